This is an optimization exercise on Yosys and OpenROAD, whose aim is small area, a short achievable clock period and few clock cycles, not a production implementation. At most, simulation tests tie the RTL to the original design; equivalence was not proved. Order is by start time. A run may have started before the one above it ended, and the first run may already hold edits. The series may have gaps, and a smaller design here may also do less where the tests do not look. The RTL of runs 2 to 9, 13 to 15, 19, 20 and 22 to 24 was laid out without a check of its function. Power figures rest on the tool's default switching activity, not on a simulated workload.

### flow/run.sh
#!/bin/bash
# synth_recipe.tcl (not shown) runs the flow's synth.tcl, then flattens the netlist and writes it again
# the make line also repeats each setting of config.mk as NAME=value (left out here)
make -C /OpenROAD-flow-scripts/flow DESIGN_CONFIG=/design/flow/config.mk WORK_HOME=/design/flow/orfs CLKGATE_MAP_FILE= SYNTH_SCRIPT=/design/flow/synth_recipe.tcl finish
### flow/config.mk
export PLATFORM = sky130hd
export DESIGN_NAME = upe_link
export DESIGN_NICKNAME = upe_link
export VERILOG_FILES = /design/flow/design.v
export SDC_FILE = /design/flow/constraint.sdc
export NUM_CORES = 4
export LEC_CHECK = 0
export CAP_MARGIN = 20
export CORE_MARGIN = 2
export CORE_UTILIZATION = 40
export SLEW_MARGIN = 20
### flow/constraint.sdc
create_clock -name core_clock -period 4.0 [get_ports {clk}]
set_input_delay 0.8000 -clock core_clock [delete_from_list [all_inputs] [get_ports {clk}]]
set_output_delay 0.8000 -clock core_clock [all_outputs]
set_load 0.01 [all_outputs]
### flow/design.v
module upe_link (
    input  wire        clk,
    input  wire        rst,
    input  wire        strict,
    input  wire        rx_valid,
    input  wire [7:0]  rx_data,
    output wire        rx_ready,
    output reg         ro_valid,
    input  wire        ro_ready,
    output reg  [1:0]  ro_kind,
    output reg  [7:0]  ro_data,
    output reg  [15:0] ro_crc_calc,
    output reg  [15:0] ro_crc_recv,
    input  wire        ti_valid,
    input  wire [7:0]  ti_data,
    output wire        ti_ready,
    output reg         to_valid,
    input  wire        to_ready,
    output reg  [7:0]  to_data
);
    localparam [1:0] K_BYTE  = 2'd0;
    localparam [1:0] K_FRAME = 2'd1;
    localparam [1:0] K_DROP  = 2'd2;
    localparam [1:0] R_FOOTER = 2'd0;
    localparam [1:0] R_SHORT  = 2'd1;
    localparam [1:0] R_CRC    = 2'd2;
    localparam [127:0] KEY_TABLE = {
        8'h80, 8'hE9, 8'h03, 8'h13, 8'h40, 8'hD5, 8'h35, 8'h21,
        8'h40, 8'h0D, 8'h91, 8'h2E, 8'hE6, 8'h14, 8'h6C, 8'h16
    };
    function [7:0] key;
        input [3:0] i;
        begin
            key = KEY_TABLE[{i, 3'b000} +: 8];
        end
    endfunction
    function [15:0] crc_update;
        input [7:0]  b;
        input [15:0] crc;
        integer k;
        reg [15:0] c;
        begin
            c = crc ^ {b, 8'h00};
            for (k = 0; k < 8; k = k + 1)
                c = c[15] ? ((c << 1) ^ 16'h1021) : (c << 1);
            crc_update = c;
        end
    endfunction
    localparam [3:0] S_IDLE    = 4'd0;
    localparam [3:0] S_SYNC2   = 4'd1;
    localparam [3:0] S_LENLO   = 4'd2;
    localparam [3:0] S_LENHI   = 4'd3;
    localparam [3:0] S_PAYLOAD = 4'd4;
    localparam [3:0] S_CKLO    = 4'd5;
    localparam [3:0] S_CKHI    = 4'd6;
    localparam [3:0] S_FOOT1   = 4'd7;
    localparam [3:0] S_FOOT2   = 4'd8;
    reg [3:0]  stage;
    reg [15:0] len;
    reg [15:0] rcnt;
    reg [15:0] crc_calc;
    reg [15:0] crc_recv;
    assign rx_ready = !ro_valid || ro_ready;
    wire       rx_take  = rx_valid && rx_ready;
    wire [7:0] rx_plain = rx_data ^ key(rcnt[3:0]);
    wire [15:0] len_full = {rx_data, len[7:0]};
    wire        crc_ok   = (crc_calc == crc_recv);
    wire [15:0] crc_next = crc_update(rx_plain, crc_calc);
    wire [7:0]  key_cklo = key(len[3:0]);
    wire [7:0]  key_ckhi = key(len[3:0] + 4'd1);
    always @(posedge clk) begin
        if (rst) begin
            stage       <= S_IDLE;
            len         <= 16'd0;
            rcnt        <= 16'd0;
            crc_calc    <= 16'd0;
            crc_recv    <= 16'd0;
            ro_valid    <= 1'b0;
            ro_kind     <= K_BYTE;
            ro_data     <= 8'd0;
            ro_crc_calc <= 16'd0;
            ro_crc_recv <= 16'd0;
        end else begin
            if (ro_valid && ro_ready)
                ro_valid <= 1'b0;
            if (rx_take) begin
                case (stage)
                    S_IDLE: begin
                        if (rx_data == 8'hAB)
                            stage <= S_SYNC2;
                    end
                    S_SYNC2: begin
                        if (rx_data == 8'hCD)
                            stage <= S_LENLO;
                        else
                            stage <= S_IDLE;
                    end
                    S_LENLO: begin
                        len   <= {8'd0, rx_data};
                        stage <= S_LENHI;
                    end
                    S_LENHI: begin
                        len      <= len_full;
                        rcnt     <= 16'd0;
                        crc_calc <= 16'd0;
                        if (len_full == 16'd0)
                            stage <= S_CKLO;
                        else
                            stage <= S_PAYLOAD;
                    end
                    S_PAYLOAD: begin
                        crc_calc <= crc_next;
                        rcnt     <= rcnt + 16'd1;
                        if (rcnt + 16'd1 == len)
                            stage <= S_CKLO;
                        ro_valid <= 1'b1;
                        ro_kind  <= K_BYTE;
                        ro_data  <= rx_plain;
                    end
                    S_CKLO: begin
                        crc_recv <= {8'd0, rx_data ^ key_cklo};
                        stage    <= S_CKHI;
                    end
                    S_CKHI: begin
                        crc_recv[15:8] <= rx_data ^ key_ckhi;
                        stage          <= S_FOOT1;
                    end
                    S_FOOT1: begin
                        if (rx_data == 8'hDC) begin
                            stage <= S_FOOT2;
                        end else begin
                            stage       <= S_IDLE;
                            ro_valid    <= 1'b1;
                            ro_kind     <= K_DROP;
                            ro_data     <= {6'd0, R_FOOTER};
                            ro_crc_calc <= crc_calc;
                            ro_crc_recv <= crc_recv;
                        end
                    end
                    S_FOOT2: begin
                        stage       <= S_IDLE;
                        ro_valid    <= 1'b1;
                        ro_crc_calc <= crc_calc;
                        ro_crc_recv <= crc_recv;
                        if (rx_data != 8'hBA) begin
                            ro_kind <= K_DROP;
                            ro_data <= {6'd0, R_FOOTER};
                        end else if (len < 16'd2) begin
                            ro_kind <= K_DROP;
                            ro_data <= {6'd0, R_SHORT};
                        end else if (strict && !crc_ok) begin
                            ro_kind <= K_DROP;
                            ro_data <= {6'd0, R_CRC};
                        end else begin
                            ro_kind <= K_FRAME;
                            ro_data <= {7'd0, crc_ok};
                        end
                    end
                    default: stage <= S_IDLE;
                endcase
            end
        end
    end
    localparam [3:0] T_LENLO   = 4'd0;
    localparam [3:0] T_LENHI   = 4'd1;
    localparam [3:0] T_SYNC1   = 4'd2;
    localparam [3:0] T_SYNC2   = 4'd3;
    localparam [3:0] T_OLENLO  = 4'd4;
    localparam [3:0] T_OLENHI  = 4'd5;
    localparam [3:0] T_PAYLOAD = 4'd6;
    localparam [3:0] T_CKLO    = 4'd7;
    localparam [3:0] T_CKHI    = 4'd8;
    localparam [3:0] T_FOOT1   = 4'd9;
    localparam [3:0] T_FOOT2   = 4'd10;
    reg [3:0]  tstate;
    reg [15:0] tlen;
    reg [15:0] tcnt;
    reg [15:0] tcrc;
    wire out_free = !to_valid || to_ready;
    wire tin_stage = (tstate == T_LENLO) || (tstate == T_LENHI) ||
                     (tstate == T_PAYLOAD);
    assign ti_ready = tin_stage && out_free;
    wire tx_take = ti_valid && ti_ready;
    wire [7:0]  tkey_pay  = key(tcnt[3:0]);
    wire [7:0]  tkey_cklo = key(tlen[3:0]);
    wire [7:0]  tkey_ckhi = key(tlen[3:0] + 4'd1);
    wire [15:0] tcrc_next = crc_update(ti_data, tcrc);
    always @(posedge clk) begin
        if (rst) begin
            tstate   <= T_LENLO;
            tlen     <= 16'd0;
            tcnt     <= 16'd0;
            tcrc     <= 16'd0;
            to_valid <= 1'b0;
            to_data  <= 8'd0;
        end else begin
            if (to_valid && to_ready)
                to_valid <= 1'b0;
            case (tstate)
                T_LENLO: begin
                    if (tx_take) begin
                        tlen   <= {8'd0, ti_data};
                        tstate <= T_LENHI;
                    end
                end
                T_LENHI: begin
                    if (tx_take) begin
                        tlen   <= {ti_data, tlen[7:0]};
                        tstate <= T_SYNC1;
                    end
                end
                T_SYNC1: begin
                    if (out_free) begin
                        to_valid <= 1'b1;
                        to_data  <= 8'hAB;
                        tstate   <= T_SYNC2;
                    end
                end
                T_SYNC2: begin
                    if (out_free) begin
                        to_valid <= 1'b1;
                        to_data  <= 8'hCD;
                        tstate   <= T_OLENLO;
                    end
                end
                T_OLENLO: begin
                    if (out_free) begin
                        to_valid <= 1'b1;
                        to_data  <= tlen[7:0];
                        tstate   <= T_OLENHI;
                    end
                end
                T_OLENHI: begin
                    if (out_free) begin
                        to_valid <= 1'b1;
                        to_data  <= tlen[15:8];
                        tcnt     <= 16'd0;
                        tcrc     <= 16'd0;
                        if (tlen == 16'd0)
                            tstate <= T_CKLO;
                        else
                            tstate <= T_PAYLOAD;
                    end
                end
                T_PAYLOAD: begin
                    if (tx_take) begin
                        to_valid <= 1'b1;
                        to_data  <= ti_data ^ tkey_pay;
                        tcrc     <= tcrc_next;
                        tcnt     <= tcnt + 16'd1;
                        if (tcnt + 16'd1 == tlen)
                            tstate <= T_CKLO;
                    end
                end
                T_CKLO: begin
                    if (out_free) begin
                        to_valid <= 1'b1;
                        to_data  <= tcrc[7:0] ^ tkey_cklo;
                        tstate   <= T_CKHI;
                    end
                end
                T_CKHI: begin
                    if (out_free) begin
                        to_valid <= 1'b1;
                        to_data  <= tcrc[15:8] ^ tkey_ckhi;
                        tstate   <= T_FOOT1;
                    end
                end
                T_FOOT1: begin
                    if (out_free) begin
                        to_valid <= 1'b1;
                        to_data  <= 8'hDC;
                        tstate   <= T_FOOT2;
                    end
                end
                T_FOOT2: begin
                    if (out_free) begin
                        to_valid <= 1'b1;
                        to_data  <= 8'hBA;
                        tstate   <= T_LENLO;
                    end
                end
                default: tstate <= T_LENLO;
            endcase
        end
    end
endmodule
==> impl_metrics.yaml, run 1 <==
final_layout:
  diodes: 0
  layout_common_cells: "nor2_1, dfxtp_1, nand2_1, a21oi_1, xor2_1"
  fin_area_sq_um: 12500
  final_common_cell: "nor2_1"
  final_layout_size_suffix_gt1_share_pct: 6.90
  area_growth_pct: 15.7
  fin_nets: 1459
critical_path:
  cp-end-kind: "output pin"
  worstPathCellList: "clkdlybuf4s50_1 > nor2b_1 > nor3_1 > clkdlybuf4s50_1"
  worst_path_largest_cell_delay_ns: 0.52
  startpoint_type: "input port"
  worstReg2RegStart: "rcnt[1]"
  slowest_stage: "nor2b_1"
  cp_common_cell: "clkdlybuf4s50_1"
  r2r_cells: 8
  crit_required_ns: 3.20
  crit_arrival_ns: 2.43
  critPathLaunch: "to_ready"
  crit_family: "buffers and inverters"
  cp_num_buf_inv: 2
  crit_cells: 4
  path_class: "in2out"
  crit_fanout: 9
sta:
  worst_slack_ns: 0.774
  slew_headroom_pct: 39.5
  finalClockSkew_ns: 0.0147
  setup_viol: 0
  fmax_mhz: 310
  min_period_over_period_pct: 80.7
  slew_viol_final: 0
  hold_violations: 0
  fin_tns_setup_ns: 0
  layout_min_cycle_time_ns: 3.23
  rsz0062_at_grt: "no"
  max_slew.worst_pin.slew_ns: 0.907
synthesis:
  synth-edff-count: 0
  syn-num-nets: 1433
  synth-seq-cells: 172
  syn_avg_cell_area_sq_um: 7.82
  ys_seq_area_share_pct: 31.9
  syn_area_sq_um: 10800
  yosysUniqueCellTypes: 67
  dominantRegCellSynth: "dfxtp_1"
  synthArstFlopShare_pct: 0
  ys_warn_count: 1
  postSynthCellCount: 1381
placed_design:
  hpwl_mm: 22.6
  place_ws_ns: 0.708
  portBuffers: 76
  dpl_cell_area_sq_um: 11800
  gp_congestion: 0.900
power:
  p_sw_share_pct: 35.5
  pwr-share-comb_pct: 26.8
  pwr-share-clk_pct: 34.4
  power_density_nw_per_um2: 405
  p_int_w: 0.00326
  ir_drop_mv: 0.206
  seq_power_share_pct: 38.7
  total_leakage_power_nw: 4.57
  switchingPower_w: 0.00180
clocking:
  ctsResizeCount: 0
  postCtsSetupRepairBufs: 0
  cts-root-buf: "clkbuf_16"
  cts_tree: "built"
  clock_latency_ns: 0.44
  cts_hold_buffers: 0
  htree_levels: 4
  cts_buffers: 17
  numClockSinks: 172
  clock_path_buffers: 2
  clk_pin_slew_ns: 0.09
worst_hold_path:
  hp-class: "reg2reg"
  min_from: "ro_crc_calc[12]"
  holdPathStages: 2
route:
  dr.pass1.iters: 6
  vias: 9844
  final_antenna_net_count: 0
  finalWirelength_mm: 31.2
  vias_per_cell: 5.59
  drc_errors: 0
  wl_per_cell_um: 17.7
  dr.first_iter.drc_count: 908
grt:
  overflow: 0
  antenna_found_initial: 0
  grt_pass1_vias: 8956
  grt_max_degree: 82
  grt_first_pass_wirelength_mm: 49.9
  track_usage_pct: 22.0
die:
  die_w_um: 168
  pin_count: 77
  die_h_um: 168
  die-area_sq_um: 28300
  rows: 60
  core_sq_um: 26700
  initial_core_util_pct: 40.4
run_status:
  outcome: "timing/DRC/antenna clean"
job:
  drv_cap: 0
-- per-layer routing --
layer  global-route usage (%)  up-vias  share of wire [%]
met5                        0        -                  0
li1                         -     4862                  -
met2                     33.1      283                 44
met1                     33.0     4667                 50
met3                     3.55       32                5.0
met4                     5.06        0                1.4
-- synth_stat cells (3+ instances only) --
cell         n  share of area (%)
or3_1        7               0.41
a2111oi_0    3               0.24
xnor2_1     65                5.3
ha_1        29                3.4
or2_2        4               0.23
inv_1       27               0.94
dfxtp_1    172                 32
xnor3_1      3               0.63
a22oi_1     45                3.1
a21oi_1    140                6.5
a21o_1       6               0.42
nor2_1     173                6.0
nor2b_1     20                1.2
nor4_1      20                1.2
nand3b_1    12               0.83
a31oi_1     10               0.58
o21ai_0     63                2.9
buf_2        6               0.28
xor3_1       3               0.66
and3_1       7               0.41
buf_4        3               0.21
o22ai_1      6               0.35
mux4_2      13                2.7
a211oi_1    13               0.90
clkbuf_2     3               0.14
or3b_2       3               0.24
nand2_1    148                5.1
and2_1       4               0.23
nor3_1      28                1.3
nand2b_1    22                1.3
buf_1        5               0.17
a221oi_1     6               0.49
and4_1       4               0.32
mux2i_1     35                3.2
o32ai_1      3               0.24
nand4_1      9               0.52
nand3_1     54                2.5
xor2_1      84                6.8
clkbuf_1    85                3.0
-- area by class of cell --
cell class              instances  area (sq um)
flip-flops and latches        172          3440
multi-input cells            1079          6860
fillers                      2661         14200
clock buffers                  17           425
well taps                     341           427
inverters                      28           105
repair buffers                109          1020
clock inverters                15           211
-- path summary, 6_finish.rpt --
kind	end	slack [ns]
hold / removal	ro_crc_calc[12]	0.46
setup reg to reg	stage[0]	0.88
hold reg to reg	ro_crc_calc[12]	0.46
setup / recovery	ti_ready	0.77
-- flip-flops by register name, summed over array words and instances (netlist names) --
register     cells
ro_kind          2
stage            4
len             16
tlen            16
tcnt            16
rcnt            16
ro_data          8
ro_valid         1
tcrc            16
crc_recv        16
to_valid         1
to_data          8
tstate           4
ro_crc_recv     16
ro_crc_calc     16
crc_calc        16
-- power by group through the flow --
stage | sequential, W | clock (W) | combinational (W)
detailed placement | 0.00200 | 0 | 0.00134
floorplan | 0.00192 | 0 | 0.000973
CTS | 0.00196 | 0.00179 | 0.00135
global route | 0.00197 | 0.00186 | 0.00148
finish | 0.00196 | 0.00174 | 0.00136
global placement | 0.00200 | 0 | 0.00133
-- per-stage QoR --
step                util, %  hold WS [ns]  instances  total power [W]
floorplan                 -         0.456       1381          0.00289
global placement       44.3         0.443       1729          0.00333
detailed placement     44.3         0.448       1729          0.00334
CTS                    46.7         0.461       1761          0.00509
global route           46.7         0.480       1761          0.00531
finish                 46.7         0.456       1761          0.00506
-- logic make-up after synthesis --
group / count (synthesis) / synth area share (%)
flip-flops: 172 / 31.9
adder cells (fa/ha/maj): 29 / 3.36
XOR/XNOR: 155 / 13.4
AND/OR/NAND/NOR: 525 / 22.7
AO/OA/AOI/OAI: 321 / 17.9
buffers and inverters: 130 / 4.73
multiplexers: 49 / 6.06
-- worst reg2reg max path: stages (launching register included) --
cell       delay [ns]
dfxtp_1          0.48
ha_1             0.34
nand2_1          0.17
or4_1            0.66
or3b_1           0.42
a2111oi_0        0.37
and4_1           0.30
or2_4            0.15
mux2i_1          0.17
Testbench counts, summed over its fixed seeds: cycles 29,769.
==> inputs of run 2 (changes only) <==
==> flow/design.v (replaced) <==
module upe_link (
    input  wire        clk,
    input  wire        rst,
    input  wire        strict,
    input  wire        rx_valid,
    input  wire [7:0]  rx_data,
    output wire        rx_ready,
    output reg         ro_valid,
    input  wire        ro_ready,
    output reg  [1:0]  ro_kind,
    output reg  [7:0]  ro_data,
    output wire [15:0] ro_crc_calc,
    output wire [15:0] ro_crc_recv,
    input  wire        ti_valid,
    input  wire [7:0]  ti_data,
    output wire        ti_ready,
    output reg         to_valid,
    input  wire        to_ready,
    output reg  [7:0]  to_data
);
    localparam [1:0] K_BYTE  = 2'd0;
    localparam [1:0] K_FRAME = 2'd1;
    localparam [1:0] K_DROP  = 2'd2;
    localparam [127:0] KEY_TABLE = {
        8'h80, 8'hE9, 8'h03, 8'h13, 8'h40, 8'hD5, 8'h35, 8'h21,
        8'h40, 8'h0D, 8'h91, 8'h2E, 8'hE6, 8'h14, 8'h6C, 8'h16
    };
    function [7:0] key;
        input [3:0] i;
        begin
            key = KEY_TABLE[{i, 3'b000} +: 8];
        end
    endfunction
    function [15:0] crc_update;
        input [7:0]  b;
        input [15:0] crc;
        integer k;
        reg [15:0] c;
        begin
            c = crc ^ {b, 8'h00};
            for (k = 0; k < 8; k = k + 1)
                c = c[15] ? ((c << 1) ^ 16'h1021) : (c << 1);
            crc_update = c;
        end
    endfunction
    localparam [3:0] S_IDLE    = 4'd0;
    localparam [3:0] S_SYNC2   = 4'd1;
    localparam [3:0] S_LENLO   = 4'd2;
    localparam [3:0] S_LENHI   = 4'd3;
    localparam [3:0] S_PAYLOAD = 4'd4;
    localparam [3:0] S_CKLO    = 4'd5;
    localparam [3:0] S_CKHI    = 4'd6;
    localparam [3:0] S_FOOT1   = 4'd7;
    localparam [3:0] S_FOOT2   = 4'd8;
    reg [3:0]  stage;
    reg [15:0] rcnt;
    reg [3:0]  rkidx;
    reg        rshort;
    reg [15:0] crc_calc;
    assign rx_ready    = !ro_valid || ro_ready;
    assign ro_crc_calc = crc_calc;
    assign ro_crc_recv = rcnt;
    wire       rx_take  = rx_valid && rx_ready;
    wire [7:0] rx_plain = rx_data ^ key(rkidx);
    wire       crc_ok   = (crc_calc == rcnt);
    always @(posedge clk) begin
        if (rst) begin
            stage    <= S_IDLE;
            ro_valid <= 1'b0;
        end else begin
            if (ro_valid && ro_ready)
                ro_valid <= 1'b0;
            if (rx_take) begin
                case (stage)
                    S_IDLE: begin
                        if (rx_data == 8'hAB)
                            stage <= S_SYNC2;
                    end
                    S_SYNC2: begin
                        if (rx_data == 8'hCD)
                            stage <= S_LENLO;
                        else
                            stage <= S_IDLE;
                    end
                    S_LENLO: begin
                        rcnt[7:0] <= rx_data;
                        stage     <= S_LENHI;
                    end
                    S_LENHI: begin
                        rcnt[15:8] <= rx_data;
                        rkidx      <= 4'd0;
                        crc_calc   <= 16'd0;
                        rshort     <= (rx_data == 8'd0) && (rcnt[7:1] == 7'd0);
                        if (rx_data == 8'd0 && rcnt[7:0] == 8'd0)
                            stage <= S_CKLO;
                        else
                            stage <= S_PAYLOAD;
                    end
                    S_PAYLOAD: begin
                        crc_calc <= crc_update(rx_plain, crc_calc);
                        rcnt     <= rcnt - 16'd1;
                        rkidx    <= rkidx + 4'd1;
                        if (rcnt == 16'd1)
                            stage <= S_CKLO;
                        ro_valid <= 1'b1;
                        ro_kind  <= K_BYTE;
                        ro_data  <= rx_plain;
                    end
                    S_CKLO: begin
                        rcnt[7:0] <= rx_plain;
                        rkidx     <= rkidx + 4'd1;
                        stage     <= S_CKHI;
                    end
                    S_CKHI: begin
                        rcnt[15:8] <= rx_plain;
                        stage      <= S_FOOT1;
                    end
                    S_FOOT1: begin
                        if (rx_data == 8'hDC) begin
                            stage <= S_FOOT2;
                        end else begin
                            stage    <= S_IDLE;
                            ro_valid <= 1'b1;
                            ro_kind  <= K_DROP;
                            ro_data  <= 8'd0;
                        end
                    end
                    S_FOOT2: begin
                        stage    <= S_IDLE;
                        ro_valid <= 1'b1;
                        if (rx_data != 8'hBA) begin
                            ro_kind <= K_DROP;
                            ro_data <= 8'd0;
                        end else if (rshort) begin
                            ro_kind <= K_DROP;
                            ro_data <= 8'd1;
                        end else if (strict && !crc_ok) begin
                            ro_kind <= K_DROP;
                            ro_data <= 8'd2;
                        end else begin
                            ro_kind <= K_FRAME;
                            ro_data <= {7'd0, crc_ok};
                        end
                    end
                    default: stage <= S_IDLE;
                endcase
            end
        end
    end
    localparam [3:0] T_AB   = 4'd0;
    localparam [3:0] T_CD   = 4'd1;
    localparam [3:0] T_L0   = 4'd2;
    localparam [3:0] T_L1   = 4'd3;
    localparam [3:0] T_PAY  = 4'd4;
    localparam [3:0] T_K0   = 4'd5;
    localparam [3:0] T_K1   = 4'd6;
    localparam [3:0] T_DC   = 4'd7;
    localparam [3:0] T_BA   = 4'd8;
    localparam [1:0] I_L0   = 2'd0;    
    localparam [1:0] I_L1   = 2'd1;    
    localparam [1:0] I_PAY  = 2'd2;    
    localparam [1:0] I_HOLD = 2'd3;    
    reg [3:0]  tstate;
    reg [1:0]  tin;
    reg [15:0] tcnt;
    reg [3:0]  tkidx;
    reg [15:0] tcrc;
    wire out_free = !to_valid || to_ready;
    assign ti_ready = (tin == I_L0) || (tin == I_L1) ||
                      ((tin == I_PAY) && (tstate == T_PAY) && out_free);
    wire tx_take = ti_valid && ti_ready;
    always @(posedge clk) begin
        if (rst) begin
            tstate   <= T_AB;
            tin      <= I_L0;
            to_valid <= 1'b0;
        end else begin
            if (to_valid && to_ready)
                to_valid <= 1'b0;
            if (tx_take && tin == I_L0) begin
                tcnt[7:0] <= ti_data;
                tin       <= I_L1;
            end
            if (tx_take && tin == I_L1) begin
                tcnt[15:8] <= ti_data;
                tin        <= (ti_data == 8'd0 && tcnt[7:0] == 8'd0) ? I_HOLD : I_PAY;
            end
            if (out_free) begin
                case (tstate)
                    T_AB: begin
                        if (tin != I_L0 || ti_valid) begin
                            to_valid <= 1'b1;
                            to_data  <= 8'hAB;
                            tstate   <= T_CD;
                        end
                    end
                    T_CD: begin
                        to_valid <= 1'b1;
                        to_data  <= 8'hCD;
                        tstate   <= T_L0;
                    end
                    T_L0: begin
                        if (tin == I_PAY || tin == I_HOLD) begin
                            to_valid <= 1'b1;
                            to_data  <= tcnt[7:0];
                            tstate   <= T_L1;
                        end
                    end
                    T_L1: begin
                        if (tin == I_PAY || tin == I_HOLD) begin
                            to_valid <= 1'b1;
                            to_data  <= tcnt[15:8];
                            tkidx    <= 4'd0;
                            tcrc     <= 16'd0;
                            if (tin == I_HOLD) begin
                                tin    <= I_L0;
                                tstate <= T_K0;
                            end else begin
                                tstate <= T_PAY;
                            end
                        end
                    end
                    T_PAY: begin
                        if (tx_take) begin
                            to_valid <= 1'b1;
                            to_data  <= ti_data ^ key(tkidx);
                            tcrc     <= crc_update(ti_data, tcrc);
                            tcnt     <= tcnt - 16'd1;
                            tkidx    <= tkidx + 4'd1;
                            if (tcnt == 16'd1) begin
                                tin    <= I_L0;
                                tstate <= T_K0;
                            end
                        end
                    end
                    T_K0: begin
                        to_valid <= 1'b1;
                        to_data  <= tcrc[7:0] ^ key(tkidx);
                        tkidx    <= tkidx + 4'd1;
                        tstate   <= T_K1;
                    end
                    T_K1: begin
                        to_valid <= 1'b1;
                        to_data  <= tcrc[15:8] ^ key(tkidx);
                        tstate   <= T_DC;
                    end
                    T_DC: begin
                        to_valid <= 1'b1;
                        to_data  <= 8'hDC;
                        tstate   <= T_BA;
                    end
                    T_BA: begin
                        to_valid <= 1'b1;
                        to_data  <= 8'hBA;
                        tstate   <= T_AB;
                    end
                    default: tstate <= T_AB;
                endcase
            end
        end
    end
endmodule
==> run 2 against run 1 <==
Critical path depth fell by 1. Largest power group unchanged. Highest routed layer unchanged. Wire length fell by 33%. Register-to-register slack improved by 0.14 ns. Via count fell by 36%. Combinational power fell by 9%. Global-route usage fell by 0.76 points. Cell count fell by 37%. Clock skew fell by 0.0066 ns. Critical endpoint unchanged. Die area fell by 30%. Maximum frequency fell by 4.8%. Sequential share of layout area rose by 6.3 points.
==> impl_metrics.yaml, run 2 <==
critical_path:
  crit_arrival_ns: 2.59
  worstPathCellList: "or4b_4 > o31ai_4 > clkdlybuf4s50_1"
  r2r_setup_slack_ns: 1.02
  path_class: "reg2out"
  crit_fanout: 18
  slowest_stage: "or4b_4"
  startpoint_type: "flop"
  crit_required_ns: 3.20
  cp-end-kind: "output pin"
  worst_path_largest_cell_delay_ns: 0.76
synthesis:
  synth_mux_area_share_pct: 3.75
  synth_comb_area_leader: "simple AND/OR/NAND/NOR gates"
  yosys.area_share.adder_pct: 2.85
  yosys.area.top_type: "edfxtp_1"
  synth_xor_xnor_area_share_pct: 11.5
  synth_compound_area_share_pct: 16.2
  synth.top_cell.area_share_pct: 36.6
  synth-seq-cells: 103
  syn_avg_cell_area_sq_um: 9.07
  ys_seq_area_share_pct: 39.8
  ys_warn_count: 1
  yosysMostFrequentCell: "nor2_1"
  yosysUniqueCellTypes: 71
  syn_area_sq_um: 7470
  dominantRegCellSynth: "edfxtp_1"
  synth_area_leaders: "edfxtp_1, xnor2_1, nor2_1"
  postSynthCellCount: 824
  synth_common_cells: "nor2_1, edfxtp_1, a21oi_1"
  syn-num-nets: 864
  synth-edff-count: 91
  synthArstFlopShare_pct: 0
  yosys.area_share.simple_pct: 21.0
final_layout:
  final_layout_size_suffix_gt1_share_pct: 6.60
  area_growth_pct: 17.4
  layout_common_cells: "nor2_1, edfxtp_1, clkdlybuf4s50_1, a21oi_1, nand2_1"
  fin_area_sq_um: 8770
  regArea_sq_um: 2970
  multi_input_comb_area_sq_um: 4140
  diodes: 0
  final_common_cell: "nor2_1"
  final_util_pct: 48.3
  fin_nets: 914
  fillCellCount: 1738
sta:
  fmax_mhz: 295
  fin_tns_setup_ns: 0
  slew_viol_final: 0
  hold_violations: 0
  max_slew.worst_pin.slew_ns: 0.827
  rsz0062_at_grt: "no"
  layout_min_cycle_time_ns: 3.39
  finalClockSkew_ns: 0.00812
  slew_headroom_pct: 44.6
  fin_hold_ws_ns: 0.591
  min_period_over_period_pct: 84.7
  setup_viol: 0
power:
  p_sw_share_pct: 33.8
  switchingPower_w: 0.00125
  power_density_nw_per_um2: 421
  p_int_w: 0.00244
  pwr-share-comb_pct: 33.7
  ir_drop_mv: 0.266
  pwr-share-clk_pct: 27.7
  seq_power_share_pct: 38.6
  total_leakage_power_nw: 3.10
job:
  drv_cap: 0
run_status:
  outcome: "timing/DRC/antenna clean"
clocking:
  clock_latency_ns: 0.36
  clk_pin_slew_ns: 0.07
  cts_buffers: 9
  cts_tree: "built"
  clock_path_buffers: 2
  cts_hold_buffers: 0
  postCtsSetupRepairBufs: 0
  numClockSinks: 103
  cts-root-buf: "clkbuf_16"
  htree_levels: 3
  ctsResizeCount: 0
grt:
  grt_pass1_vias: 5710
  track_usage_pct: 21.3
  grt_first_pass_wirelength_mm: 32.9
  overflow: 0
  grt_max_degree: 53
  antenna_found_initial: 0
die:
  pin_count: 77
  die_w_um: 141
  die-area_sq_um: 19800
  rows: 49
  core_sq_um: 18100
  initial_core_util_pct: 41.2
  die_h_um: 141
placed_design:
  dpl_cell_area_sq_um: 8440
  gp_congestion: 0.898
  hpwl_mm: 15.3
  portBuffers: 76
worst_hold_path:
  hp-class: "reg2reg"
route:
  vias_per_cell: 5.72
  top_layer_used: "met4"
  dr.pass1.iters: 5
  wl_per_cell_um: 18.9
  vias: 6339
  final_antenna_net_count: 0
  wirelength_met1_mm: 10.3
  dr.first_iter.drc_count: 833
  finalWirelength_mm: 21.0
  dr_wl_met2_mm: 9.03
  wl_met3_mm: 1.45
  drc_errors: 0
==> run 2: cell families after synthesis <==
group | Yosys count
AOI/OAI and AO/OA | 191
xor gates and xnor gates | 90
adders and majority gates | 17
buffers and inverters | 93
DFF | 103
muxes | 19
and+or+nand+nor | 311
==> run 2: critical path: cells and delay by family, from the launching register on <==
kind | cells | cell delay [ns]
buf+inv | 1 | 0.60
compound gates | 1 | 0.37
simple gates | 1 | 0.76
flops | 1 | 0.50
==> run 2: metrics by stage <==
stage                     setup WS [ns]  power [W]  cells
after floorplan                    1.05    0.00231    824
after global placement            0.893    0.00267   1092
after detailed placement          0.847    0.00267   1092
after CTS                         0.611    0.00369   1108
after global routing              0.515    0.00388   1108
final                             0.610    0.00369   1108
==> run 2: final cells by class <==
type / count / area share, %
clock buffer: 9 / 2.57
clock inverter: 7 / 1.27
inverter: 37 / 1.58
multi-input combinational: 628 / 47.1
sequential: 103 / 33.9
tap: 229 / 3.27
timing repair buffer: 95 / 10.3
==> run 2: worst paths after layout <==
path / end / cells after the start / start
worst max register to register: crc_calc[14] / 8 / rkidx[0]
worst min-delay path: to_valid / 2 / to_valid
worst min register to register: to_valid / 2 / to_valid
worst max-delay path: ti_ready / 3 / tstate[3]
==> run 2: power by group through the flow <==
stage	Clock, W	Sequential [W]	Combinational [W]
floorplan	0	0.00142	0.000895
global placement	0	0.00145	0.00122
detailed placement	0	0.00145	0.00123
CTS	0.00104	0.00142	0.00123
global route	0.00107	0.00144	0.00137
finish	0.00102	0.00143	0.00124
==> run 2: metal layers <==
metal / GRT usage, % / up-vias
met3: 2.85 / 16
met2: 30.2 / 240
met4: 6.00 / 0
li1: - / 3081
met1: 33.7 / 3002
met5: 0 / -
==> inputs of run 3 (changes only) <==
--- a/flow/config.mk
+++ b/flow/config.mk
@@ -5,7 +5,9 @@
 export SDC_FILE = /design/flow/constraint.sdc
 export NUM_CORES = 4
 export LEC_CHECK = 0
+export ABC_CLOCK_PERIOD_IN_PS = 2000
 export CAP_MARGIN = 20
 export CORE_MARGIN = 2
 export CORE_UTILIZATION = 40
+export SETUP_SLACK_MARGIN = 1.5
 export SLEW_MARGIN = 20
==> run 3 against run 2 <==
Design area up 5.1%. Setup slack better by 0.76 ns. Flip-flop and latch count unchanged. Largest power group unchanged.
==> impl_metrics.yaml, run 3 <==
run_status:
  outcome: "timing/DRC/antenna clean"
sta:
  slew_viol_final: 0
  rsz0062_at_grt: "yes"
  worst_slack_ns: 1.37
  hold_violations: 0
  max_slew.worst_pin.slew_ns: 0.736
  finalClockSkew_ns: 0.00735
  setup_viol: 0
  min_period_over_period_pct: 65.8
  fin_tns_setup_ns: 0
  fmax_mhz: 380
  layout_min_cycle_time_ns: 2.63
  slew_headroom_pct: 50.9
  fin_hold_ws_ns: 0.575
die:
  die_w_um: 141
  pin_count: 77
  core_sq_um: 18100
  rows: 49
  initial_core_util_pct: 41.2
  die_h_um: 141
  die-area_sq_um: 19800
synthesis:
  synth-seq-cells: 103
  dominantRegCellSynth: "edfxtp_1"
  ys_seq_area_share_pct: 39.8
  ys_warn_count: 1
  syn_avg_cell_area_sq_um: 9.07
  synth-edff-count: 91
  syn-num-nets: 864
  synth.top_cell.area_share_pct: 36.6
  yosysUniqueCellTypes: 71
  postSynthCellCount: 824
  syn_area_sq_um: 7470
  yosysMostFrequentCell: "nor2_1"
  synthArstFlopShare_pct: 0
  synth_area_leaders: "edfxtp_1, xnor2_1, nor2_1"
  synth_common_cells: "nor2_1, edfxtp_1, a21oi_1"
  yosys.area.top_type: "edfxtp_1"
route:
  vias: 6548
  drc_errors: 0
  finalWirelength_mm: 21.4
  vias_per_cell: 5.79
  dr.first_iter.drc_count: 807
  wl_per_cell_um: 19.0
  final_antenna_net_count: 0
  dr.pass1.iters: 6
final_layout:
  layout.cells.non_filler: 1130
  diodes: 0
  fin_nets: 936
  layout_common_cells: "nor2_1, edfxtp_1, clkdlybuf4s50_1, nand2_1, a21oi_1"
  area_growth_pct: 23.4
  final_common_cell: "nor2_1"
  final_layout_size_suffix_gt1_share_pct: 13.2
placed_design:
  portBuffers: 76
  place_ws_ns: 0.887
  hpwl_mm: 15.4
  gp_congestion: 0.904
  placed_cells: 1089
grt:
  grt_use_met1_pct: 33.0
  antenna_found_initial: 0
  overflow: 0
  grt_max_degree: 53
  grt_first_pass_wirelength_mm: 33.4
  grt_pass1_vias: 5890
  gr-usage-met2_pct: 30.9
  grt-busiest-layer: "met1"
  gr-usage-met3_pct: 3.60
  track_usage_pct: 21.6
power:
  total_leakage_power_nw: 3.31
  power_density_nw_per_um2: 408
  ir_drop_mv: 0.221
critical_path:
  worst_path_largest_cell_delay_ns: 0.55
  slowest_stage: "mux4_2"
  worstPathCellList: "inv_2 > ha_4 > or2_4 > mux4_2 > xnor3_2 > xor3_2 > xnor2_1 > nor2_1"
  cp-end-kind: "flop"
  path_class: "reg2reg"
  startpoint_type: "flop"
  crit_arrival_ns: 2.74
  crit_required_ns: 4.11
  crit_fanout: 5
clocking:
  cts_buffers: 9
  numClockSinks: 103
  cts_hold_buffers: 0
  clock_latency_ns: 0.36
  clock_path_buffers: 2
  clk_pin_slew_ns: 0.07
  htree_levels: 3
  cts_tree: "built"
  cts-root-buf: "clkbuf_16"
job:
  drv_cap: 0
worst_hold_path:
  hp-class: "reg2reg"
==> run 3: cell count changes in the layout (fill, tap and decap cells not counted), sizes merged <==
cell / delta
dlygate4sd2: +6
inv: +1
dlymetal6s2s: +2
clkinvlp: -1
clkdlybuf4s50: -10
buf: +22
clkinv: -1
clkbuf: +3
==> run 3: per-layer routing <==
metal | wire length [um] | up-vias
met1 | 10100 | 3153
met4 | 371 | 0
met3 | 1620 | 30
met5 | 0 | -
met2 | 9370 | 238
li1 | - | 3127
==> run 3: path summary, 6_finish.rpt <==
check	startpoint	end	slack (ns)	cells after the start
max	rkidx[0]	crc_calc[5]	1.37	8
min	to_valid	to_valid	0.58	2
max reg2reg	rkidx[0]	crc_calc[5]	1.37	8
min reg2reg	to_valid	to_valid	0.58	2
==> run 3: cells by family after synthesis <==
group / after synthesis / synth area share (%)
mux: 19 / 3.75
flops: 103 / 39.8
xor+xnor: 90 / 11.5
fa+ha+maj: 17 / 2.85
simple gates: 311 / 21.0
buf+inv: 93 / 4.92
compound gates: 191 / 16.2
==> run 3: stage by stage <==
stage                     total power (W)  area, sq um  util (%)
final                             0.00376         9220      50.8
after global routing              0.00395         9220      50.8
after CTS                         0.00373         9070      50.0
after detailed placement          0.00267         8460      46.6
after global placement            0.00267         8460      46.6
after floorplan                   0.00231         7520         -
==> run 3: area by class of cell <==
type                       instances  area [sq um]
clock buffer                      10           229
fill                            1712          8930
inverter                          37           139
multi-input combinational        628          4410
tap                              229           287
timing repair buffer             117          1070
clock inverter                     6           116
sequential                       103          2970
==> run 3: repair_timing <==
item | CTS | global route
pin swaps | 9 | 8
endpoints found under the setup margin | 92 | 86
setup buffers | 17 | 8
gates resized for setup | 32 | 24
==> run 3: critical path: cells and delay by family, from the launching register on <==
kind	cells	cell delay [ns]
xor+xnor	3	0.77
mux	1	0.55
flops	1	0.48
simple gates	2	0.29
fa+ha+maj	1	0.19
buf+inv	1	0.11
==> run 3: power breakdown <==
part           leakage (nW)  total [W]  internal [W]  switching [W]
clock network         0.167    0.00104      0.000617       0.000421
registers             0.941    0.00143       0.00132       0.000115
logic                  2.20    0.00129      0.000534       0.000751
total                  3.31    0.00376       0.00247        0.00129
==> inputs of run 4 (changes only) <==
==> flow/design.v (replaced) <==
module upe_link (
    input  wire        clk,
    input  wire        rst,
    input  wire        strict,
    input  wire        rx_valid,
    input  wire [7:0]  rx_data,
    output wire        rx_ready,
    output reg         ro_valid,
    input  wire        ro_ready,
    output reg  [1:0]  ro_kind,
    output reg  [7:0]  ro_data,
    output wire [15:0] ro_crc_calc,
    output wire [15:0] ro_crc_recv,
    input  wire        ti_valid,
    input  wire [7:0]  ti_data,
    output wire        ti_ready,
    output reg         to_valid,
    input  wire        to_ready,
    output reg  [7:0]  to_data
);
    localparam [1:0] K_BYTE  = 2'd0;
    localparam [1:0] K_FRAME = 2'd1;
    localparam [1:0] K_DROP  = 2'd2;
    function [7:0] key;
        input [3:0] i;
        begin
            case (i)
                4'd0:    key = 8'h16;
                4'd1:    key = 8'h6C;
                4'd2:    key = 8'h14;
                4'd3:    key = 8'hE6;
                4'd4:    key = 8'h2E;
                4'd5:    key = 8'h91;
                4'd6:    key = 8'h0D;
                4'd7:    key = 8'h40;
                4'd8:    key = 8'h21;
                4'd9:    key = 8'h35;
                4'd10:   key = 8'hD5;
                4'd11:   key = 8'h40;
                4'd12:   key = 8'h13;
                4'd13:   key = 8'h03;
                4'd14:   key = 8'hE9;
                default: key = 8'h80;
            endcase
        end
    endfunction
    function [15:0] crc_update;
        input [7:0]  b;
        input [15:0] crc;
        integer k;
        reg [15:0] c;
        begin
            c = crc ^ {b, 8'h00};
            for (k = 0; k < 8; k = k + 1)
                c = c[15] ? ((c << 1) ^ 16'h1021) : (c << 1);
            crc_update = c;
        end
    endfunction
    localparam [3:0] S_IDLE    = 4'b0000;
    localparam [3:0] S_SYNC2   = 4'b0001;
    localparam [3:0] S_LENHI   = 4'b0010;
    localparam [3:0] S_PAYLOAD = 4'b0011;
    localparam [3:0] S_CKLO    = 4'b0100;
    localparam [3:0] S_CKHI    = 4'b0101;
    localparam [3:0] S_FOOT1   = 4'b0110;
    localparam [3:0] S_FOOT2   = 4'b0111;
    localparam [3:0] S_LENLO   = 4'b1000;
    reg [3:0]  stage;
    reg [15:0] rcnt;
    reg [3:0]  rkidx;
    reg        rshort;
    reg [15:0] crc_calc;
    reg        ro_end;       
    reg        ro_new;       
    reg        rsk_valid;
    reg [1:0]  rsk_kind;
    reg [7:0]  rsk_data;
    assign rx_ready    = !rsk_valid && !(stage[3] && ro_end);
    assign ro_crc_calc = crc_calc;
    assign ro_crc_recv = rcnt;
    wire       rx_take  = rx_valid && rx_ready;
    wire       ro_free  = !ro_valid || ro_ready;
    wire [7:0] rx_plain = rx_data ^ key(rkidx);
    wire       crc_ok   = (crc_calc == rcnt);
    reg        rp;
    reg [1:0]  rp_kind;
    reg [7:0]  rp_data;
    always @(*) begin
        rp      = 1'b0;
        rp_kind = K_BYTE;
        rp_data = rx_plain;
        if (rx_take) begin
            case (stage)
                S_PAYLOAD: rp = 1'b1;
                S_FOOT1: begin
                    if (rx_data != 8'hDC) begin
                        rp      = 1'b1;
                        rp_kind = K_DROP;
                        rp_data = 8'd0;
                    end
                end
                S_FOOT2: begin
                    rp = 1'b1;
                    if (rx_data != 8'hBA) begin
                        rp_kind = K_DROP;
                        rp_data = 8'd0;
                    end else if (rshort) begin
                        rp_kind = K_DROP;
                        rp_data = 8'd1;
                    end else if (strict && !crc_ok) begin
                        rp_kind = K_DROP;
                        rp_data = 8'd2;
                    end else begin
                        rp_kind = K_FRAME;
                        rp_data = {7'd0, crc_ok};
                    end
                end
                default: ;
            endcase
        end
    end
    always @(posedge clk) begin
        if (ro_new)
            crc_calc <= crc_update(ro_data, crc_calc);
        if (rx_take) begin
            case (stage)
                S_LENLO: rcnt[7:0] <= rx_data;
                S_LENHI: begin
                    rcnt[15:8] <= rx_data;
                    rkidx      <= 4'd0;
                    crc_calc   <= 16'd0;
                    rshort     <= (rx_data == 8'd0) && (rcnt[7:1] == 7'd0);
                end
                S_PAYLOAD: begin
                    rcnt  <= rcnt - 16'd1;
                    rkidx <= rkidx + 4'd1;
                end
                S_CKLO: begin
                    rcnt[7:0] <= rx_plain;
                    rkidx     <= rkidx + 4'd1;
                end
                S_CKHI: rcnt[15:8] <= rx_plain;
                default: ;
            endcase
        end
        if (ro_free) begin
            if (rsk_valid) begin
                ro_kind <= rsk_kind;
                ro_data <= rsk_data;
            end else if (rp) begin
                ro_kind <= rp_kind;
                ro_data <= rp_data;
            end
        end else if (rp) begin
            rsk_kind <= rp_kind;
            rsk_data <= rp_data;
        end
        if (rst) begin
            stage     <= S_IDLE;
            ro_valid  <= 1'b0;
            ro_end    <= 1'b0;
            ro_new    <= 1'b0;
            rsk_valid <= 1'b0;
        end else begin
            if (ro_free) begin
                if (rsk_valid) begin
                    ro_valid  <= 1'b1;
                    ro_end    <= (rsk_kind != K_BYTE);
                    ro_new    <= (rsk_kind == K_BYTE);
                    rsk_valid <= 1'b0;
                end else begin
                    ro_valid <= rp;
                    ro_end   <= rp && (rp_kind != K_BYTE);
                    ro_new   <= rp && (rp_kind == K_BYTE);
                end
            end else begin
                ro_new <= 1'b0;
                if (rp)
                    rsk_valid <= 1'b1;
            end
            if (rx_take) begin
                case (stage)
                    S_IDLE:    if (rx_data == 8'hAB) stage <= S_SYNC2;
                    S_SYNC2:   stage <= (rx_data == 8'hCD) ? S_LENLO : S_IDLE;
                    S_LENLO:   stage <= S_LENHI;
                    S_LENHI:   stage <= (rx_data == 8'd0 && rcnt[7:0] == 8'd0) ?
                                        S_CKLO : S_PAYLOAD;
                    S_PAYLOAD: if (rcnt == 16'd1) stage <= S_CKLO;
                    S_CKLO:    stage <= S_CKHI;
                    S_CKHI:    stage <= S_FOOT1;
                    S_FOOT1:   stage <= (rx_data == 8'hDC) ? S_FOOT2 : S_IDLE;
                    S_FOOT2:   stage <= S_IDLE;
                    default:   stage <= S_IDLE;
                endcase
            end
        end
    end
    localparam [3:0] T_AB   = 4'b0000;
    localparam [3:0] T_CD   = 4'b0001;
    localparam [3:0] T_L0   = 4'b0010;
    localparam [3:0] T_L1   = 4'b0011;
    localparam [3:0] T_K0   = 4'b0100;
    localparam [3:0] T_K1   = 4'b0101;
    localparam [3:0] T_DC   = 4'b0110;
    localparam [3:0] T_BA   = 4'b0111;
    localparam [3:0] T_PAY  = 4'b1000;
    localparam [1:0] I_L0   = 2'b00;   
    localparam [1:0] I_L1   = 2'b01;   
    localparam [1:0] I_PAY  = 2'b10;   
    localparam [1:0] I_HOLD = 2'b11;   
    reg [3:0]  tstate;
    reg [1:0]  tin;
    reg [15:0] tcnt;
    reg [3:0]  tkidx;
    reg [15:0] tcrc;
    reg        tsk_valid;
    reg [7:0]  tsk_data;
    wire to_free = !to_valid || to_ready;
    assign ti_ready = !tin[1] || (tstate[3] && !tsk_valid);
    wire tx_take = ti_valid && ti_ready;
    reg       tg;
    reg [7:0] tg_data;
    always @(*) begin
        tg      = 1'b0;
        tg_data = 8'hAB;
        if (!tsk_valid) begin
            case (tstate)
                T_AB: begin
                    tg      = (tin != I_L0) || ti_valid;
                    tg_data = 8'hAB;
                end
                T_CD: begin
                    tg      = 1'b1;
                    tg_data = 8'hCD;
                end
                T_L0: begin
                    tg      = tin[1];
                    tg_data = tcnt[7:0];
                end
                T_L1: begin
                    tg      = tin[1];
                    tg_data = tcnt[15:8];
                end
                T_PAY: begin
                    tg      = ti_valid;
                    tg_data = ti_data ^ key(tkidx);
                end
                T_K0: begin
                    tg      = 1'b1;
                    tg_data = tcrc[7:0] ^ key(tkidx);
                end
                T_K1: begin
                    tg      = 1'b1;
                    tg_data = tcrc[15:8] ^ key(tkidx);
                end
                T_DC: begin
                    tg      = 1'b1;
                    tg_data = 8'hDC;
                end
                default: begin
                    tg      = 1'b1;
                    tg_data = 8'hBA;
                end
            endcase
        end
    end
    always @(posedge clk) begin
        if (to_free) begin
            if (tsk_valid)
                to_data <= tsk_data;
            else if (tg)
                to_data <= tg_data;
        end else if (tg) begin
            tsk_data <= tg_data;
        end
        if (tx_take && !tin[0] && !tin[1])
            tcnt[7:0] <= ti_data;
        if (tx_take && tin[0] && !tin[1])
            tcnt[15:8] <= ti_data;
        if (tg && tstate == T_L1) begin
            tkidx <= 4'd0;
            tcrc  <= 16'd0;
        end
        if (tg && tstate == T_PAY) begin
            tcrc  <= crc_update(ti_data, tcrc);
            tcnt  <= tcnt - 16'd1;
            tkidx <= tkidx + 4'd1;
        end
        if (tg && tstate == T_K0)
            tkidx <= tkidx + 4'd1;
        if (rst) begin
            tstate    <= T_AB;
            tin       <= I_L0;
            to_valid  <= 1'b0;
            tsk_valid <= 1'b0;
        end else begin
            if (to_free) begin
                to_valid  <= tsk_valid || tg;
                tsk_valid <= 1'b0;
            end else if (tg) begin
                tsk_valid <= 1'b1;
            end
            if (tx_take && tin == I_L0)
                tin <= I_L1;
            if (tx_take && tin == I_L1)
                tin <= (ti_data == 8'd0 && tcnt[7:0] == 8'd0) ? I_HOLD : I_PAY;
            if (tg) begin
                case (tstate)
                    T_AB: tstate <= T_CD;
                    T_CD: tstate <= T_L0;
                    T_L0: tstate <= T_L1;
                    T_L1: begin
                        if (tin == I_HOLD) begin
                            tin    <= I_L0;
                            tstate <= T_K0;
                        end else begin
                            tstate <= T_PAY;
                        end
                    end
                    T_PAY: begin
                        if (tcnt == 16'd1) begin
                            tin    <= I_L0;
                            tstate <= T_K0;
                        end
                    end
                    T_K0: tstate <= T_K1;
                    T_K1: tstate <= T_DC;
                    T_DC: tstate <= T_BA;
                    default: tstate <= T_AB;
                endcase
            end
        end
    end
endmodule
==> run 4 against run 3 <==
Still clean. Clock skew rose by 0.0039 ns. Design area grew 14%. Synthesized cell count grew 1.2%. Global-route usage is 1.9 points lower. Cell count increased by 6.9%. Setup slack better by 0.20 ns. Flip-flop and latch count up 38. Largest cell class unchanged.
==> impl_metrics.yaml, run 4 <==
sta:
  fmax_mhz: 411
  layout_min_cycle_time_ns: 2.43
  fin_tns_setup_ns: 0
  max_slew.worst_pin.slew_ns: 1.03
  slew_viol_final: 0
  rsz0062_at_grt: "no"
  slew_headroom_pct: 31.2
  setup_viol: 0
  min_period_over_period_pct: 60.8
  finalClockSkew_ns: 0.0112
  hold_violations: 0
synthesis:
  synth.top_cell.area_share_pct: 33.9
  syn_area_sq_um: 8250
  synth-edff-count: 93
  ys_seq_area_share_pct: 45.5
  synth-seq-cells: 141
  dominantRegCellSynth: "edfxtp_1"
  yosysUniqueCellTypes: 62
  syn-num-nets: 871
  yosys.area.top_type: "edfxtp_1"
  synth_area_leaders: "edfxtp_1, dfxtp_1, xnor2_1"
  syn_avg_cell_area_sq_um: 9.89
  yosysMostFrequentCell: "nor2_1"
  synthArstFlopShare_pct: 0
  synth_common_cells: "nor2_1, edfxtp_1, xnor2_1"
  postSynthCellCount: 834
  ys_warn_count: 1
critical_path:
  crit_arrival_ns: 2.72
  startpoint_type: "flop"
  r2r_cells: 9
  crit_required_ns: 4.29
  path_class: "reg2reg"
  crit_fanout: 7
  worstReg2RegStart: "tstate[0]"
  cp-end-kind: "flop"
  r2r_setup_slack_ns: 1.57
grt:
  gr-usage-met2_pct: 27.9
  gr-usage-met3_pct: 4.04
  track_usage_pct: 19.7
  antenna_found_initial: 0
  grt-busiest-layer: "met1"
  grt_first_pass_wirelength_mm: 33.7
  grt_use_met1_pct: 29.7
  grt_pass1_vias: 6126
  grt_max_degree: 29
  overflow: 0
worst_hold_path:
  min_from: "tsk_data[4]"
  holdPathStages: 1
  min_to: "to_data[4]"
  hp-class: "reg2reg"
final_layout:
  area_growth_pct: 26.9
  diodes: 0
  multi_input_comb_area_sq_um: 4430
  fillCellCount: 1803
  layout_common_cells: "nor2_1, edfxtp_1, xnor2_1, clkdlybuf4s50_1, nand2_1"
  fin_area_sq_um: 10500
  final_common_cell: "nor2_1"
  fin_nets: 963
  regArea_sq_um: 3790
  final_layout_size_suffix_gt1_share_pct: 14.2
die:
  initial_core_util_pct: 40.8
  die-area_sq_um: 21800
  pin_count: 77
  die_h_um: 148
  core_sq_um: 20200
  die_w_um: 148
  rows: 52
route:
  dr.pass1.iters: 6
  final_antenna_net_count: 0
  wl_per_cell_um: 17.6
  drc_errors: 0
  vias: 6531
  vias_per_cell: 5.41
  dr.first_iter.drc_count: 537
  finalWirelength_mm: 21.3
clocking:
  cts_hold_buffers: 0
  clk_pin_slew_ns: 0.06
  numClockSinks: 141
  cts_tree: "built"
  clock_path_buffers: 2
  cts_buffers: 17
  htree_levels: 4
  cts-root-buf: "clkbuf_16"
  clock_latency_ns: 0.42
power:
  ir_drop_mv: 0.317
  total_leakage_power_nw: 3.78
  power_density_nw_per_um2: 518
placed_design:
  dpl_cell_area_sq_um: 9270
  hpwl_mm: 14.9
  gp_congestion: 0.834
  portBuffers: 76
run_status:
  outcome: "timing/DRC/antenna clean"
job:
  drv_cap: 0
-- run 4: what timing repair did --
action | in CTS | in global routing
hold endpoints to repair | 0 | 0
cloned | 0 | 1
gates resized for setup | 33 | 43
setup buffers | 13 | 12
setup endpoints to repair | 44 | 50
pin swaps | 6 | 6
-- run 4: how the worst max path moves through the flow --
| stage | from | depth (start not counted) | to |
|---|---|---|---|
| after CTS | tstate[3] | 3 | ti_ready |
| after floorplan | ti_valid | 7 | flop |
| after global placement | ti_valid | 8 | flop |
| after global routing | rcnt[2] | 6 | rcnt[13] |
| after detailed placement | ti_valid | 8 | flop |
| final | tstate[0] | 9 | flop |
-- run 4: cells by family (layout without fill, tap and decap cells) --
logic type,count (synthesis),in the layout,share of synthesized area [%]
AO/OA/AOI/OAI,178,179,14.2
buffers and inverters,67,170,3.54
adder cells (fa/ha/maj),14,14,2.12
multiplexers,42,42,5.81
flip-flops,141,141,45.5
XOR/XNOR,110,110,11.7
AND/OR/NAND/NOR,282,282,17.1
-- run 4: final cells by class --
class | instances | share of cell area, %
clock buffers | 19 | 4.14
well taps | 270 | 3.23
inverters | 25 | 0.897
multi-input cells | 627 | 42.3
clock inverters | 12 | 3.00
flip-flops and latches | 141 | 36.2
repair buffers | 114 | 10.3
-- run 4: worst max-delay path: stages, from the launching register on --
cell and delay [ns]:
dfxtp_4 0.38, buf_8 0.13, nor4b_2 0.26, buf_4 0.17
a41oi_4 0.04, a21o_1 0.25, a21o_1 0.23, ha_4 0.20
or2_4 0.21, mux4_2 0.44
-- run 4: metal layers --
metal / vias up / part of all wire (%)
met5: - / 0
met4: 0 / 1.8
met3: 28 / 5.6
met2: 188 / 43
met1: 3120 / 50
li1: 3195 / -
-- run 4: power by group --
part           internal (W)  total, W  switching (W)
Sequential          0.00179   0.00194       0.000151
Clock               0.00142   0.00202       0.000600
Combinational      0.000711   0.00146       0.000747
Total               0.00392   0.00542        0.00150
-- run 4: metrics by stage --
| stage | worst slack, ns | power, W | utilization (%) | hold WS [ns] | std cells |
|---|---|---|---|---|---|
| after floorplan | 1.40 | 0.00283 | - | 0.484 | 834 |
| after global placement | 0.653 | 0.00324 | 45.8 | 0.509 | 1151 |
| after detailed placement | 0.603 | 0.00325 | 45.8 | 0.514 | 1151 |
| after CTS | 1.47 | 0.00532 | 50.4 | 0.527 | 1195 |
| after global routing | 1.49 | 0.00567 | 51.7 | 0.551 | 1208 |
| final | 1.57 | 0.00542 | 51.7 | 0.525 | 1208 |
==> inputs of run 5 (changes only) <==
==> flow/flow/run.sh (new file) <==
#!/bin/bash
# Standard layout, but let the resizer change a cell's footprint (so it can
# upsize gates and port buffers) and buffer the ports with buf_2.
set -euo pipefail
bash standard.sh MATCH_CELL_FOOTPRINT=0 'BUFFER_PORTS_ARGS=-buffer_cell sky130_fd_sc_hd__buf_2' finish > make_finish.log 2>&1
==> flow/standard.sh (new file) <==
#!/bin/bash
# synth_recipe.tcl (not shown) runs the flow's synth.tcl, then flattens the netlist and writes it again
# the make line also repeats each setting of config.mk as NAME=value (left out here)
make -C /OpenROAD-flow-scripts/flow DESIGN_CONFIG=/design/flow/config.mk WORK_HOME=/design/flow/orfs CLKGATE_MAP_FILE= SYNTH_SCRIPT=/design/flow/synth_recipe.tcl "${@:-finish}"
removed: flow/run.sh
==> run 5 against run 4 <==
Setup slack got worse by 0.13 ns. Wire length decreased by 4.9%. Largest cell class unchanged. Maximum frequency decreased by 5.0%. Register-to-register slack got worse by 0.13 ns. First-iteration DRC count increased by 30%. Clock skew about the same. Clock power decreased by 11%. Sequential power about the same. Total power decreased by 8.4%. Non-clock buffer count decreased by 23. Still clean.
==> impl_metrics.yaml, run 5 <==
sta:
  worst_slack_ns: 1.44
  setup_viol: 0
  slew_viol_final: 0
  fmax_mhz: 391
  fin_tns_setup_ns: 0
  hold_violations: 0
  max_slew.worst_pin.slew_ns: 1.03
  slew_headroom_pct: 31.4
  layout_min_cycle_time_ns: 2.56
  rsz0062_at_grt: "yes"
  min_period_over_period_pct: 64.0
  finalClockSkew_ns: 0.0112
final_layout:
  fin_area_sq_um: 9670
  fillCellCount: 1849
  final_util_pct: 47.8
  area_growth_pct: 17.3
  fin_nets: 939
  final_common_cell: "nor2_1"
  final_layout_size_suffix_gt1_share_pct: 18.8
  layout.cells.non_filler: 1185
  diodes: 0
  layout_common_cells: "nor2_1, edfxtp_1, buf_2, xnor2_1, o21ai_0"
placed_design:
  placed_cells: 1145
  portBuffers: 76
  dpl_cell_area_sq_um: 8840
  place_ws_ns: 0.898
  hpwl_mm: 14.7
  gp_congestion: 0.848
route:
  final_antenna_net_count: 0
  dr.first_iter.drc_count: 698
  dr.pass1.iters: 5
  drc_errors: 0
  wl_per_cell_um: 17.1
  finalWirelength_mm: 20.2
  vias_per_cell: 5.32
  vias: 6300
power:
  ir_drop_mv: 0.230
  power_density_nw_per_um2: 513
  p_sw_share_pct: 29.3
  total_leakage_power_nw: 3.57
  pwr-share-clk_pct: 36.1
  p_int_w: 0.00351
  pwr-share-comb_pct: 24.3
  seq_power_share_pct: 39.5
  switchingPower_w: 0.00145
clocking:
  cts-root-buf: "clkbuf_16"
  clock_path_buffers: 2
  numClockSinks: 141
  htree_levels: 4
  cts_buffers: 17
  cts_tree: "built"
  clock_latency_ns: 0.42
  clk_pin_slew_ns: 0.06
grt:
  antenna_found_initial: 0
  track_usage_pct: 18.9
  grt_max_degree: 29
  grt_first_pass_wirelength_mm: 32.5
  overflow: 0
  grt_pass1_vias: 5983
synthesis:
  yosysMostFrequentCell: "nor2_1"
  postSynthCellCount: 834
  syn_avg_cell_area_sq_um: 9.89
  synth_area_leaders: "edfxtp_1, dfxtp_1, xnor2_1"
  yosysUniqueCellTypes: 62
  synth.top_cell.area_share_pct: 33.9
  dominantRegCellSynth: "edfxtp_1"
  synthArstFlopShare_pct: 0
  ys_warn_count: 1
  synth-edff-count: 93
  synth_common_cells: "nor2_1, edfxtp_1, xnor2_1"
  synth-seq-cells: 141
  syn-num-nets: 871
  syn_area_sq_um: 8250
  yosys.area.top_type: "edfxtp_1"
  ys_seq_area_share_pct: 45.5
die:
  rows: 52
  die_h_um: 148
  pin_count: 77
  initial_core_util_pct: 40.8
  die-area_sq_um: 21800
  die_w_um: 148
  core_sq_um: 20200
job:
  drv_cap: 0
run_status:
  outcome: "timing/DRC/antenna clean"
critical_path:
  crit_required_ns: 4.29
  crit_arrival_ns: 2.85
  path_class: "reg2reg"
  cp-end-kind: "flop"
  crit_fanout: 17
  startpoint_type: "flop"
worst_hold_path:
  hp-class: "reg2reg"
-- run 5: cell counts after synthesis --
Identical to the previous run, type by type.
-- run 5: worst max-delay path: stages, from the launching register on --
cell and delay (ns):
dfxtp_4 0.47, inv_1 0.15, a41oi_1 0.35, a21o_1 0.24, a21o_1 0.23, inv_1 0.11, ha_2 0.20, or2_4 0.24
mux4_2 0.44
-- run 5: final timing paths --
check                                 start    endpoint  slack, ns  depth (start not counted)
worst min-delay path            rsk_data[2]  ro_data[2]       0.54                          2
worst max-delay path              tstate[2]        flop       1.44                          8
worst max register to register    tstate[2]        flop       1.44                          8
worst min register to register  rsk_data[2]  ro_data[2]       0.54                          2
-- run 5: metal layers --
metal	wire, um	GRT usage [%]
met1	10200	28.4
met4	193	5.67
met3	1000	3.52
met5	0	0
met2	8800	27.6
-- run 5: cells by family (layout without fill, tap and decap cells) --
| group | after synthesis | count (layout) | share of synthesized area [%] |
|---|---|---|---|
| XOR/XNOR | 110 | 110 | 11.7 |
| flip-flops | 141 | 141 | 45.5 |
| AO/OA/AOI/OAI | 178 | 178 | 14.2 |
| AND/OR/NAND/NOR | 282 | 282 | 17.1 |
| buffers and inverters | 67 | 148 | 3.54 |
| multiplexers | 42 | 42 | 5.81 |
| adder cells (fa/ha/maj) | 14 | 14 | 2.12 |
-- run 5: stage by stage --
stage / power [W] / hold WS (ns)
after detailed placement: 0.00315 / 0.516
after CTS: 0.00497 / 0.534
after global placement: 0.00314 / 0.505
final: 0.00496 / 0.536
after floorplan: 0.00283 / 0.484
after global routing: 0.00522 / 0.562
-- run 5: final cells by class --
cell class | instances | area [sq um] | area share, %
Multi-Input combinational cell | 626 | 4290 | 44.3
Sequential cell | 141 | 3780 | 39.1
Timing Repair Buffer | 91 | 504 | 5.21
Clock buffer | 18 | 429 | 4.44
Tap cell | 270 | 338 | 3.49
Clock inverter | 14 | 241 | 2.50
Inverter | 25 | 93.8 | 0.970
-- run 5: timing repair --
action,4_1_cts,5_1_grt
setup endpoints to repair,45,46
setup buffers,3,5
gates resized for setup,16,20
hold buffers,0,0
pin swaps,2,2
-- run 5: power groups by stage --
| stage | Sequential (W) | Combinational, W | Clock, W |
|---|---|---|---|
| 6_report | 0.00196 | 0.00121 | 0.00179 |
| 5_1_grt | 0.00199 | 0.00134 | 0.00189 |
| 4_1_cts | 0.00196 | 0.00119 | 0.00182 |
| 3_5_place_dp | 0.00199 | 0.00117 | 0 |
| 3_3_place_gp | 0.00198 | 0.00116 | 0 |
| 2_1_floorplan | 0.00194 | 0.000890 | 0 |
==> inputs of run 6 (changes only) <==
--- a/flow/design.v
+++ b/flow/design.v
@@ -80,7 +80,9 @@
     assign ro_crc_recv = rcnt;
     wire       rx_take  = rx_valid && rx_ready;
     wire       ro_free  = !ro_valid || ro_ready;
-    wire [7:0] rx_plain = rx_data ^ key(rkidx);
+    wire [7:0]  rkey     = key(rkidx);
+    wire [7:0]  rx_plain = rx_data ^ rkey;
+    wire [15:0] crc_next = crc_update(ro_data, crc_calc);
     wire       crc_ok   = (crc_calc == rcnt);
     reg        rp;
     reg [1:0]  rp_kind;
@@ -121,7 +123,7 @@
     end
     always @(posedge clk) begin
         if (ro_new)
-            crc_calc <= crc_update(ro_data, crc_calc);
+            crc_calc <= crc_next;
         if (rx_take) begin
             case (stage)
                 S_LENLO: rcnt[7:0] <= rx_data;
@@ -218,6 +220,8 @@
     wire to_free = !to_valid || to_ready;
     assign ti_ready = !tin[1] || (tstate[3] && !tsk_valid);
     wire tx_take = ti_valid && ti_ready;
+    wire [7:0]  tkey      = key(tkidx);
+    wire [15:0] tcrc_next = crc_update(ti_data, tcrc);
     reg       tg;
     reg [7:0] tg_data;
     always @(*) begin
@@ -243,15 +247,15 @@
                 end
                 T_PAY: begin
                     tg      = ti_valid;
-                    tg_data = ti_data ^ key(tkidx);
+                    tg_data = ti_data ^ tkey;
                 end
                 T_K0: begin
                     tg      = 1'b1;
-                    tg_data = tcrc[7:0] ^ key(tkidx);
+                    tg_data = tcrc[7:0] ^ tkey;
                 end
                 T_K1: begin
                     tg      = 1'b1;
-                    tg_data = tcrc[15:8] ^ key(tkidx);
+                    tg_data = tcrc[15:8] ^ tkey;
                 end
                 T_DC: begin
                     tg      = 1'b1;
@@ -282,7 +286,7 @@
             tcrc  <= 16'd0;
         end
         if (tg && tstate == T_PAY) begin
-            tcrc  <= crc_update(ti_data, tcrc);
+            tcrc  <= tcrc_next;
             tcnt  <= tcnt - 16'd1;
             tkidx <= tkidx + 4'd1;
         end
==> flow/run.sh (new file) <==
#!/bin/bash
# synth_recipe.tcl (not shown) runs the flow's synth.tcl, then flattens the netlist and writes it again
# the make line also repeats each setting of config.mk as NAME=value (left out here)
make -C /OpenROAD-flow-scripts/flow DESIGN_CONFIG=/design/flow/config.mk WORK_HOME=/design/flow/orfs CLKGATE_MAP_FILE= SYNTH_SCRIPT=/design/flow/synth_recipe.tcl finish
removed: flow/flow/run.sh
removed: flow/standard.sh
==> run 6 against run 5 <==
Still clean on timing, DRC and antenna. Area after synthesis barely moved. Sequential power is essentially flat. Critical path depth decreased by 3. Worst hold slack lost 0.022 ns. Cell count increased by 1.6%. Clock power decreased by 15%. Register-to-register slack improved by 0.07 ns.
==> impl_metrics.yaml, run 6 <==
final_layout:
  final_common_cell: "nor2_1"
  final_layout_size_suffix_gt1_share_pct: 14.0
  fin_nets: 958
  fillCellCount: 1855
  fin_area_sq_um: 10200
  layout_common_cells: "nor2_1, edfxtp_1, clkdlybuf4s50_1, xnor2_1, a21oi_1"
  regArea_sq_um: 3770
  area_growth_pct: 23.8
  diodes: 0
  multi_input_comb_area_sq_um: 4390
placed_design:
  hpwl_mm: 15.7
  dpl_cell_area_sq_um: 9230
  gp_congestion: 0.831
  portBuffers: 76
power:
  power_density_nw_per_um2: 472
  ir_drop_mv: 0.295
  total_leakage_power_nw: 3.57
route:
  vias_per_cell: 5.52
  wl_per_cell_um: 18.2
  finalWirelength_mm: 21.9
  drc_errors: 0
  final_antenna_net_count: 0
  vias: 6644
  dr.pass1.iters: 5
  dr.first_iter.drc_count: 631
synthesis:
  synthArstFlopShare_pct: 0
  synth_area_leaders: "edfxtp_1, dfxtp_1, xnor2_1"
  syn_avg_cell_area_sq_um: 9.83
  syn-num-nets: 875
  synth-seq-cells: 141
  synth-edff-count: 93
  synth_common_cells: "nor2_1, edfxtp_1, xnor2_1"
  syn_area_sq_um: 8240
  ys_warn_count: 1
  yosysMostFrequentCell: "nor2_1"
  yosys.area.top_type: "edfxtp_1"
  synth.top_cell.area_share_pct: 33.9
  ys_seq_area_share_pct: 45.6
  postSynthCellCount: 838
  dominantRegCellSynth: "edfxtp_1"
  yosysUniqueCellTypes: 76
critical_path:
  crit_required_ns: 4.14
  startpoint_type: "flop"
  worstPathCellList: "or4_4 > or4b_4 > or3_4 > xor2_1 > o221ai_1"
  r2r_cells: 5
  crit_cells: 5
  crit_family: "simple AND/OR/NAND/NOR gates"
  crit_fanout: 4
  crit_arrival_ns: 2.63
  cp_num_buf_inv: 0
  path_class: "reg2reg"
  worst_path_largest_cell_delay_ns: 0.58
  slowest_stage: "or4_4"
  cp-end-kind: "flop"
sta:
  slew_headroom_pct: 35.7
  min_period_over_period_pct: 62.2
  setup_viol: 0
  max_slew.worst_pin.slew_ns: 0.963
  hold_violations: 0
  rsz0062_at_grt: "yes"
  slew_viol_final: 0
  fin_tns_setup_ns: 0
  finalClockSkew_ns: 0.00838
  fmax_mhz: 402
  layout_min_cycle_time_ns: 2.49
grt:
  gr-usage-met2_pct: 29.5
  grt_use_met1_pct: 30.2
  antenna_found_initial: 0
  grt_max_degree: 28
  grt_first_pass_wirelength_mm: 34.8
  grt_pass1_vias: 6304
  grt-busiest-layer: "met1"
  overflow: 0
  track_usage_pct: 20.4
  gr-usage-met3_pct: 4.88
die:
  die_h_um: 148
  pin_count: 77
  die_w_um: 148
  rows: 52
  die-area_sq_um: 21800
  initial_core_util_pct: 40.7
  core_sq_um: 20200
job:
  drv_cap: 0
clocking:
  cts_tree: "built"
  htree_levels: 4
  cts-root-buf: "clkbuf_16"
  cts_hold_buffers: 0
  cts_buffers: 17
  numClockSinks: 141
  clock_path_buffers: 2
  clock_latency_ns: 0.42
  clk_pin_slew_ns: 0.06
worst_hold_path:
  hp-class: "reg2reg"
  holdPathStages: 2
run_status:
  outcome: "timing/DRC/antenna clean"
-- run 6: cell count changes after synthesis, moves of 6 or more --
cell and delta:
mux2i_1 -8, buf_2 +6, nor2b_1 +6, o211ai_1 +9, xnor2_1 -10, o21ai_0 -8
-- run 6: report_power, final --
group	total (W)	internal, W	switching [W]
registers	0.00198	0.00180	0.000185
logic	0.00131	0.000606	0.000703
clock network	0.00153	0.000910	0.000616
-- run 6: final timing paths --
kind                start  endpoint  slack, ns
setup / recovery  rcnt[4]  rcnt[10]       1.51
hold / removal     ro_end    ro_end       0.51
setup reg to reg  rcnt[4]  rcnt[10]       1.51
hold reg to reg    ro_end    ro_end       0.51
-- run 6: kinds of logic (layout without fill, tap and decap cells) --
family | Yosys count | count (layout) | share of synthesized area, %
compound gates | 201 | 201 | 16.7
xor+xnor | 101 | 101 | 10.7
fa+ha+maj | 14 | 14 | 2.13
buf+inv | 72 | 168 | 3.52
flops | 141 | 141 | 45.6
mux | 35 | 35 | 4.71
simple gates | 274 | 274 | 16.7
-- run 6: area by class of cell --
type	count	share of cell area [%]
clock inverter	9	0.846
multi-input combinational	625	43.0
inverter	24	0.883
timing repair buffer	112	10.3
sequential	141	37.0
tap	270	3.31
clock buffer	23	4.70
-- run 6: tightest hold or removal path, stage by stage (launching register included) --
cell     delay, ns
dfxtp_1       0.34
nand2_1       0.07
a21oi_1       0.05
-- run 6: what timing repair did --
| action | in CTS | in global routing |
|---|---|---|
| setup endpoints to repair | 75 | 55 |
| gates resized for setup | 36 | 34 |
| pin swaps | 5 | 6 |
| setup buffers | 12 | 13 |
-- run 6: per-stage QoR --
| stage | total power (W) | hold slack, ns | util, % | worst slack [ns] | instances |
|---|---|---|---|---|---|
| 2_1_floorplan | 0.00283 | 0.444 | - | 1.50 | 838 |
| 3_3_place_gp | 0.00322 | 0.457 | 45.6 | 0.668 | 1147 |
| 3_5_place_dp | 0.00323 | 0.466 | 45.6 | 0.569 | 1147 |
| 4_1_cts | 0.00480 | 0.519 | 49.4 | 1.36 | 1191 |
| 5_1_grt | 0.00505 | 0.536 | 50.4 | 1.36 | 1204 |
| 6_report | 0.00482 | 0.514 | 50.4 | 1.51 | 1204 |
-- run 6: routing by layer --
layer	vias up	part of all wire, %	wire length, um
li1	3243	-	-
met5	-	0	0
met1	3172	49	10800
met4	0	1.3	286
met2	207	43	9470
met3	22	6.2	1350
==> inputs of run 7 (changes only) <==
==> flow/flow/run.sh (new file) <==
#!/bin/bash
# Standard layout, but let the resizer change a cell's footprint (so it can
# upsize gates and port buffers) and buffer the ports with buf_2.
set -euo pipefail
bash standard.sh MATCH_CELL_FOOTPRINT=0 'BUFFER_PORTS_ARGS=-buffer_cell sky130_fd_sc_hd__buf_2' finish > make_finish.log 2>&1
==> flow/standard.sh (new file) <==
#!/bin/bash
# synth_recipe.tcl (not shown) runs the flow's synth.tcl, then flattens the netlist and writes it again
# the make line also repeats each setting of config.mk as NAME=value (left out here)
make -C /OpenROAD-flow-scripts/flow DESIGN_CONFIG=/design/flow/config.mk WORK_HOME=/design/flow/orfs CLKGATE_MAP_FILE= SYNTH_SCRIPT=/design/flow/synth_recipe.tcl "${@:-finish}"
removed: flow/run.sh
==> run 7 against run 6 <==
Still clean. First-iteration DRC count fell by 17%. Wire length fell by 1.3%. Non-clock buffer count fell by 8. Total power fell by 0.77%. Die area did not move. Clock skew rose by 0.0011 ns. Count of clock-buffer cells in the layout fell by 4. Design area fell by 4.8%. Utilization fell by 2.4 points. Largest power group unchanged.
==> impl_metrics.yaml, run 7 <==
run_status:
  outcome: "timing/DRC/antenna clean"
critical_path:
  crit_arrival_ns: 2.60
  path_class: "reg2reg"
  crit_fanout: 4
  worstPathCellList: "or4_4 > or4b_4 > or3_1 > xor2_1 > o221ai_1"
  cp-end-kind: "flop"
  worst_path_largest_cell_delay_ns: 0.58
  startpoint_type: "flop"
  crit_required_ns: 4.15
  slowest_stage: "or4_4"
synthesis:
  syn_area_sq_um: 8240
  ys_warn_count: 1
  synth-edff-count: 93
  synth_comb_area_leader: "simple AND/OR/NAND/NOR gates"
  yosys.area_share.simple_pct: 16.7
  yosysMostFrequentCell: "nor2_1"
  postSynthCellCount: 838
  synth_common_cells: "nor2_1, edfxtp_1, xnor2_1"
  yosysUniqueCellTypes: 76
  synth_compound_area_share_pct: 16.7
  syn_avg_cell_area_sq_um: 9.83
  synth_mux_area_share_pct: 4.71
  yosys.area.top_type: "edfxtp_1"
  synth_xor_xnor_area_share_pct: 10.7
  synthArstFlopShare_pct: 0
  syn-num-nets: 875
  ys_seq_area_share_pct: 45.6
  synth.top_cell.area_share_pct: 33.9
  dominantRegCellSynth: "edfxtp_1"
  yosys.area_share.adder_pct: 2.13
  synth_area_leaders: "edfxtp_1, dfxtp_1, xnor2_1"
  synth-seq-cells: 141
die:
  die-area_sq_um: 21800
  die_w_um: 148
  pin_count: 77
  die_h_um: 148
  initial_core_util_pct: 40.7
  rows: 52
  core_sq_um: 20200
placed_design:
  placed_cells: 1145
  gp_congestion: 0.869
  portBuffers: 76
  hpwl_mm: 15.5
clocking:
  clk_pin_slew_ns: 0.06
  clock_latency_ns: 0.43
  cts_buffers: 17
  htree_levels: 4
  clock_path_buffers: 2
  cts_tree: "built"
  cts-root-buf: "clkbuf_16"
  numClockSinks: 141
  cts_hold_buffers: 0
route:
  wl_per_cell_um: 18.1
  drc_errors: 0
  vias_per_cell: 5.58
  dr.first_iter.drc_count: 521
  final_antenna_net_count: 0
  dr.pass1.iters: 5
  finalWirelength_mm: 21.6
  vias: 6675
worst_hold_path:
  hp-class: "reg2reg"
grt:
  overflow: 0
  track_usage_pct: 20.1
  antenna_found_initial: 0
  grt_max_degree: 28
  grt_first_pass_wirelength_mm: 34.5
  grt_pass1_vias: 6203
sta:
  hold_violations: 0
  finalClockSkew_ns: 0.00944
  min_period_over_period_pct: 61.2
  slew_viol_final: 0
  fin_tns_setup_ns: 0
  layout_min_cycle_time_ns: 2.45
  fmax_mhz: 408
  slew_headroom_pct: 33.4
  rsz0062_at_grt: "yes"
  max_slew.worst_pin.slew_ns: 0.998
  setup_viol: 0
job:
  drv_cap: 0
final_layout:
  area_growth_pct: 17.9
  fillCellCount: 1930
  layout.cells.non_filler: 1196
  multi_input_comb_area_sq_um: 4330
  fin_nets: 950
  layout_common_cells: "nor2_1, edfxtp_1, buf_2, xnor2_1, a21oi_1"
  regArea_sq_um: 3780
  final_common_cell: "nor2_1"
  final_layout_size_suffix_gt1_share_pct: 20.6
  diodes: 0
power:
  ir_drop_mv: 0.223
  power_density_nw_per_um2: 492
  total_leakage_power_nw: 3.51
-- run 7: cell counts after synthesis --
Identical to the previous run, type by type.
-- run 7: critical path, delay by kind of cell, from the launching register on --
| family | cells | cell delay (ns) |
|---|---|---|
| AND/OR/NAND/NOR | 3 | 1.49 |
| flip-flops | 1 | 0.41 |
| XOR/XNOR | 1 | 0.14 |
| AO/OA/AOI/OAI | 1 | 0.13 |
-- run 7: final timing paths --
path / cells past startpoint / start / slack (ns) / to
worst max-delay path: 5 / rcnt[6] / 1.55 / rcnt[10]
worst min-delay path: 2 / ro_end / 0.48 / ro_end
worst max register to register: 5 / rcnt[6] / 1.55 / rcnt[10]
worst min register to register: 2 / ro_end / 0.48 / ro_end
-- run 7: kinds of logic (layout without fill, tap and decap cells) --
group	count (synthesis)	after routing
XOR/XNOR	101	101
multiplexers	35	35
adder cells (fa/ha/maj)	14	14
AND/OR/NAND/NOR	274	274
buffers and inverters	72	160
flip-flops	141	141
AO/OA/AOI/OAI	201	201
-- run 7: where the power goes --
part / leakage, nW / switching, W / internal (W)
registers: 1.24 / 0.000185 / 0.00179
clock network: 0.266 / 0.000643 / 0.000920
logic: 2.01 / 0.000692 / 0.000547
-- run 7: final cells by class --
type                       instances  area share, %
inverter                          24          0.927
clock inverter                    13           1.47
tap                              270           3.48
clock buffer                      19           4.45
timing repair buffer             104           6.21
sequential                       141           38.9
multi-input combinational        625           44.6
-- run 7: what timing repair did --
item,CTS,global route
setup endpoints to repair,60,59
setup buffers,8,11
hold endpoints to repair,0,0
gates resized for setup,17,25
pin swaps,4,4
-- run 7: metrics by stage --
stage / setup WS (ns) / utilization (%) / area, sq um / power [W] / hold slack [ns]
2_1_floorplan: 1.50 / - / 8250 / 0.00283 / 0.444
3_3_place_gp: 1.06 / 43.7 / 8840 / 0.00314 / 0.463
3_5_place_dp: 0.980 / 43.7 / 8840 / 0.00315 / 0.466
5_1_grt: 1.49 / 48.0 / 9720 / 0.00501 / 0.520
6_report: 1.55 / 48.0 / 9720 / 0.00478 / 0.482
4_1_cts: 1.48 / 47.2 / 9550 / 0.00475 / 0.479
-- run 7: routing by layer --
| layer | vias up | wire [um] | GRT usage [%] |
|---|---|---|---|
| met2 | 230 | 9300 | 28.9 |
| li1 | 3217 | - | - |
| met1 | 3197 | 10600 | 30.7 |
| met4 | 0 | 347 | 5.82 |
| met3 | 31 | 1310 | 3.70 |
| met5 | - | 0 | 0 |
==> inputs of run 8 (changes only) <==
--- a/flow/design.v
+++ b/flow/design.v
@@ -21,27 +21,31 @@
     localparam [1:0] K_BYTE  = 2'd0;
     localparam [1:0] K_FRAME = 2'd1;
     localparam [1:0] K_DROP  = 2'd2;
+    localparam [15:0] KEY_B0 = 16'h7760;
+    localparam [15:0] KEY_B1 = 16'h3019;
+    localparam [15:0] KEY_B2 = 16'h065F;
+    localparam [15:0] KEY_B3 = 16'h4052;
+    localparam [15:0] KEY_B4 = 16'h1625;
+    localparam [15:0] KEY_B5 = 16'h431A;
+    localparam [15:0] KEY_B6 = 16'h4C8A;
+    localparam [15:0] KEY_B7 = 16'hC428;
     function [7:0] key;
         input [3:0] i;
         begin
-            case (i)
-                4'd0:    key = 8'h16;
-                4'd1:    key = 8'h6C;
-                4'd2:    key = 8'h14;
-                4'd3:    key = 8'hE6;
-                4'd4:    key = 8'h2E;
-                4'd5:    key = 8'h91;
-                4'd6:    key = 8'h0D;
-                4'd7:    key = 8'h40;
-                4'd8:    key = 8'h21;
-                4'd9:    key = 8'h35;
-                4'd10:   key = 8'hD5;
-                4'd11:   key = 8'h40;
-                4'd12:   key = 8'h13;
-                4'd13:   key = 8'h03;
-                4'd14:   key = 8'hE9;
-                default: key = 8'h80;
-            endcase
+            key = {KEY_B7[i], KEY_B6[i], KEY_B5[i], KEY_B4[i],
+                   KEY_B3[i], KEY_B2[i], KEY_B1[i], KEY_B0[i]};
+        end
+    endfunction
+    function [15:0] dec16;
+        input [15:0] c;
+        integer k;
+        reg borrow;
+        begin
+            borrow = 1'b1;
+            for (k = 0; k < 16; k = k + 1) begin
+                dec16[k] = c[k] ^ borrow;
+                borrow   = borrow & ~c[k];
+            end
         end
     endfunction
     function [15:0] crc_update;
@@ -75,7 +79,8 @@
     reg        rsk_valid;
     reg [1:0]  rsk_kind;
     reg [7:0]  rsk_data;
-    assign rx_ready    = !rsk_valid && !(stage[3] && ro_end);
+    reg        rx_rdy;       
+    assign rx_ready    = rx_rdy;
     assign ro_crc_calc = crc_calc;
     assign ro_crc_recv = rcnt;
     wire       rx_take  = rx_valid && rx_ready;
@@ -83,6 +88,7 @@
     wire [7:0]  rkey     = key(rkidx);
     wire [7:0]  rx_plain = rx_data ^ rkey;
     wire [15:0] crc_next = crc_update(ro_data, crc_calc);
+    wire [15:0] rcnt_dec = dec16(rcnt);
     wire       crc_ok   = (crc_calc == rcnt);
     reg        rp;
     reg [1:0]  rp_kind;
@@ -121,6 +127,28 @@
             endcase
         end
     end
+    reg  [3:0] stage_n;
+    always @(*) begin
+        stage_n = stage;
+        if (rx_take) begin
+            case (stage)
+                S_IDLE:    if (rx_data == 8'hAB) stage_n = S_SYNC2;
+                S_SYNC2:   stage_n = (rx_data == 8'hCD) ? S_LENLO : S_IDLE;
+                S_LENLO:   stage_n = S_LENHI;
+                S_LENHI:   stage_n = (rx_data == 8'd0 && rcnt[7:0] == 8'd0) ?
+                                     S_CKLO : S_PAYLOAD;
+                S_PAYLOAD: if (rcnt == 16'd1) stage_n = S_CKLO;
+                S_CKLO:    stage_n = S_CKHI;
+                S_CKHI:    stage_n = S_FOOT1;
+                S_FOOT1:   stage_n = (rx_data == 8'hDC) ? S_FOOT2 : S_IDLE;
+                default:   stage_n = S_IDLE;
+            endcase
+        end
+    end
+    wire rsk_valid_n = !ro_free && (rsk_valid || rp);
+    wire ro_end_n    = ro_free ? (rsk_valid ? (rsk_kind != K_BYTE)
+                                            : (rp && rp_kind != K_BYTE))
+                               : ro_end;
     always @(posedge clk) begin
         if (ro_new)
             crc_calc <= crc_next;
@@ -134,7 +162,7 @@
                     rshort     <= (rx_data == 8'd0) && (rcnt[7:1] == 7'd0);
                 end
                 S_PAYLOAD: begin
-                    rcnt  <= rcnt - 16'd1;
+                    rcnt  <= rcnt_dec;
                     rkidx <= rkidx + 4'd1;
                 end
                 S_CKLO: begin
@@ -159,6 +187,7 @@
         end
         if (rst) begin
             stage     <= S_IDLE;
+            rx_rdy    <= 1'b1;
             ro_valid  <= 1'b0;
             ro_end    <= 1'b0;
             ro_new    <= 1'b0;
@@ -180,21 +209,8 @@
                 if (rp)
                     rsk_valid <= 1'b1;
             end
-            if (rx_take) begin
-                case (stage)
-                    S_IDLE:    if (rx_data == 8'hAB) stage <= S_SYNC2;
-                    S_SYNC2:   stage <= (rx_data == 8'hCD) ? S_LENLO : S_IDLE;
-                    S_LENLO:   stage <= S_LENHI;
-                    S_LENHI:   stage <= (rx_data == 8'd0 && rcnt[7:0] == 8'd0) ?
-                                        S_CKLO : S_PAYLOAD;
-                    S_PAYLOAD: if (rcnt == 16'd1) stage <= S_CKLO;
-                    S_CKLO:    stage <= S_CKHI;
-                    S_CKHI:    stage <= S_FOOT1;
-                    S_FOOT1:   stage <= (rx_data == 8'hDC) ? S_FOOT2 : S_IDLE;
-                    S_FOOT2:   stage <= S_IDLE;
-                    default:   stage <= S_IDLE;
-                endcase
-            end
+            stage  <= stage_n;
+            rx_rdy <= !rsk_valid_n && !(stage_n[3] && ro_end_n);
         end
     end
     localparam [3:0] T_AB   = 4'b0000;
@@ -218,10 +234,12 @@
     reg        tsk_valid;
     reg [7:0]  tsk_data;
     wire to_free = !to_valid || to_ready;
-    assign ti_ready = !tin[1] || (tstate[3] && !tsk_valid);
+    reg  ti_rdy;      
+    assign ti_ready = ti_rdy;
     wire tx_take = ti_valid && ti_ready;
     wire [7:0]  tkey      = key(tkidx);
     wire [15:0] tcrc_next = crc_update(ti_data, tcrc);
+    wire [15:0] tcnt_dec  = dec16(tcnt);
     reg       tg;
     reg [7:0] tg_data;
     always @(*) begin
@@ -268,6 +286,42 @@
             endcase
         end
     end
+    reg [3:0] tstate_n;
+    reg [1:0] tin_n;
+    always @(*) begin
+        tin_n    = tin;
+        tstate_n = tstate;
+        if (tx_take && tin == I_L0)
+            tin_n = I_L1;
+        if (tx_take && tin == I_L1)
+            tin_n = (ti_data == 8'd0 && tcnt[7:0] == 8'd0) ? I_HOLD : I_PAY;
+        if (tg) begin
+            case (tstate)
+                T_AB: tstate_n = T_CD;
+                T_CD: tstate_n = T_L0;
+                T_L0: tstate_n = T_L1;
+                T_L1: begin
+                    if (tin == I_HOLD) begin
+                        tin_n    = I_L0;
+                        tstate_n = T_K0;
+                    end else begin
+                        tstate_n = T_PAY;
+                    end
+                end
+                T_PAY: begin
+                    if (tcnt == 16'd1) begin
+                        tin_n    = I_L0;
+                        tstate_n = T_K0;
+                    end
+                end
+                T_K0: tstate_n = T_K1;
+                T_K1: tstate_n = T_DC;
+                T_DC: tstate_n = T_BA;
+                default: tstate_n = T_AB;
+            endcase
+        end
+    end
+    wire tsk_valid_n = !to_free && (tsk_valid || tg);
     always @(posedge clk) begin
         if (to_free) begin
             if (tsk_valid)
@@ -287,7 +341,7 @@
         end
         if (tg && tstate == T_PAY) begin
             tcrc  <= tcrc_next;
-            tcnt  <= tcnt - 16'd1;
+            tcnt  <= tcnt_dec;
             tkidx <= tkidx + 4'd1;
         end
         if (tg && tstate == T_K0)
@@ -295,6 +349,7 @@
         if (rst) begin
             tstate    <= T_AB;
             tin       <= I_L0;
+            ti_rdy    <= 1'b1;
             to_valid  <= 1'b0;
             tsk_valid <= 1'b0;
         end else begin
@@ -304,35 +359,9 @@
             end else if (tg) begin
                 tsk_valid <= 1'b1;
             end
-            if (tx_take && tin == I_L0)
-                tin <= I_L1;
-            if (tx_take && tin == I_L1)
-                tin <= (ti_data == 8'd0 && tcnt[7:0] == 8'd0) ? I_HOLD : I_PAY;
-            if (tg) begin
-                case (tstate)
-                    T_AB: tstate <= T_CD;
-                    T_CD: tstate <= T_L0;
-                    T_L0: tstate <= T_L1;
-                    T_L1: begin
-                        if (tin == I_HOLD) begin
-                            tin    <= I_L0;
-                            tstate <= T_K0;
-                        end else begin
-                            tstate <= T_PAY;
-                        end
-                    end
-                    T_PAY: begin
-                        if (tcnt == 16'd1) begin
-                            tin    <= I_L0;
-                            tstate <= T_K0;
-                        end
-                    end
-                    T_K0: tstate <= T_K1;
-                    T_K1: tstate <= T_DC;
-                    T_DC: tstate <= T_BA;
-                    default: tstate <= T_AB;
-                endcase
-            end
+            tin    <= tin_n;
+            tstate <= tstate_n;
+            ti_rdy <= !tin_n[1] || (tstate_n[3] && !tsk_valid_n);
         end
     end
 endmodule
==> flow/config.mk (replaced) <==
export PLATFORM = sky130hd
export DESIGN_NAME = upe_link
export DESIGN_NICKNAME = upe_link
export VERILOG_FILES = /design/flow/design.v
export SDC_FILE = /design/flow/constraint.sdc
export NUM_CORES = 4
export LEC_CHECK = 0
export ABC_CLOCK_PERIOD_IN_PS = 1500
export CAP_MARGIN = 20
export CORE_MARGIN = 2
export CORE_UTILIZATION = 40
export SETUP_SLACK_MARGIN = 2.2
export SLEW_MARGIN = 20
==> run 8 against run 7 <==
Design area rose by 20%. Maximum frequency fell by 22%. Setup slack got worse by 0.68 ns. Clock skew rose by 0.0022 ns. Critical path depth rose by 12. Worst hold slack got worse by 0.018 ns. Critical path type unchanged. Area after synthesis fell by 2.6%. Highest routed layer unchanged. Combinational power rose by 62%. Wire length rose by 10%. Cell count rose by 2.2%. Global-route usage rose by 1.4 points. Still clean on timing, DRC and antenna.
==> impl_metrics.yaml, run 8 <==
critical_path:
  crit_arrival_ns: 3.28
  worstReg2RegStart: "rcnt[1]"
  crit_family: "adder cells"
  cp_common_cell: "ha_4"
  worst_path_largest_cell_delay_ns: 0.36
  slowest_stage: "edfxtp_1"
  crit_fanout: 2
  r2r_cells: 17
  r2r-end: "rcnt[15]"
  cp_num_buf_inv: 1
  critPathCapture: "rcnt[15]"
  critPathLaunch: "rcnt[1]"
  cp-end-kind: "flop"
  r2r_setup_slack_ns: 0.87
  crit_cells: 17
  startpoint_type: "flop"
  crit_required_ns: 4.15
  worstPathCellList: "inv_2 > ha_4 > ha_4 > ha_4 > ha_4 > ha_4 > ha_4 > ha_4 > ha_4 > ha_4 > ha_4 > ha_4 > ha_4 > ha_4 > ha_4 > xnor2_2 > o221ai_2"
  path_class: "reg2reg"
die:
  die_h_um: 146
  die_w_um: 146
  core_sq_um: 19600
  pin_count: 77
  initial_core_util_pct: 41.0
  rows: 51
  die-area_sq_um: 21200
synthesis:
  dominantRegCellSynth: "edfxtp_1"
  syn-num-nets: 841
  ys_warn_count: 1
  yosys.area.top_type: "edfxtp_1"
  yosysUniqueCellTypes: 82
  synth_common_cells: "edfxtp_1, nor2_1, xnor2_1"
  yosysMostFrequentCell: "edfxtp_1"
  syn_area_sq_um: 8030
  postSynthCellCount: 778
  ys_seq_area_share_pct: 43.3
  synth-edff-count: 93
  syn_avg_cell_area_sq_um: 10.3
  synth.top_cell.area_share_pct: 34.8
  synth-seq-cells: 127
  synthArstFlopShare_pct: 0
  synth_area_leaders: "edfxtp_1, dfxtp_1, ha_1"
run_status:
  outcome: "timing/DRC/antenna clean"
clocking:
  clk_pin_slew_ns: 0.06
  htree_levels: 4
  cts_hold_buffers: 0
  numClockSinks: 127
  cts_buffers: 17
  cts_tree: "built"
  clock_path_buffers: 2
  clock_latency_ns: 0.42
  cts-root-buf: "clkbuf_16"
placed_design:
  portBuffers: 76
  hpwl_mm: 16.0
  dpl_cell_area_sq_um: 9120
  gp_congestion: 0.829
sta:
  max_slew.worst_pin.slew_ns: 0.964
  fmax_mhz: 320
  min_period_over_period_pct: 78.2
  rsz0062_at_grt: "yes"
  hold_violations: 0
  layout_min_cycle_time_ns: 3.13
  fin_hold_ws_ns: 0.464
  slew_headroom_pct: 35.6
  slew_viol_final: 0
  finalClockSkew_ns: 0.0117
  fin_tns_setup_ns: 0
  setup_viol: 0
power:
  ir_drop_mv: 0.362
  switchingPower_w: 0.00191
  total_leakage_power_nw: 4.29
  seq_power_share_pct: 34.5
  pwr-share-clk_pct: 29.5
  p_int_w: 0.00367
  power_density_nw_per_um2: 480
  pwr-share-comb_pct: 36.0
  p_sw_share_pct: 34.2
grt:
  grt_pass1_vias: 6361
  overflow: 0
  track_usage_pct: 21.5
  grt_max_degree: 23
  antenna_found_initial: 0
  grt_first_pass_wirelength_mm: 36.0
route:
  dr.pass1.iters: 5
  drc_errors: 0
  vias_per_cell: 5.56
  wl_per_cell_um: 19.5
  finalWirelength_mm: 23.8
  final_antenna_net_count: 0
  vias: 6793
  dr.first_iter.drc_count: 668
final_layout:
  area_growth_pct: 45.0
  multi_input_comb_area_sq_um: 5560
  fin_area_sq_um: 11600
  regArea_sq_um: 3520
  fin_nets: 1007
  final_common_cell: "edfxtp_1"
  final_layout_size_suffix_gt1_share_pct: 44.9
  layout_common_cells: "edfxtp_1, nor2_1, buf_4, buf_2, xor2_1"
  diodes: 0
  fillCellCount: 1557
worst_hold_path:
  hp-class: "reg2reg"
job:
  drv_cap: 0
run 8: changes by cell type in the layout (fill, tap and decap cells not counted), sizes merged, moves of 10 or more:
cell   change
buf       +76
ha        +26
inv       +26
a21oi     -16
nor2      -15
xnor2     -15
dfxtp     -14
o21ai     -10
run 8: cell families (layout without fill, tap and decap cells):
| group | count (synthesis) | after routing | synth area share [%] |
|---|---|---|---|
| xor gates and xnor gates | 88 | 88 | 9.60 |
| adders and majority gates | 40 | 40 | 6.23 |
| muxes | 34 | 34 | 5.24 |
| AOI/OAI and AO/OA | 164 | 165 | 15.1 |
| DFF | 127 | 127 | 43.3 |
| buffers and inverters | 84 | 261 | 4.35 |
| and+or+nand+nor | 241 | 242 | 16.3 |
run 8: cell type report:
cell class / count / share of cell area, %
clock buffer: 22 / 4.45
inverter: 47 / 1.58
tap: 265 / 2.85
timing repair buffer: 182 / 12.1
sequential: 127 / 30.3
clock inverter: 10 / 0.999
multi-input combinational: 569 / 47.7
run 8: worst reg2reg max path, stage by stage, from the launching register on:
cell and delay [ns]:
edfxtp_1 0.36, inv_2 0.06, ha_4 0.16, ha_4 0.16, ha_4 0.15, ha_4 0.15, ha_4 0.15, ha_4 0.15
ha_4 0.15, ha_4 0.16, ha_4 0.16, ha_4 0.16, ha_4 0.16, ha_4 0.15, ha_4 0.15, ha_4 0.15
xnor2_2 0.14, o221ai_2 0.12
run 8: worst min-delay path by stage:
stage / start / end / slack [ns] / depth (start not counted)
after CTS: ro_end / ro_end / 0.47 / 2
after floorplan: ro_end / ro_end / 0.44 / 2
after global routing: ro_end / ro_end / 0.50 / 2
after detailed placement: ro_end / ro_end / 0.46 / 2
final: ro_end / ro_end / 0.46 / 2
after global placement: ro_end / ro_end / 0.45 / 2
run 8: per-stage QoR:
stage                     power [W]  instances  setup WS, ns  utilization [%]
final                       0.00558       1222         0.872             59.4
after global routing        0.00584       1222         0.810             59.4
after CTS                   0.00541       1178         0.893             55.2
after detailed placement    0.00346       1088         0.733             46.6
after global placement      0.00346       1088         0.832             46.6
after floorplan             0.00303        778         0.833                -
run 8: power groups by stage:
stage                     Combinational [W]  Clock, W  Sequential, W
final                               0.00201   0.00165        0.00193
after global routing                0.00217   0.00172        0.00195
after CTS                           0.00183   0.00166        0.00191
after detailed placement            0.00153         0        0.00193
after global placement              0.00153         0        0.00193
after floorplan                     0.00117         0        0.00186
run 8: timing repair:
item | CTS | global route
resized for setup | 139 | 91
gates cloned | 0 | 2
endpoints found under the setup margin | 236 | 176
pin swaps | 65 | 47
setup buffers | 58 | 42
run 8: layer usage:
metal  global-route usage [%]  vias up  wire length (um)
met1                     33.2     3291             11800
met5                        0        -                 0
li1                         -     3205                 -
met4                     6.08        0               380
met2                     30.7      267             10300
met3                     3.82       30              1310
==> inputs of run 9 (changes only) <==
==> flow/config.mk (replaced) <==
export PLATFORM = sky130hd
export DESIGN_NAME = upe_link
export DESIGN_NICKNAME = upe_link
export VERILOG_FILES = /design/flow/design.v
export SDC_FILE = /design/flow/constraint.sdc
export NUM_CORES = 4
export LEC_CHECK = 0
export ABC_CLOCK_PERIOD_IN_PS = 2000
export CAP_MARGIN = 20
export CORE_MARGIN = 2
export CORE_UTILIZATION = 40
export SETUP_SLACK_MARGIN = 1.5
export SLEW_MARGIN = 20
==> run 9 against run 8 <==
Cell count fell by 7.4%. Via count is 8.1% lower. Total power down 11%. Wire length shrank 10%. Synthesized cell count is the same. Die area did not move. Clock skew is essentially flat. Critical path type unchanged. Largest power group is now sequential cells.
==> impl_metrics.yaml, run 9 <==
run_status:
  outcome: "timing/DRC/antenna clean"
sta:
  hold_violations: 0
  layout_min_cycle_time_ns: 3.11
  fin_tns_setup_ns: 0
  min_period_over_period_pct: 77.7
  slew_headroom_pct: 35.5
  max_slew.worst_pin.slew_ns: 0.966
  finalClockSkew_ns: 0.0114
  fmax_mhz: 322
  setup_viol: 0
  rsz0062_at_grt: "yes"
  slew_viol_final: 0
final_layout:
  final_layout_size_suffix_gt1_share_pct: 24.5
  final_common_cell: "edfxtp_1"
  area_growth_pct: 20.9
  diodes: 0
  fin_nets: 917
  final_util_pct: 49.5
  layout_common_cells: "edfxtp_1, nor2_1, buf_2, xnor2_1, inv_1"
critical_path:
  path_class: "reg2reg"
  crit_arrival_ns: 3.26
  r2r-end: "rcnt[15]"
  crit_required_ns: 4.15
  crit_fanout: 2
  cp-end-kind: "flop"
  critPathLaunch: "rcnt[0]"
  r2r_cells: 17
  startpoint_type: "flop"
  r2r_setup_slack_ns: 0.89
  worstReg2RegStart: "rcnt[0]"
route:
  vias_per_cell: 5.52
  final_antenna_net_count: 0
  dr.pass1.iters: 5
  wl_per_cell_um: 18.9
  drc_errors: 0
  finalWirelength_mm: 21.4
  vias: 6243
  dr.first_iter.drc_count: 453
die:
  core_sq_um: 19600
  die_h_um: 146
  initial_core_util_pct: 41.0
  rows: 51
  die_w_um: 146
  pin_count: 77
  die-area_sq_um: 21200
grt:
  grt_first_pass_wirelength_mm: 33.3
  overflow: 0
  antenna_found_initial: 0
  grt_pass1_vias: 5832
  grt_max_degree: 29
  track_usage_pct: 20.2
power:
  total_leakage_power_nw: 3.49
  ir_drop_mv: 0.340
  power_density_nw_per_um2: 513
placed_design:
  hpwl_mm: 16.0
  gp_congestion: 0.839
  portBuffers: 76
worst_hold_path:
  holdPathStages: 2
  min_from: "ro_end"
  min_to: "ro_end"
  hp-class: "reg2reg"
synthesis:
  ys_warn_count: 1
  ys_seq_area_share_pct: 43.3
  synth_common_cells: "edfxtp_1, nor2_1, xnor2_1"
  dominantRegCellSynth: "edfxtp_1"
  syn_avg_cell_area_sq_um: 10.3
  synth.top_cell.area_share_pct: 34.8
  synth-edff-count: 93
  synthArstFlopShare_pct: 0
  yosys.area.top_type: "edfxtp_1"
  syn_area_sq_um: 8030
  synth-seq-cells: 127
  postSynthCellCount: 778
  syn-num-nets: 841
  synth_area_leaders: "edfxtp_1, dfxtp_1, ha_1"
  yosysMostFrequentCell: "edfxtp_1"
  yosysUniqueCellTypes: 82
clocking:
  clk_pin_slew_ns: 0.07
  htree_levels: 4
  cts-root-buf: "clkbuf_16"
  numClockSinks: 127
  clock_path_buffers: 2
  cts_buffers: 17
  cts_hold_buffers: 0
  cts_tree: "built"
  clock_latency_ns: 0.43
job:
  drv_cap: 0
[run 9: routing by layer]
metal  vias to the layer above  part of all wire (%)  routed length, um  track usage (%)
met2                       158                    45               9640             30.0
met5                         -                     0                  0                0
li1                       3015                     -                  -                -
met1                      3051                    49              10500             30.3
met4                         0                   1.3                280             5.78
met3                        19                   4.5                970             3.35
[run 9: worst max path at each step]
stage,end,slack (ns),cells past startpoint
after floorplan,rcnt[15],0.83,17
after global placement,rcnt[15],0.84,17
after detailed placement,rcnt[15],0.77,17
after CTS,rcnt[15],0.87,17
after global routing,rcnt[15],0.79,17
final,rcnt[15],0.89,17
[run 9: kinds of logic after synthesis]
kind of cell / synth area share, %
AO/OA/AOI/OAI: 15.1
adder cells (fa/ha/maj): 6.23
buffers and inverters: 4.35
flip-flops: 43.3
AND/OR/NAND/NOR: 16.3
XOR/XNOR: 9.60
multiplexers: 5.24
[run 9: metrics by stage]
stage,cell area [sq um],instances,hold WS [ns],total power (W),setup slack [ns]
after floorplan,8380,778,0.445,0.00297,0.833
after global placement,8980,1091,0.460,0.00341,0.838
after detailed placement,8980,1091,0.464,0.00342,0.773
after CTS,9650,1128,0.496,0.00498,0.867
after global routing,9710,1132,0.532,0.00523,0.791
final,9710,1132,0.492,0.00497,0.891
[run 9: final cells by class]
| class | instances | area, sq um |
|---|---|---|
| fillers | 1794 | 9880 |
| multi-input cells | 567 | 4610 |
| flip-flops and latches | 127 | 3480 |
| clock buffers | 20 | 500 |
| repair buffers | 94 | 515 |
| clock inverters | 12 | 92.6 |
| well taps | 265 | 332 |
| inverters | 47 | 176 |
[run 9: power breakdown]
group          switching, W  internal [W]
sequential         0.000227       0.00167
combinational      0.000876      0.000650
clock              0.000638      0.000914
[run 9: critical path, stage by stage (launching register included)]
cell and delay, ns:
edfxtp_1 0.37, inv_2 0.06, ha_4 0.16, ha_4 0.16, ha_4 0.15, ha_4 0.15, ha_4 0.16, ha_4 0.15
ha_4 0.15, ha_4 0.16, ha_4 0.16, ha_4 0.15, ha_4 0.15, ha_4 0.16, ha_4 0.15, ha_4 0.15
xnor2_2 0.13, o221ai_2 0.10
[run 9: timing repair]
item	in CTS	in global routing
cloned	0	0
pin swaps	7	2
endpoints found under the setup margin	52	39
gates resized for setup	8	9
setup buffers	5	4
endpoints found under the hold margin	0	0
==> inputs of run 10 (changes only) <==
==> flow/design.v (replaced) <==
module upe_link (
    input  wire        clk,
    input  wire        rst,
    input  wire        strict,
    input  wire        rx_valid,
    input  wire [7:0]  rx_data,
    output wire        rx_ready,
    output reg         ro_valid,
    input  wire        ro_ready,
    output reg  [1:0]  ro_kind,
    output reg  [7:0]  ro_data,
    output wire [15:0] ro_crc_calc,
    output wire [15:0] ro_crc_recv,
    input  wire        ti_valid,
    input  wire [7:0]  ti_data,
    output wire        ti_ready,
    output reg         to_valid,
    input  wire        to_ready,
    output reg  [7:0]  to_data
);
    localparam [1:0] K_BYTE  = 2'd0;
    localparam [1:0] K_FRAME = 2'd1;
    localparam [1:0] K_DROP  = 2'd2;
    localparam [15:0] KEY_B0 = 16'h7760;
    localparam [15:0] KEY_B1 = 16'h3019;
    localparam [15:0] KEY_B2 = 16'h065F;
    localparam [15:0] KEY_B3 = 16'h4052;
    localparam [15:0] KEY_B4 = 16'h1625;
    localparam [15:0] KEY_B5 = 16'h431A;
    localparam [15:0] KEY_B6 = 16'h4C8A;
    localparam [15:0] KEY_B7 = 16'hC428;
    function [7:0] key;
        input [3:0] i;
        begin
            key = {KEY_B7[i], KEY_B6[i], KEY_B5[i], KEY_B4[i],
                   KEY_B3[i], KEY_B2[i], KEY_B1[i], KEY_B0[i]};
        end
    endfunction
    function [15:0] dec16;
        input [15:0] c;
        integer k;
        begin
            dec16[0] = ~c[0];
            for (k = 1; k < 16; k = k + 1)
                dec16[k] = c[k] ^ ~|(c & ((16'd1 << k) - 16'd1));
        end
    endfunction
    function [15:0] crc_update;
        input [7:0]  b;
        input [15:0] crc;
        integer k;
        reg [15:0] c;
        begin
            c = crc ^ {b, 8'h00};
            for (k = 0; k < 8; k = k + 1)
                c = c[15] ? ((c << 1) ^ 16'h1021) : (c << 1);
            crc_update = c;
        end
    endfunction
    localparam [3:0] S_IDLE    = 4'd0;
    localparam [3:0] S_SYNC2   = 4'd1;
    localparam [3:0] S_LENLO   = 4'd2;
    localparam [3:0] S_LENHI   = 4'd3;
    localparam [3:0] S_PAYLOAD = 4'd4;
    localparam [3:0] S_CKLO    = 4'd5;
    localparam [3:0] S_CKHI    = 4'd6;
    localparam [3:0] S_FOOT1   = 4'd7;
    localparam [3:0] S_FOOT2   = 4'd8;
    reg [3:0]  stage;
    reg [15:0] rcnt;
    reg [3:0]  rkidx;
    reg        rshort;
    reg [15:0] crc_calc;
    reg        ro_new;       
    assign rx_ready    = !ro_valid || ro_ready;
    assign ro_crc_calc = crc_calc;
    assign ro_crc_recv = rcnt;
    wire       rx_take  = rx_valid && rx_ready;
    wire [7:0]  rkey     = key(rkidx);
    wire [7:0]  rx_plain = rx_data ^ rkey;
    wire [15:0] crc_next = crc_update(ro_data, crc_calc);
    wire [15:0] rcnt_dec = dec16(rcnt);
    wire        crc_ok   = (crc_calc == rcnt);
    always @(posedge clk) begin
        if (rst) begin
            stage    <= S_IDLE;
            ro_valid <= 1'b0;
            ro_new   <= 1'b0;
        end else begin
            if (ro_valid && ro_ready)
                ro_valid <= 1'b0;
            ro_new <= rx_take && stage == S_PAYLOAD;
            if (ro_new)
                crc_calc <= crc_next;
            if (rx_take) begin
                case (stage)
                    S_IDLE: begin
                        if (rx_data == 8'hAB)
                            stage <= S_SYNC2;
                    end
                    S_SYNC2: begin
                        if (rx_data == 8'hCD)
                            stage <= S_LENLO;
                        else
                            stage <= S_IDLE;
                    end
                    S_LENLO: begin
                        rcnt[7:0] <= rx_data;
                        stage     <= S_LENHI;
                    end
                    S_LENHI: begin
                        rcnt[15:8] <= rx_data;
                        rkidx      <= 4'd0;
                        crc_calc   <= 16'd0;
                        rshort     <= (rx_data == 8'd0) && (rcnt[7:1] == 7'd0);
                        if (rx_data == 8'd0 && rcnt[7:0] == 8'd0)
                            stage <= S_CKLO;
                        else
                            stage <= S_PAYLOAD;
                    end
                    S_PAYLOAD: begin
                        rcnt     <= rcnt_dec;
                        rkidx    <= rkidx + 4'd1;
                        if (rcnt == 16'd1)
                            stage <= S_CKLO;
                        ro_valid <= 1'b1;
                        ro_kind  <= K_BYTE;
                        ro_data  <= rx_plain;
                    end
                    S_CKLO: begin
                        rcnt[7:0] <= rx_plain;
                        rkidx     <= rkidx + 4'd1;
                        stage     <= S_CKHI;
                    end
                    S_CKHI: begin
                        rcnt[15:8] <= rx_plain;
                        stage      <= S_FOOT1;
                    end
                    S_FOOT1: begin
                        if (rx_data == 8'hDC) begin
                            stage <= S_FOOT2;
                        end else begin
                            stage    <= S_IDLE;
                            ro_valid <= 1'b1;
                            ro_kind  <= K_DROP;
                            ro_data  <= 8'd0;
                        end
                    end
                    S_FOOT2: begin
                        stage    <= S_IDLE;
                        ro_valid <= 1'b1;
                        if (rx_data != 8'hBA) begin
                            ro_kind <= K_DROP;
                            ro_data <= 8'd0;
                        end else if (rshort) begin
                            ro_kind <= K_DROP;
                            ro_data <= 8'd1;
                        end else if (strict && !crc_ok) begin
                            ro_kind <= K_DROP;
                            ro_data <= 8'd2;
                        end else begin
                            ro_kind <= K_FRAME;
                            ro_data <= {7'd0, crc_ok};
                        end
                    end
                    default: stage <= S_IDLE;
                endcase
            end
        end
    end
    localparam [3:0] T_AB   = 4'b0000;
    localparam [3:0] T_CD   = 4'b0001;
    localparam [3:0] T_L0   = 4'b0010;
    localparam [3:0] T_L1   = 4'b0011;
    localparam [3:0] T_PAY  = 4'b1000;
    localparam [3:0] T_K0   = 4'b0100;
    localparam [3:0] T_K1   = 4'b0101;
    localparam [3:0] T_DC   = 4'b0110;
    localparam [3:0] T_BA   = 4'b0111;
    localparam [1:0] I_L0   = 2'b00;    
    localparam [1:0] I_L1   = 2'b01;    
    localparam [1:0] I_PAY  = 2'b10;    
    localparam [1:0] I_HOLD = 2'b11;    
    reg [3:0]  tstate;
    reg [1:0]  tin;
    reg [15:0] tcnt;
    reg [3:0]  tkidx;
    reg [15:0] tcrc;
    wire out_free = !to_valid || to_ready;
    assign ti_ready = !tin[1] || (tstate[3] && out_free);
    wire tx_take = ti_valid && ti_ready;
    wire [7:0]  tkey      = key(tkidx);
    wire [15:0] tcrc_next = crc_update(ti_data, tcrc);
    wire [15:0] tcnt_dec  = dec16(tcnt);
    always @(posedge clk) begin
        if (rst) begin
            tstate   <= T_AB;
            tin      <= I_L0;
            to_valid <= 1'b0;
        end else begin
            if (to_valid && to_ready)
                to_valid <= 1'b0;
            if (tx_take && tin == I_L0) begin
                tcnt[7:0] <= ti_data;
                tin       <= I_L1;
            end
            if (tx_take && tin == I_L1) begin
                tcnt[15:8] <= ti_data;
                tin        <= (ti_data == 8'd0 && tcnt[7:0] == 8'd0) ? I_HOLD : I_PAY;
            end
            if (out_free) begin
                case (tstate)
                    T_AB: begin
                        if (tin != I_L0 || ti_valid) begin
                            to_valid <= 1'b1;
                            to_data  <= 8'hAB;
                            tstate   <= T_CD;
                        end
                    end
                    T_CD: begin
                        to_valid <= 1'b1;
                        to_data  <= 8'hCD;
                        tstate   <= T_L0;
                    end
                    T_L0: begin
                        if (tin == I_PAY || tin == I_HOLD) begin
                            to_valid <= 1'b1;
                            to_data  <= tcnt[7:0];
                            tstate   <= T_L1;
                        end
                    end
                    T_L1: begin
                        if (tin == I_PAY || tin == I_HOLD) begin
                            to_valid <= 1'b1;
                            to_data  <= tcnt[15:8];
                            tkidx    <= 4'd0;
                            tcrc     <= 16'd0;
                            if (tin == I_HOLD) begin
                                tin    <= I_L0;
                                tstate <= T_K0;
                            end else begin
                                tstate <= T_PAY;
                            end
                        end
                    end
                    T_PAY: begin
                        if (tx_take) begin
                            to_valid <= 1'b1;
                            to_data  <= ti_data ^ tkey;
                            tcrc     <= tcrc_next;
                            tcnt     <= tcnt_dec;
                            tkidx    <= tkidx + 4'd1;
                            if (tcnt == 16'd1) begin
                                tin    <= I_L0;
                                tstate <= T_K0;
                            end
                        end
                    end
                    T_K0: begin
                        to_valid <= 1'b1;
                        to_data  <= tcrc[7:0] ^ tkey;
                        tkidx    <= tkidx + 4'd1;
                        tstate   <= T_K1;
                    end
                    T_K1: begin
                        to_valid <= 1'b1;
                        to_data  <= tcrc[15:8] ^ tkey;
                        tstate   <= T_DC;
                    end
                    T_DC: begin
                        to_valid <= 1'b1;
                        to_data  <= 8'hDC;
                        tstate   <= T_BA;
                    end
                    T_BA: begin
                        to_valid <= 1'b1;
                        to_data  <= 8'hBA;
                        tstate   <= T_AB;
                    end
                    default: tstate <= T_AB;
                endcase
            end
        end
    end
endmodule
--- a/flow/config.mk
+++ b/flow/config.mk
@@ -5,9 +5,10 @@
 export SDC_FILE = /design/flow/constraint.sdc
 export NUM_CORES = 4
 export LEC_CHECK = 0
+export ABC_AREA = 1
 export ABC_CLOCK_PERIOD_IN_PS = 2000
 export CAP_MARGIN = 20
 export CORE_MARGIN = 2
 export CORE_UTILIZATION = 40
-export SETUP_SLACK_MARGIN = 1.5
+export SETUP_SLACK_MARGIN = 1.7
 export SLEW_MARGIN = 20
==> run 10 against run 9 <==
Total power decreased by 14%. Largest cell class unchanged. Critical endpoint is now ti_ready. Critical path depth decreased by 11. Still clean. Non-clock buffer count decreased by 15. Flip-flop and latch count decreased by 23. Design area decreased by 14%. Clock skew increased by 0.0012 ns. Sequential share of layout area increased by 0.20 points. Via count increased by 5.7%. Global-route usage increased by 1.4 points. Wire length decreased by 2.3%. Highest routed layer unchanged.
==> impl_metrics.yaml, run 10 <==
power:
  ir_drop_mv: 0.333
  power_density_nw_per_um2: 514
  total_leakage_power_nw: 3.54
route:
  drc_errors: 0
  top_layer_used: "met4"
  dr_wl_met2_mm: 10.1
  dr.pass1.iters: 5
  final_antenna_net_count: 0
  wirelength_met1_mm: 9.14
  vias_per_cell: 5.25
  dr.first_iter.drc_count: 459
  vias: 6597
  wl_per_cell_um: 16.6
  finalWirelength_mm: 20.9
  wl_met3_mm: 1.28
grt:
  grt_pass1_vias: 6195
  grt_first_pass_wirelength_mm: 33.3
  antenna_found_initial: 0
  overflow: 0
  track_usage_pct: 21.6
  grt_max_degree: 29
final_layout:
  final_common_cell: "nand2_1"
  fin_area_sq_um: 8310
  area_growth_pct: 12.9
  diodes: 0
  final_util_pct: 46.1
  fin_nets: 1066
  layout_common_cells: "nand2_1, inv_1, nor2_1, edfxtp_1, buf_2"
  final_layout_size_suffix_gt1_share_pct: 14.8
critical_path:
  crit_required_ns: 3.20
  crit_fanout: 3
  crit_arrival_ns: 1.41
  r2r_cells: 13
  startpoint_type: "input port"
  path_class: "in2out"
  cp-end-kind: "output pin"
synthesis:
  postSynthCellCount: 949
  synth_xor_xnor_area_share_pct: 7.72
  syn_area_sq_um: 7360
  dominantRegCellSynth: "edfxtp_1"
  synth_common_cells: "nand2_1, inv_1, nor2_1"
  syn-num-nets: 991
  synth_mux_area_share_pct: 0
  yosysUniqueCellTypes: 48
  ys_seq_area_share_pct: 40.7
  ys_warn_count: 1
  yosys.area_share.simple_pct: 27.4
  syn_avg_cell_area_sq_um: 7.76
  synth-seq-cells: 104
  yosysMostFrequentCell: "nand2_1"
  synth_area_leaders: "edfxtp_1, nand2_1, inv_1"
  synth.top_cell.area_share_pct: 37.1
  synthArstFlopShare_pct: 0
  yosys.area.top_type: "edfxtp_1"
  yosys.area_share.adder_pct: 3.23
  synth_comb_area_leader: "simple AND/OR/NAND/NOR gates"
  synth_compound_area_share_pct: 13.1
  synth-edff-count: 91
clocking:
  cts-root-buf: "clkbuf_16"
  clock_path_buffers: 2
  clock_latency_ns: 0.35
  clk_pin_slew_ns: 0.06
  cts_hold_buffers: 0
  numClockSinks: 104
  cts_tree: "built"
  cts_buffers: 9
  htree_levels: 3
worst_hold_path:
  hp-class: "reg2reg"
  holdPathStages: 2
sta:
  layout_min_cycle_time_ns: 2.21
  rsz0062_at_grt: "no"
  slew_headroom_pct: 47.7
  max_slew.worst_pin.slew_ns: 0.784
  slew_viol_final: 0
  fmax_mhz: 452
  fin_hold_ws_ns: 0.537
  fin_tns_setup_ns: 0
  min_period_over_period_pct: 55.3
  finalClockSkew_ns: 0.0125
  setup_viol: 0
  hold_violations: 0
die:
  core_sq_um: 18000
  die-area_sq_um: 19500
  rows: 49
  initial_core_util_pct: 40.8
  pin_count: 77
  die_h_um: 140
  die_w_um: 140
placed_design:
  dpl_cell_area_sq_um: 7990
  gp_congestion: 0.873
  hpwl_mm: 16.0
  portBuffers: 76
job:
  drv_cap: 0
run_status:
  outcome: "timing/DRC/antenna clean"
run 10: area by class of cell:
type,count,area (sq um)
fillers,1864,9710
multi-input cells,698,3860
flip-flops and latches,104,2990
inverters,132,500
repair buffers,79,415
well taps,229,287
clock buffers,11,233
clock inverters,4,22.5
run 10: what timing repair did:
item,CTS,global route
setup buffers,2,0
pin swaps,1,0
gates resized for setup,2,6
setup endpoints to repair,35,61
run 10: critical path: stages:
cell and delay (ns):
buf_2 0.09, inv_1 0.04, nand2_1 0.11, nand2_2 0.12, nand2_2 0.09, buf_2 0.16
run 10: routing by layer:
layer	global-route usage [%]	vias up
li1	-	3307
met1	28.8	3043
met2	36.0	220
met3	3.99	27
met4	6.47	0
met5	0	-
run 10: logic make-up after synthesis:
kind of cell	Yosys count
adders and majority gates	19
buffers and inverters	147
AOI/OAI and AO/OA	167
xor gates and xnor gates	64
and+or+nand+nor	448
DFF	104
run 10: worst paths after layout:
path         slack, ns  startpoint  endpoint
max               1.79    to_ready  ti_ready
min               0.54    stage[3]  stage[3]
max reg2reg       1.88     tcnt[0]  tcnt[12]
min reg2reg       0.54    stage[3]  stage[3]
run 10: stage by stage:
stage / power [W] / setup WS [ns] / instances
global route: 0.00459 / 1.71 / 1257
finish: 0.00428 / 1.79 / 1257
floorplan: 0.00295 / 1.70 / 949
detailed placement: 0.00343 / 1.30 / 1240
global placement: 0.00341 / 1.33 / 1240
CTS: 0.00427 / 1.69 / 1257
run 10: report_power, final:
part / internal, W / switching (W)
combinational: 0.000600 / 0.00113
clock: 0.000417 / 0.000404
sequential: 0.00149 / 0.000237
total: 0.00251 / 0.00177
Testbench counts for the RTL of run 10, summed over its fixed seeds: cycles 28,518.
==> inputs of run 11 (changes only) <==
--- a/flow/config.mk
+++ b/flow/config.mk
@@ -9,6 +9,7 @@
 export ABC_CLOCK_PERIOD_IN_PS = 2000
 export CAP_MARGIN = 20
 export CORE_MARGIN = 2
-export CORE_UTILIZATION = 40
+export CORE_UTILIZATION = 55
+export CTS_BUF_LIST = sky130_fd_sc_hd__clkbuf_8
 export SETUP_SLACK_MARGIN = 1.7
 export SLEW_MARGIN = 20
==> run 11 against run 10 <==
Non-clock buffer count unchanged. Sequential share of layout area increased by 0.57 points. Count of clock-buffer cells in the layout decreased by 2. Maximum frequency decreased by 0.21%. Wire length decreased by 5.8%. Critical path type unchanged. Largest cell class unchanged. Largest power group unchanged.
==> impl_metrics.yaml, run 11 <==
final_layout:
  diodes: 0
  final_common_cell: "nand2_1"
  area_growth_pct: 11.2
  layout.cells.non_filler: 1205
  layout_common_cells: "nand2_1, inv_1, nor2_1, edfxtp_1, buf_2"
  fin_nets: 1066
  final_layout_size_suffix_gt1_share_pct: 15.0
sta:
  setup_viol: 0
  slew_headroom_pct: 45.0
  fin_tns_setup_ns: 0
  fin_hold_ws_ns: 0.533
  fmax_mhz: 451
  max_slew.worst_pin.slew_ns: 0.824
  hold_violations: 0
  finalClockSkew_ns: 0.0112
  layout_min_cycle_time_ns: 2.22
  worst_slack_ns: 1.78
  rsz0062_at_grt: "no"
  slew_viol_final: 0
  min_period_over_period_pct: 55.4
route:
  finalWirelength_mm: 19.7
  drc_errors: 0
  vias: 6639
  dr.first_iter.drc_count: 596
  vias_per_cell: 5.51
  wl_per_cell_um: 16.4
  final_antenna_net_count: 0
  dr.pass1.iters: 5
synthesis:
  yosysUniqueCellTypes: 48
  dominantRegCellSynth: "edfxtp_1"
  yosysMostFrequentCell: "nand2_1"
  ys_seq_area_share_pct: 40.7
  syn_area_sq_um: 7360
  synth_area_leaders: "edfxtp_1, nand2_1, inv_1"
  synth-edff-count: 91
  postSynthCellCount: 949
  yosys.area.top_type: "edfxtp_1"
  syn-num-nets: 991
  synthArstFlopShare_pct: 0
  synth_common_cells: "nand2_1, inv_1, nor2_1"
  synth-seq-cells: 104
  ys_warn_count: 1
  syn_avg_cell_area_sq_um: 7.76
  synth.top_cell.area_share_pct: 37.1
die:
  die-area_sq_um: 14300
  rows: 42
  initial_core_util_pct: 56.0
  die_h_um: 120
  pin_count: 77
  die_w_um: 120
  core_sq_um: 13100
grt:
  grt_use_met1_pct: 37.6
  antenna_found_initial: 0
  grt_first_pass_wirelength_mm: 32.0
  grt_max_degree: 37
  track_usage_pct: 28.5
  grt_pass1_vias: 6212
  grt-busiest-layer: "met2"
  gr-usage-met3_pct: 2.99
  gr-usage-met2_pct: 47.3
  overflow: 0
critical_path:
  startpoint_type: "input port"
  path_class: "in2out"
  r2r_cells: 6
  crit_arrival_ns: 1.42
  cp-end-kind: "output pin"
  crit_fanout: 3
  crit_required_ns: 3.20
placed_design:
  hpwl_mm: 15.2
  gp_congestion: 0.950
  portBuffers: 76
  place_ws_ns: 1.32
  placed_cells: 1187
clocking:
  cts-root-buf: "clkbuf_8"
  htree_levels: 3
  numClockSinks: 104
  clock_path_buffers: 2
  cts_buffers: 9
  cts_tree: "built"
  clk_pin_slew_ns: 0.09
  clock_latency_ns: 0.40
worst_hold_path:
  hp-class: "reg2reg"
  holdPathStages: 2
run_status:
  outcome: "timing/DRC/antenna clean"
job:
  drv_cap: 0
power:
  power_density_nw_per_um2: 502
  total_leakage_power_nw: 3.50
  ir_drop_mv: 0.205
-- run 11: cell types whose count changed in the layout (fill, tap and decap cells not counted), sizes merged --
cell,change
clkinvlp,+2
bufinv,+1
inv,+1
clkbuf,-2
clkinv,-1
-- run 11: cell type report --
cell class,instances,area (sq um)
clock buffers,9,124
clock inverters,7,71.3
fillers,1220,4950
inverters,132,500
multi-input cells,698,3860
flip-flops and latches,104,2990
well taps,176,220
repair buffers,79,415
-- run 11: kinds of logic after synthesis --
logic type | count (synthesis) | synth area share, %
AND/OR/NAND/NOR | 448 | 27.4
adder cells (fa/ha/maj) | 19 | 3.23
flip-flops | 104 | 40.7
buffers and inverters | 147 | 7.89
XOR/XNOR | 64 | 7.72
AO/OA/AOI/OAI | 167 | 13.1
-- run 11: routing by layer --
metal  vias up  part of all wire (%)
li1       3304                     -
met5         -                     0
met2       242                    47
met3        47                   5.9
met4         0                   4.0
met1      3046                    43
-- run 11: stage by stage --
stage          instance area [sq um]  utilization [%]  power, W
2_1_floorplan                   7400                -   0.00295
4_1_cts                         8160             62.1   0.00408
6_report                        8180             62.3   0.00411
5_1_grt                         8180             62.3   0.00441
3_5_place_dp                    7930             60.3   0.00340
3_3_place_gp                    7930             60.3   0.00339
-- run 11: critical path: stages --
cell and delay, ns:
buf_2 0.09, inv_1 0.05, nand2_2 0.07, nand2_2 0.09, nand2_1 0.12, buf_2 0.18
-- run 11: path summary, 6_finish.rpt --
check	from	to	slack, ns
setup / recovery	to_ready	ti_ready	1.78
hold / removal	stage[3]	stage[3]	0.53
setup reg to reg	stage[2]	rcnt[10]	1.88
hold reg to reg	stage[3]	stage[3]	0.53
-- run 11: power breakdown --
part	switching [W]	internal, W	total [W]	leakage, nW
combinational	0.00111	0.000600	0.00171	2.45
clock	0.000389	0.000289	0.000679	0.0933
sequential	0.000230	0.00149	0.00172	0.963
-- run 11: what timing repair did --
| action | in CTS | in global routing |
|---|---|---|
| pin swaps | 1 | 0 |
| setup buffers | 2 | 0 |
| hold buffers | 0 | 0 |
| resized for setup | 2 | 5 |
| endpoints found under the setup margin | 31 | 34 |
==> inputs of run 12 (changes only) <==
--- a/flow/config.mk
+++ b/flow/config.mk
@@ -9,7 +9,7 @@
 export ABC_CLOCK_PERIOD_IN_PS = 2000
 export CAP_MARGIN = 20
 export CORE_MARGIN = 2
-export CORE_UTILIZATION = 55
+export CORE_UTILIZATION = 40
 export CTS_BUF_LIST = sky130_fd_sc_hd__clkbuf_8
-export SETUP_SLACK_MARGIN = 1.7
+export SETUP_SLACK_MARGIN = 2.0
 export SLEW_MARGIN = 20
==> run 12 against run 11 <==
Flip-flop and latch count unchanged. Total power rose by 3.3%. Sequential power about the same. Cell count increased by 7.1%. Area after synthesis did not move. Die area grew 36%. Clock power shrank 6.5%. Combinational power rose by 9.9%. Maximum frequency increased by 7.4%. Critical path type unchanged. Largest cell class unchanged.
==> impl_metrics.yaml, run 12 <==
clocking:
  cts_hold_buffers: 0
  clk_pin_slew_ns: 0.10
  numClockSinks: 104
  cts-root-buf: "clkbuf_8"
  clock_path_buffers: 2
  cts_buffers: 9
  clock_latency_ns: 0.39
  htree_levels: 3
  cts_tree: "built"
grt:
  grt_max_degree: 37
  grt_first_pass_wirelength_mm: 33.3
  antenna_found_initial: 0
  overflow: 0
  track_usage_pct: 21.6
  grt_pass1_vias: 6122
synthesis:
  synth-edff-count: 91
  synth-seq-cells: 104
  syn_area_sq_um: 7360
  dominantRegCellSynth: "edfxtp_1"
  syn_avg_cell_area_sq_um: 7.76
  yosysUniqueCellTypes: 48
  synth.top_cell.area_share_pct: 37.1
  syn-num-nets: 991
  ys_seq_area_share_pct: 40.7
  synthArstFlopShare_pct: 0
  synth_common_cells: "nand2_1, inv_1, nor2_1"
  ys_warn_count: 1
  yosys.area.top_type: "edfxtp_1"
  synth_area_leaders: "edfxtp_1, nand2_1, inv_1"
  yosysMostFrequentCell: "nand2_1"
  postSynthCellCount: 949
final_layout:
  fillCellCount: 1808
  final_common_cell: "nand2_1"
  multi_input_comb_area_sq_um: 3980
  final_layout_size_suffix_gt1_share_pct: 20.1
  layout_common_cells: "nand2_1, inv_1, nor2_1, edfxtp_1, buf_2"
  area_growth_pct: 18.2
  regArea_sq_um: 3000
  diodes: 0
  fin_nets: 1099
power:
  power_density_nw_per_um2: 488
  finalPower_w: 0.00424
  total_leakage_power_nw: 3.68
  ir_drop_mv: 0.255
die:
  pin_count: 77
  initial_core_util_pct: 40.8
  core_sq_um: 18000
  die_w_um: 140
  die_h_um: 140
  die-area_sq_um: 19500
  rows: 49
placed_design:
  portBuffers: 76
  gp_congestion: 0.942
  hpwl_mm: 15.7
sta:
  slew_viol_final: 0
  hold_violations: 0
  finalClockSkew_ns: 0.0210
  fmax_mhz: 484
  layout_min_cycle_time_ns: 2.07
  fin_tns_setup_ns: 0
  slew_headroom_pct: 68.7
  min_period_over_period_pct: 51.6
  rsz0062_at_grt: "yes"
  max_slew.worst_pin.slew_ns: 0.467
  setup_viol: 0
critical_path:
  worstReg2RegStart: "rkidx[0]"
  r2r_cells: 9
  cp-end-kind: "output pin"
  r2r-end: "ro_data[4]"
  r2r_setup_slack_ns: 2.07
  path_class: "in2out"
  crit_required_ns: 3.20
  startpoint_type: "input port"
  critPathLaunch: "to_ready"
  crit_arrival_ns: 1.27
  crit_fanout: 3
route:
  vias_per_cell: 5.25
  vias: 6781
  drc_errors: 0
  dr.first_iter.drc_count: 548
  wl_per_cell_um: 16.3
  final_antenna_net_count: 0
  dr.pass1.iters: 5
  finalWirelength_mm: 21.0
worst_hold_path:
  min_to: "stage[3]"
  holdPathStages: 2
  hp-class: "reg2reg"
  min_from: "stage[3]"
run_status:
  outcome: "timing/DRC/antenna clean"
job:
  drv_cap: 0
==> run 12: cell count changes in the layout (fill, tap and decap cells not counted), moves of 4 or more <==
cell,delta
o21ai_1,+4
inv_2,+6
nor2_4,+4
nor2_1,-4
buf_4,+27
buf_6,+4
inv_1,-8
o21ai_0,-6
==> run 12: power breakdown <==
part | total [W] | internal, W | leakage, nW | switching, W
Combinational | 0.00188 | 0.000705 | 2.63 | 0.00117
Sequential | 0.00173 | 0.00149 | 0.965 | 0.000239
Clock | 0.000635 | 0.000232 | 0.0862 | 0.000403
Total | 0.00424 | 0.00243 | 3.68 | 0.00181
==> run 12: metal layers <==
metal / up-vias / track usage (%) / wire, um
met5: - / 0 / 0
li1: 3373 / - / -
met1: 3113 / 29.9 / 9320
met2: 246 / 34.3 / 9660
met4: 0 / 8.16 / 627
met3: 49 / 3.34 / 1380
==> run 12: critical path, stage by stage <==
cell	delay, ns
buf_8	0.10
inv_8	0.05
nand2_8	0.05
nand2_4	0.08
nand2_4	0.06
buf_6	0.13
==> run 12: cell families (layout without fill, tap and decap cells) <==
family,Yosys count,count (layout),synth area share (%)
compound gates,167,167,13.1
xor+xnor,64,64,7.72
fa+ha+maj,19,19,3.23
buf+inv,147,260,7.89
flops,104,104,40.7
simple gates,448,448,27.4
==> run 12: worst max-delay path by stage <==
stage	endpoint	slack, ns	depth (start not counted)
3_5_place_dp	tcrc[8]	1.23	9
5_1_grt	ti_ready	1.92	6
3_3_place_gp	tcrc[8]	1.25	9
4_1_cts	ti_ready	1.93	6
2_1_floorplan	tcrc[0]	1.72	8
6_report	ti_ready	1.93	6
==> run 12: stage by stage <==
step	hold WS, ns	setup slack (ns)	util, %	instance area [sq um]	cells
floorplan	0.484	1.72	-	7450	949
global placement	0.510	1.25	44.6	8040	1240
detailed placement	0.524	1.23	44.6	8040	1240
CTS	0.539	1.93	46.9	8460	1272
global route	0.594	1.92	48.3	8700	1291
finish	0.540	1.93	48.3	8700	1291
==> run 12: layout make-up <==
type	instances	area share (%)
clock buffer	9	1.42
clock inverter	7	0.633
inverter	132	5.90
multi-input combinational	698	45.8
sequential	104	34.5
tap	229	3.29
timing repair buffer	112	8.53
==> run 12: repair_timing <==
action | CTS | global route
gates resized for setup | 18 | 35
setup buffers | 15 | 19
cloned | 1 | 0
pin swaps | 6 | 10
setup endpoints to repair | 97 | 85
==> inputs of run 13 (changes only) <==
==> flow/design.v (replaced) <==
module upe_link (
    input  wire        clk,
    input  wire        rst,
    input  wire        strict,
    input  wire        rx_valid,
    input  wire [7:0]  rx_data,
    output wire        rx_ready,
    output reg         ro_valid,
    input  wire        ro_ready,
    output reg  [1:0]  ro_kind,
    output reg  [7:0]  ro_data,
    output wire [15:0] ro_crc_calc,
    output wire [15:0] ro_crc_recv,
    input  wire        ti_valid,
    input  wire [7:0]  ti_data,
    output wire        ti_ready,
    output reg         to_valid,
    input  wire        to_ready,
    output reg  [7:0]  to_data
);
    localparam [1:0] K_BYTE  = 2'd0;
    localparam [1:0] K_FRAME = 2'd1;
    localparam [1:0] K_DROP  = 2'd2;
    localparam [15:0] KEY_B0 = 16'h7760;
    localparam [15:0] KEY_B1 = 16'h3019;
    localparam [15:0] KEY_B2 = 16'h065F;
    localparam [15:0] KEY_B3 = 16'h4052;
    localparam [15:0] KEY_B4 = 16'h1625;
    localparam [15:0] KEY_B5 = 16'h431A;
    localparam [15:0] KEY_B6 = 16'h4C8A;
    localparam [15:0] KEY_B7 = 16'hC428;
    function [7:0] key;
        input [3:0] i;
        begin
            key = {KEY_B7[i], KEY_B6[i], KEY_B5[i], KEY_B4[i],
                   KEY_B3[i], KEY_B2[i], KEY_B1[i], KEY_B0[i]};
        end
    endfunction
    function [15:0] dec16;
        input [15:0] c;
        integer k;
        begin
            dec16[0] = ~c[0];
            for (k = 1; k < 16; k = k + 1)
                dec16[k] = c[k] ^ ~|(c & ((16'd1 << k) - 16'd1));
        end
    endfunction
    function [15:0] crc_update;
        input [7:0]  b;
        input [15:0] crc;
        integer k;
        reg [15:0] c;
        begin
            c = crc ^ {b, 8'h00};
            for (k = 0; k < 8; k = k + 1)
                c = c[15] ? ((c << 1) ^ 16'h1021) : (c << 1);
            crc_update = c;
        end
    endfunction
    localparam [3:0] S_IDLE    = 4'd0;
    localparam [3:0] S_SYNC2   = 4'd1;
    localparam [3:0] S_LENLO   = 4'd2;
    localparam [3:0] S_LENHI   = 4'd3;
    localparam [3:0] S_PAYLOAD = 4'd4;
    localparam [3:0] S_CKLO    = 4'd5;
    localparam [3:0] S_CKHI    = 4'd6;
    localparam [3:0] S_FOOT1   = 4'd7;
    localparam [3:0] S_FOOT2   = 4'd8;
    reg [3:0]  stage;
    reg [15:0] rcnt;
    reg [3:0]  rkidx;
    reg        rshort;
    reg [15:0] crc_calc;
    reg        ro_new;       
    assign rx_ready    = !ro_valid || ro_ready;
    assign ro_crc_calc = crc_calc;
    assign ro_crc_recv = rcnt;
    wire       rx_take  = rx_valid && rx_ready;
    wire [7:0]  rkey     = key(rkidx);
    wire [7:0]  rx_plain = rx_data ^ rkey;
    wire [15:0] crc_next = crc_update(ro_data, crc_calc);
    wire [15:0] rcnt_dec = dec16(rcnt);
    wire        crc_ok   = (crc_calc == rcnt);
    reg        rp;
    reg [1:0]  rp_kind;
    reg [7:0]  rp_data;
    always @(*) begin
        rp      = 1'b0;
        rp_kind = K_BYTE;
        rp_data = rx_plain;
        case (stage)
            S_PAYLOAD: rp = 1'b1;
            S_FOOT1: begin
                rp      = (rx_data != 8'hDC);
                rp_kind = K_DROP;
                rp_data = 8'd0;
            end
            S_FOOT2: begin
                rp = 1'b1;
                if (rx_data != 8'hBA) begin
                    rp_kind = K_DROP;
                    rp_data = 8'd0;
                end else if (rshort) begin
                    rp_kind = K_DROP;
                    rp_data = 8'd1;
                end else if (strict && !crc_ok) begin
                    rp_kind = K_DROP;
                    rp_data = 8'd2;
                end else begin
                    rp_kind = K_FRAME;
                    rp_data = {7'd0, crc_ok};
                end
            end
            default: ;
        endcase
    end
    always @(posedge clk) begin
        if (rx_ready) begin
            ro_kind <= rp_kind;
            ro_data <= rp_data;
        end
        if (ro_new)
            crc_calc <= crc_next;
        if (rx_take) begin
            case (stage)
                S_LENLO: rcnt[7:0] <= rx_data;
                S_LENHI: begin
                    rcnt[15:8] <= rx_data;
                    rkidx      <= 4'd0;
                    crc_calc   <= 16'd0;
                    rshort     <= (rx_data == 8'd0) && (rcnt[7:1] == 7'd0);
                end
                S_PAYLOAD: begin
                    rcnt  <= rcnt_dec;
                    rkidx <= rkidx + 4'd1;
                end
                S_CKLO: begin
                    rcnt[7:0] <= rx_plain;
                    rkidx     <= rkidx + 4'd1;
                end
                S_CKHI: rcnt[15:8] <= rx_plain;
                default: ;
            endcase
        end
        if (rst) begin
            stage    <= S_IDLE;
            ro_valid <= 1'b0;
            ro_new   <= 1'b0;
        end else begin
            if (rx_ready)
                ro_valid <= rx_valid && rp;
            ro_new <= rx_take && stage == S_PAYLOAD;
            if (rx_take) begin
                case (stage)
                    S_IDLE:    if (rx_data == 8'hAB) stage <= S_SYNC2;
                    S_SYNC2:   stage <= (rx_data == 8'hCD) ? S_LENLO : S_IDLE;
                    S_LENLO:   stage <= S_LENHI;
                    S_LENHI:   stage <= (rx_data == 8'd0 && rcnt[7:0] == 8'd0) ?
                                        S_CKLO : S_PAYLOAD;
                    S_PAYLOAD: if (rcnt == 16'd1) stage <= S_CKLO;
                    S_CKLO:    stage <= S_CKHI;
                    S_CKHI:    stage <= S_FOOT1;
                    S_FOOT1:   stage <= (rx_data == 8'hDC) ? S_FOOT2 : S_IDLE;
                    default:   stage <= S_IDLE;
                endcase
            end
        end
    end
    localparam [3:0] T_AB   = 4'b0000;
    localparam [3:0] T_CD   = 4'b0001;
    localparam [3:0] T_L0   = 4'b0010;
    localparam [3:0] T_L1   = 4'b0011;
    localparam [3:0] T_PAY  = 4'b1000;
    localparam [3:0] T_K0   = 4'b0100;
    localparam [3:0] T_K1   = 4'b0101;
    localparam [3:0] T_DC   = 4'b0110;
    localparam [3:0] T_BA   = 4'b0111;
    localparam [1:0] I_L0   = 2'b00;    
    localparam [1:0] I_L1   = 2'b01;    
    localparam [1:0] I_PAY  = 2'b10;    
    localparam [1:0] I_HOLD = 2'b11;    
    reg [3:0]  tstate;
    reg [1:0]  tin;
    reg [15:0] tcnt;
    reg [3:0]  tkidx;
    reg [15:0] tcrc;
    reg        tfirst;       
    reg        ti_base;      
    wire out_free = !to_valid || to_ready;
    assign ti_ready = ti_base || (tstate[3] && to_ready);
    wire tx_take  = ti_valid && ti_ready;
    wire pay_take = ti_valid && tstate[3] && out_free;
    wire [7:0]  tkey      = key(tkidx);
    wire [15:0] tcrc_cur  = tfirst ? 16'd0 : tcrc;
    wire [15:0] tcrc_next = crc_update(ti_data, tcrc_cur);
    wire [15:0] tcnt_dec  = dec16(tcnt);
    reg       tg;
    reg [7:0] tg_data;
    always @(*) begin
        tg      = 1'b1;
        tg_data = 8'hAB;
        case (tstate)
            T_AB: begin
                tg      = (tin != I_L0) || ti_valid;
                tg_data = 8'hAB;
            end
            T_CD:  tg_data = 8'hCD;
            T_L0: begin
                tg      = tin[1];
                tg_data = tcnt[7:0];
            end
            T_L1: begin
                tg      = tin[1];
                tg_data = tcnt[15:8];
            end
            T_PAY: begin
                tg      = ti_valid;
                tg_data = ti_data ^ tkey;
            end
            T_K0:  tg_data = tcrc_cur[7:0] ^ tkey;
            T_K1:  tg_data = tcrc_cur[15:8] ^ tkey;
            T_DC:  tg_data = 8'hDC;
            default: tg_data = 8'hBA;
        endcase
    end
    reg [3:0] tstate_n;
    reg [1:0] tin_n;
    always @(*) begin
        tin_n    = tin;
        tstate_n = tstate;
        if (tx_take && tin == I_L0)
            tin_n = I_L1;
        if (tx_take && tin == I_L1)
            tin_n = (ti_data == 8'd0 && tcnt[7:0] == 8'd0) ? I_HOLD : I_PAY;
        if (out_free && tg) begin
            case (tstate)
                T_AB: tstate_n = T_CD;
                T_CD: tstate_n = T_L0;
                T_L0: tstate_n = T_L1;
                T_L1: begin
                    if (tin == I_HOLD) begin
                        tin_n    = I_L0;
                        tstate_n = T_K0;
                    end else begin
                        tstate_n = T_PAY;
                    end
                end
                T_PAY: begin
                    if (tcnt == 16'd1) begin
                        tin_n    = I_L0;
                        tstate_n = T_K0;
                    end
                end
                T_K0: tstate_n = T_K1;
                T_K1: tstate_n = T_DC;
                T_DC: tstate_n = T_BA;
                default: tstate_n = T_AB;
            endcase
        end
    end
    wire to_valid_n = out_free ? tg : 1'b1;
    always @(posedge clk) begin
        if (out_free)
            to_data <= tg_data;
        if (tx_take && tin == I_L0)
            tcnt[7:0] <= ti_data;
        if (tx_take && tin == I_L1)
            tcnt[15:8] <= ti_data;
        if (out_free && tg && tstate == T_L1) begin
            tkidx  <= 4'd0;
            tfirst <= 1'b1;
        end
        if (pay_take) begin
            tcrc   <= tcrc_next;
            tfirst <= 1'b0;
            tcnt   <= tcnt_dec;
            tkidx  <= tkidx + 4'd1;
        end
        if (out_free && tstate == T_K0)
            tkidx <= tkidx + 4'd1;
        if (rst) begin
            tstate   <= T_AB;
            tin      <= I_L0;
            to_valid <= 1'b0;
            ti_base  <= 1'b1;
        end else begin
            tstate   <= tstate_n;
            tin      <= tin_n;
            to_valid <= to_valid_n;
            ti_base  <= !tin_n[1] || (tstate_n[3] && !to_valid_n);
        end
    end
endmodule
--- a/flow/config.mk
+++ b/flow/config.mk
@@ -9,7 +9,7 @@
 export ABC_CLOCK_PERIOD_IN_PS = 2000
 export CAP_MARGIN = 20
 export CORE_MARGIN = 2
-export CORE_UTILIZATION = 40
+export CORE_UTILIZATION = 55
 export CTS_BUF_LIST = sky130_fd_sc_hd__clkbuf_8
 export SETUP_SLACK_MARGIN = 2.0
 export SLEW_MARGIN = 20
==> run 13 against run 12 <==
Via count is 2.3% lower. Setup slack improved by 0.038 ns. Utilization is 16 points higher. Flip-flop and latch count rose by 2. Cell count down 6.4%. Worst hold slack got worse by 0.047 ns. Wire length decreased by 5.4%. Synthesized cell count decreased by 0.84%. Total power shrank 24%. Largest cell class unchanged. Still clean on timing, DRC and antenna. Global-route usage is 6.8 points higher. Die area down 28%.
==> impl_metrics.yaml, run 13 <==
run_status:
  outcome: "timing/DRC/antenna clean"
sta:
  slew_headroom_pct: 50.2
  hold_violations: 0
  slew_viol_final: 0
  finalClockSkew_ns: 0.0142
  max_slew.worst_pin.slew_ns: 0.747
  fmax_mhz: 493
  min_period_over_period_pct: 50.7
  layout_min_cycle_time_ns: 2.03
  setup_viol: 0
  fin_tns_setup_ns: 0
  rsz0062_at_grt: "yes"
route:
  dr.first_iter.drc_count: 538
  vias: 6625
  finalWirelength_mm: 19.9
  drc_errors: 0
  vias_per_cell: 5.48
  wl_per_cell_um: 16.4
  final_antenna_net_count: 0
  dr.pass1.iters: 5
final_layout:
  fillCellCount: 1186
  fin_nets: 1073
  layout_common_cells: "nand2_1, inv_1, nor2_1, buf_2, edfxtp_1"
  regArea_sq_um: 2880
  final_common_cell: "nand2_1"
  diodes: 0
  layout.cells.non_filler: 1208
  area_growth_pct: 14.1
  multi_input_comb_area_sq_um: 3860
  final_layout_size_suffix_gt1_share_pct: 18.8
die:
  rows: 41
  core_sq_um: 12700
  pin_count: 77
  die-area_sq_um: 14000
  die_h_um: 118
  die_w_um: 118
  initial_core_util_pct: 56.6
grt:
  grt_max_degree: 24
  grt_pass1_vias: 6262
  grt_first_pass_wirelength_mm: 31.4
  overflow: 0
  track_usage_pct: 28.4
  antenna_found_initial: 0
power:
  finalPower_w: 0.00324
  ir_drop_mv: 0.277
  power_density_nw_per_um2: 395
  total_leakage_power_nw: 3.71
synthesis:
  synth-edff-count: 75
  yosysMostFrequentCell: "nand2_1"
  yosysUniqueCellTypes: 50
  ys_seq_area_share_pct: 40.1
  syn_avg_cell_area_sq_um: 7.62
  synth-seq-cells: 106
  yosys.area.top_type: "edfxtp_1"
  syn_area_sq_um: 7170
  synth_area_leaders: "edfxtp_1, nand2_1, dfxtp_1"
  dominantRegCellSynth: "edfxtp_1"
  synth.top_cell.area_share_pct: 31.4
  syn-num-nets: 983
  postSynthCellCount: 941
  synthArstFlopShare_pct: 0
  ys_warn_count: 1
  synth_common_cells: "nand2_1, inv_1, nor2_1"
critical_path:
  cp_common_cell: "buf_2"
  crit_required_ns: 3.20
  worst_path_largest_cell_delay_ns: 0.15
  r2r_cells: 7
  worstPathCellList: "buf_2 > inv_2 > o21bai_4 > buf_2"
  path_class: "in2out"
  crit_arrival_ns: 1.23
  crit_fanout: 3
  startpoint_type: "input port"
  slowest_stage: "o21bai_4"
  cp-end-kind: "output pin"
clocking:
  cts_hold_buffers: 0
  cts_buffers: 9
  clock_path_buffers: 2
  cts_tree: "built"
  cts-root-buf: "clkbuf_8"
  htree_levels: 3
  clk_pin_slew_ns: 0.09
  numClockSinks: 106
  clock_latency_ns: 0.40
worst_hold_path:
  holdPathStages: 2
  hp-class: "reg2reg"
placed_design:
  portBuffers: 76
  gp_congestion: 0.973
  placed_cells: 1178
  hpwl_mm: 15.1
job:
  drv_cap: 0
==> run 13: changes by cell type in the layout (fill, tap and decap cells not counted), moves of 7 or more <==
cell      change
nand2_1      +57
nor2_1       -23
dfxtp_1      +19
o21ai_0      -19
edfxtp_1     -16
xnor2_1      -16
buf_4        -15
inv_1         +9
nand3_1       +9
nor2_4        -8
a21oi_1       -7
==> run 13: cell type report <==
cell class                 count  share of cell area (%)
multi-input combinational    686                    47.1
timing repair buffer          90                    6.01
sequential                   106                    35.2
tap                          172                    2.63
clock inverter                 6                   0.993
clock buffer                  10                    1.68
inverter                     138                    6.43
==> run 13: final timing paths <==
check | startpoint | endpoint | slack [ns]
setup / recovery | to_ready | ti_ready | 1.97
hold / removal | stage[3] | stage[3] | 0.49
setup reg to reg | rkidx[0] | ro_data[5] | 2.04
hold reg to reg | stage[3] | stage[3] | 0.49
==> run 13: what timing repair did <==
| item | 4_1_cts | 5_1_grt |
|---|---|---|
| cloned | 0 | 1 |
| pin swaps | 2 | 3 |
| setup endpoints to repair | 45 | 36 |
| gates resized for setup | 11 | 23 |
| setup buffers | 3 | 10 |
| endpoints found under the hold margin | 0 | 0 |
==> run 13: critical path: cells and delay by family <==
kind | cells | cell delay, ns
buffers and inverters | 3 | 0.28
AOI/OAI and AO/OA | 1 | 0.15
==> run 13: logic make-up (layout without fill, tap and decap cells) <==
family | Yosys count | in the layout | synth area share, %
and+or+nand+nor | 482 | 483 | 30.4
buffers and inverters | 150 | 244 | 8.29
AOI/OAI and AO/OA | 130 | 130 | 10.5
DFF | 106 | 106 | 40.1
xor gates and xnor gates | 54 | 54 | 7.43
adders and majority gates | 19 | 19 | 3.31
==> run 13: routing by layer <==
layer | share of wire [%] | GRT usage [%]
met1 | 39 | 33.4
met4 | 3.4 | 13.1
met2 | 51 | 50.5
met5 | 0 | 0
met3 | 5.8 | 4.44
==> run 13: per-stage QoR <==
step / setup WS (ns) / hold slack [ns] / utilization [%] / area, sq um
2_1_floorplan: 2.02 / 0.458 / - / 7200
3_3_place_gp: 1.37 / 0.477 / 61.0 / 7730
3_5_place_dp: 1.31 / 0.479 / 61.0 / 7730
4_1_cts: 1.90 / 0.496 / 63.3 / 8020
5_1_grt: 1.94 / 0.536 / 64.6 / 8190
6_report: 1.97 / 0.493 / 64.6 / 8190
==> run 13: power by group <==
group	switching [W]	total [W]	internal, W
sequential	0.000109	0.00146	0.00135
clock	0.000387	0.000753	0.000366
combinational	0.000650	0.00102	0.000372
total	0.00115	0.00324	0.00209
==> inputs of run 14 (changes only) <==
--- a/flow/config.mk
+++ b/flow/config.mk
@@ -11,5 +11,5 @@
 export CORE_MARGIN = 2
 export CORE_UTILIZATION = 55
 export CTS_BUF_LIST = sky130_fd_sc_hd__clkbuf_8
-export SETUP_SLACK_MARGIN = 2.0
+export SETUP_SLACK_MARGIN = 2.3
 export SLEW_MARGIN = 20
==> run 14 against run 13 <==
Cell count rose by 9.4%. Combinational power rose by 27%. Maximum frequency rose by 3.9%. Sequential share of layout area fell by 5.8 points. Die area did not move. Non-clock buffer count rose by 115. Sequential power barely moved. Area after synthesis did not move. Flip-flop and latch count did not move. Critical endpoint unchanged. Highest routed layer unchanged.
==> impl_metrics.yaml, run 14 <==
power:
  total_leakage_power_nw: 4.39
  ir_drop_mv: 0.242
  power_density_nw_per_um2: 340
grt:
  track_usage_pct: 29.1
  gr-usage-met3_pct: 5.12
  overflow: 0
  grt_max_degree: 29
  grt_pass1_vias: 6578
  antenna_found_initial: 0
  grt-busiest-layer: "met2"
  grt_use_met1_pct: 34.3
  grt_first_pass_wirelength_mm: 32.3
  gr-usage-met2_pct: 52.1
sta:
  slew_headroom_pct: 70.0
  fmax_mhz: 512
  finalClockSkew_ns: 0.0231
  setup_viol: 0
  max_slew.worst_pin.slew_ns: 0.449
  worst_slack_ns: 2.05
  slew_viol_final: 0
  layout_min_cycle_time_ns: 1.95
  rsz0062_at_grt: "yes"
  fin_tns_setup_ns: 0
  min_period_over_period_pct: 48.8
  hold_violations: 0
synthesis:
  synthArstFlopShare_pct: 0
  yosysUniqueCellTypes: 50
  synth_area_leaders: "edfxtp_1, nand2_1, dfxtp_1"
  synth_common_cells: "nand2_1, inv_1, nor2_1"
  synth-seq-cells: 106
  yosys.area.top_type: "edfxtp_1"
  dominantRegCellSynth: "edfxtp_1"
  syn_avg_cell_area_sq_um: 7.62
  postSynthCellCount: 941
  syn_area_sq_um: 7170
  syn-num-nets: 983
  ys_warn_count: 1
  synth-edff-count: 75
  ys_seq_area_share_pct: 40.1
  yosysMostFrequentCell: "nand2_1"
  synth.top_cell.area_share_pct: 31.4
critical_path:
  path_class: "in2out"
  crit_required_ns: 3.20
  startpoint_type: "input port"
  critPathCapture: "ti_ready"
  r2r_setup_slack_ns: 2.11
  worstReg2RegStart: "rkidx[0]"
  r2r_cells: 10
  crit_fanout: 2
  r2r-end: "rcnt[6]"
  cp-end-kind: "output pin"
  critPathLaunch: "to_ready"
  crit_arrival_ns: 1.15
run_status:
  outcome: "timing/DRC/antenna clean"
placed_design:
  placed_cells: 1177
  portBuffers: 76
  hpwl_mm: 14.4
  place_ws_ns: 1.65
  gp_congestion: 0.882
route:
  vias_per_cell: 5.43
  vias: 7180
  wl_per_cell_um: 16.6
  drc_errors: 0
  dr.pass1.iters: 5
  dr.first_iter.drc_count: 525
  final_antenna_net_count: 0
  finalWirelength_mm: 21.9
final_layout:
  layout.cells.non_filler: 1322
  fin_nets: 1187
  final_layout_size_suffix_gt1_share_pct: 39.6
  layout_common_cells: "nand2_1, buf_4, inv_1, edfxtp_1, nor2_1"
  final_common_cell: "nand2_1"
  final_util_pct: 78.7
  area_growth_pct: 39.1
  diodes: 0
die:
  die_h_um: 118
  die_w_um: 118
  die-area_sq_um: 14000
  core_sq_um: 12700
  initial_core_util_pct: 56.6
  rows: 41
  pin_count: 77
clocking:
  cts_tree: "built"
  clock_latency_ns: 0.40
  cts-root-buf: "clkbuf_8"
  cts_buffers: 9
  clock_path_buffers: 2
  htree_levels: 3
  clk_pin_slew_ns: 0.10
  numClockSinks: 106
worst_hold_path:
  hp-class: "reg2reg"
job:
  drv_cap: 0
-- run 14: cell counts after synthesis --
Identical to the previous run, type by type.
-- run 14: repair_timing --
item,in CTS,in global routing
endpoints found under the setup margin,163,141
pin swaps,23,63
hold buffers,0,0
gates cloned,0,0
setup buffers,70,59
gates resized for setup,110,146
endpoints found under the hold margin,0,0
-- run 14: worst min-delay path by stage --
stage	from	to	slack, ns	cells past startpoint
after floorplan	stage[3]	stage[3]	0.46	2
after global placement	stage[3]	stage[3]	0.47	2
after detailed placement	stage[3]	stage[3]	0.47	2
after CTS	stage[3]	stage[3]	0.49	2
after global routing	stage[3]	stage[3]	0.52	2
final	stage[3]	stage[3]	0.49	2
-- run 14: power by group --
group          leakage, nW  switching, W  internal [W]
clock network       0.0884      0.000408      0.000226
logic                 3.33      0.000759      0.000540
registers            0.975      0.000102       0.00135
-- run 14: stage by stage --
stage	hold WS [ns]	area [sq um]	power, W
floorplan	0.458	7380	0.00221
global placement	0.471	7880	0.00247
detailed placement	0.472	7880	0.00247
CTS	0.487	8910	0.00317
global route	0.518	9980	0.00357
finish	0.485	9980	0.00339
-- run 14: cell families after synthesis --
kind of cell | count (synthesis) | synth area share [%]
AOI/OAI and AO/OA | 130 | 10.5
xor gates and xnor gates | 54 | 7.43
adders and majority gates | 19 | 3.31
buffers and inverters | 150 | 8.29
DFF | 106 | 40.1
and+or+nand+nor | 482 | 30.4
-- run 14: final cells by class --
type	instances	area, sq um
Multi-Input combinational cell	685	4530
Tap cell	172	215
Timing Repair Buffer	205	1550
Inverter	138	578
Sequential cell	106	2930
Clock inverter	7	46.3
Clock buffer	9	124
Fill cell	897	2690
-- run 14: metal layers --
layer	routed length, um	vias to the layer above
met4	871	0
met1	8640	3422
met2	11400	227
li1	-	3467
met3	1030	64
met5	0	-
-- run 14: worst max-delay path: stages --
cell,delay (ns)
buf_8,0.08
inv_6,0.03
o21bai_4,0.12
buf_6,0.12
==> inputs of run 15 (changes only) <==
--- a/flow/config.mk
+++ b/flow/config.mk
@@ -5,11 +5,10 @@
 export SDC_FILE = /design/flow/constraint.sdc
 export NUM_CORES = 4
 export LEC_CHECK = 0
-export ABC_AREA = 1
 export ABC_CLOCK_PERIOD_IN_PS = 2000
 export CAP_MARGIN = 20
 export CORE_MARGIN = 2
 export CORE_UTILIZATION = 55
 export CTS_BUF_LIST = sky130_fd_sc_hd__clkbuf_8
-export SETUP_SLACK_MARGIN = 2.3
+export SETUP_SLACK_MARGIN = 2.0
 export SLEW_MARGIN = 20
==> run 15 against run 14 <==
Largest power group unchanged. Global-route usage fell by 1.1 points. Critical path type is now in2reg. Count of clock-buffer cells in the layout did not move. Still clean. Via count fell by 19%. Cell count fell by 28%. First-iteration DRC count fell by 8.6%. Area after synthesis fell by 5.6%. Highest routed layer unchanged.
==> impl_metrics.yaml, run 15 <==
sta:
  fin_hold_ws_ns: 0.565
  worst_slack_ns: 1.83
  max_slew.worst_pin.slew_ns: 0.870
  fin_tns_setup_ns: 0
  layout_min_cycle_time_ns: 2.17
  slew_viol_final: 0
  slew_headroom_pct: 41.7
  min_period_over_period_pct: 54.3
  hold_violations: 0
  rsz0062_at_grt: "yes"
  finalClockSkew_ns: 0.00759
  setup_viol: 0
  fmax_mhz: 460
clocking:
  clk_pin_slew_ns: 0.10
  cts_hold_buffers: 0
  clock_latency_ns: 0.39
  cts-root-buf: "clkbuf_8"
  numClockSinks: 106
  cts_buffers: 9
  clock_path_buffers: 2
  htree_levels: 3
  cts_tree: "built"
power:
  finalPower_w: 0.00377
  power_density_nw_per_um2: 458
  total_leakage_power_nw: 3.10
  p_int_w: 0.00233
  pwr-share-comb_pct: 37.0
  ir_drop_mv: 0.444
  seq_power_share_pct: 46.5
  p_sw_share_pct: 38.2
  pwr-share-clk_pct: 16.5
  switchingPower_w: 0.00144
placed_design:
  hpwl_mm: 13.4
  portBuffers: 76
  place_ws_ns: 1.35
  dpl_cell_area_sq_um: 7270
  gp_congestion: 0.913
die:
  die_h_um: 115
  rows: 40
  pin_count: 77
  core_sq_um: 12000
  die-area_sq_um: 13200
  die_w_um: 115
  initial_core_util_pct: 56.4
final_layout:
  fin_area_sq_um: 8230
  diodes: 0
  final_common_cell: "edfxtp_1"
  layout_common_cells: "edfxtp_1, nor2_1, buf_2, xnor2_1"
  final_layout_size_suffix_gt1_share_pct: 29.3
  fin_nets: 843
  area_growth_pct: 21.6
synthesis:
  ys_seq_area_share_pct: 42.4
  synth_common_cells: "nor2_1, edfxtp_1, xnor2_1"
  syn-num-nets: 754
  synth-seq-cells: 106
  synthArstFlopShare_pct: 0
  syn_area_sq_um: 6770
  synth.top_cell.area_share_pct: 33.3
  syn_avg_cell_area_sq_um: 9.51
  synth_area_leaders: "edfxtp_1, dfxtp_1, xnor2_1"
  postSynthCellCount: 712
  dominantRegCellSynth: "edfxtp_1"
  yosys.area.top_type: "edfxtp_1"
  yosysUniqueCellTypes: 64
  synth-edff-count: 75
  ys_warn_count: 1
  yosysMostFrequentCell: "nor2_1"
job:
  drv_cap: 0
run_status:
  outcome: "timing/DRC/antenna clean"
route:
  finalWirelength_mm: 18.9
  dr.pass1.iters: 5
  dr.first_iter.drc_count: 480
  vias_per_cell: 6.09
  vias: 5803
  drc_errors: 0
  final_antenna_net_count: 0
  wl_per_cell_um: 19.9
critical_path:
  slowest_stage: "or4_4"
  worst_path_largest_cell_delay_ns: 0.52
  crit_required_ns: 4.31
  crit_arrival_ns: 2.49
  path_class: "in2reg"
  crit_fanout: 6
  cp-end-kind: "flop"
  startpoint_type: "input port"
  worstPathCellList: "buf_8 > or4_4 > or4_4 > or4_4 > a211oi_2"
  cp_common_cell: "or4_4"
grt:
  overflow: 0
  grt_first_pass_wirelength_mm: 28.3
  track_usage_pct: 28.0
  antenna_found_initial: 0
  grt_max_degree: 32
  grt_pass1_vias: 5330
worst_hold_path:
  hp-class: "reg2reg"
==> run 15: layout make-up <==
cell class | instances | area [sq um]
fillers | 954 | 3780
flip-flops and latches | 106 | 2900
clock buffers | 9 | 124
well taps | 147 | 184
multi-input cells | 539 | 4100
repair buffers | 117 | 773
clock inverters | 7 | 45.0
inverters | 28 | 110
==> run 15: metrics by stage <==
step           utilization (%)  instances
2_1_floorplan                -        712
3_3_place_gp              60.5        898
3_5_place_dp              60.5        898
4_1_cts                   64.7        929
5_1_grt                   68.5        953
6_report                  68.5        953
==> run 15: what timing repair did <==
action / CTS / global route
endpoints found under the setup margin: 121 / 79
gates resized for setup: 54 / 64
setup buffers: 15 / 24
pin swaps: 6 / 18
==> run 15: path summary, 6_finish.rpt <==
path,from,to,slack (ns),depth (start not counted)
max,rx_data[3],stage[0],1.83,5
min,stage[2],stage[2],0.57,2
min reg2reg,stage[2],stage[2],0.57,2
max reg2reg,rkidx[0],ro_data[4],1.88,7
==> run 15: routing by layer <==
layer  global-route usage, %  vias to the layer above  routed length, um
met5                       0                        -                  0
met4                    16.8                        0                842
met3                    3.16                       53               1020
met2                    47.4                      248               9450
met1                    34.5                     2775               7620
li1                        -                     2727                  -
==> run 15: cell families (layout without fill, tap and decap cells) <==
family | Yosys count | count (layout) | share of synthesized area (%)
AOI/OAI and AO/OA | 161 | 161 | 15.0
DFF | 106 | 106 | 42.4
and+or+nand+nor | 234 | 234 | 17.5
xor gates and xnor gates | 106 | 106 | 13.7
muxes | 19 | 19 | 4.14
buffers and inverters | 67 | 161 | 3.72
adders and majority gates | 19 | 19 | 3.51
==> run 15: worst max-delay path: cells and delay by family <==
family,cells,cell delay [ns]
AO/OA/AOI/OAI,1,0.18
buffers and inverters,1,0.11
AND/OR/NAND/NOR,3,1.39
==> run 15: power groups by stage <==
stage	Clock, W	Sequential (W)	Combinational, W
after floorplan	0	0.00161	0.00107
after global placement	0	0.00175	0.00128
after detailed placement	0	0.00176	0.00129
after CTS	0.000642	0.00174	0.00132
after global routing	0.000667	0.00178	0.00153
final	0.000623	0.00175	0.00140
==> inputs of run 16 (changes only) <==
--- a/flow/design.v
+++ b/flow/design.v
@@ -70,6 +70,8 @@
     reg [15:0] rcnt;
     reg [3:0]  rkidx;
     reg        rshort;
+    reg        rl0z;         
+    reg        rl0s;         
     reg [15:0] crc_calc;
     reg        ro_new;       
     assign rx_ready    = !ro_valid || ro_ready;
@@ -123,12 +125,16 @@
             crc_calc <= crc_next;
         if (rx_take) begin
             case (stage)
-                S_LENLO: rcnt[7:0] <= rx_data;
+                S_LENLO: begin
+                    rcnt[7:0] <= rx_data;
+                    rl0z      <= (rx_data == 8'd0);
+                    rl0s      <= (rx_data[7:1] == 7'd0);
+                end
                 S_LENHI: begin
                     rcnt[15:8] <= rx_data;
                     rkidx      <= 4'd0;
                     crc_calc   <= 16'd0;
-                    rshort     <= (rx_data == 8'd0) && (rcnt[7:1] == 7'd0);
+                    rshort     <= (rx_data == 8'd0) && rl0s;
                 end
                 S_PAYLOAD: begin
                     rcnt  <= rcnt_dec;
@@ -155,7 +161,7 @@
                     S_IDLE:    if (rx_data == 8'hAB) stage <= S_SYNC2;
                     S_SYNC2:   stage <= (rx_data == 8'hCD) ? S_LENLO : S_IDLE;
                     S_LENLO:   stage <= S_LENHI;
-                    S_LENHI:   stage <= (rx_data == 8'd0 && rcnt[7:0] == 8'd0) ?
+                    S_LENHI:   stage <= (rx_data == 8'd0 && rl0z) ?
                                         S_CKLO : S_PAYLOAD;
                     S_PAYLOAD: if (rcnt == 16'd1) stage <= S_CKLO;
                     S_CKLO:    stage <= S_CKHI;
@@ -184,6 +190,7 @@
     reg [15:0] tcnt;
     reg [3:0]  tkidx;
     reg [15:0] tcrc;
+    reg        tl0z;         
     reg        tfirst;       
     reg        ti_base;      
     wire out_free = !to_valid || to_ready;
@@ -231,7 +238,7 @@
         if (tx_take && tin == I_L0)
             tin_n = I_L1;
         if (tx_take && tin == I_L1)
-            tin_n = (ti_data == 8'd0 && tcnt[7:0] == 8'd0) ? I_HOLD : I_PAY;
+            tin_n = (ti_data == 8'd0 && tl0z) ? I_HOLD : I_PAY;
         if (out_free && tg) begin
             case (tstate)
                 T_AB: tstate_n = T_CD;
@@ -262,8 +269,10 @@
     always @(posedge clk) begin
         if (out_free)
             to_data <= tg_data;
-        if (tx_take && tin == I_L0)
+        if (tx_take && tin == I_L0) begin
             tcnt[7:0] <= ti_data;
+            tl0z      <= (ti_data == 8'd0);
+        end
         if (tx_take && tin == I_L1)
             tcnt[15:8] <= ti_data;
         if (out_free && tg && tstate == T_L1) begin
--- a/flow/config.mk
+++ b/flow/config.mk
@@ -5,6 +5,7 @@
 export SDC_FILE = /design/flow/constraint.sdc
 export NUM_CORES = 4
 export LEC_CHECK = 0
+export ABC_AREA = 1
 export ABC_CLOCK_PERIOD_IN_PS = 2000
 export CAP_MARGIN = 20
 export CORE_MARGIN = 2
==> run 16 against run 15 <==
Register-to-register slack better by 0.17 ns. Via count rose by 12%. Largest power group unchanged. Combinational power increased by about 10%. Area after synthesis grew 9.1%. Wire length is 3.6% higher. Cell count grew 30%. Design area increased by 2.3%. Maximum frequency up 9.0%. Synthesized cell count rose by 35%. Count of clock-buffer cells in the layout increased by 3.
==> impl_metrics.yaml, run 16 <==
synthesis:
  ys_warn_count: 1
  synth-seq-cells: 109
  yosysMostFrequentCell: "nand2_1"
  syn_avg_cell_area_sq_um: 7.66
  synthArstFlopShare_pct: 0
  synth_common_cells: "nand2_1, inv_1, nor2_1"
  ys_seq_area_share_pct: 40.1
  yosys.area.top_type: "edfxtp_1"
  postSynthCellCount: 964
  syn_area_sq_um: 7380
  syn-num-nets: 1006
  synth.top_cell.area_share_pct: 31.7
  synth_area_leaders: "edfxtp_1, nand2_1, dfxtp_1"
  yosysUniqueCellTypes: 53
  synth-edff-count: 78
  dominantRegCellSynth: "edfxtp_1"
sta:
  layout_min_cycle_time_ns: 1.99
  fmax_mhz: 502
  hold_violations: 0
  finalClockSkew_ns: 0.0147
  fin_tns_setup_ns: 0
  setup_viol: 0
  fin_hold_ws_ns: 0.527
  min_period_over_period_pct: 49.8
  rsz0062_at_grt: "yes"
  slew_viol_final: 0
  max_slew.worst_pin.slew_ns: 0.677
  slew_headroom_pct: 54.8
power:
  ir_drop_mv: 0.347
  finalPower_w: 0.00381
  total_leakage_power_nw: 3.96
  power_density_nw_per_um2: 453
final_layout:
  fillCellCount: 1210
  fin_area_sq_um: 8420
  final_common_cell: "nand2_1"
  multi_input_comb_area_sq_um: 3910
  area_growth_pct: 14.0
  layout.cells.non_filler: 1236
  regArea_sq_um: 2970
  fin_nets: 1097
  diodes: 0
  final_layout_size_suffix_gt1_share_pct: 20.0
  layout_common_cells: "nand2_1, inv_1, nor2_1, edfxtp_1, buf_2"
route:
  vias_per_cell: 5.27
  dr.first_iter.drc_count: 530
  drc_errors: 0
  dr.pass1.iters: 5
  finalWirelength_mm: 19.6
  vias: 6514
  wl_per_cell_um: 15.9
  final_antenna_net_count: 0
die:
  initial_core_util_pct: 56.0
  die_h_um: 120
  die_w_um: 120
  rows: 42
  core_sq_um: 13200
  pin_count: 77
  die-area_sq_um: 14400
placed_design:
  gp_congestion: 0.871
  dpl_cell_area_sq_um: 7930
  portBuffers: 76
  placed_cells: 1201
  hpwl_mm: 15.0
critical_path:
  cp-end-kind: "output pin"
  crit_fanout: 2
  startpoint_type: "input port"
  slowest_stage: "buf_6"
  crit_required_ns: 3.20
  worst_path_largest_cell_delay_ns: 0.13
  crit_arrival_ns: 1.19
  path_class: "in2out"
  worstPathCellList: "buf_2 > inv_1 > nand2_4 > buf_6"
run_status:
  outcome: "timing/DRC/antenna clean"
grt:
  grt_max_degree: 22
  track_usage_pct: 28.1
  antenna_found_initial: 0
  grt_first_pass_wirelength_mm: 31.2
  grt_pass1_vias: 6057
  overflow: 0
clocking:
  numClockSinks: 109
  clock_latency_ns: 0.39
  clock_path_buffers: 2
  cts_tree: "built"
  cts-root-buf: "clkbuf_8"
  cts_buffers: 9
  clk_pin_slew_ns: 0.11
  htree_levels: 3
worst_hold_path:
  hp-class: "reg2reg"
job:
  drv_cap: 0
[run 16: metal layers]
layer / wire length [um] / GRT usage (%) / share of wire (%) / vias up
li1: - / - / - / 3289
met1: 8350 / 35.8 / 43 / 2999
met2: 9790 / 48.6 / 50 / 185
met3: 832 / 3.09 / 4.2 / 41
met4: 631 / 11.5 / 3.2 / 0
met5: 0 / 0 / 0 / -
[run 16: cell families (layout without fill, tap and decap cells)]
group                      after synthesis  in the layout  share of synthesized area, %
DFF                                    109            109                          40.1
adders and majority gates               19             19                          3.22
AOI/OAI and AO/OA                      109            109                          9.34
buffers and inverters                  167            263                          8.90
xor gates and xnor gates                57             57                          7.57
and+or+nand+nor                        503            503                          30.9
[run 16: power breakdown]
part | total, W | internal, W | switching [W]
clock network | 0.000641 | 0.000271 | 0.000370
registers | 0.00162 | 0.00149 | 0.000134
logic | 0.00154 | 0.000565 | 0.000979
total | 0.00381 | 0.00233 | 0.00148
[run 16: per-stage QoR]
step,setup slack (ns),utilization [%]
2_1_floorplan,1.99,-
3_3_place_gp,1.40,60.1
3_5_place_dp,1.36,60.1
4_1_cts,1.96,62.1
5_1_grt,1.95,63.8
6_report,2.01,63.8
[run 16: worst paths after layout]
path | start | to | slack, ns | cells past startpoint
hold / removal | stage[2] | stage[2] | 0.53 | 2
hold reg to reg | stage[2] | stage[2] | 0.53 | 2
setup / recovery | ro_ready | rx_ready | 2.01 | 4
setup reg to reg | tkidx[0] | to_data[7] | 2.05 | 10
[run 16: layout make-up]
| cell class | instances | share of cell area, % |
|---|---|---|
| multi-input combinational | 688 | 46.5 |
| timing repair buffer | 97 | 6.73 |
| sequential | 109 | 35.2 |
| inverter | 150 | 6.78 |
| clock buffer | 12 | 1.96 |
| tap | 176 | 2.62 |
| clock inverter | 4 | 0.193 |
[run 16: what timing repair did]
action                                  CTS  global route
setup buffers                             5            14
pin swaps                                 4             8
endpoints found under the setup margin   43            48
gates resized for setup                  10            28
cloned                                    0             0
hold buffers                              0             0
[run 16: worst max-delay path: cells and delay by family]
| family | cells | cell delay, ns |
|---|---|---|
| buf+inv | 3 | 0.30 |
| simple gates | 1 | 0.09 |
Testbench counts for the RTL of run 16, summed over its fixed seeds: cycles 28,518.
==> inputs of run 17 (changes only) <==
--- a/flow/config.mk
+++ b/flow/config.mk
@@ -5,7 +5,6 @@
 export SDC_FILE = /design/flow/constraint.sdc
 export NUM_CORES = 4
 export LEC_CHECK = 0
-export ABC_AREA = 1
 export ABC_CLOCK_PERIOD_IN_PS = 2000
 export CAP_MARGIN = 20
 export CORE_MARGIN = 2
==> run 17 against run 16 <==
Still clean on timing, DRC and antenna. Global-route usage down 1.4 points. Sequential power rose by 15%. Via count decreased by 12%. Area after synthesis fell by 5.4%. Count of clock-buffer cells in the layout shrank 3. Utilization increased by 3.2 points. Clock power is 19% higher. Register-to-register slack got worse by 0.11 ns. Maximum frequency down 3.1%. Design area decreased by 0.42%. Non-clock buffer count rose by 21. Synthesized cell count fell by 25%. Critical path type is now reg2reg. Critical endpoint is now rcnt[13].
==> impl_metrics.yaml, run 17 <==
critical_path:
  path_class: "reg2reg"
  cp_num_buf_inv: 1
  crit_cells: 6
  crit_required_ns: 4.14
  critPathLaunch: "rkidx[1]"
  critPathCapture: "rcnt[13]"
  slowest_stage: "mux4_2"
  worstPathCellList: "inv_2 > ha_4 > mux4_2 > mux2_2 > a22oi_1 > o21ai_1"
  cp-end-kind: "flop"
  crit_arrival_ns: 2.20
  r2r_setup_slack_ns: 1.94
  worst_path_largest_cell_delay_ns: 0.50
  r2r_cells: 6
  worstReg2RegStart: "rkidx[1]"
  crit_family: "multiplexers"
  r2r-end: "rcnt[13]"
  crit_fanout: 5
  startpoint_type: "flop"
worst_hold_path:
  holdPathStages: 2
  hp-class: "reg2reg"
route:
  final_antenna_net_count: 0
  vias: 5701
  finalWirelength_mm: 18.5
  wl_per_cell_um: 18.8
  dr.pass1.iters: 7
  drc_errors: 0
  dr.first_iter.drc_count: 387
  vias_per_cell: 5.79
power:
  total_leakage_power_nw: 3.14
  ir_drop_mv: 0.287
  power_density_nw_per_um2: 535
  finalPower_w: 0.00449
synthesis:
  yosys.area_share.simple_pct: 16.9
  dominantRegCellSynth: "edfxtp_1"
  synth-seq-cells: 109
  syn-num-nets: 763
  yosysUniqueCellTypes: 67
  synth_xor_xnor_area_share_pct: 14.0
  synth-edff-count: 78
  syn_area_sq_um: 6990
  ys_warn_count: 1
  synth_compound_area_share_pct: 13.2
  synthArstFlopShare_pct: 0
  postSynthCellCount: 721
  yosys.area_share.adder_pct: 3.40
  synth_comb_area_leader: "simple AND/OR/NAND/NOR gates"
  synth_mux_area_share_pct: 5.55
  synth.top_cell.area_share_pct: 33.5
  syn_avg_cell_area_sq_um: 9.69
  ys_seq_area_share_pct: 42.4
  yosys.area.top_type: "edfxtp_1"
  yosysMostFrequentCell: "edfxtp_1"
  synth_area_leaders: "edfxtp_1, dfxtp_1, xnor2_1"
  synth_common_cells: "edfxtp_1, nor2_1, xnor2_1"
sta:
  hold_violations: 0
  finalClockSkew_ns: 0.0113
  max_slew.worst_pin.slew_ns: 0.905
  slew_headroom_pct: 39.6
  fmax_mhz: 486
  setup_viol: 0
  min_period_over_period_pct: 51.4
  rsz0062_at_grt: "yes"
  layout_min_cycle_time_ns: 2.06
  slew_viol_final: 0
  fin_tns_setup_ns: 0
die:
  die_w_um: 117
  die-area_sq_um: 13600
  core_sq_um: 12500
  die_h_um: 117
  initial_core_util_pct: 55.8
  pin_count: 77
  rows: 41
clocking:
  clock_path_buffers: 2
  htree_levels: 3
  cts_tree: "built"
  clk_pin_slew_ns: 0.11
  cts_hold_buffers: 0
  cts-root-buf: "clkbuf_8"
  clock_latency_ns: 0.39
  cts_buffers: 9
  numClockSinks: 109
grt:
  grt_pass1_vias: 5242
  overflow: 0
  antenna_found_initial: 0
  grt_first_pass_wirelength_mm: 27.6
  grt_max_degree: 25
  track_usage_pct: 26.7
placed_design:
  portBuffers: 76
  gp_congestion: 0.887
  placed_cells: 925
  hpwl_mm: 13.1
final_layout:
  diodes: 0
  layout.cells.non_filler: 984
  layout_common_cells: "edfxtp_1, nor2_1, buf_2, xnor2_1, xor2_1"
  final_common_cell: "edfxtp_1"
  area_growth_pct: 19.9
  fin_nets: 849
  final_layout_size_suffix_gt1_share_pct: 28.0
job:
  drv_cap: 0
run_status:
  outcome: "timing/DRC/antenna clean"
==> run 17: cell types whose count changed after synthesis, moves of 14 or more <==
cell      before  now
xnor2_1       22   58
inv_1        137   33
nor4_1         1   17
clkbuf_1       6   33
xor2_1        27   54
mux2i_1        0   23
nand2_1      269   34
a21oi_1       27   41
nand3_1       73   15
nor2b_1        0   18
==> run 17: final cells by class <==
type                    instances  area, sq um
fillers                      1029         4140
multi-input cells             535         4110
flip-flops and latches        109         2990
repair buffers                118          718
well taps                     172          215
inverters                      33          129
clock buffers                   9          124
clock inverters                 7         95.1
repair inverters                1         7.51
==> run 17: per-stage QoR <==
stage | cell area [sq um] | setup slack (ns) | util, % | hold slack [ns]
detailed placement | 7550 | 1.24 | 60.3 | 0.569
global placement | 7550 | 1.32 | 60.3 | 0.552
CTS | 8080 | 1.98 | 64.5 | 0.587
global route | 8380 | 1.85 | 67.0 | 0.591
finish | 8380 | 1.94 | 67.0 | 0.583
floorplan | 7150 | 1.85 | - | 0.487
==> run 17: what timing repair did <==
action,CTS,global route
cloned,1,0
pin swaps,2,12
gates resized for setup,34,37
setup endpoints to repair,125,46
setup buffers,22,20
==> run 17: how the worst min path moves through the flow <==
stage	start	endpoint	slack [ns]
after detailed placement	crc_calc[11]	crc_calc[11]	0.57
after CTS	crc_calc[11]	crc_calc[11]	0.59
after global placement	crc_calc[11]	crc_calc[11]	0.55
after global routing	crc_calc[4]	crc_calc[4]	0.59
final	crc_calc[4]	crc_calc[4]	0.58
after floorplan	ro_new	crc_calc[4]	0.49
==> run 17: routing by layer <==
layer | global-route usage [%] | vias to the layer above | share of wire, %
met1 | 32.2 | 2732 | 41
li1 | - | 2755 | -
met3 | 3.43 | 31 | 5.0
met2 | 48.2 | 183 | 52
met5 | 0 | - | 0
met4 | 10.5 | 0 | 2.3
==> run 17: worst reg2reg max path: stages, from the launching register on <==
cell and delay [ns]:
edfxtp_1 0.49, inv_2 0.11, ha_4 0.19, mux4_2 0.50
mux2_2 0.29, a22oi_1 0.14, o21ai_1 0.09
==> run 17: power breakdown <==
| part | total (W) | internal (W) | switching [W] |
|---|---|---|---|
| Clock | 0.000764 | 0.000357 | 0.000407 |
| Sequential | 0.00186 | 0.00150 | 0.000357 |
| Combinational | 0.00186 | 0.000859 | 0.00100 |
==> run 17: logic make-up (layout without fill, tap and decap cells) <==
group	count (synthesis)	after routing
AOI/OAI and AO/OA	143	143
xor gates and xnor gates	112	112
adders and majority gates	19	19
buffers and inverters	77	168
DFF	109	109
muxes	33	33
and+or+nand+nor	228	228
==> inputs of run 18 (changes only) <==
==> flow/flow/run.sh (replaced) <==
#!/bin/bash
# Standard layout, but let the resizer change a cell's footprint (so it can
# upsize gates and port buffers) and buffer the ports with buf_1.
set -euo pipefail
bash standard.sh MATCH_CELL_FOOTPRINT=0 'BUFFER_PORTS_ARGS=-buffer_cell sky130_fd_sc_hd__buf_1' finish > make_finish.log 2>&1
--- a/flow/config.mk
+++ b/flow/config.mk
@@ -5,6 +5,7 @@
 export SDC_FILE = /design/flow/constraint.sdc
 export NUM_CORES = 4
 export LEC_CHECK = 0
+export ABC_AREA = 1
 export ABC_CLOCK_PERIOD_IN_PS = 2000
 export CAP_MARGIN = 20
 export CORE_MARGIN = 2
==> run 18 against run 17 <==
Still clean on timing, DRC and antenna. First-iteration DRC count is 20% higher. Combinational power shrank 17%. Wire length rose by 6.9%. Total power shrank 11%. Worst hold slack worse by 0.058 ns. Flip-flop and latch count stayed put. Synthesized cell count grew 34%. Global-route usage increased by 1.2 points. Critical endpoint is now ti_ready.
==> impl_metrics.yaml, run 18 <==
final_layout:
  regArea_sq_um: 2970
  diodes: 0
  multi_input_comb_area_sq_um: 3870
  fillCellCount: 1247
  area_growth_pct: 13.6
  fin_nets: 1102
  final_common_cell: "nand2_1"
  layout_common_cells: "nand2_1, inv_1, nor2_1, edfxtp_1, buf_1"
  final_layout_size_suffix_gt1_share_pct: 13.8
sta:
  fin_tns_setup_ns: 0
  min_period_over_period_pct: 50.9
  setup_viol: 0
  rsz0062_at_grt: "yes"
  layout_min_cycle_time_ns: 2.04
  max_slew.worst_pin.slew_ns: 0.731
  hold_violations: 0
  slew_headroom_pct: 51.2
  slew_viol_final: 0
  fmax_mhz: 491
  finalClockSkew_ns: 0.0123
synthesis:
  synth-seq-cells: 109
  ys_seq_area_share_pct: 40.1
  syn-num-nets: 1006
  dominantRegCellSynth: "edfxtp_1"
  synthArstFlopShare_pct: 0
  postSynthCellCount: 964
  ys_warn_count: 1
  synth-edff-count: 78
  syn_avg_cell_area_sq_um: 7.66
  yosys.area.top_type: "edfxtp_1"
  yosysUniqueCellTypes: 53
  yosysMostFrequentCell: "nand2_1"
  synth_area_leaders: "edfxtp_1, nand2_1, dfxtp_1"
  syn_area_sq_um: 7380
  synth.top_cell.area_share_pct: 31.7
  synth_common_cells: "nand2_1, inv_1, nor2_1"
critical_path:
  slowest_stage: "o21bai_4"
  worst_path_largest_cell_delay_ns: 0.16
  worstPathCellList: "buf_1 > inv_2 > o21bai_4 > buf_6"
  startpoint_type: "input port"
  path_class: "in2out"
  crit_fanout: 2
  crit_arrival_ns: 1.24
  cp-end-kind: "output pin"
  crit_required_ns: 3.20
route:
  vias: 6573
  finalWirelength_mm: 19.8
  vias_per_cell: 5.30
  wl_met3_um: 838
  top_layer_used: "met4"
  dr_wl_met2_mm: 9.90
  drc_errors: 0
  wirelength_met1_mm: 8.48
  dr.pass1.iters: 5
  final_antenna_net_count: 0
  dr.first_iter.drc_count: 465
  wl_per_cell_um: 15.9
clocking:
  numClockSinks: 109
  htree_levels: 3
  clock_path_buffers: 2
  cts_tree: "built"
  clock_latency_ns: 0.39
  clk_pin_slew_ns: 0.09
  cts-root-buf: "clkbuf_8"
  cts_buffers: 9
run_status:
  outcome: "timing/DRC/antenna clean"
power:
  ir_drop_mv: 0.356
  power_density_nw_per_um2: 478
  total_leakage_power_nw: 3.75
  finalPower_w: 0.00401
grt:
  grt_max_degree: 22
  grt_pass1_vias: 5998
  overflow: 0
  track_usage_pct: 27.8
  grt_first_pass_wirelength_mm: 30.9
  antenna_found_initial: 0
worst_hold_path:
  hp-class: "reg2reg"
placed_design:
  hpwl_mm: 15.1
  gp_congestion: 0.927
  portBuffers: 76
die:
  die_h_um: 120
  rows: 42
  initial_core_util_pct: 56.0
  pin_count: 77
  die_w_um: 120
  core_sq_um: 13200
  die-area_sq_um: 14400
job:
  drv_cap: 0
## run 18: cell types whose count changed in the layout (fill, tap and decap cells not counted), moves of 14 or more
cell	before	now
buf_4	39	24
nand2_1	30	265
xnor2_1	56	21
inv_2	4	19
inv_1	27	130
xor2_1	52	27
buf_1	0	73
nand3_1	14	70
buf_2	73	0
nor2b_1	14	0
a21oi_1	40	24
mux2i_1	19	0
## run 18: timing repair
action                                  in CTS  in global routing
pin swaps                                    2                 11
setup buffers                                2                 22
hold buffers                                 0                  0
hold endpoints to repair                     0                  0
endpoints found under the setup margin      46                 33
resized for setup                           13                 29
## run 18: per-stage QoR
stage / cells / instance area, sq um / util [%] / hold slack [ns] / setup slack [ns]
final: 1241 / 8390 / 63.6 / 0.525 / 1.96
after detailed placement: 1201 / 7840 / 59.4 / 0.509 / 1.35
after floorplan: 964 / 7410 / - / 0.484 / 1.99
after global placement: 1201 / 7840 / 59.4 / 0.510 / 1.39
after global routing: 1241 / 8390 / 63.6 / 0.555 / 1.91
after CTS: 1219 / 8140 / 61.7 / 0.524 / 1.93
## run 18: cells by family after synthesis
family          Yosys count  share of synthesized area, %
flops                   109                          40.1
fa+ha+maj                19                          3.22
simple gates            503                          30.9
xor+xnor                 57                          7.57
buf+inv                 167                          8.90
compound gates          109                          9.34
## run 18: area by class of cell
cell class | count | share of cell area (%)
Clock buffer | 10 | 1.64
Tap cell | 176 | 2.62
Sequential cell | 109 | 35.4
Multi-Input combinational cell | 688 | 46.2
Inverter | 150 | 6.77
Clock inverter | 6 | 1.31
Timing Repair Buffer | 102 | 6.11
## run 18: worst paths after layout
kind         cells past startpoint  slack (ns)     start       end
min                              2        0.53  stage[2]  stage[2]
max reg2reg                      9        2.03   tcnt[0]   tcnt[9]
min reg2reg                      2        0.53  stage[2]  stage[2]
max                              4        1.96  to_ready  ti_ready
## run 18: worst max-delay path: cells and delay by family
| family | cells | cell delay (ns) |
|---|---|---|
| AO/OA/AOI/OAI | 1 | 0.16 |
| buffers and inverters | 3 | 0.27 |
## run 18: per-layer routing
layer  vias up  GRT usage [%]
met1      3045           35.6
met5         -              0
met3        37           3.42
met4         0           10.9
li1       3307              -
met2       184           48.1
## run 18: power by group
group          switching [W]  total [W]  internal (W)
Clock               0.000398   0.000829      0.000431
Combinational       0.000990    0.00155      0.000558
Sequential          0.000141    0.00163       0.00149
==> inputs of run 19 (changes only) <==
--- a/flow/design.v
+++ b/flow/design.v
@@ -70,11 +70,10 @@
     reg [15:0] rcnt;
     reg [3:0]  rkidx;
     reg        rshort;
-    reg        rl0z;         
     reg        rl0s;         
     reg [15:0] crc_calc;
     reg        ro_new;       
-    assign rx_ready    = !ro_valid || ro_ready;
+    assign rx_ready    = ro_ready;
     assign ro_crc_calc = crc_calc;
     assign ro_crc_recv = rcnt;
     wire       rx_take  = rx_valid && rx_ready;
@@ -127,7 +126,6 @@
             case (stage)
                 S_LENLO: begin
                     rcnt[7:0] <= rx_data;
-                    rl0z      <= (rx_data == 8'd0);
                     rl0s      <= (rx_data[7:1] == 7'd0);
                 end
                 S_LENHI: begin
@@ -161,7 +159,7 @@
                     S_IDLE:    if (rx_data == 8'hAB) stage <= S_SYNC2;
                     S_SYNC2:   stage <= (rx_data == 8'hCD) ? S_LENLO : S_IDLE;
                     S_LENLO:   stage <= S_LENHI;
-                    S_LENHI:   stage <= (rx_data == 8'd0 && rl0z) ?
+                    S_LENHI:   stage <= (rx_data == 8'd0 && rl0s && !rcnt[0]) ?
                                         S_CKLO : S_PAYLOAD;
                     S_PAYLOAD: if (rcnt == 16'd1) stage <= S_CKLO;
                     S_CKLO:    stage <= S_CKHI;
@@ -192,9 +190,8 @@
     reg [15:0] tcrc;
     reg        tl0z;         
     reg        tfirst;       
-    reg        ti_base;      
-    wire out_free = !to_valid || to_ready;
-    assign ti_ready = ti_base || (tstate[3] && to_ready);
+    wire out_free = to_ready;
+    assign ti_ready = !tin[1] || (tstate[3] && to_ready);
     wire tx_take  = ti_valid && ti_ready;
     wire pay_take = ti_valid && tstate[3] && out_free;
     wire [7:0]  tkey      = key(tkidx);
@@ -265,7 +262,7 @@
             endcase
         end
     end
-    wire to_valid_n = out_free ? tg : 1'b1;
+    wire to_valid_n = out_free ? tg : to_valid;
     always @(posedge clk) begin
         if (out_free)
             to_data <= tg_data;
@@ -291,12 +288,10 @@
             tstate   <= T_AB;
             tin      <= I_L0;
             to_valid <= 1'b0;
-            ti_base  <= 1'b1;
         end else begin
             tstate   <= tstate_n;
             tin      <= tin_n;
             to_valid <= to_valid_n;
-            ti_base  <= !tin_n[1] || (tstate_n[3] && !to_valid_n);
         end
     end
 endmodule
==> flow/flow/run.sh (replaced) <==
#!/bin/bash
# Standard layout, but let the resizer change a cell's footprint (so it can
# upsize gates and port buffers) and buffer the ports with buf_2.
set -euo pipefail
bash standard.sh MATCH_CELL_FOOTPRINT=0 'BUFFER_PORTS_ARGS=-buffer_cell sky130_fd_sc_hd__buf_2' finish > make_finish.log 2>&1
==> run 19 against run 18 <==
Still clean on timing, DRC and antenna. Non-clock buffer count up 12. Register-to-register slack got worse by 0.06 ns. Flip-flop and latch count is 2 lower. Synthesized cell count increased by 1.0%. First-iteration DRC count grew 24%. Combinational power fell by 19%. Sequential power shrank 6%. Critical path depth is the same. Maximum frequency fell by 1.7%. Sequential share of layout area down 0.91 points. Area after synthesis decreased by 3.4%. Critical path type unchanged. Critical endpoint unchanged. Largest power group unchanged. Highest routed layer unchanged.
==> impl_metrics.yaml, run 19 <==
final_layout:
  final_layout_size_suffix_gt1_share_pct: 19.7
  layout.cells.non_filler: 1263
  diodes: 0
  layout_common_cells: "nand2_1, inv_1, nor2_1, edfxtp_1, buf_2"
  fin_nets: 1129
  final_common_cell: "nand2_1"
  area_growth_pct: 18.6
run_status:
  outcome: "timing/DRC/antenna clean"
route:
  drc_errors: 0
  final_antenna_net_count: 0
  dr.pass1.iters: 5
  finalWirelength_mm: 20.0
  vias: 6697
  dr.first_iter.drc_count: 577
  wl_per_cell_um: 15.8
  vias_per_cell: 5.30
synthesis:
  ys_seq_area_share_pct: 40.8
  synth_xor_xnor_area_share_pct: 6.23
  synth_area_leaders: "edfxtp_1, nand2_1, dfxtp_1"
  yosysMostFrequentCell: "nand2_1"
  synth-edff-count: 77
  yosys.area_share.adder_pct: 3.51
  yosys.area.top_type: "edfxtp_1"
  syn-num-nets: 1017
  synthArstFlopShare_pct: 0
  synth_common_cells: "nand2_1, inv_1, nor2_1"
  yosys.area_share.simple_pct: 31.9
  synth.top_cell.area_share_pct: 32.4
  syn_avg_cell_area_sq_um: 7.32
  synth-seq-cells: 107
  synth_comb_area_leader: "simple AND/OR/NAND/NOR gates"
  synth_compound_area_share_pct: 9.26
  syn_area_sq_um: 7130
  postSynthCellCount: 974
  dominantRegCellSynth: "edfxtp_1"
  synth_mux_area_share_pct: 0
  yosysUniqueCellTypes: 48
  ys_warn_count: 1
critical_path:
  cp-end-kind: "output pin"
  path_class: "in2out"
  worst_path_largest_cell_delay_ns: 0.14
  crit_required_ns: 3.20
  slowest_stage: "buf_2"
  startpoint_type: "input port"
  worstPathCellList: "buf_12 > clkinvlp_4 > o21ai_2 > buf_2"
  crit_arrival_ns: 1.27
  crit_fanout: 4
sta:
  hold_violations: 0
  slew_headroom_pct: 44.4
  rsz0062_at_grt: "yes"
  setup_viol: 0
  slew_viol_final: 0
  fmax_mhz: 483
  layout_min_cycle_time_ns: 2.07
  min_period_over_period_pct: 51.8
  fin_tns_setup_ns: 0
  finalClockSkew_ns: 0.0133
  max_slew.worst_pin.slew_ns: 0.832
power:
  ir_drop_mv: 0.338
  total_leakage_power_nw: 3.98
  power_density_nw_per_um2: 418
placed_design:
  gp_congestion: 0.899
  portBuffers: 76
  hpwl_mm: 14.9
  placed_cells: 1210
die:
  die_h_um: 118
  rows: 41
  die_w_um: 118
  core_sq_um: 12600
  initial_core_util_pct: 56.5
  die-area_sq_um: 13900
  pin_count: 77
clocking:
  cts_buffers: 9
  cts_tree: "built"
  clock_latency_ns: 0.40
  numClockSinks: 107
  htree_levels: 3
  clk_pin_slew_ns: 0.10
  cts_hold_buffers: 0
  clock_path_buffers: 2
  cts-root-buf: "clkbuf_8"
worst_hold_path:
  hp-class: "reg2reg"
grt:
  grt_first_pass_wirelength_mm: 30.8
  antenna_found_initial: 0
  grt_pass1_vias: 6008
  grt_max_degree: 29
  track_usage_pct: 28.1
  overflow: 0
job:
  drv_cap: 0
run 19: cell types whose count changed after synthesis, moves of 4 or more:
cell and change:
inv_1 -5, inv_2 -6, nand2_1 +38, nand2_2 -10, nor2_1 +10, nor2_4 -4, nor3_1 +5, nor3_2 -4
o211ai_1 -7, o21ai_0 +20, o21ai_1 -4
run 19: worst max-delay path, delay by kind of cell:
family                 cells  cell delay [ns]
AOI/OAI and AO/OA          1             0.13
buffers and inverters      3             0.34
run 19: kinds of logic after synthesis:
logic type / after synthesis
buffers and inverters: 152
AO/OA/AOI/OAI: 114
XOR/XNOR: 49
adder cells (fa/ha/maj): 20
flip-flops: 107
AND/OR/NAND/NOR: 532
run 19: power breakdown:
group | total, W | leakage [nW] | internal (W) | switching (W)
sequential | 0.00153 | 0.963 | 0.00141 | 0.000126
clock | 0.000743 | 0.116 | 0.000349 | 0.000394
combinational | 0.00126 | 2.90 | 0.000461 | 0.000799
run 19: repair_timing:
action                                  4_1_cts  5_1_grt
pin swaps                                     2       22
cloned                                        0        1
setup buffers                                 7       29
hold endpoints to repair                      0        0
endpoints found under the setup margin       73       46
resized for setup                            18       62
run 19: per-layer routing:
layer | wire length (um) | track usage, % | vias to the layer above | share of wire (%)
li1 | - | - | 3385 | -
met2 | 10200 | 48.7 | 201 | 51
met3 | 959 | 4.02 | 42 | 4.8
met1 | 8170 | 34.7 | 3069 | 41
met5 | 0 | 0 | - | 0
met4 | 613 | 12.7 | 0 | 3.1
run 19: final cells by class:
class / count / area, sq um
Clock inverter: 7 / 85.1
Timing Repair Buffer: 114 / 737
Multi-Input combinational cell: 715 / 3850
Tap cell: 172 / 215
Sequential cell: 107 / 2910
Inverter: 139 / 528
Fill cell: 1144 / 4160
Clock buffer: 9 / 124
run 19: path summary, 6_finish.rpt:
check	from	depth (start not counted)	slack [ns]	endpoint
setup / recovery	to_ready	4	1.93	ti_ready
hold reg to reg	ro_valid	2	0.48	ro_valid
setup reg to reg	tcnt[1]	11	1.97	tcnt[15]
hold / removal	ro_valid	2	0.48	ro_valid
run 19: stage by stage:
stage               instance area [sq um]  util [%]  power, W  setup WS, ns  hold slack (ns)
floorplan                            7130         -   0.00240          2.01            0.448
finish                               8460      67.0   0.00354          1.93            0.480
CTS                                  8000      63.4   0.00348          1.78            0.484
global placement                     7680      60.9   0.00274          1.23            0.469
detailed placement                   7680      60.9   0.00274          1.17            0.467
global route                         8460      67.0   0.00376          1.83            0.516
==> inputs of run 20 (changes only) <==
--- a/flow/config.mk
+++ b/flow/config.mk
@@ -5,7 +5,6 @@
 export SDC_FILE = /design/flow/constraint.sdc
 export NUM_CORES = 4
 export LEC_CHECK = 0
-export ABC_AREA = 1
 export ABC_CLOCK_PERIOD_IN_PS = 2000
 export CAP_MARGIN = 20
 export CORE_MARGIN = 2
==> run 20 against run 19 <==
Count of clock-buffer cells in the layout unchanged. Via count shrank 6.3%. Still clean on timing, DRC and antenna. Sequential power up 8%. Highest routed layer unchanged. Largest power group unchanged.
==> impl_metrics.yaml, run 20 <==
final_layout:
  multi_input_comb_area_sq_um: 4430
  layout_common_cells: "edfxtp_1, buf_2, xnor2_1, nor2_1, buf_4"
  fillCellCount: 1056
  fin_nets: 872
  area_growth_pct: 21.0
  final_layout_size_suffix_gt1_share_pct: 29.0
  layout.cells.non_filler: 1006
  regArea_sq_um: 2940
  final_util_pct: 68.8
  diodes: 0
  final_common_cell: "edfxtp_1"
sta:
  hold_violations: 0
  layout_min_cycle_time_ns: 2.17
  finalClockSkew_ns: 0.0187
  max_slew.worst_pin.slew_ns: 0.915
  setup_viol: 0
  worst_slack_ns: 1.83
  fin_tns_setup_ns: 0
  fmax_mhz: 461
  min_period_over_period_pct: 54.3
  slew_headroom_pct: 38.9
  rsz0062_at_grt: "yes"
  slew_viol_final: 0
placed_design:
  portBuffers: 76
  place_ws_ns: 1.31
  hpwl_mm: 14.8
  gp_congestion: 0.922
  placed_cells: 938
synthesis:
  ys_seq_area_share_pct: 40.3
  syn_area_sq_um: 7240
  yosys.area.top_type: "edfxtp_1"
  yosysUniqueCellTypes: 83
  synth-seq-cells: 107
  ys_warn_count: 1
  syn_avg_cell_area_sq_um: 9.94
  synth.top_cell.area_share_pct: 32.0
  postSynthCellCount: 728
  synth_common_cells: "edfxtp_1, xnor2_1, nor2_1"
  syn-num-nets: 771
  synth_area_leaders: "edfxtp_1, xnor2_1, dfxtp_1"
  yosysMostFrequentCell: "edfxtp_1"
  dominantRegCellSynth: "edfxtp_1"
  synth-edff-count: 77
  synthArstFlopShare_pct: 0
die:
  die_h_um: 119
  rows: 41
  die_w_um: 119
  core_sq_um: 12700
  pin_count: 77
  initial_core_util_pct: 56.9
  die-area_sq_um: 14100
clocking:
  cts_tree: "built"
  clock_path_buffers: 2
  cts-root-buf: "clkbuf_8"
  numClockSinks: 107
  cts_hold_buffers: 0
  htree_levels: 3
  clk_pin_slew_ns: 0.11
  cts_buffers: 9
  clock_latency_ns: 0.38
route:
  dr.first_iter.drc_count: 811
  finalWirelength_mm: 21.0
  final_antenna_net_count: 0
  wl_per_cell_um: 20.9
  vias_per_cell: 6.24
  dr.pass1.iters: 5
  drc_errors: 0
  vias: 6274
worst_hold_path:
  hp-class: "reg2reg"
critical_path:
  path_class: "reg2reg"
  slowest_stage: "or3b_4"
  cp_num_buf_inv: 2
  crit_fanout: 7
  worstPathCellList: "inv_2 > ha_4 > or3b_4 > inv_4 > nand4_4 > or3_4 > a311oi_2"
  startpoint_type: "flop"
  crit_family: "simple AND/OR/NAND/NOR gates"
  cp-end-kind: "flop"
  crit_arrival_ns: 2.38
  worst_path_largest_cell_delay_ns: 0.47
  crit_required_ns: 4.21
power:
  ir_drop_mv: 0.231
  total_leakage_power_nw: 3.17
  power_density_nw_per_um2: 427
grt:
  grt_max_degree: 35
  grt_pass1_vias: 5559
  antenna_found_initial: 0
  grt_first_pass_wirelength_mm: 31.8
  overflow: 0
  track_usage_pct: 29.0
job:
  drv_cap: 0
run_status:
  outcome: "timing/DRC/antenna clean"
run 20: layout make-up:
cell class | count | area share, %
inverter | 25 | 1.10
clock buffer | 9 | 1.42
sequential | 107 | 33.6
tap | 172 | 2.46
multi-input combinational | 553 | 50.6
timing repair buffer | 133 | 10.2
clock inverter | 7 | 0.629
run 20: worst reg2reg max path, delay by kind of cell, from the launching register on:
family	cells	cell delay [ns]
AO/OA/AOI/OAI	1	0.27
adder cells (fa/ha/maj)	1	0.13
buffers and inverters	2	0.22
flip-flops	1	0.43
AND/OR/NAND/NOR	3	0.94
run 20: path summary, 6_finish.rpt:
check | start | endpoint | slack, ns | depth (start not counted)
hold reg to reg | ro_valid | ro_valid | 0.51 | 2
setup reg to reg | rcnt[1] | rcnt[15] | 1.83 | 7
setup / recovery | rcnt[1] | rcnt[15] | 1.83 | 7
hold / removal | ro_valid | ro_valid | 0.51 | 2
run 20: power by group:
group	total, W	leakage (nW)	internal, W	switching, W
clock	0.000654	0.0972	0.000238	0.000416
sequential	0.00165	0.969	0.00139	0.000268
combinational	0.00143	2.10	0.000671	0.000758
run 20: logic make-up (layout without fill, tap and decap cells):
kind of cell | count (synthesis) | count (layout) | share of synthesized area [%]
compound gates | 151 | 151 | 14.4
buf+inv | 68 | 174 | 4.06
mux | 25 | 25 | 4.74
flops | 107 | 107 | 40.3
simple gates | 263 | 263 | 21.8
xor+xnor | 94 | 94 | 11.4
fa+ha+maj | 20 | 20 | 3.46
run 20: repair_timing:
action | in CTS | in global routing
pin swaps | 13 | 15
endpoints found under the setup margin | 131 | 66
resized for setup | 53 | 40
setup buffers | 34 | 18
run 20: per-stage QoR:
| step | hold slack, ns | cell area (sq um) | total power (W) |
|---|---|---|---|
| detailed placement | 0.483 | 7720 | 0.00295 |
| CTS | 0.513 | 8400 | 0.00366 |
| global placement | 0.476 | 7720 | 0.00291 |
| floorplan | 0.493 | 7300 | 0.00255 |
| global route | 0.536 | 8750 | 0.00392 |
| finish | 0.509 | 8750 | 0.00374 |
run 20: metal layers:
metal  GRT usage [%]  share of wire (%)
met2            39.9                 43
met3            4.58                8.7
met1            46.6                 47
met5               0                  0
met4            7.96                1.6
==> inputs of run 21 (changes only) <==
--- a/flow/design.v
+++ b/flow/design.v
@@ -70,10 +70,11 @@
     reg [15:0] rcnt;
     reg [3:0]  rkidx;
     reg        rshort;
+    reg        rl0z;         
     reg        rl0s;         
     reg [15:0] crc_calc;
     reg        ro_new;       
-    assign rx_ready    = ro_ready;
+    assign rx_ready    = !ro_valid || ro_ready;
     assign ro_crc_calc = crc_calc;
     assign ro_crc_recv = rcnt;
     wire       rx_take  = rx_valid && rx_ready;
@@ -126,6 +127,7 @@
             case (stage)
                 S_LENLO: begin
                     rcnt[7:0] <= rx_data;
+                    rl0z      <= (rx_data == 8'd0);
                     rl0s      <= (rx_data[7:1] == 7'd0);
                 end
                 S_LENHI: begin
@@ -159,7 +161,7 @@
                     S_IDLE:    if (rx_data == 8'hAB) stage <= S_SYNC2;
                     S_SYNC2:   stage <= (rx_data == 8'hCD) ? S_LENLO : S_IDLE;
                     S_LENLO:   stage <= S_LENHI;
-                    S_LENHI:   stage <= (rx_data == 8'd0 && rl0s && !rcnt[0]) ?
+                    S_LENHI:   stage <= (rx_data == 8'd0 && rl0z) ?
                                         S_CKLO : S_PAYLOAD;
                     S_PAYLOAD: if (rcnt == 16'd1) stage <= S_CKLO;
                     S_CKLO:    stage <= S_CKHI;
@@ -190,8 +192,9 @@
     reg [15:0] tcrc;
     reg        tl0z;         
     reg        tfirst;       
-    wire out_free = to_ready;
-    assign ti_ready = !tin[1] || (tstate[3] && to_ready);
+    reg        ti_base;      
+    wire out_free = !to_valid || to_ready;
+    assign ti_ready = ti_base || (tstate[3] && to_ready);
     wire tx_take  = ti_valid && ti_ready;
     wire pay_take = ti_valid && tstate[3] && out_free;
     wire [7:0]  tkey      = key(tkidx);
@@ -262,7 +265,7 @@
             endcase
         end
     end
-    wire to_valid_n = out_free ? tg : to_valid;
+    wire to_valid_n = out_free ? tg : 1'b1;
     always @(posedge clk) begin
         if (out_free)
             to_data <= tg_data;
@@ -288,10 +291,12 @@
             tstate   <= T_AB;
             tin      <= I_L0;
             to_valid <= 1'b0;
+            ti_base  <= 1'b1;
         end else begin
             tstate   <= tstate_n;
             tin      <= tin_n;
             to_valid <= to_valid_n;
+            ti_base  <= !tin_n[1] || (tstate_n[3] && !to_valid_n);
         end
     end
 endmodule
--- a/flow/config.mk
+++ b/flow/config.mk
@@ -5,10 +5,11 @@
 export SDC_FILE = /design/flow/constraint.sdc
 export NUM_CORES = 4
 export LEC_CHECK = 0
+export ABC_AREA = 1
 export ABC_CLOCK_PERIOD_IN_PS = 2000
 export CAP_MARGIN = 20
 export CORE_MARGIN = 2
 export CORE_UTILIZATION = 55
 export CTS_BUF_LIST = sky130_fd_sc_hd__clkbuf_8
-export SETUP_SLACK_MARGIN = 2.0
+export SETUP_SLACK_MARGIN = 2.1
 export SLEW_MARGIN = 20
==> run 21 against run 20 <==
Still clean on timing, DRC and antenna. Utilization is 3.6 points lower. Global-route usage fell by 1.1 points. Wire length fell by 4.6%. Non-clock buffer count fell by 20. Area after synthesis up 2.1%. Critical path depth shrank 2. Clock skew down 0.0021 ns. Largest cell class unchanged. Largest power group unchanged.
==> impl_metrics.yaml, run 21 <==
sta:
  setup_viol: 0
  fin_hold_ws_ns: 0.525
  rsz0062_at_grt: "yes"
  slew_headroom_pct: 55.2
  fin_tns_setup_ns: 0
  hold_violations: 0
  max_slew.worst_pin.slew_ns: 0.671
  slew_viol_final: 0
  layout_min_cycle_time_ns: 2.03
  min_period_over_period_pct: 50.7
  fmax_mhz: 493
  finalClockSkew_ns: 0.0166
synthesis:
  synth-edff-count: 78
  yosys.area.top_type: "edfxtp_1"
  synth.top_cell.area_share_pct: 31.7
  ys_warn_count: 1
  syn_avg_cell_area_sq_um: 7.66
  yosysUniqueCellTypes: 53
  yosysMostFrequentCell: "nand2_1"
  synth_common_cells: "nand2_1, inv_1, nor2_1"
  synth-seq-cells: 109
  postSynthCellCount: 964
  synth_area_leaders: "edfxtp_1, nand2_1, dfxtp_1"
  dominantRegCellSynth: "edfxtp_1"
  syn_area_sq_um: 7380
  syn-num-nets: 1006
  synthArstFlopShare_pct: 0
  ys_seq_area_share_pct: 40.1
die:
  die_w_um: 120
  core_sq_um: 13200
  rows: 42
  die_h_um: 120
  die-area_sq_um: 14400
  initial_core_util_pct: 56.0
  pin_count: 77
power:
  ir_drop_mv: 0.341
  finalPower_w: 0.00381
  power_density_nw_per_um2: 443
  total_leakage_power_nw: 4.03
grt:
  grt_max_degree: 26
  antenna_found_initial: 0
  grt_first_pass_wirelength_mm: 31.0
  track_usage_pct: 27.9
  overflow: 0
  grt_pass1_vias: 6098
clocking:
  numClockSinks: 109
  cts-root-buf: "clkbuf_8"
  clock_path_buffers: 2
  htree_levels: 3
  cts_tree: "built"
  clock_latency_ns: 0.40
  cts_buffers: 9
  clk_pin_slew_ns: 0.09
final_layout:
  multi_input_comb_area_sq_um: 3970
  regArea_sq_um: 2970
  layout_common_cells: "nand2_1, inv_1, nor2_1, edfxtp_1, buf_2"
  fin_area_sq_um: 8610
  fin_nets: 1113
  final_layout_size_suffix_gt1_share_pct: 22.3
  fillCellCount: 1264
  final_common_cell: "nand2_1"
  area_growth_pct: 16.5
  diodes: 0
critical_path:
  worstPathCellList: "buf_8 > inv_4 > nand2_4 > buf_12 > buf_6"
  slowest_stage: "buf_12"
  crit_family: "buffers and inverters"
  worst_path_largest_cell_delay_ns: 0.13
  path_class: "in2out"
  crit_fanout: 2
  startpoint_type: "input port"
  crit_arrival_ns: 1.23
  crit_required_ns: 3.20
  cp-end-kind: "output pin"
  cp_num_buf_inv: 4
route:
  wl_per_cell_um: 16.0
  dr.first_iter.drc_count: 539
  vias: 6591
  drc_errors: 0
  final_antenna_net_count: 0
  finalWirelength_mm: 20.0
  vias_per_cell: 5.26
  dr.pass1.iters: 6
worst_hold_path:
  hp-class: "reg2reg"
placed_design:
  gp_congestion: 0.902
  hpwl_mm: 14.8
  portBuffers: 76
  dpl_cell_area_sq_um: 7950
job:
  drv_cap: 0
run_status:
  outcome: "timing/DRC/antenna clean"
==> run 21: cell types whose count changed after synthesis, sizes merged, moves of 17 or more <==
cell    delta
nand2b    -17
nand2    +252
xnor2     -47
clkbuf    -17
inv      +125
nor2b     -23
nor2      +30
nand3     +64
==> run 21: stage by stage <==
stage          instances  setup WS (ns)  utilization, %
5_1_grt             1252           1.95            65.2
6_report            1252           1.97            65.2
2_1_floorplan        964           2.07               -
3_5_place_dp        1202           1.55            60.2
3_3_place_gp        1202           1.58            60.2
4_1_cts             1240           1.98            63.2
==> run 21: worst min-delay path, cell delays in order (launching register included) <==
cell	delay (ns)
dfxtp_1	0.36
nand2_1	0.08
a21oi_1	0.05
==> run 21: repair_timing <==
action,in CTS,in global routing
resized for setup,21,47
setup endpoints to repair,52,51
hold buffers,0,0
setup buffers,22,12
pin swaps,6,11
==> run 21: cell families after synthesis <==
family	Yosys count	share of synthesized area, %
adder cells (fa/ha/maj)	19	3.22
flip-flops	109	40.1
AO/OA/AOI/OAI	109	9.34
buffers and inverters	167	8.90
XOR/XNOR	57	7.57
AND/OR/NAND/NOR	503	30.9
==> run 21: final timing paths <==
check | from | to | slack [ns] | cells past startpoint
setup / recovery | ro_ready | rx_ready | 1.97 | 5
hold / removal | stage[1] | stage[1] | 0.52 | 2
setup reg to reg | rkidx[0] | rcnt[7] | 2.06 | 9
hold reg to reg | stage[1] | stage[1] | 0.52 | 2
==> run 21: power breakdown <==
part	switching (W)	total (W)	internal, W
clock	0.000376	0.000608	0.000233
sequential	0.000132	0.00162	0.00149
combinational	0.000999	0.00158	0.000582
total	0.00151	0.00381	0.00231
==> run 21: per-layer routing <==
layer  GRT usage, %  routed length, um
met2           48.8              10100
met1           34.7               8380
met3           3.75                913
met5              0                  0
met4           11.6                652
==> run 21: final cells by class <==
type | count | area share, %
Clock buffer | 10 | 1.60
Clock inverter | 6 | 0.276
Inverter | 150 | 6.69
Multi-Input combinational cell | 688 | 46.1
Sequential cell | 109 | 34.5
Tap cell | 176 | 2.56
Timing Repair Buffer | 113 | 8.29
Testbench counts for the RTL of run 21, summed over its fixed seeds: cycles 28,518.
==> inputs of run 22 (changes only) <==
--- a/flow/design.v
+++ b/flow/design.v
@@ -70,11 +70,10 @@
     reg [15:0] rcnt;
     reg [3:0]  rkidx;
     reg        rshort;
-    reg        rl0z;         
     reg        rl0s;         
     reg [15:0] crc_calc;
     reg        ro_new;       
-    assign rx_ready    = !ro_valid || ro_ready;
+    assign rx_ready    = ro_ready;
     assign ro_crc_calc = crc_calc;
     assign ro_crc_recv = rcnt;
     wire       rx_take  = rx_valid && rx_ready;
@@ -127,7 +126,6 @@
             case (stage)
                 S_LENLO: begin
                     rcnt[7:0] <= rx_data;
-                    rl0z      <= (rx_data == 8'd0);
                     rl0s      <= (rx_data[7:1] == 7'd0);
                 end
                 S_LENHI: begin
@@ -161,7 +159,7 @@
                     S_IDLE:    if (rx_data == 8'hAB) stage <= S_SYNC2;
                     S_SYNC2:   stage <= (rx_data == 8'hCD) ? S_LENLO : S_IDLE;
                     S_LENLO:   stage <= S_LENHI;
-                    S_LENHI:   stage <= (rx_data == 8'd0 && rl0z) ?
+                    S_LENHI:   stage <= (rx_data == 8'd0 && rl0s && !rcnt[0]) ?
                                         S_CKLO : S_PAYLOAD;
                     S_PAYLOAD: if (rcnt == 16'd1) stage <= S_CKLO;
                     S_CKLO:    stage <= S_CKHI;
@@ -192,9 +190,8 @@
     reg [15:0] tcrc;
     reg        tl0z;         
     reg        tfirst;       
-    reg        ti_base;      
-    wire out_free = !to_valid || to_ready;
-    assign ti_ready = ti_base || (tstate[3] && to_ready);
+    wire out_free = to_ready;
+    assign ti_ready = !tin[1] || (tstate[3] && to_ready);
     wire tx_take  = ti_valid && ti_ready;
     wire pay_take = ti_valid && tstate[3] && out_free;
     wire [7:0]  tkey      = key(tkidx);
@@ -265,7 +262,7 @@
             endcase
         end
     end
-    wire to_valid_n = out_free ? tg : 1'b1;
+    wire to_valid_n = out_free ? tg : to_valid;
     always @(posedge clk) begin
         if (out_free)
             to_data <= tg_data;
@@ -291,12 +288,10 @@
             tstate   <= T_AB;
             tin      <= I_L0;
             to_valid <= 1'b0;
-            ti_base  <= 1'b1;
         end else begin
             tstate   <= tstate_n;
             tin      <= tin_n;
             to_valid <= to_valid_n;
-            ti_base  <= !tin_n[1] || (tstate_n[3] && !to_valid_n);
         end
     end
 endmodule
==> run 22 against run 21 <==
Still clean. Via count up 3.0%. Synthesized cell count grew 1.0%. Count of clock-buffer cells in the layout shrank 1. Non-clock buffer count up 17. Global-route usage rose by 0.83 points. Maximum frequency up 2.8%. Area after synthesis decreased by 3.4%. Sequential power down 6%. Cell count up 2.2%. Largest cell class unchanged. Highest routed layer unchanged.
==> impl_metrics.yaml, run 22 <==
synthesis:
  synthArstFlopShare_pct: 0
  syn-num-nets: 1017
  syn_area_sq_um: 7130
  ys_warn_count: 1
  yosys.area.top_type: "edfxtp_1"
  synth_area_leaders: "edfxtp_1, nand2_1, dfxtp_1"
  synth-seq-cells: 107
  synth-edff-count: 77
  synth_common_cells: "nand2_1, inv_1, nor2_1"
  postSynthCellCount: 974
  syn_avg_cell_area_sq_um: 7.32
  yosysUniqueCellTypes: 48
  synth.top_cell.area_share_pct: 32.4
  yosysMostFrequentCell: "nand2_1"
  dominantRegCellSynth: "edfxtp_1"
  ys_seq_area_share_pct: 40.8
worst_hold_path:
  hp-class: "reg2reg"
  holdPathStages: 2
sta:
  layout_min_cycle_time_ns: 1.97
  finalClockSkew_ns: 0.0141
  slew_viol_final: 0
  slew_headroom_pct: 42.7
  min_period_over_period_pct: 49.3
  hold_violations: 0
  max_slew.worst_pin.slew_ns: 0.858
  fin_tns_setup_ns: 0
  rsz0062_at_grt: "yes"
  fmax_mhz: 507
  setup_viol: 0
route:
  vias: 6788
  dr.first_iter.drc_count: 580
  top_layer_used: "met4"
  wirelength_met1_mm: 8.15
  wl_met3_mm: 1.11
  vias_per_cell: 5.30
  dr_wl_met2_mm: 10.3
  drc_errors: 0
  wl_per_cell_um: 15.9
  final_antenna_net_count: 0
  finalWirelength_mm: 20.3
  dr.pass1.iters: 5
final_layout:
  layout_common_cells: "nand2_1, inv_1, nor2_1, edfxtp_1, buf_2"
  final_layout_size_suffix_gt1_share_pct: 21.5
  fillCellCount: 1142
  diodes: 0
  final_common_cell: "nand2_1"
  fin_area_sq_um: 8630
  area_growth_pct: 21.0
  fin_nets: 1146
clocking:
  clock_path_buffers: 2
  cts-root-buf: "clkbuf_8"
  cts_tree: "built"
  clock_latency_ns: 0.39
  numClockSinks: 107
  htree_levels: 3
  clk_pin_slew_ns: 0.09
  cts_buffers: 9
grt:
  track_usage_pct: 28.7
  grt_max_degree: 29
  grt_pass1_vias: 6252
  overflow: 0
  antenna_found_initial: 0
  grt_first_pass_wirelength_mm: 31.6
placed_design:
  dpl_cell_area_sq_um: 7710
  gp_congestion: 0.902
  portBuffers: 76
  hpwl_mm: 15.0
critical_path:
  r2r_cells: 12
  crit_required_ns: 3.20
  path_class: "in2out"
  crit_arrival_ns: 1.17
  startpoint_type: "input port"
  cp-end-kind: "output pin"
  crit_fanout: 4
die:
  pin_count: 77
  initial_core_util_pct: 56.5
  die_h_um: 118
  rows: 41
  die-area_sq_um: 13900
  core_sq_um: 12600
  die_w_um: 118
run_status:
  outcome: "timing/DRC/antenna clean"
power:
  power_density_nw_per_um2: 417
  total_leakage_power_nw: 4.04
  ir_drop_mv: 0.287
job:
  drv_cap: 0
run 22: final cells by class:
cell class / count / area (sq um) / share of cell area (%)
Tap cell: 172 / 215 / 2.49
Clock buffer: 9 / 124 / 1.44
Inverter: 139 / 529 / 6.13
Clock inverter: 7 / 87.6 / 1.01
Timing Repair Buffer: 130 / 880 / 10.2
Sequential cell: 107 / 2920 / 33.8
Multi-Input combinational cell: 716 / 3880 / 44.9
run 22: metrics by stage:
stage	total power [W]	setup WS, ns	instances	util [%]	hold slack (ns)
global route	0.00381	2.00	1280	68.4	0.510
global placement	0.00274	1.21	1211	61.1	0.476
finish	0.00360	2.03	1280	68.4	0.490
floorplan	0.00240	2.11	974	-	0.448
CTS	0.00353	2.02	1254	65.3	0.498
detailed placement	0.00275	1.18	1211	61.1	0.481
run 22: worst paths after layout:
kind                            endpoint     start  slack, ns
worst min-delay path            ro_valid  ro_valid       0.49
worst max-delay path            ti_ready  to_ready       2.03
worst min register to register  ro_valid  ro_valid       0.49
worst max register to register  rcnt[11]   rcnt[0]       2.10
run 22: cell families after synthesis:
group | Yosys count | synth area share, %
and+or+nand+nor | 532 | 31.9
buffers and inverters | 152 | 8.21
AOI/OAI and AO/OA | 114 | 9.27
DFF | 107 | 40.8
xor gates and xnor gates | 49 | 6.23
adders and majority gates | 20 | 3.51
run 22: critical path, stage by stage:
cell and delay (ns):
buf_12 0.09, inv_8 0.03, o21ai_2 0.11, buf_2 0.14
run 22: what timing repair did:
item | CTS | global route
resized for setup | 35 | 53
hold endpoints to repair | 0 | 0
hold buffers | 0 | 0
pin swaps | 9 | 22
cloned | 1 | 1
endpoints found under the setup margin | 100 | 71
setup buffers | 26 | 25
run 22: per-layer routing:
metal / vias to the layer above / GRT usage [%]
li1: 3408 / -
met1: 3108 / 34.5
met2: 225 / 51.4
met3: 47 / 4.26
met4: 0 / 11.7
met5: - / 0
run 22: report_power, final:
part	switching (W)	total, W	leakage [nW]	internal, W
sequential	0.000119	0.00153	0.964	0.00141
combinational	0.000841	0.00134	2.96	0.000496
clock	0.000385	0.000733	0.113	0.000348
total	0.00135	0.00360	4.04	0.00225
==> inputs of run 23 (changes only) <==
--- a/flow/config.mk
+++ b/flow/config.mk
@@ -9,7 +9,8 @@
 export ABC_CLOCK_PERIOD_IN_PS = 2000
 export CAP_MARGIN = 20
 export CORE_MARGIN = 2
-export CORE_UTILIZATION = 55
+export CORE_UTILIZATION = 45
 export CTS_BUF_LIST = sky130_fd_sc_hd__clkbuf_8
-export SETUP_SLACK_MARGIN = 2.1
+export PLACE_DENSITY = 0.85
+export SETUP_SLACK_MARGIN = 2.0
 export SLEW_MARGIN = 20
==> run 23 against run 22 <==
Still clean. First-iteration DRC count rose by 3.6%. Global-route usage shrank 6.4 points. Non-clock buffer count decreased by 20. Cell count grew 1.9%. Worst hold slack lost 0.0049 ns. Design area fell by 2.8%. Via count up 1.5%. Synthesized cell count stayed put. Utilization down 15 points. Register-to-register slack worse by 0.14 ns. Area after synthesis unchanged. Critical path type is now reg2reg. Largest cell class unchanged. Largest power group unchanged.
==> impl_metrics.yaml, run 23 <==
final_layout:
  final_layout_size_suffix_gt1_share_pct: 18.3
  fillCellCount: 1456
  area_growth_pct: 17.7
  fin_nets: 1126
  final_common_cell: "nand2_1"
  final_util_pct: 53.4
  fin_area_sq_um: 8390
  layout_common_cells: "nand2_1, inv_1, nor2_1, edfxtp_1, buf_2"
  diodes: 0
  layout.cells.non_filler: 1304
synthesis:
  syn-num-nets: 1017
  syn_area_sq_um: 7130
  synth-seq-cells: 107
  synthArstFlopShare_pct: 0
  syn_avg_cell_area_sq_um: 7.32
  yosysMostFrequentCell: "nand2_1"
  dominantRegCellSynth: "edfxtp_1"
  ys_seq_area_share_pct: 40.8
  synth-edff-count: 77
  synth_common_cells: "nand2_1, inv_1, nor2_1"
  yosysUniqueCellTypes: 48
  postSynthCellCount: 974
  ys_warn_count: 1
  synth.top_cell.area_share_pct: 32.4
  synth_area_leaders: "edfxtp_1, nand2_1, dfxtp_1"
  yosys.area.top_type: "edfxtp_1"
power:
  ir_drop_mv: 0.361
  p_sw_share_pct: 38.4
  pwr-share-clk_pct: 19.4
  pwr-share-comb_pct: 37.1
  power_density_nw_per_um2: 419
  switchingPower_w: 0.00135
  p_int_w: 0.00216
  seq_power_share_pct: 43.5
  total_leakage_power_nw: 3.89
  finalPower_w: 0.00351
clocking:
  htree_levels: 3
  cts_buffers: 9
  clock_latency_ns: 0.39
  cts_hold_buffers: 0
  numClockSinks: 107
  clock_path_buffers: 2
  cts_tree: "built"
  clk_pin_slew_ns: 0.10
  cts-root-buf: "clkbuf_8"
critical_path:
  crit_family: "simple AND/OR/NAND/NOR gates"
  crit_arrival_ns: 2.19
  slowest_stage: "edfxtp_1"
  crit_required_ns: 4.14
  startpoint_type: "flop"
  cp_num_buf_inv: 3
  cp-end-kind: "flop"
  cp_common_cell: "nand2_2"
  worst_path_largest_cell_delay_ns: 0.44
  path_class: "reg2reg"
  crit_fanout: 4
  worstPathCellList: "inv_2 > ha_4 > inv_4 > nor3_4 > nand3_2 > nor2_4 > buf_6 > nand2_2 > nand2_2 > nand2_2 > nand2_1 > nand3_1"
sta:
  rsz0062_at_grt: "yes"
  fmax_mhz: 489
  slew_viol_final: 0
  fin_tns_setup_ns: 0
  setup_viol: 0
  max_slew.worst_pin.slew_ns: 0.792
  finalClockSkew_ns: 0.0145
  hold_violations: 0
  layout_min_cycle_time_ns: 2.04
  slew_headroom_pct: 47.1
  min_period_over_period_pct: 51.1
route:
  vias: 6893
  vias_per_cell: 5.29
  drc_errors: 0
  final_antenna_net_count: 0
  finalWirelength_mm: 19.3
  dr.first_iter.drc_count: 601
  wl_per_cell_um: 14.8
  dr.pass1.iters: 5
grt:
  overflow: 0
  gr-usage-met2_pct: 38.0
  grt_max_degree: 29
  track_usage_pct: 22.3
  grt_pass1_vias: 6110
  gr-usage-met3_pct: 4.39
  grt_first_pass_wirelength_mm: 29.6
  antenna_found_initial: 0
  grt-busiest-layer: "met2"
  grt_use_met1_pct: 27.8
run_status:
  outcome: "timing/DRC/antenna clean"
die:
  die-area_sq_um: 16900
  pin_count: 77
  core_sq_um: 15700
  initial_core_util_pct: 45.4
  rows: 46
  die_w_um: 130
  die_h_um: 130
job:
  drv_cap: 0
placed_design:
  portBuffers: 76
  dpl_cell_area_sq_um: 7730
  placed_cells: 1254
  gp_congestion: 0.940
  hpwl_mm: 14.1
worst_hold_path:
  hp-class: "reg2reg"
[run 23: area by class of cell]
type                       instances  area (sq um)  area share, %
tap                              216           270           3.22
clock buffer                       9           124           1.48
timing repair buffer             110           672           8.01
clock inverter                     7          68.8          0.820
multi-input combinational        716          3810           45.4
inverter                         139           529           6.31
sequential                       107          2920           34.8
[run 23: power by group through the flow]
stage | clock network (W) | logic (W) | registers, W
5_1_grt | 0.000730 | 0.00144 | 0.00154
6_report | 0.000682 | 0.00130 | 0.00153
4_1_cts | 0.000689 | 0.00122 | 0.00153
2_1_floorplan | 0 | 0.000853 | 0.00154
3_3_place_gp | 0 | 0.00116 | 0.00155
3_5_place_dp | 0 | 0.00119 | 0.00155
[run 23: path summary, 6_finish.rpt]
path,slack (ns),cells after the start,from,endpoint
setup / recovery,1.96,12,rcnt[0],rcnt[10]
setup reg to reg,1.96,12,rcnt[0],rcnt[10]
hold reg to reg,0.49,2,stage[2],stage[2]
hold / removal,0.49,2,stage[2],stage[2]
[run 23: kinds of logic (layout without fill, tap and decap cells)]
group                    after synthesis  count (layout)  share of synthesized area (%)
AO/OA/AOI/OAI                        114             114                           9.27
XOR/XNOR                              49              49                           6.23
adder cells (fa/ha/maj)               20              20                           3.51
buffers and inverters                152             265                           8.21
flip-flops                           107             107                           40.8
AND/OR/NAND/NOR                      532             533                           31.9
[run 23: routing by layer]
layer | vias up | share of wire, %
li1 | 3379 | -
met4 | 0 | 3.5
met3 | 54 | 7.4
met1 | 3108 | 40
met2 | 352 | 49
met5 | - | 0
[run 23: worst register-to-register path, cell delays in order (launching register included)]
cell and delay (ns):
edfxtp_1 0.44, inv_2 0.11, ha_4 0.15, inv_4 0.04
nor3_4 0.23, nand3_2 0.17, nor2_4 0.22, buf_6 0.13
nand2_2 0.04, nand2_2 0.07, nand2_2 0.07, nand2_1 0.06
nand3_1 0.07
[run 23: metrics by stage]
stage | setup WS (ns) | hold WS (ns)
2_1_floorplan | 2.01 | 0.448
3_3_place_gp | 1.31 | 0.469
3_5_place_dp | 1.21 | 0.474
4_1_cts | 1.86 | 0.490
5_1_grt | 1.82 | 0.510
6_report | 1.96 | 0.485
[run 23: repair_timing]
action / in CTS / in global routing
pin swaps: 2 / 26
setup buffers: 7 / 26
endpoints found under the setup margin: 68 / 52
gates resized for setup: 19 / 48
cloned: 1 / 0
==> inputs of run 24 (changes only) <==
--- a/flow/config.mk
+++ b/flow/config.mk
@@ -9,8 +9,8 @@
 export ABC_CLOCK_PERIOD_IN_PS = 2000
 export CAP_MARGIN = 20
 export CORE_MARGIN = 2
-export CORE_UTILIZATION = 45
+export CORE_UTILIZATION = 55
 export CTS_BUF_LIST = sky130_fd_sc_hd__clkbuf_8
-export PLACE_DENSITY = 0.85
+export PLACE_DENSITY = 0.75
 export SETUP_SLACK_MARGIN = 2.0
 export SLEW_MARGIN = 20
==> run 24 against run 23 <==
Critical endpoint is now ti_ready. Cell count fell by 3.1%. Flip-flop and latch count did not move. Critical path type is now in2out. Utilization rose by 12 points. Wire length rose by 2.5%. Via count fell by 0.83%. Critical path depth fell by 8. Clock skew rose by 0.0011 ns. Global-route usage rose by 6.0 points. First-iteration DRC count rose by 29%. Combinational power barely moved. Clock power fell by 0.6%. Worst hold slack improved by 0.018 ns.
==> impl_metrics.yaml, run 24 <==
run_status:
  outcome: "timing/DRC/antenna clean"
critical_path:
  r2r-end: "rcnt[9]"
  cp_num_buf_inv: 3
  cp-end-kind: "output pin"
  r2r_cells: 10
  worstPathCellList: "buf_6 > clkinvlp_4 > o21ai_1 > buf_2"
  crit_arrival_ns: 1.38
  path_class: "in2out"
  r2r_setup_slack_ns: 2.05
  worstReg2RegStart: "rcnt[0]"
  worst_path_largest_cell_delay_ns: 0.16
  crit_fanout: 14
  crit_cells: 4
  crit_family: "buffers and inverters"
  critPathCapture: "ti_ready"
  critPathLaunch: "to_ready"
  startpoint_type: "input port"
  crit_required_ns: 3.20
  slowest_stage: "buf_6"
grt:
  grt_max_degree: 29
  grt_pass1_vias: 6015
  antenna_found_initial: 0
  overflow: 0
  track_usage_pct: 28.3
  grt_first_pass_wirelength_mm: 30.9
clocking:
  clock_path_buffers: 2
  cts_buffers: 9
  numClockSinks: 107
  cts_tree: "built"
  cts_hold_buffers: 0
  htree_levels: 3
  clk_pin_slew_ns: 0.09
  cts-root-buf: "clkbuf_8"
  clock_latency_ns: 0.40
synthesis:
  postSynthCellCount: 974
  synth_mux_area_share_pct: 0
  synth-seq-cells: 107
  syn-num-nets: 1017
  synth-edff-count: 77
  syn_avg_cell_area_sq_um: 7.32
  synth_comb_area_leader: "simple AND/OR/NAND/NOR gates"
  yosysMostFrequentCell: "nand2_1"
  synthArstFlopShare_pct: 0
  synth_xor_xnor_area_share_pct: 6.23
  ys_seq_area_share_pct: 40.8
  yosys.area_share.adder_pct: 3.51
  syn_area_sq_um: 7130
  yosysUniqueCellTypes: 48
  dominantRegCellSynth: "edfxtp_1"
  synth.top_cell.area_share_pct: 32.4
  yosys.area.top_type: "edfxtp_1"
  synth_common_cells: "nand2_1, inv_1, nor2_1"
  synth_compound_area_share_pct: 9.26
  yosys.area_share.simple_pct: 31.9
  ys_warn_count: 1
  synth_area_leaders: "edfxtp_1, nand2_1, dfxtp_1"
power:
  ir_drop_mv: 0.362
  total_leakage_power_nw: 3.92
  power_density_nw_per_um2: 422
final_layout:
  diodes: 0
  final_common_cell: "nand2_1"
  layout_common_cells: "nand2_1, inv_1, nor2_1, edfxtp_1, buf_2"
  fin_nets: 1129
  final_layout_size_suffix_gt1_share_pct: 17.5
  final_util_pct: 65.8
  area_growth_pct: 16.4
sta:
  min_period_over_period_pct: 54.4
  setup_viol: 0
  max_slew.worst_pin.slew_ns: 0.852
  rsz0062_at_grt: "yes"
  slew_viol_final: 0
  layout_min_cycle_time_ns: 2.18
  fin_tns_setup_ns: 0
  slew_headroom_pct: 43.1
  finalClockSkew_ns: 0.0156
  hold_violations: 0
  fmax_mhz: 460
placed_design:
  gp_congestion: 0.983
  portBuffers: 76
  hpwl_mm: 14.8
route:
  finalWirelength_mm: 19.8
  vias: 6836
  dr.first_iter.drc_count: 778
  drc_errors: 0
  dr.pass1.iters: 5
  vias_per_cell: 5.41
  wl_per_cell_um: 15.7
  final_antenna_net_count: 0
die:
  initial_core_util_pct: 56.5
  die_w_um: 118
  die-area_sq_um: 13900
  pin_count: 77
  core_sq_um: 12600
  rows: 41
  die_h_um: 118
job:
  drv_cap: 0
worst_hold_path:
  hp-class: "reg2reg"
==> run 24: cell counts after synthesis <==
Identical to the previous run, type by type.
==> run 24: layout make-up <==
cell class                      instances  area (sq um)
Clock buffer                           10           138
Inverter                              139           528
Tap cell                              172           215
Fill cell                            1126          4320
Timing Repair Buffer                  114           721
Clock inverter                          6          56.3
Sequential cell                       107          2920
Multi-Input combinational cell        715          3730
==> run 24: worst min path at each step <==
stage             start        to  slack (ns)  cells past startpoint
6_report       to_valid  to_valid        0.50                      2
5_1_grt        to_valid  to_valid        0.52                      2
4_1_cts        to_valid  to_valid        0.50                      2
3_5_place_dp   to_valid  to_valid        0.49                      2
3_3_place_gp   stage[2]  stage[2]        0.47                      2
2_1_floorplan  stage[2]  stage[2]        0.45                      2
==> run 24: stage by stage <==
| stage | setup WS (ns) | hold slack, ns | cell area [sq um] | total power (W) | cells |
|---|---|---|---|---|---|
| 2_1_floorplan | 2.01 | 0.448 | 7130 | 0.00240 | 974 |
| 3_3_place_gp | 1.27 | 0.473 | 7680 | 0.00274 | 1210 |
| 3_5_place_dp | 1.21 | 0.486 | 7680 | 0.00276 | 1210 |
| 4_1_cts | 1.83 | 0.501 | 8030 | 0.00345 | 1238 |
| 5_1_grt | 1.80 | 0.525 | 8300 | 0.00370 | 1263 |
| 6_report | 1.82 | 0.503 | 8300 | 0.00351 | 1263 |
==> run 24: what timing repair did <==
action	4_1_cts	5_1_grt
setup endpoints to repair	75	58
setup buffers	11	25
gates cloned	1	0
resized for setup	22	25
pin swaps	3	10
==> run 24: worst register-to-register path, stage by stage (launching register included) <==
cell and delay (ns):
edfxtp_1 0.46, inv_2 0.12, ha_4 0.14, inv_2 0.04, nor3_4 0.18, nand3_2 0.15
nor2_4 0.17, ha_1 0.19, nand2_1 0.06, nand3_1 0.10, o211ai_1 0.09
==> run 24: layer usage <==
metal	global-route usage, %	vias up	routed length (um)
met5	0	-	0
met4	11.5	0	585
met3	5.81	42	1580
met2	43.5	324	8990
met1	39.2	3091	8640
li1	-	3379	-
==> run 24: report_power, final <==
part / switching (W) / internal [W] / leakage, nW
sequential: 0.000130 / 0.00141 / 0.964
clock: 0.000377 / 0.000302 / 0.105
combinational: 0.000824 / 0.000466 / 2.85
total: 0.00133 / 0.00218 / 3.92
==> run 24: kinds of logic (layout without fill, tap and decap cells) <==
group	count (synthesis)	in the layout
DFF	107	107
xor gates and xnor gates	49	49
adders and majority gates	20	20
and+or+nand+nor	532	532
buffers and inverters	152	269
AOI/OAI and AO/OA	114	114
==> inputs of run 25 (changes only) <==
--- a/flow/design.v
+++ b/flow/design.v
@@ -48,13 +48,12 @@
     function [15:0] crc_update;
         input [7:0]  b;
         input [15:0] crc;
-        integer k;
-        reg [15:0] c;
+        reg [7:0] x;
         begin
-            c = crc ^ {b, 8'h00};
-            for (k = 0; k < 8; k = k + 1)
-                c = c[15] ? ((c << 1) ^ 16'h1021) : (c << 1);
-            crc_update = c;
+            x = crc[15:8] ^ b;
+            x = x ^ {4'd0, x[7:4]};
+            crc_update = {crc[7:0], 8'd0} ^ {x[3:0], 12'd0} ^
+                         {3'd0, x, 5'd0} ^ {8'd0, x};
         end
     endfunction
     localparam [3:0] S_IDLE    = 4'd0;
--- a/flow/config.mk
+++ b/flow/config.mk
@@ -11,6 +11,5 @@
 export CORE_MARGIN = 2
 export CORE_UTILIZATION = 55
 export CTS_BUF_LIST = sky130_fd_sc_hd__clkbuf_8
-export PLACE_DENSITY = 0.75
 export SETUP_SLACK_MARGIN = 2.0
 export SLEW_MARGIN = 20
==> run 25 against run 24 <==
Still clean on timing, DRC and antenna. Clock power is 9.3% higher. Maximum frequency is 9.7% higher. Cell count is 5.5% lower. Count of clock-buffer cells in the layout is 1 lower. Critical path depth stayed put. Setup slack better by 0.19 ns. Utilization is 1.3 points lower. Wire length is 2.8% higher. Synthesized cell count is 4.9% lower. Non-clock buffer count is 18 lower. Global-route usage is 0.12 points higher. Critical path type unchanged.
==> impl_metrics.yaml, run 25 <==
critical_path:
  cp_num_buf_inv: 3
  r2r-end: "to_data[1]"
  critPathLaunch: "to_ready"
  startpoint_type: "input port"
  r2r_setup_slack_ns: 2.05
  cp-end-kind: "output pin"
  r2r_cells: 8
  worstReg2RegStart: "tkidx[0]"
  path_class: "in2out"
  worstPathCellList: "buf_12 > inv_4 > o21ai_2 > buf_2"
  crit_cells: 4
  crit_arrival_ns: 1.18
  crit_required_ns: 3.20
  crit_family: "buffers and inverters"
  slowest_stage: "buf_2"
  worst_path_largest_cell_delay_ns: 0.15
  crit_fanout: 4
sta:
  worst_slack_ns: 2.02
  finalClockSkew_ns: 0.0103
  rsz0062_at_grt: "yes"
  fmax_mhz: 504
  layout_min_cycle_time_ns: 1.98
  max_slew.worst_pin.slew_ns: 0.919
  fin_tns_setup_ns: 0
  slew_headroom_pct: 38.6
  min_period_over_period_pct: 49.6
  hold_violations: 0
  setup_viol: 0
  slew_viol_final: 0
route:
  finalWirelength_mm: 20.4
  dr.first_iter.drc_count: 814
  vias_per_cell: 5.55
  vias: 6624
  drc_errors: 0
  wl_per_cell_um: 17.0
  final_antenna_net_count: 0
  dr.pass1.iters: 6
power:
  total_leakage_power_nw: 3.71
  power_density_nw_per_um2: 426
  finalPower_w: 0.00348
  ir_drop_mv: 0.340
final_layout:
  final_common_cell: "nand2_1"
  fin_nets: 1060
  layout_common_cells: "nand2_1, nor2_1, inv_1, edfxtp_1"
  area_growth_pct: 13.5
  fillCellCount: 1186
  diodes: 0
  fin_area_sq_um: 8170
  final_layout_size_suffix_gt1_share_pct: 19.1
grt:
  track_usage_pct: 28.4
  overflow: 0
  antenna_found_initial: 0
  grt_max_degree: 31
  grt_first_pass_wirelength_mm: 31.4
  grt_pass1_vias: 6066
placed_design:
  portBuffers: 76
  hpwl_mm: 15.4
  dpl_cell_area_sq_um: 7710
  gp_congestion: 0.989
  place_ws_ns: 1.10
clocking:
  cts-root-buf: "clkbuf_8"
  clock_latency_ns: 0.39
  cts_tree: "built"
  clk_pin_slew_ns: 0.09
  clock_path_buffers: 2
  htree_levels: 3
  cts_buffers: 9
  numClockSinks: 107
synthesis:
  syn_area_sq_um: 7190
  synth.top_cell.area_share_pct: 32.1
  synth_common_cells: "nand2_1, nor2_1, inv_1"
  synth-edff-count: 77
  syn_avg_cell_area_sq_um: 7.77
  synth-seq-cells: 107
  yosysMostFrequentCell: "nand2_1"
  syn-num-nets: 969
  ys_warn_count: 1
  yosysUniqueCellTypes: 47
  synthArstFlopShare_pct: 0
  synth_area_leaders: "edfxtp_1, nand2_1, dfxtp_1"
  ys_seq_area_share_pct: 40.5
  postSynthCellCount: 926
  yosys.area.top_type: "edfxtp_1"
  dominantRegCellSynth: "edfxtp_1"
worst_hold_path:
  min_from: "ro_valid"
  min_to: "ro_valid"
  hp-class: "reg2reg"
  holdPathStages: 2
die:
  die_w_um: 118
  die-area_sq_um: 14000
  initial_core_util_pct: 56.8
  die_h_um: 118
  pin_count: 77
  core_sq_um: 12700
  rows: 41
job:
  drv_cap: 0
run_status:
  outcome: "timing/DRC/antenna clean"
## run 25: changes by cell type after synthesis, sizes merged, moves of 7 or more
cell,previous run,this run
nor2,100,120
inv,138,116
xor2,28,47
nand2,312,241
a21oi,30,23
## run 25: cell families after synthesis
group / count (synthesis) / share of synthesized area, %
xor gates and xnor gates: 71 / 9.85
buffers and inverters: 134 / 7.32
AOI/OAI and AO/OA: 109 / 8.77
and+or+nand+nor: 485 / 30.1
adders and majority gates: 20 / 3.48
DFF: 107 / 40.5
## run 25: per-stage QoR
step | hold slack (ns) | instances | util, %
detailed placement | 0.474 | 1159 | 60.9
finish | 0.492 | 1194 | 64.5
floorplan | 0.472 | 926 | -
CTS | 0.498 | 1181 | 63.4
global placement | 0.486 | 1159 | 60.9
global route | 0.549 | 1194 | 64.5
## run 25: what timing repair did
action / in CTS / in global routing
cloned: 0 / 1
gates resized for setup: 23 / 15
endpoints found under the setup margin: 69 / 27
pin swaps: 1 / 6
hold buffers: 0 / 0
setup buffers: 6 / 12
## run 25: worst min-delay path: cells and delay by family (launching register included)
family / cells / cell delay, ns
DFF: 1 / 0.33
and+or+nand+nor: 2 / 0.13
## run 25: where the power goes
| part | switching, W | internal, W | total, W | leakage [nW] |
|---|---|---|---|---|
| clock network | 0.000388 | 0.000353 | 0.000741 | 0.116 |
| registers | 0.000101 | 0.00137 | 0.00147 | 0.965 |
| logic | 0.000833 | 0.000434 | 0.00127 | 2.63 |
## run 25: layout make-up
type                    count  area (sq um)  share of cell area, %
multi-input cells         685          3820                   46.8
inverters                 118           445                   5.45
clock inverters             7          90.1                   1.10
clock buffers               9           124                   1.52
repair buffers             96           553                   6.77
flip-flops and latches    107          2920                   35.7
well taps                 172           215                   2.64
## run 25: layer usage
layer  share of wire (%)  GRT usage, %  vias to the layer above
li1                    -             -                     3205
met1                  45          42.1                     3074
met2                  43          42.2                      320
met3                  10          6.52                       25
met4                 1.4          6.63                        0
met5                   0             0                        -
## run 25: how the worst max path moves through the flow
stage	end
after floorplan	tcnt[0]
after global placement	tcnt[14]
after detailed placement	tcnt[7]
after CTS	ti_ready
after global routing	rcnt[4]
final	ti_ready
Testbench counts for the RTL of run 25, summed over its fixed seeds: cycles 28,518.
==> inputs of run 26 (changes only) <==
--- a/flow/config.mk
+++ b/flow/config.mk
@@ -11,5 +11,5 @@
 export CORE_MARGIN = 2
 export CORE_UTILIZATION = 55
 export CTS_BUF_LIST = sky130_fd_sc_hd__clkbuf_8
-export SETUP_SLACK_MARGIN = 2.0
+export SETUP_SLACK_MARGIN = 1.9
 export SLEW_MARGIN = 20
==> run 26 against run 25 <==
Register-to-register slack lost 0.08 ns. Area after synthesis did not move. Worst hold slack about the same. Clock power down 0.7%. Sequential power is essentially flat. Design area shrank 1.1%. Wire length fell by 1.9%. Critical path depth is the same. Clock skew decreased by 0.0017 ns. Via count down 0.77%.
==> impl_metrics.yaml, run 26 <==
placed_design:
  placed_cells: 1159
  gp_congestion: 0.989
  hpwl_mm: 15.4
  dpl_cell_area_sq_um: 7710
  portBuffers: 76
synthesis:
  syn_avg_cell_area_sq_um: 7.77
  synthArstFlopShare_pct: 0
  synth.top_cell.area_share_pct: 32.1
  yosysUniqueCellTypes: 47
  synth-edff-count: 77
  synth-seq-cells: 107
  syn_area_sq_um: 7190
  yosysMostFrequentCell: "nand2_1"
  yosys.area.top_type: "edfxtp_1"
  dominantRegCellSynth: "edfxtp_1"
  syn-num-nets: 969
  synth_common_cells: "nand2_1, nor2_1, inv_1"
  postSynthCellCount: 926
  ys_seq_area_share_pct: 40.5
  synth_area_leaders: "edfxtp_1, nand2_1, dfxtp_1"
  ys_warn_count: 1
critical_path:
  cp_num_buf_inv: 3
  crit_arrival_ns: 1.26
  r2r-end: "tcnt[9]"
  crit_cells: 4
  worst_path_largest_cell_delay_ns: 0.15
  critPathLaunch: "to_ready"
  crit_family: "buffers and inverters"
  crit_required_ns: 3.20
  r2r_setup_slack_ns: 1.97
  r2r_cells: 9
  worstReg2RegStart: "tcnt[0]"
  path_class: "in2out"
  cp-end-kind: "output pin"
  crit_fanout: 14
  startpoint_type: "input port"
  critPathCapture: "ti_ready"
  slowest_stage: "buf_2"
  worstPathCellList: "buf_12 > inv_4 > o21ai_2 > buf_2"
job:
  drv_cap: 0
clocking:
  clock_path_buffers: 2
  cts_tree: "built"
  cts-root-buf: "clkbuf_8"
  clk_pin_slew_ns: 0.09
  cts_hold_buffers: 0
  cts_buffers: 9
  htree_levels: 3
  numClockSinks: 107
  clock_latency_ns: 0.39
grt:
  overflow: 0
  grt_max_degree: 31
  antenna_found_initial: 0
  grt_pass1_vias: 6020
  grt_first_pass_wirelength_mm: 31.2
  track_usage_pct: 28.2
sta:
  slew_viol_final: 0
  hold_violations: 0
  slew_headroom_pct: 39.1
  fmax_mhz: 485
  min_period_over_period_pct: 51.6
  setup_viol: 0
  max_slew.worst_pin.slew_ns: 0.912
  finalClockSkew_ns: 0.00861
  rsz0062_at_grt: "no"
  fin_tns_setup_ns: 0
  layout_min_cycle_time_ns: 2.06
die:
  rows: 41
  die-area_sq_um: 14000
  pin_count: 77
  die_h_um: 118
  die_w_um: 118
  core_sq_um: 12700
  initial_core_util_pct: 56.8
final_layout:
  area_growth_pct: 12.3
  final_common_cell: "nand2_1"
  layout.cells.non_filler: 1183
  diodes: 0
  fin_nets: 1049
  final_layout_size_suffix_gt1_share_pct: 17.8
  layout_common_cells: "nand2_1, nor2_1, inv_1, edfxtp_1"
  fin_area_sq_um: 8080
route:
  drc_errors: 0
  finalWirelength_mm: 20.0
  wl_per_cell_um: 16.9
  vias_per_cell: 5.56
  vias: 6573
  dr.first_iter.drc_count: 762
  final_antenna_net_count: 0
  dr.pass1.iters: 6
power:
  power_density_nw_per_um2: 427
  finalPower_w: 0.00345
  ir_drop_mv: 0.337
  total_leakage_power_nw: 3.65
worst_hold_path:
  hp-class: "reg2reg"
run_status:
  outcome: "timing/DRC/antenna clean"
-- run 26: cell count changes in the layout (fill, tap and decap cells not counted), sizes merged --
| cell | before | now |
|---|---|---|
| buf | 96 | 84 |
| clkbuf | 9 | 10 |
-- run 26: kinds of logic (layout without fill, tap and decap cells) --
kind of cell    count (synthesis)  after routing  share of synthesized area, %
fa+ha+maj                      20             20                          3.48
flops                         107            107                          40.5
buf+inv                       134            219                          7.32
simple gates                  485            485                          30.1
xor+xnor                       71             71                          9.85
compound gates                109            109                          8.77
-- run 26: repair_timing --
item / 4_1_cts / 5_1_grt
setup endpoints to repair: 41 / 30
gates resized for setup: 16 / 13
gates cloned: 0 / 1
setup buffers: 1 / 6
pin swaps: 0 / 1
-- run 26: metal layers --
metal,wire length (um),part of all wire [%],vias up,GRT usage (%)
met5,0,0,-,0
met4,347,1.7,0,6.63
met3,1870,9.4,33,6.52
met2,8550,43,329,41.7
met1,9200,46,3026,42.0
li1,-,-,3185,-
-- run 26: area by class of cell --
type	instances	area [sq um]
flip-flops and latches	107	2910
repair buffers	85	467
multi-input cells	685	3820
fillers	1190	4590
inverters	118	445
clock inverters	7	90.1
well taps	172	215
clock buffers	9	124
-- run 26: worst reg2reg max path, cell delays in order, from the launching register on --
cell and delay [ns]:
edfxtp_1 0.45, inv_1 0.12, ha_2 0.20, inv_1 0.07, nor2_4 0.14, nand3_2 0.13
nor2_4 0.27, ha_4 0.18, xnor2_1 0.12, o21ai_0 0.11
-- run 26: worst min path at each step --
stage,start,end,slack [ns],cells after the start
3_3_place_gp,ro_valid,ro_valid,0.49,2
5_1_grt,ro_valid,ro_valid,0.55,2
6_report,ro_valid,ro_valid,0.49,2
3_5_place_dp,ro_valid,ro_valid,0.47,2
2_1_floorplan,stage[2],stage[2],0.47,2
4_1_cts,ro_valid,ro_valid,0.50,2
-- run 26: through the flow --
stage               util [%]  setup slack (ns)  hold WS [ns]
floorplan                  -              1.98         0.472
global placement        60.9              1.18         0.486
detailed placement      60.9              1.10         0.474
CTS                     62.9              1.90         0.499
global route            63.8              1.89         0.549
finish                  63.8              1.94         0.492
-- run 26: report_power, final --
| group | total (W) | internal, W | switching, W |
|---|---|---|---|
| combinational | 0.00124 | 0.000419 | 0.000816 |
| clock | 0.000736 | 0.000353 | 0.000383 |
| sequential | 0.00148 | 0.00137 | 0.000106 |
==> inputs of run 27 (changes only) <==
--- a/flow/design.v
+++ b/flow/design.v
@@ -188,13 +188,12 @@
     reg [3:0]  tkidx;
     reg [15:0] tcrc;
     reg        tl0z;         
-    reg        tfirst;       
     wire out_free = to_ready;
     assign ti_ready = !tin[1] || (tstate[3] && to_ready);
     wire tx_take  = ti_valid && ti_ready;
     wire pay_take = ti_valid && tstate[3] && out_free;
     wire [7:0]  tkey      = key(tkidx);
-    wire [15:0] tcrc_cur  = tfirst ? 16'd0 : tcrc;
+    wire [15:0] tcrc_cur  = tcrc;
     wire [15:0] tcrc_next = crc_update(ti_data, tcrc_cur);
     wire [15:0] tcnt_dec  = dec16(tcnt);
     reg       tg;
@@ -273,11 +272,10 @@
             tcnt[15:8] <= ti_data;
         if (out_free && tg && tstate == T_L1) begin
             tkidx  <= 4'd0;
-            tfirst <= 1'b1;
+            tcrc   <= 16'd0;
         end
         if (pay_take) begin
             tcrc   <= tcrc_next;
-            tfirst <= 1'b0;
             tcnt   <= tcnt_dec;
             tkidx  <= tkidx + 4'd1;
         end
--- a/flow/config.mk
+++ b/flow/config.mk
@@ -11,5 +11,5 @@
 export CORE_MARGIN = 2
 export CORE_UTILIZATION = 55
 export CTS_BUF_LIST = sky130_fd_sc_hd__clkbuf_8
-export SETUP_SLACK_MARGIN = 1.9
+export SETUP_SLACK_MARGIN = 2.0
 export SLEW_MARGIN = 20
==> run 27 against run 26 <==
Wire length shrank 3.1%. Utilization is 0.97 points higher. Worst hold slack worse by 0.015 ns. Synthesized cell count fell by 0.32%. Critical path depth stayed put. Area after synthesis fell by 3.3%. Design area is 0.12% lower. Sequential power is essentially flat. Clock power down 3%. Setup slack improved by 0.076 ns. Critical endpoint unchanged. Maximum frequency rose by 3.8%.
==> impl_metrics.yaml, run 27 <==
synthesis:
  syn-num-nets: 966
  syn_avg_cell_area_sq_um: 7.54
  synth_common_cells: "nand2_1, inv_1, nor2_1"
  yosys.area.top_type: "edfxtp_1"
  yosysMostFrequentCell: "nand2_1"
  synth.top_cell.area_share_pct: 33.2
  dominantRegCellSynth: "edfxtp_1"
  syn_area_sq_um: 6960
  postSynthCellCount: 923
  yosysUniqueCellTypes: 41
  synth-edff-count: 77
  synthArstFlopShare_pct: 0
  ys_warn_count: 1
  ys_seq_area_share_pct: 41.6
  synth-seq-cells: 106
  synth_area_leaders: "edfxtp_1, nand2_1, dfxtp_1"
placed_design:
  hpwl_mm: 14.4
  gp_congestion: 0.948
  portBuffers: 76
  placed_cells: 1155
clocking:
  htree_levels: 3
  cts_buffers: 9
  numClockSinks: 106
  clock_path_buffers: 2
  cts_hold_buffers: 0
  cts-root-buf: "clkbuf_8"
  cts_tree: "built"
  clock_latency_ns: 0.40
  clk_pin_slew_ns: 0.10
grt:
  grt_first_pass_wirelength_mm: 29.6
  grt_pass1_vias: 5786
  grt_max_degree: 31
  track_usage_pct: 28.6
  overflow: 0
  antenna_found_initial: 0
die:
  rows: 41
  die_h_um: 116
  die-area_sq_um: 13600
  die_w_um: 116
  initial_core_util_pct: 55.8
  pin_count: 77
  core_sq_um: 12500
route:
  finalWirelength_mm: 19.3
  vias_per_cell: 5.44
  vias: 6498
  dr.pass1.iters: 6
  wl_per_cell_um: 16.2
  dr.first_iter.drc_count: 823
  drc_errors: 0
  final_antenna_net_count: 0
power:
  seq_power_share_pct: 47.1
  pwr-share-comb_pct: 29.9
  p_sw_share_pct: 36.0
  power_density_nw_per_um2: 387
  p_int_w: 0.00200
  finalPower_w: 0.00312
  pwr-share-clk_pct: 23.0
  switchingPower_w: 0.00113
  total_leakage_power_nw: 3.70
  ir_drop_mv: 0.318
sta:
  slew_headroom_pct: 39.6
  max_slew.worst_pin.slew_ns: 0.904
  slew_viol_final: 0
  fmax_mhz: 503
  finalClockSkew_ns: 0.0185
  fin_tns_setup_ns: 0
  setup_viol: 0
  min_period_over_period_pct: 49.7
  hold_violations: 0
  rsz0062_at_grt: "yes"
  layout_min_cycle_time_ns: 1.99
critical_path:
  crit_arrival_ns: 1.19
  crit_fanout: 2
  slowest_stage: "o21ai_4"
  path_class: "in2out"
  cp-end-kind: "output pin"
  r2r_setup_slack_ns: 2.08
  crit_required_ns: 3.20
  startpoint_type: "input port"
  worstPathCellList: "buf_12 > inv_8 > o21ai_4 > buf_6"
  worst_path_largest_cell_delay_ns: 0.15
final_layout:
  final_common_cell: "nand2_1"
  area_growth_pct: 16.0
  layout.cells.non_filler: 1194
  final_layout_size_suffix_gt1_share_pct: 17.0
  final_util_pct: 64.7
  diodes: 0
  fin_nets: 1060
  layout_common_cells: "nand2_1, inv_1, nor2_1, edfxtp_1, buf_2"
run_status:
  outcome: "timing/DRC/antenna clean"
job:
  drv_cap: 0
worst_hold_path:
  hp-class: "reg2reg"
run 27: cell types whose count changed in the layout (fill, tap and decap cells not counted), sizes merged, moves of 3 or more:
cell,delta
or2,+3
nand2,+12
xor2,-7
buf,+15
nand4,+6
a21oi,+8
nor2,-8
o21ai,+3
nand3,-14
clkinvlp,+3
run 27: per-layer routing:
layer | track usage, % | vias to the layer above | wire length (um)
met5 | 0 | - | 0
met4 | 6.35 | 0 | 221
met3 | 6.07 | 26 | 1540
met2 | 42.8 | 287 | 8630
met1 | 42.8 | 2985 | 8950
li1 | - | 3200 | -
run 27: final cells by class:
cell class	instances	area (sq um)
clock buffers	10	138
clock inverters	6	71.3
fillers	1163	4400
inverters	120	465
multi-input cells	681	3670
flip-flops and latches	106	2900
well taps	172	215
repair buffers	99	609
run 27: timing repair:
action                     4_1_cts  5_1_grt
setup buffers                    9       14
setup endpoints to repair       97       65
gates resized for setup         27       27
pin swaps                        5        8
cloned                           0        0
run 27: final timing paths:
check,from,to,depth (start not counted)
max reg2reg,tcnt[0],tcnt[9],10
min reg2reg,ro_valid,ro_valid,2
min,ro_valid,ro_valid,2
max,to_ready,ti_ready,4
run 27: kinds of logic after synthesis:
family	count (synthesis)	share of synthesized area (%)
buffers and inverters	136	7.57
AO/OA/AOI/OAI	117	9.51
XOR/XNOR	64	8.38
AND/OR/NAND/NOR	480	29.4
adder cells (fa/ha/maj)	20	3.60
flip-flops	106	41.6
run 27: metrics by stage:
stage                     worst slack [ns]  hold slack (ns)  area (sq um)
after detailed placement             0.842            0.462          7480
after floorplan                       2.00            0.481          6960
after CTS                             2.00            0.480          7870
after global routing                  1.98            0.504          8070
final                                 2.01            0.477          8070
after global placement               0.953            0.460          7480
run 27: power by group through the flow:
stage	combinational (W)	clock (W)	sequential, W
after global placement	0.000874	0	0.00149
after global routing	0.00105	0.000769	0.00149
final	0.000934	0.000717	0.00147
after CTS	0.000911	0.000728	0.00147
after detailed placement	0.000892	0	0.00150
after floorplan	0.000586	0	0.00150
run 27: worst max-delay path, delay by kind of cell:
kind	cells	cell delay, ns
buffers and inverters	3	0.24
AOI/OAI and AO/OA	1	0.15
Testbench counts for the RTL of run 27, summed over its fixed seeds: cycles 28,518.
==> inputs of run 28 (changes only) <==
--- a/flow/config.mk
+++ b/flow/config.mk
@@ -11,5 +11,6 @@
 export CORE_MARGIN = 2
 export CORE_UTILIZATION = 55
 export CTS_BUF_LIST = sky130_fd_sc_hd__clkbuf_8
+export GPL_TIMING_DRIVEN = 0
 export SETUP_SLACK_MARGIN = 2.0
 export SLEW_MARGIN = 20
==> run 28 against run 27 <==
Clock skew down 0.0031 ns. Cell count rose by 1.1%. Global-route usage shrank 1.4 points. Largest power group unchanged. Largest cell class unchanged. Count of clock-buffer cells in the layout unchanged.
==> impl_metrics.yaml, run 28 <==
critical_path:
  critPathLaunch: "ro_ready"
  startpoint_type: "input port"
  cp-end-kind: "output pin"
  worstReg2RegStart: "tcnt[0]"
  crit_required_ns: 3.20
  path_class: "in2out"
  crit_fanout: 13
  crit_arrival_ns: 1.18
grt:
  grt_first_pass_wirelength_mm: 28.2
  antenna_found_initial: 0
  track_usage_pct: 27.3
  grt_max_degree: 17
  grt_pass1_vias: 5485
  overflow: 0
clocking:
  clock_latency_ns: 0.38
  cts-root-buf: "clkbuf_8"
  numClockSinks: 106
  clock_path_buffers: 2
  clk_pin_slew_ns: 0.09
  cts_tree: "built"
  cts_buffers: 9
  cts_hold_buffers: 0
  htree_levels: 3
route:
  final_antenna_net_count: 0
  dr.first_iter.drc_count: 725
  vias: 6395
  wl_per_cell_um: 15.2
  finalWirelength_mm: 18.3
  dr.pass1.iters: 5
  drc_errors: 0
  vias_per_cell: 5.30
final_layout:
  fin_nets: 1073
  layout.cells.non_filler: 1207
  area_growth_pct: 16.1
  layout_common_cells: "nand2_1, inv_1, nor2_1, buf_2, edfxtp_1"
  final_layout_size_suffix_gt1_share_pct: 17.2
  diodes: 0
  final_common_cell: "nand2_1"
  fin_area_sq_um: 8080
  fillCellCount: 1183
placed_design:
  dpl_cell_area_sq_um: 7560
  placed_cells: 1171
  hpwl_mm: 14.0
  portBuffers: 76
  gp_congestion: 0.911
power:
  finalPower_w: 0.00300
  ir_drop_mv: 0.245
  power_density_nw_per_um2: 372
  total_leakage_power_nw: 3.73
sta:
  fin_tns_setup_ns: 0
  max_slew.worst_pin.slew_ns: 0.583
  finalClockSkew_ns: 0.0154
  slew_viol_final: 0
  setup_viol: 0
  min_period_over_period_pct: 49.6
  hold_violations: 0
  slew_headroom_pct: 61.0
  layout_min_cycle_time_ns: 1.98
  rsz0062_at_grt: "yes"
  fmax_mhz: 504
die:
  initial_core_util_pct: 55.8
  die_h_um: 116
  core_sq_um: 12500
  die_w_um: 116
  die-area_sq_um: 13600
  rows: 41
  pin_count: 77
synthesis:
  synth_area_leaders: "edfxtp_1, nand2_1, dfxtp_1"
  syn_avg_cell_area_sq_um: 7.54
  synth-seq-cells: 106
  synth.top_cell.area_share_pct: 33.2
  synth_common_cells: "nand2_1, inv_1, nor2_1"
  ys_warn_count: 1
  yosysUniqueCellTypes: 41
  postSynthCellCount: 923
  dominantRegCellSynth: "edfxtp_1"
  yosys.area.top_type: "edfxtp_1"
  syn-num-nets: 966
  syn_area_sq_um: 6960
  ys_seq_area_share_pct: 41.6
  yosysMostFrequentCell: "nand2_1"
  synthArstFlopShare_pct: 0
  synth-edff-count: 77
run_status:
  outcome: "timing/DRC/antenna clean"
worst_hold_path:
  min_from: "to_valid"
  hp-class: "reg2reg"
job:
  drv_cap: 0
## run 28: cell types whose count changed in the layout (fill, tap and decap cells not counted), sizes merged
cell | previous run | this run
bufinv | 1 | 0
inv | 120 | 122
clkinvlp | 3 | 0
clkbuf | 10 | 17
clkinv | 2 | 4
buf | 99 | 105
## run 28: per-stage QoR
| stage | utilization (%) | hold slack (ns) | worst slack [ns] |
|---|---|---|---|
| after global placement | 60.6 | 0.455 | 1.20 |
| after global routing | 64.8 | 0.519 | 1.92 |
| final | 64.8 | 0.472 | 2.02 |
| after CTS | 63.2 | 0.474 | 2.00 |
| after detailed placement | 60.6 | 0.459 | 1.19 |
| after floorplan | - | 0.481 | 2.00 |
## run 28: what timing repair did
item,in CTS,in global routing
endpoints found under the setup margin,76,63
pin swaps,2,7
resized for setup,25,33
gates cloned,0,1
setup buffers,9,10
## run 28: cell type report
class	instances	area [sq um]	share of cell area, %
plain buffers	16	83.8	1.04
repair buffers	96	574	7.11
clock buffers	10	138	1.70
multi-input cells	681	3680	45.6
flip-flops and latches	106	2900	35.9
clock inverters	6	33.8	0.418
inverters	120	453	5.61
well taps	172	215	2.66
## run 28: where the power goes
| part | internal (W) | total (W) | switching [W] |
|---|---|---|---|
| sequential | 0.00131 | 0.00147 | 0.000157 |
| clock | 0.000240 | 0.000616 | 0.000376 |
| combinational | 0.000372 | 0.000915 | 0.000543 |
| total | 0.00192 | 0.00300 | 0.00108 |
## run 28: cells by family (layout without fill, tap and decap cells)
logic type	Yosys count	in the layout	synth area share, %
simple gates	480	480	29.4
buf+inv	136	248	7.57
compound gates	117	117	9.51
flops	106	106	41.6
xor+xnor	64	64	8.38
fa+ha+maj	20	20	3.60
## run 28: final timing paths
check / end / slack [ns] / cells after the start
min: to_valid / 0.47 / 2
max: rx_ready / 2.02 / 3
max reg2reg: tcnt[9] / 2.06 / 10
min reg2reg: to_valid / 0.47 / 2
## run 28: worst max-delay path, stage by stage
cell and delay [ns]:
buf_12 0.13, buf_4 0.12, buf_2 0.13
## run 28: routing by layer
metal | wire, um | global-route usage (%) | up-vias
met5 | 0 | 0 | -
met4 | 225 | 7.14 | 0
met3 | 1460 | 4.93 | 20
met2 | 7690 | 37.8 | 226
met1 | 8920 | 43.4 | 2913
li1 | - | - | 3236
==> inputs of run 29 (changes only) <==
--- a/flow/config.mk
+++ b/flow/config.mk
@@ -9,8 +9,7 @@
 export ABC_CLOCK_PERIOD_IN_PS = 2000
 export CAP_MARGIN = 20
 export CORE_MARGIN = 2
-export CORE_UTILIZATION = 55
+export CORE_UTILIZATION = 62
 export CTS_BUF_LIST = sky130_fd_sc_hd__clkbuf_8
-export GPL_TIMING_DRIVEN = 0
 export SETUP_SLACK_MARGIN = 2.0
 export SLEW_MARGIN = 20
==> run 29 against run 28 <==
Sequential share of layout area is 0.31 points higher. Largest power group unchanged. Non-clock buffer count is 12 lower. Register-to-register slack worse by 0.02 ns. Clock power is about 10% higher. Wire length is 3.8% higher. Highest routed layer unchanged. Cell count is 3.6% lower. Still clean.
==> impl_metrics.yaml, run 29 <==
synthesis:
  syn_area_sq_um: 6960
  yosysMostFrequentCell: "nand2_1"
  syn-num-nets: 966
  synth-edff-count: 77
  synth_area_leaders: "edfxtp_1, nand2_1, dfxtp_1"
  postSynthCellCount: 923
  ys_warn_count: 1
  yosysUniqueCellTypes: 41
  yosys.area.top_type: "edfxtp_1"
  synth_common_cells: "nand2_1, inv_1, nor2_1"
  synth.top_cell.area_share_pct: 33.2
  synth-seq-cells: 106
  ys_seq_area_share_pct: 41.6
  dominantRegCellSynth: "edfxtp_1"
  syn_avg_cell_area_sq_um: 7.54
  synthArstFlopShare_pct: 0
sta:
  rsz0062_at_grt: "yes"
  max_slew.worst_pin.slew_ns: 0.903
  fmax_mhz: 507
  min_period_over_period_pct: 49.3
  fin_hold_ws_ns: 0.503
  slew_viol_final: 0
  layout_min_cycle_time_ns: 1.97
  finalClockSkew_ns: 0.0194
  setup_viol: 0
  slew_headroom_pct: 39.7
  fin_tns_setup_ns: 0
  hold_violations: 0
grt:
  grt_max_degree: 31
  overflow: 0
  grt_pass1_vias: 5950
  antenna_found_initial: 0
  grt_first_pass_wirelength_mm: 29.3
  track_usage_pct: 32.0
die:
  die-area_sq_um: 12100
  initial_core_util_pct: 63.9
  die_h_um: 110
  pin_count: 77
  die_w_um: 110
  core_sq_um: 10900
  rows: 38
critical_path:
  path_class: "in2out"
  crit_arrival_ns: 1.17
  cp-end-kind: "output pin"
  crit_fanout: 3
  startpoint_type: "input port"
  crit_required_ns: 3.20
final_layout:
  area_growth_pct: 15.1
  diodes: 0
  final_layout_size_suffix_gt1_share_pct: 16.8
  layout.cells.non_filler: 1163
  layout_common_cells: "nand2_1, inv_1, nor2_1, edfxtp_1, buf_2"
  fillCellCount: 862
  final_common_cell: "nand2_1"
  fin_nets: 1061
route:
  final_antenna_net_count: 0
  drc_errors: 0
  vias: 6535
  vias_per_cell: 5.62
  finalWirelength_mm: 19.0
  wl_per_cell_um: 16.3
  dr.first_iter.drc_count: 823
  dr.pass1.iters: 6
clocking:
  numClockSinks: 106
  clock_latency_ns: 0.39
  cts-root-buf: "clkbuf_8"
  htree_levels: 3
  clock_path_buffers: 2
  clk_pin_slew_ns: 0.11
  cts_tree: "built"
  cts_buffers: 9
run_status:
  outcome: "timing/DRC/antenna clean"
placed_design:
  hpwl_mm: 14.3
  portBuffers: 76
  gp_congestion: 1.02
  placed_cells: 1124
power:
  finalPower_w: 0.00308
  power_density_nw_per_um2: 385
  ir_drop_mv: 0.330
  total_leakage_power_nw: 3.70
worst_hold_path:
  hp-class: "reg2reg"
job:
  drv_cap: 0
==> run 29: cell counts after synthesis <==
Identical to the previous run, type by type.
==> run 29: kinds of logic (layout without fill, tap and decap cells) <==
family                     Yosys count  in the layout  share of synthesized area [%]
buffers and inverters              136            236                           7.57
AOI/OAI and AO/OA                  117            117                           9.51
xor gates and xnor gates            64             64                           8.38
DFF                                106            106                           41.6
adders and majority gates           20             20                           3.60
and+or+nand+nor                    480            480                           29.4
==> run 29: critical path, stage by stage <==
cell and delay (ns):
buf_12 0.08, inv_4 0.04, o21ai_2 0.11, buf_2 0.14
==> run 29: what timing repair did <==
| item | in CTS | in global routing |
|---|---|---|
| hold buffers | 0 | 0 |
| resized for setup | 24 | 26 |
| setup buffers | 8 | 15 |
| endpoints found under the setup margin | 71 | 41 |
| pin swaps | 3 | 9 |
==> run 29: worst paths after layout <==
check            from  endpoint  slack, ns  cells past startpoint
min          ro_valid  ro_valid       0.50                      2
max reg2reg   tcnt[0]  tcnt[10]       2.04                     13
max          to_ready  ti_ready       2.03                      4
min reg2reg  ro_valid  ro_valid       0.50                      2
==> run 29: power breakdown <==
| group | switching, W | leakage [nW] | internal [W] |
|---|---|---|---|
| Sequential | 0.000165 | 0.954 | 0.00131 |
| Combinational | 0.000555 | 2.66 | 0.000369 |
| Clock | 0.000386 | 0.0921 | 0.000293 |
| Total | 0.00111 | 3.70 | 0.00197 |
==> run 29: metrics by stage <==
step,setup WS [ns],util [%],area [sq um]
3_5_place_dp,1.50,68.4,7450
3_3_place_gp,1.58,68.4,7450
6_report,2.03,73.6,8010
5_1_grt,1.88,73.6,8010
2_1_floorplan,2.00,-,6960
4_1_cts,2.00,71.6,7790
==> run 29: area by class of cell <==
type | count | area (sq um) | share of cell area, %
Multi-Input combinational cell | 681 | 3670 | 45.8
Sequential cell | 106 | 2900 | 36.2
Timing Repair Buffer | 100 | 611 | 7.62
Inverter | 120 | 455 | 5.69
Tap cell | 140 | 175 | 2.19
Clock buffer | 9 | 124 | 1.55
Clock inverter | 7 | 78.8 | 0.984
==> run 29: per-layer routing <==
layer  vias to the layer above  part of all wire, %  routed length [um]  global-route usage, %
met5                         -                    0                   0                      0
met4                         0                  1.8                 339                   8.32
met3                        37                   10                1990                   6.40
met2                       338                   45                8460                   48.6
met1                      2957                   43                8200                   46.6
li1                       3203                    -                   -                      -

## afterwards: timing with drivers on the ports
The flow's constraints put no driver on any port. The routed layouts listed below were extracted and timed again, unchanged, in two steps.
Step 1: set_driving_cell puts a clkbuf_16 on clk and a buf_2 on each other input, an assumption about the parent block.
Step 2 adds t to the input delays and takes it off the output delays; t is the mean of the earliest and latest rising clock arrival at the registers after step 1. Input paths then give back, and output paths get back, about the clock's delay inside the block.
Slacks: ideal / step 1 / step 2; pairs: ideal / step 1.
run | t (ns) | setup WS [ns] | hold WS [ns] | latest minus earliest clock arrival (ns)
run 1 | 0.482 | 0.774 / 0.746 / 0.704 | 0.456 / 0.456 / 0.456 | 0.015 / 0.015
run 2 | 0.395 | 0.610 / 0.567 / 0.750 | 0.591 / 0.591 / 0.591 | 0.008 / 0.008
run 3 | 0.394 | 1.367 / 1.347 / 1.120 | 0.575 / 0.575 / 0.575 | 0.008 / 0.008
run 4 | 0.464 | 1.569 / 1.532 / 1.205 | 0.525 / 0.525 / 0.525 | 0.012 / 0.012
run 5 | 0.462 | 1.441 / 1.441 / 1.149 | 0.536 / 0.536 / 0.536 | 0.012 / 0.011
run 6 | 0.468 | 1.512 / 1.512 / 1.077 | 0.514 / 0.514 / 0.514 | 0.009 / 0.009
run 7 | 0.469 | 1.551 / 1.551 / 1.223 | 0.482 / 0.482 / 0.482 | 0.010 / 0.010
run 8 | 0.462 | 0.872 / 0.872 / 0.872 | 0.464 / 0.464 / 0.464 | 0.011 / 0.011
run 9 | 0.466 | 0.891 / 0.891 / 0.891 | 0.492 / 0.492 / 0.492 | 0.012 / 0.012
run 10 | 0.393 | 1.788 / 1.767 / 1.426 | 0.537 / 0.537 / 0.537 | 0.013 / 0.013
run 11 | 0.427 | 1.783 / 1.764 / 1.488 | 0.533 / 0.533 / 0.533 | 0.011 / 0.011
run 12 | 0.421 | 1.935 / 1.896 / 1.564 | 0.540 / 0.540 / 0.540 | 0.021 / 0.021
run 13 | 0.428 | 1.973 / 1.950 / 1.777 | 0.493 / 0.493 / 0.493 | 0.014 / 0.014
run 14 | 0.429 | 2.049 / 1.999 / 1.904 | 0.485 / 0.485 / 0.485 | 0.024 / 0.024
run 15 | 0.424 | 1.827 / 1.816 / 1.391 | 0.565 / 0.565 / 0.565 | 0.009 / 0.009
run 16 | 0.422 | 2.007 / 1.987 / 1.747 | 0.527 / 0.527 / 0.527 | 0.018 / 0.019
run 17 | 0.418 | 1.943 / 1.943 / 1.666 | 0.583 / 0.583 / 0.583 | 0.011 / 0.012
run 18 | 0.425 | 1.965 / 1.941 / 1.736 | 0.525 / 0.525 / 0.525 | 0.014 / 0.014
run 19 | 0.427 | 1.930 / 1.870 / 1.674 | 0.480 / 0.480 / 0.480 | 0.013 / 0.014
run 20 | 0.412 | 1.830 / 1.830 / 1.620 | 0.509 / 0.509 / 0.509 | 0.019 / 0.019
run 21 | 0.423 | 1.972 / 1.934 / 1.777 | 0.525 / 0.525 / 0.525 | 0.016 / 0.016
run 22 | 0.418 | 2.026 / 1.960 / 1.681 | 0.490 / 0.490 / 0.490 | 0.014 / 0.015
run 23 | 0.425 | 1.956 / 1.956 / 1.678 | 0.485 / 0.485 / 0.485 | 0.018 / 0.019
run 24 | 0.430 | 1.824 / 1.786 / 1.653 | 0.503 / 0.503 / 0.503 | 0.016 / 0.017
run 25 | 0.427 | 2.016 / 1.949 / 1.697 | 0.492 / 0.492 / 0.492 | 0.010 / 0.011
run 26 | 0.423 | 1.937 / 1.871 / 1.619 | 0.492 / 0.492 / 0.492 | 0.009 / 0.009
run 27 | 0.429 | 2.013 / 1.952 / 1.733 | 0.477 / 0.477 / 0.477 | 0.019 / 0.019
run 28 | 0.412 | 2.016 / 1.969 / 1.669 | 0.472 / 0.472 / 0.472 | 0.016 / 0.015
run 29 | 0.419 | 2.026 / 1.964 / 1.724 | 0.503 / 0.503 / 0.503 | 0.020 / 0.020
After both steps every run listed still meets setup and hold. The setup slack of run 15, which loses most, moves by -0.011 ns with the drivers and by -0.436 ns with both steps.
